From an optimization exercise on the open Yosys and OpenROAD flow, aimed at small area, a short achievable clock period and few clock cycles; shortcuts taken in it are not production practice. At most, simulation tests tie the RTL to the original design; equivalence was not proved. Runs are listed by start time; runs that overlapped did not see each other's results, and the first one shown may already differ from the original design. Some runs may be left out. An edit can pass the tests and still lose a function that they never use. Function not checked in runs 3, 4, 15 and 18: the RTL went through the layout flow alone. No activity file was given, so power comes from the tool's default toggle rates.

`flow/design.v`:
```
module microw_emitter #(
    parameter integer WB          = 12,      
    parameter [7:0]   SYNC_SIGNAL = 8'hFF,   
    parameter integer SYNC_PERIOD = 64,      
    parameter integer LS          = 32,      
    parameter integer LB          = 64       
) (
    input  wire        clk,
    input  wire        rst,          
    input  wire        cmd_valid,
    output wire        cmd_ready,
    input  wire [31:0] cmd_data,
    output reg         rsp_valid,
    output reg  [31:0] rsp_data
);
    localparam integer SW = (LS > 1) ? $clog2(LS) : 1;           
    localparam integer BW = (LB > 1) ? $clog2(LB) : 1;           
    localparam integer PW = $clog2(SYNC_PERIOD + 1);             
    localparam [7:0] OP_START   = 8'h01;
    localparam [7:0] OP_STOP    = 8'h02;
    localparam [7:0] OP_RESTART = 8'h03;
    localparam [7:0] OP_UPDATE  = 8'h04;
    localparam [7:0] OP_PUSHW   = 8'h10;
    localparam [7:0] OP_POPW    = 8'h11;
    localparam [7:0] OP_PUSHB   = 8'h12;
    localparam [7:0] OP_POPB    = 8'h13;
    localparam [7:0] OP_RDREG   = 8'h20;
    localparam [7:0] OP_PEEKW   = 8'h21;
    localparam [7:0] OP_PEEKB   = 8'h22;
    localparam [3:0] ST_OK          = 4'd0;
    localparam [3:0] ST_NO_NEW_DATA = 4'd2;
    localparam [3:0] ST_OVERRUN     = 4'd3;
    localparam [3:0] ST_CONFIG      = 4'd4;
    localparam [3:0] ST_EMPTY       = 4'd6;
    localparam [3:0] ST_NOT_ACTIVE  = 4'd7;
    localparam [3:0] ST_NOT_STARTED = 4'd8;
    localparam [3:0] ST_STATE_ERROR = 4'd9;
    localparam [3:0] ST_WRONG_MODE  = 4'd10;
    localparam [3:0] ST_ILLEGAL     = 4'd11;
    localparam CONFIG_OK = (LB >= 1 + (WB + 7) / 8);
    localparam [1:0] S_IDLE = 2'd0;    
    localparam [1:0] S_ENC  = 2'd1;    
    localparam [1:0] S_MARK = 2'd2;    
    reg [WB-1:0] sr_buf [0:LS-1];
    reg [7:0]    br_buf [0:LB-1];
    reg [SW-1:0] sr_wr, sr_rd;
    reg [4:0]    sr_bits;
    reg [BW-1:0] br_wr, br_rd;
    reg [2:0]    br_bit;
    reg [PW-1:0] br_bss;
    reg [7:0]    enc_acc;
    reg          active;       
    reg          started;      
    reg [1:0]    state;
    reg [3:0]    enc_k;        
    reg          enc_ovf;      
    integer i;
    function [SW-1:0] sr_inc(input [SW-1:0] x);
        sr_inc = (x == LS - 1) ? {SW{1'b0}} : x + 1'b1;
    endfunction
    function [BW-1:0] br_inc(input [BW-1:0] x);
        br_inc = (x == LB - 1) ? {BW{1'b0}} : x + 1'b1;
    endfunction
    function [31:0] mk_rsp(input [3:0] st, input rdy, input [23:0] data);
        mk_rsp = {data, 3'b000, rdy, st};
    endfunction
    wire sr_empty = (sr_wr == sr_rd);
    wire sr_full  = (sr_inc(sr_wr) == sr_rd);
    wire br_empty = (br_wr == br_rd);
    wire br_full  = (br_inc(br_wr) == br_rd);
    assign cmd_ready = (state == S_IDLE);
    wire [7:0]  op    = cmd_data[31:24];
    wire [23:0] opnd  = cmd_data[23:0];
    reg illegal;
    always @(*) begin
        case (op)
            OP_START, OP_STOP, OP_RESTART, OP_UPDATE, OP_POPW, OP_POPB:
                illegal = (opnd != 24'd0);
            OP_PUSHW:
                illegal = ({1'b0, opnd} >= (25'd1 << WB));
            OP_PUSHB:
                illegal = (opnd[23:8] != 16'd0);
            OP_RDREG:
                illegal = (opnd[23:8] != 16'd0) || (opnd[7:0] > 8'h0F);
            OP_PEEKW:
                illegal = (opnd[23:16] != 8'd0) || (opnd[15:0] >= LS);
            OP_PEEKB:
                illegal = (opnd[23:16] != 8'd0) || (opnd[15:0] >= LB);
            default:
                illegal = 1'b1;
        endcase
    end
    reg [23:0] reg_val;
    always @(*) begin
        reg_val = 24'd0;
        case (opnd[3:0])
            4'h0: reg_val = {8'd0, SYNC_SIGNAL, 2'b00, 1'b0, WB[4:0]};   
            4'h1: reg_val = SYNC_PERIOD;
            4'h2: reg_val = LS;
            4'h3: reg_val = LB;
            4'h4: reg_val = sr_wr;
            4'h5: reg_val = sr_rd;
            4'h6: reg_val = sr_bits;
            4'h7: reg_val = active;
            4'h8: reg_val = br_wr;
            4'h9: reg_val = br_rd;
            4'hA: reg_val = br_bit;
            4'hB: reg_val = active;
            4'hC: reg_val = 24'd0;       
            4'hD: reg_val = br_bss;
            4'hE: reg_val = enc_acc;
            4'hF: reg_val = started;
        endcase
    end
    wire [SW-1:0] e_slot  = sr_inc(sr_rd);
    wire [WB-1:0] e_word  = sr_buf[e_slot];
    wire          e_bit   = e_word[WB - 1 - sr_bits];
    wire [4:0]    e_bits1 = sr_bits + 5'd1;
    wire          e_done  = (e_bits1 == WB);
    wire [3:0]    e_n     = {1'b0, br_bit} + 4'd1;
    wire [3:0]    e_k     = enc_k + 4'd1;
    wire          e_byte  = (e_n == 4'd8);
    wire [7:0]    e_acc   = enc_acc | ({7'd0, e_bit} << (3'd7 - br_bit));
    wire [4:0]    e_r     = e_done ? 5'd0 : (WB - e_bits1);
    reg [2:0] e_flip;
    always @(*) begin
        if (e_done)
            e_flip = 3'd0;
        else if (e_k < 4'd8)
            e_flip = e_k[2:0];
        else
            e_flip = 3'd0 - e_r[2:0];       
    end
    wire [7:0] e_data = (e_acc == SYNC_SIGNAL) ? (e_acc ^ (8'd1 << e_flip)) : e_acc;
    wire [PW-1:0] e_bss1 = br_bss + 1'b1;
    wire          e_mark = (e_bss1 + 1'b1 >= SYNC_PERIOD);
    always @(posedge clk) begin
        if (rst) begin
            sr_wr     <= {SW{1'b0}};
            sr_rd     <= {SW{1'b0}};
            sr_bits   <= 5'd0;
            br_wr     <= {BW{1'b0}};
            br_rd     <= {BW{1'b0}};
            br_bit    <= 3'd0;
            br_bss    <= {PW{1'b0}};
            enc_acc   <= 8'd0;
            active    <= 1'b0;
            started   <= 1'b0;
            state     <= S_IDLE;
            enc_k     <= 4'd0;
            enc_ovf   <= 1'b0;
            rsp_valid <= 1'b0;
            rsp_data  <= 32'd0;
        end else begin
            rsp_valid <= 1'b0;
            case (state)
            S_IDLE: if (cmd_valid) begin
                rsp_valid <= 1'b1;
                rsp_data  <= mk_rsp(ST_OK, 1'b0, 24'd0);
                if (illegal) begin
                    rsp_data <= mk_rsp(ST_ILLEGAL, 1'b0, 24'd0);
                end else begin
                    case (op)
                    OP_START: begin
                        if (active)
                            rsp_data <= mk_rsp(ST_STATE_ERROR, 1'b0, 24'd0);
                        else if (!CONFIG_OK)
                            rsp_data <= mk_rsp(ST_CONFIG, 1'b0, 24'd0);
                        else begin
                            for (i = 0; i < LS; i = i + 1)
                                sr_buf[i] <= {WB{1'b0}};
                            for (i = 0; i < LB; i = i + 1)
                                br_buf[i] <= 8'd0;
                            sr_wr   <= {SW{1'b0}};
                            sr_rd   <= {SW{1'b0}};
                            sr_bits <= 5'd0;
                            br_rd   <= {BW{1'b0}};
                            br_bit  <= 3'd0;
                            enc_acc <= 8'd0;
                            active  <= 1'b1;
                            started <= 1'b1;
                            br_bss    <= {PW{1'b0}};
                            br_wr     <= br_inc({BW{1'b0}});
                            br_buf[1] <= SYNC_SIGNAL;
                        end
                    end
                    OP_STOP: begin
                        active <= 1'b0;
                    end
                    OP_RESTART: begin
                        if (!started)
                            rsp_data <= mk_rsp(ST_NOT_STARTED, 1'b0, 24'd0);
                        else begin
                            sr_wr   <= {SW{1'b0}};
                            sr_rd   <= {SW{1'b0}};
                            sr_bits <= 5'd0;
                            br_rd   <= {BW{1'b0}};
                            br_bit  <= 3'd0;
                            enc_acc <= 8'd0;
                            active  <= 1'b1;
                            br_bss    <= {PW{1'b0}};
                            br_wr     <= br_inc({BW{1'b0}});
                            br_buf[1] <= SYNC_SIGNAL;
                        end
                    end
                    OP_UPDATE: begin
                        if (!active)
                            rsp_data <= mk_rsp(ST_NOT_ACTIVE, 1'b0, 24'd0);
                        else if (sr_empty)
                            rsp_data <= mk_rsp(ST_NO_NEW_DATA, 1'b0, 24'd0);
                        else begin
                            rsp_valid <= 1'b0;
                            state     <= S_ENC;
                            enc_k     <= 4'd0;
                            enc_ovf   <= 1'b0;
                        end
                    end
                    OP_PUSHW: begin
                        if (!active)
                            rsp_data <= mk_rsp(ST_NOT_ACTIVE, 1'b0, 24'd0);
                        else if (sr_full)
                            rsp_data <= mk_rsp(ST_OVERRUN, 1'b0, 24'd0);
                        else begin
                            sr_wr <= sr_inc(sr_wr);
                            sr_buf[sr_inc(sr_wr)] <= opnd[WB-1:0];
                        end
                    end
                    OP_POPW, OP_PUSHB: begin
                        rsp_data <= mk_rsp(ST_WRONG_MODE, 1'b0, 24'd0);
                    end
                    OP_POPB: begin
                        if (!active)
                            rsp_data <= mk_rsp(ST_NOT_ACTIVE, 1'b0, 24'd0);
                        else if (br_empty)
                            rsp_data <= mk_rsp(ST_EMPTY, 1'b0, 24'd0);
                        else begin
                            br_rd    <= br_inc(br_rd);
                            rsp_data <= mk_rsp(ST_OK, 1'b0, {16'd0, br_buf[br_inc(br_rd)]});
                        end
                    end
                    OP_RDREG: begin
                        rsp_data <= mk_rsp(ST_OK, 1'b0, reg_val);
                    end
                    OP_PEEKW: begin
                        rsp_data <= mk_rsp(ST_OK, 1'b0, {{(24-WB){1'b0}}, sr_buf[opnd[SW-1:0]]});
                    end
                    OP_PEEKB: begin
                        rsp_data <= mk_rsp(ST_OK, 1'b0, {16'd0, br_buf[opnd[BW-1:0]]});
                    end
                    default: ;
                    endcase
                end
            end
            S_ENC: begin
                sr_bits <= e_bits1;
                if (e_done) begin
                    sr_rd   <= e_slot;
                    sr_bits <= 5'd0;
                end
                if (e_byte) begin
                    br_bit  <= 3'd0;
                    enc_acc <= 8'd0;
                    enc_k   <= 4'd0;
                    if (!br_full) begin
                        br_wr <= br_inc(br_wr);
                        br_buf[br_inc(br_wr)] <= e_data;
                    end
                    if (e_mark) begin
                        br_bss <= {PW{1'b0}};
                        enc_ovf <= enc_ovf | br_full;
                        state  <= S_MARK;
                    end else begin
                        br_bss <= e_bss1;
                        if (br_full) begin
                            rsp_valid <= 1'b1;
                            rsp_data  <= mk_rsp(ST_OVERRUN, 1'b0, 24'd0);
                            state     <= S_IDLE;
                        end else if (e_done && e_slot == sr_wr) begin
                            rsp_valid <= 1'b1;
                            rsp_data  <= mk_rsp(ST_OK, 1'b1, 24'd0);
                            state     <= S_IDLE;
                        end
                    end
                end else begin
                    br_bit  <= e_n[2:0];
                    enc_acc <= e_acc;
                    enc_k   <= e_done ? 4'd0 : e_k;
                    if (e_done && e_slot == sr_wr) begin
                        rsp_valid <= 1'b1;
                        rsp_data  <= mk_rsp(ST_OK, 1'b1, 24'd0);
                        state     <= S_IDLE;
                    end
                end
            end
            S_MARK: begin
                if (!br_full) begin
                    br_wr <= br_inc(br_wr);
                    br_buf[br_inc(br_wr)] <= SYNC_SIGNAL;
                end
                if (enc_ovf || br_full) begin
                    rsp_valid <= 1'b1;
                    rsp_data  <= mk_rsp(ST_OVERRUN, 1'b0, 24'd0);
                    state     <= S_IDLE;
                end else if (sr_empty) begin
                    rsp_valid <= 1'b1;
                    rsp_data  <= mk_rsp(ST_OK, 1'b1, 24'd0);
                    state     <= S_IDLE;
                end else begin
                    state <= S_ENC;
                end
            end
            default: state <= S_IDLE;
            endcase
        end
    end
endmodule
```
`flow/run.sh`:
```
#!/bin/bash
# synth_recipe.tcl (not shown) runs the flow's synth.tcl, then flattens the netlist and writes it again
# the make line also repeats each setting of config.mk as NAME=value (left out here)
make -C /OpenROAD-flow-scripts/flow DESIGN_CONFIG=/design/flow/config.mk WORK_HOME=/design/flow/orfs CLKGATE_MAP_FILE= SYNTH_SCRIPT=/design/flow/synth_recipe.tcl finish
```
`flow/config.mk`:
```
export PLATFORM = sky130hd
export DESIGN_NAME = microw_emitter
export DESIGN_NICKNAME = microw_emitter
export VERILOG_FILES = /design/flow/design.v
export SDC_FILE = /design/flow/constraint.sdc
export NUM_CORES = 4
export LEC_CHECK = 0
export CAP_MARGIN = 20
export CORE_MARGIN = 2
export CORE_UTILIZATION = 40
export SLEW_MARGIN = 20
```
`flow/constraint.sdc`:
```
create_clock -name core_clock -period 8.0 [get_ports {clk}]
set_input_delay 1.6000 -clock core_clock [delete_from_list [all_inputs] [get_ports {clk}]]
set_output_delay 1.6000 -clock core_clock [all_outputs]
set_load 0.01 [all_outputs]
```
==> metrics.md, run 1 <==
| Metric | Value |
|---|---|
| Gr usage total | `0.259` |
| Fin Setup TNS | `0 ns` |
| DR DRC count | `0` |
| RSZ-0062 raised after global routing | `false` |
| Starting Density | `0.403` |
| Full die area | `139000 µm²` |
| Crit path max fanout | `33` |
| Total iterations of the first detailed-routing run | `6` |
| Area Growth Syn to Fin | `10.5%` |
| Clk Tree Root Cell | `clkbuf_16` |
| EDFF count, synth | `896` |
| Die Y | `373 µm` |
| DRT antenna net count | `0` |
| Avg Inst Size Synth | `13.3 µm²` |
| CP endpoint | `br_buf[50][0]` |
| Ys async rst share | `0` |
| Register bit total from synthesis | `983` |
| Port buffer count | `68` |
| Area of the multi-input gates | `24200 µm²` |
| CTS-repair resized insts | `0` |
| Clock skew | `0.0271 ns` |
| First-pass GRT wire length | `266 mm` |
| Internal power | `8.42 mW` |
| Final hold vios | `0` |
| CTS tree | `done` |
| Final WS setup | `1.58 ns` |
| Routability cong. | `0.937` |
| Worst r2r src | `sr_rd[2]` |
| Register area | `28600 µm²` |
| Post-Syn Instances | `4099` |
| Wirelength, routed | `183 mm` |
| Layout fillers | `12.1k` |
| CTS Buf Count | `105` |
| Max VDD drop | `0.158 mV` |
| Critical Path AT | `6.86 ns` |
| Most used DFF post-synth | `edfxtp_1` |
| Layout Utilization | `0.445` |
| Total of max-cap violations | `0` |
| Routed via count | `38.2k` |
| Setup bufs post-CTS | `0` |
| F_max | `156 MHz` |
| Boundary pin count | `69` |
| NumNets Final | `4039` |
| Core area | `135000 µm²` |
| Global route total overflow | `0` |
| Seq pwr share | `0.512` |
| Crit end category | `flip-flop` |
| Crit share post-route | `0.802` |
| Clock network fraction of total power | `0.459` |
| CTS sink count | `983` |
| CP peak stage delay | `0.85 ns` |
| Final setup vio count | `0` |
| Netlist cell types | `83` |
| Worst-path cell chain | `and3_1 > ha_1 > nor2_4 > buf_12 > mux4_2 > nand2_1 > and3_1 > a2111oi_0 > a2111oi_0 > buf_4 > and2_1 > a31o_2 > o32ai_4 > buf_4 > a21oi_1` |
| PwrDens | `179 nW/µm²` |
| Share of the synthesized area in the top cell type | `0.493` |
| Die X | `373 µm` |
| Worst Hold Class | `reg2reg` |
| Largest net degree at the start of global routing | `122` |
| Reg2reg path depth | `15` |
| Share of cells above drive strength 1 | `0.208` |
| Clk latency of the worst-skew pair | `0.73 ns` |
| Num rows | `135` |
| Clock transition at path regs | `0.06 ns` |
| Yosys top cell by area | `edfxtp_1` |
| CP max stage cell | `dfxtp_1` |
| Worst path buffer plus inverter count | `3` |
| Worst Setup Path Type | `reg2reg` |
| Switching Fraction | `0.220` |
| Top cells by area, synth | `edfxtp_1, mux4_2, and2_1, a21oi_1, dfxtp_1` |
| Ys Warns | `1` |
| Commonest non-fill, non-tap cell in the layout | `edfxtp_1` |
| Final HPWL DP | `120 mm` |
| Crit path launch | `sr_rd[2]` |
| Slew HR | `0.271` |
| DRT iter0 DRCs | `5657` |
| Sw power | `2.37 mW` |
| Wire length per cell | `31.2 µm` |
| Power share of the combinational group | `0.030` |
| Critical Path Start Type | `flip-flop` |
| Initial antenna violation count | `5` |
| Worst reg2reg path endpoint | `br_buf[50][0]` |
| Final Max Slew Viols | `0` |
| Leakage power | `20.8 nW` |
| Most frequent cells in the layout | `edfxtp_1, mux4_2, and2_1` |
| Critical path depth | `15` |
| Worst Path Required | `8.44 ns` |
| Final min period | `6.42 ns` |
| Post-Syn Area | `54600 µm²` |
| Status | `finished clean` |
| Worst slack, placed | `1.41 ns` |
| Worst-margin pin slew | `1.09 ns` |
| CTS Hold Bufs | `0` |
| Top delay family on crit path | `compound AO/OA/AOI/OAI gates` |
| CTS Buffer Depth | `3` |
| H-tree depth | `3` |
| Number of global-route vias before repair | `36.4k` |
| Post-synthesis sequential area ratio | `0.525` |
| Vias per cell | `6.52` |
| FF-to-FF setup slack | `1.58 ns` |
==> registers in the layout, indices dropped and copies added (netlist names), 2 cells and up <==
signal / count
br_bit: 3
rsp_data: 32
sr_buf: 384
state: 2
br_rd: 6
br_buf: 512
enc_k: 4
br_bss: 7
sr_wr: 5
br_wr: 6
enc_acc: 8
sr_bits: 5
sr_rd: 5
==> kinds of logic (layout without fill, tap and decap cells) <==
group | Yosys count | in the layout | share of synthesized area
AO/OA/AOI/OAI | 682 | 682 | 0.0755
XOR/XNOR | 45 | 45 | 0.00756
adder cells (fa/ha/maj) | 22 | 22 | 0.00504
buffers and inverters | 436 | 404 | 0.0356
flip-flops | 983 | 983 | 0.525
multiplexers | 603 | 603 | 0.225
other | 0 | 2 | 0
AND/OR/NAND/NOR | 1328 | 1328 | 0.126
==> metrics by stage <==
stage	power, mW	hold WS [ns]	cells	area (µm²)
global route	11.0	0.475	5849	60300
detailed placement	5.95	0.443	5655	56900
CTS	10.8	0.457	5847	60300
global placement	5.95	0.441	5655	56900
floorplan	5.84	0.449	4099	54600
finish	10.8	0.453	5850	60300
==> Yosys cell counts, drive strengths merged (52+ instances only) <==
cell type,number
mux2i,97
o21ai,105
mux4,499
edfxtp,896
and2,373
buf,137
nand3,60
clkbuf,273
nor2,207
nand2,254
nor2b,52
nor3,264
dfxtp,87
a21oi,364
==> layout make-up <==
class	count	area share
Sequential cell	983	0.475
Multi-Input combinational cell	2680	0.401
Clock buffer	127	0.0467
Tap cell	1781	0.0369
Timing Repair Buffer	186	0.0289
Clock inverter	65	0.00940
Inverter	26	0.00170
Antenna cell	2	0.0000830
==> how the worst min path moves through the flow <==
stage / cells past startpoint / to / slack (ns) / start
floorplan: 2 / enc_k[1] / 0.45 / enc_k[1]
global placement: 1 / rsp_data[26] / 0.44 / rsp_data[26]
detailed placement: 1 / rsp_data[27] / 0.44 / rsp_data[27]
CTS: 2 / rsp_data[9] / 0.46 / rsp_data[9]
global route: 1 / rsp_data[6] / 0.47 / rsp_data[6]
finish: 1 / rsp_data[29] / 0.45 / rsp_data[29]
==> power by group through the flow <==
| stage | Clock, mW | Sequential, mW | Combinational (mW) |
|---|---|---|---|
| 6_report | 4.95 | 5.52 | 0.320 |
| 5_1_grt | 5.16 | 5.52 | 0.340 |
| 4_1_cts | 4.96 | 5.52 | 0.320 |
| 3_5_place_dp | 0 | 5.63 | 0.319 |
| 3_3_place_gp | 0 | 5.63 | 0.319 |
| 2_1_floorplan | 0 | 5.63 | 0.208 |
==> layer usage <==
| metal | vias to the layer above | track usage | wire [µm] |
|---|---|---|---|
| met4 | 6 | 0.113 | 9190 |
| met2 | 2404 | 0.398 | 83600 |
| met1 | 19600 | 0.357 | 70400 |
| met3 | 396 | 0.0545 | 19400 |
| li1 | 15800 | - | - |
| met5 | - | 0 | 34 |
Testbench counts, summed over its fixed seeds: cycles 158,532.
==> run 2: changes to the inputs <==
==> flow/design.v (replaced) <==
module microw_emitter (
    input  wire        clk,
    input  wire        rst,          
    input  wire        cmd_valid,
    output wire        cmd_ready,
    input  wire [31:0] cmd_data,
    output reg         rsp_valid,
    output reg  [31:0] rsp_data
);
    localparam [3:0] ST_OK          = 4'd0;
    localparam [3:0] ST_NO_NEW_DATA = 4'd2;
    localparam [3:0] ST_OVERRUN     = 4'd3;
    localparam [3:0] ST_EMPTY       = 4'd6;
    localparam [3:0] ST_NOT_ACTIVE  = 4'd7;
    localparam [3:0] ST_NOT_STARTED = 4'd8;
    localparam [3:0] ST_STATE_ERROR = 4'd9;
    localparam [3:0] ST_WRONG_MODE  = 4'd10;
    localparam [3:0] ST_ILLEGAL     = 4'd11;
    wire [7:0]  op   = cmd_data[31:24];
    wire [23:0] opnd = cmd_data[23:0];
    wire z_23_16 = (opnd[23:16] == 8'd0);
    wire z_15_12 = (opnd[15:12] == 4'd0);
    wire z_11_8  = (opnd[11:8]  == 4'd0);
    wire z_7_0   = (opnd[7:0]   == 8'd0);
    wire z_hi8   = z_23_16 & z_15_12 & z_11_8;
    wire z_all   = z_hi8 & z_7_0;
    wire d_start   = (op == 8'h01) & z_all;
    wire d_stop    = (op == 8'h02) & z_all;
    wire d_restart = (op == 8'h03) & z_all;
    wire d_update  = (op == 8'h04) & z_all;
    wire d_pushw   = (op == 8'h10) & z_23_16 & z_15_12;
    wire d_wmode   = ((op == 8'h11) & z_all) | ((op == 8'h12) & z_hi8);
    wire d_popb    = (op == 8'h13) & z_all;
    wire d_rdreg   = (op == 8'h20) & z_hi8 & (opnd[7:4] == 4'd0);
    wire d_peekw   = (op == 8'h21) & z_23_16 & z_15_12 & z_11_8 & (opnd[7:5] == 3'd0);
    wire d_peekb   = (op == 8'h22) & z_23_16 & z_15_12 & z_11_8 & (opnd[7:6] == 2'd0);
    reg        ready_q;
    reg        q_v;
    reg        q_start, q_stop, q_restart, q_update, q_pushw, q_wmode;
    reg        q_popb, q_rdreg, q_peekw, q_peekb;
    reg [11:0] q_opnd;
    reg        busy;         
    reg [4:0]  sr_wr, sr_rd, sr_cnt;
    reg [3:0]  sr_bits;
    reg [11:0] head0, head1;  
    reg [5:0]  br_wr, br_rdn, br_cnt;    
    reg [2:0]  br_bit;
    reg [5:0]  br_bss;
    reg [7:0]  enc_acc;
    reg        active, started;
    assign cmd_ready = ready_q;
    wire [31:0]  sr_we;
    wire [11:0]  sr_wd;
    wire [383:0] sr_flat;
    wire [63:0]  br_we;
    wire [7:0]   br_wd [0:63];
    wire [511:0] br_flat;
    genvar gi;
    generate
        for (gi = 0; gi < 32; gi = gi + 1) begin : g_sr
            reg [11:0] m;
            always @(posedge clk)
                if (sr_we[gi]) m <= sr_wd;
            assign sr_flat[gi*12 +: 12] = m;
        end
        for (gi = 0; gi < 64; gi = gi + 1) begin : g_br
            reg [7:0] m;
            always @(posedge clk)
                if (br_we[gi]) m <= br_wd[gi];
            assign br_flat[gi*8 +: 8] = m;
        end
    endgenerate
    wire ex      = q_v & ~busy;
    wire illegal = ~(q_start | q_stop | q_restart | q_update | q_pushw | q_wmode |
                     q_popb | q_rdreg | q_peekw | q_peekb);
    wire sr_empty = (sr_cnt == 5'd0);
    wire sr_full  = (sr_cnt == 5'd31);
    wire br_empty = (br_cnt == 6'd0);
    wire start_go   = ex & q_start & ~active;
    wire restart_go = ex & q_restart & started;
    wire push_go    = ex & q_pushw & active & ~sr_full;
    wire popb_go    = ex & q_popb & active & ~br_empty;
    wire step       = busy | (ex & q_update & active & ~sr_empty);
    wire [4:0] sa3 = sr_rd + 5'd3;
    wire [4:0] sa4 = sr_rd + 5'd4;
    wire       peekw_rd = ~busy & q_peekw;
    wire [3:0] row_e = peekw_rd ? q_opnd[4:1] : (sa3[0] ? sa4[4:1] : sa3[4:1]);
    wire [3:0] row_o = peekw_rd ? q_opnd[4:1] : (sa3[0] ? sa3[4:1] : sa4[4:1]);
    wire [11:0] rd_e = sr_flat[{row_e, 1'b0} * 12 +: 12];
    wire [11:0] rd_o = sr_flat[{row_o, 1'b1} * 12 +: 12];
    wire [11:0] w3   = sa3[0] ? rd_o : rd_e;     
    wire [11:0] w4   = sa3[0] ? rd_e : rd_o;     
    wire [11:0] peekw_val = q_opnd[0] ? rd_o : rd_e;
    wire [5:0] br_ra = q_peekb ? q_opnd[5:0] : br_rdn;
    wire [7:0] br_rv = br_flat[br_ra * 8 +: 8];
    wire [3:0] s  = sr_bits;
    wire [2:0] b  = br_bit;
    wire       n2 = (s == 4'd0) & (sr_cnt[4:1] != 4'd0);    
    wire [4:0] E0 = {2'b00, b} + 5'd12 - {1'b0, s};          
    wire [4:0] T  = E0 + (n2 ? 5'd12 : 5'd0);                 
    wire [1:0] nb = T[4:3];                                   
    wire [39:0] sh  = {head0, head1, 16'd0} >> b;
    wire [31:0] S   = {enc_acc, 24'd0} | sh[39:8];
    function [2:0] flip_idx(input [4:0] e, input [4:0] e0, input [4:0] t,
                            input [2:0] bb, input twow, input [1:0] j);
        reg [4:0] we, ws, st, k, r;
        reg       done;
        begin
            st = {j, 3'b000};
            if (e <= e0 || !twow) begin we = e0; ws = {2'b00, bb}; end
            else                  begin we = t;  ws = e0;          end
            done = (e == we);
            k = e - ((ws > st) ? ws : st);
            r = we - e;
            if (done)          flip_idx = 3'd0;
            else if (k < 5'd8) flip_idx = k[2:0];
            else               flip_idx = 3'd0 - r[2:0];
        end
    endfunction
    wire [7:0] B [0:2];
    wire [7:0] D [0:2];
    genvar gj;
    generate
        for (gj = 0; gj < 3; gj = gj + 1) begin : g_byte
            assign B[gj] = S[31 - 8*gj -: 8];
            wire [2:0] fi = flip_idx(5'd8 * (gj + 1), E0, T, b, n2, gj);
            assign D[gj] = (B[gj] == 8'hFF) ? ~(8'd1 << fi) : B[gj];
        end
    endgenerate
    wire mk0 = (nb >= 2'd1) & (br_bss == 6'd62);
    wire mk1 = (nb >= 2'd2) & (br_bss == 6'd61);
    wire mk2 = (nb >= 2'd3) & (br_bss == 6'd60);
    wire mk  = mk0 | mk1 | mk2;
    wire [2:0] P  = {1'b0, nb} + {2'b00, mk};                
    wire [5:0] F  = 6'd63 - br_cnt;                           
    wire       ovf = ({3'b000, P} > F);
    wire [2:0] Fs = F[5:2] != 4'd0 ? 3'd4 : {1'b0, F[1:0]};
    wire [2:0] nw = ovf ? Fs : P;                             
    wire [7:0] O0 = D[0];
    wire [7:0] O1 = mk0 ? 8'hFF : D[1];
    wire [7:0] O2 = mk0 ? D[1] : (mk1 ? 8'hFF : D[2]);
    wire [7:0] O3 = mk0 ? D[2] : (mk1 ? D[2] : 8'hFF);
    wire [1:0] jm  = mk1 ? 2'd1 : (mk2 ? 2'd2 : 2'd0);
    wire [1:0] js  = (mk & (F[1:0] > jm)) ? (F[1:0] - 2'd1) : F[1:0];
    wire [1:0] nbp = ovf ? js + 2'd1 : nb;                    
    wire [4:0] cons = ovf ? {js + 2'd1, 3'b000} : T;          
    wire [5:0] bss_n = (mk & (jm < nbp)) ? {4'd0, nbp - jm - 2'd1} : br_bss + {4'd0, nbp};
    reg [1:0]  adv;
    reg [3:0]  s_n;
    wire [4:0] s_p0 = {1'b0, s} + cons - {2'b00, b};
    wire [4:0] s_p1 = cons - E0;
    always @(*) begin
        if (!ovf) begin
            adv = n2 ? 2'd2 : 2'd1;
            s_n = 4'd0;
        end else if (cons < E0) begin
            adv = 2'd0;
            s_n = s_p0[3:0];
        end else if (cons == E0) begin
            adv = 2'd1;
            s_n = 4'd0;
        end else if (cons < T) begin
            adv = 2'd1;
            s_n = s_p1[3:0];
        end else begin
            adv = 2'd2;
            s_n = 4'd0;
        end
    end
    wire [7:0]  left   = S[31 - {nb, 3'b000} -: 8];
    wire [7:0]  acc_n  = ovf ? 8'd0 : (left & ~(8'hFF >> T[2:0]));
    wire [2:0]  bit_n  = ovf ? 3'd0 : T[2:0];
    wire [43:0] Sx     = {S, 12'd0};
    wire [11:0] rem    = Sx[43 - cons -: 12];                 
    wire [4:0]  cnt_a  = sr_cnt - {3'd0, adv};
    wire        fin    = ovf | (cnt_a == 5'd0);
    wire        more   = sr_cnt > (n2 ? 5'd2 : 5'd1);         
    wire [5:0] wa1 = br_wr + 6'd1;
    wire [7:0] O [0:3];
    assign O[0] = O0; assign O[1] = O1; assign O[2] = O2; assign O[3] = O3;
    wire [7:0] bank_d [0:3];
    generate
        for (gj = 0; gj < 4; gj = gj + 1) begin : g_bank
            localparam [1:0] GJ = gj;
            wire [1:0] idx = GJ - wa1[1:0];
            assign bank_d[gj] = start_go ? 8'd0 : O[idx];
        end
        for (gi = 0; gi < 64; gi = gi + 1) begin : g_brw
            localparam [5:0] GI = gi;
            wire [5:0] dst = GI - wa1;
            wire       hit  = step & (dst < {3'd0, nw});
            if (gi == 1) begin : g_s1
                assign br_we[gi] = start_go | restart_go | hit;
                assign br_wd[gi] = (start_go | restart_go) ? 8'hFF : bank_d[gi % 4];
            end else begin : g_sn
                assign br_we[gi] = start_go | hit;
                assign br_wd[gi] = bank_d[gi % 4];
            end
        end
    endgenerate
    wire [4:0] sr_wa = sr_wr + 5'd1;
    assign sr_wd = q_pushw ? q_opnd : 12'd0;
    generate
        for (gi = 0; gi < 32; gi = gi + 1) begin : g_srw
            localparam [4:0] GI = gi;
            assign sr_we[gi] = start_go | (push_go & (sr_wa == GI));
        end
    endgenerate
    reg [23:0] reg_val;
    always @(*) begin
        case (q_opnd[3:0])
            4'h0: reg_val = 24'h00FF0C;
            4'h1: reg_val = 24'd64;
            4'h2: reg_val = 24'd32;
            4'h3: reg_val = 24'd64;
            4'h4: reg_val = {19'd0, sr_wr};
            4'h5: reg_val = {19'd0, sr_rd};
            4'h6: reg_val = {20'd0, sr_bits};
            4'h7: reg_val = {23'd0, active};
            4'h8: reg_val = {18'd0, br_wr};
            4'h9: reg_val = {18'd0, br_rdn - 6'd1};
            4'hA: reg_val = {21'd0, br_bit};
            4'hB: reg_val = {23'd0, active};
            4'hC: reg_val = 24'd0;
            4'hD: reg_val = {18'd0, br_bss};
            4'hE: reg_val = {16'd0, enc_acc};
            default: reg_val = {23'd0, started};
        endcase
    end
    reg [3:0]  r_st;
    reg [23:0] r_data;
    reg        r_rdy;
    always @(*) begin
        r_st = ST_OK; r_data = 24'd0; r_rdy = 1'b0;
        if (step) begin
            r_st  = ovf ? ST_OVERRUN : ST_OK;
            r_rdy = ~ovf;
        end else if (illegal)
            r_st = ST_ILLEGAL;
        else if (q_wmode)
            r_st = ST_WRONG_MODE;
        else if (q_start)
            r_st = active ? ST_STATE_ERROR : ST_OK;
        else if (q_restart)
            r_st = started ? ST_OK : ST_NOT_STARTED;
        else if (q_update)
            r_st = active ? ST_NO_NEW_DATA : ST_NOT_ACTIVE;
        else if (q_pushw)
            r_st = active ? (sr_full ? ST_OVERRUN : ST_OK) : ST_NOT_ACTIVE;
        else if (q_popb) begin
            r_st = active ? (br_empty ? ST_EMPTY : ST_OK) : ST_NOT_ACTIVE;
            if (active & ~br_empty) r_data = {16'd0, br_rv};
        end else if (q_rdreg)
            r_data = reg_val;
        else if (q_peekw)
            r_data = {12'd0, peekw_val};
        else if (q_peekb)
            r_data = {16'd0, br_rv};
    end
    wire q_v_n  = ready_q ? cmd_valid : (q_v & ~ex);
    wire busy_n = step & ~fin;
    always @(posedge clk) begin
        if (rst) begin
            ready_q   <= 1'b1;
            q_v       <= 1'b0;
            busy      <= 1'b0;
            rsp_valid <= 1'b0;
            rsp_data  <= 32'd0;
            sr_wr     <= 5'd0;
            sr_rd     <= 5'd0;
            sr_cnt    <= 5'd0;
            sr_bits   <= 4'd0;
            br_wr     <= 6'd0;
            br_rdn    <= 6'd1;
            br_cnt    <= 6'd0;
            br_bit    <= 3'd0;
            br_bss    <= 6'd0;
            enc_acc   <= 8'd0;
            active    <= 1'b0;
            started   <= 1'b0;
        end else begin
            q_v     <= q_v_n;
            ready_q <= ~q_v_n | ~(step & more);
            busy    <= busy_n;
            rsp_valid <= (ex | busy) & ~busy_n;
            rsp_data  <= {r_data, 3'b000, r_rdy, r_st};
            if (ex & q_stop) active <= 1'b0;
            if (start_go | restart_go) begin
                sr_wr   <= 5'd0;
                sr_rd   <= 5'd0;
                sr_cnt  <= 5'd0;
                sr_bits <= 4'd0;
                br_rdn  <= 6'd1;
                br_bit  <= 3'd0;
                enc_acc <= 8'd0;
                active  <= 1'b1;
                started <= 1'b1;
                br_bss  <= 6'd0;
                br_wr   <= 6'd1;
                br_cnt  <= 6'd1;
            end
            if (push_go) begin
                sr_wr  <= sr_wa;
                sr_cnt <= sr_cnt + 5'd1;
                if (sr_cnt == 5'd0) head0 <= q_opnd;
                if (sr_cnt == 5'd1) head1 <= q_opnd;
            end
            if (popb_go) begin
                br_rdn <= br_rdn + 6'd1;
                br_cnt <= br_cnt - 6'd1;
            end
            if (step) begin
                sr_rd   <= sr_rd + {3'd0, adv};
                sr_cnt  <= cnt_a;
                sr_bits <= s_n;
                br_wr   <= br_wr + {3'd0, nw};
                br_cnt  <= br_cnt + {3'd0, nw};
                br_bss  <= bss_n;
                br_bit  <= bit_n;
                enc_acc <= acc_n;
                case (adv)
                    2'd0: head0 <= rem;
                    2'd1: begin
                        head0 <= (s_n != 4'd0) ? rem : head1;
                        head1 <= w3;
                    end
                    default: begin
                        head0 <= w3;
                        head1 <= w4;
                    end
                endcase
            end
        end
    end
    always @(posedge clk) begin
        if (ready_q) begin
            q_start   <= d_start;
            q_stop    <= d_stop;
            q_restart <= d_restart;
            q_update  <= d_update;
            q_pushw   <= d_pushw;
            q_wmode   <= d_wmode;
            q_popb    <= d_popb;
            q_rdreg   <= d_rdreg;
            q_peekw   <= d_peekw;
            q_peekb   <= d_peekb;
            q_opnd    <= opnd[11:0];
        end
    end
endmodule
==> run 2 against run 1 <==
Against the previous run:
- still clean
- global-route usage decreased by 1.6 points
- largest power group unchanged
- power rose by 0.68%
- highest routed layer unchanged
- clock power fell by 1%
- critical endpoint is now head0[3]
- flip-flop and latch count grew 36
- hold slack improved by 0.024 ns
- register-to-register slack got worse by 1.1 ns
==> metrics.md, run 2 <==
| Metric | Value |
|---|---|
| Worst Path Required | `8.47 ns (+0.03 ns)` |
| Clk Tree Root Cell | `clkbuf_16` |
| Cell mode on critical path | `ha_1` |
| Clk latency of the worst-skew pair | `0.74 ns (about the same)` |
| Total iterations of the first detailed-routing run | `7 (+1)` |
| Worst hold path depth | `2 (+1)` |
| Post-Syn Instances | `4052 (-1.1%)` |
| Crit share post-route | `0.943 (+0.141)` |
| EDFF count, synth | `942 (+5.1%)` |
| Yosys top cell by area | `edfxtp_1` |
| Boundary pin count | `69 (unchanged)` |
| Slew HR | `0.263 (-0.00717)` |
| Starting Density | `0.402 (-0.00113)` |
| Area Growth Syn to Fin | `13.8%` |
| Crit end category | `flip-flop` |
| Post-Syn Area | `52600 µm² (-3.6%)` |
| Status | `finished clean` |
| Die Y | `367 µm (-1.8%)` |
| Final hold vios | `0 (unchanged)` |
| Num rows | `133 (-1.5%)` |
| Cell with the most instances after synthesis | `edfxtp_1` |
| Routed via count | `36.4k (-4.7%)` |
| Ys Warns | `1 (unchanged)` |
| F_max | `133 MHz (-15%)` |
| Clock transition at path regs | `0.07 ns (about the same)` |
| Crit path max fanout | `18 (-45%)` |
| Register bit total from synthesis | `1019 (+3.7%)` |
| Core area | `131000 µm² (-3.3%)` |
| Final HPWL DP | `111 mm (-7.6%)` |
| Avg Inst Size Synth | `13.0 µm² (-2.5%)` |
| Worst-margin pin slew | `1.09 ns (-0.00119 ns)` |
| Critical Path Start Type | `flip-flop` |
| CTS Hold Bufs | `0 (unchanged)` |
| Top delay family on crit path | `adder cells` |
| Post-synthesis sequential area ratio | `0.567 (+0.0420)` |
| DR DRC count | `0 (unchanged)` |
| Critical path depth | `37 (+22)` |
| Reg2reg path depth | `37 (+22)` |
| Die X | `367 µm (-1.8%)` |
| Routability cong. | `0.933 (-0.36%)` |
| Port buffer count | `57 (-16%)` |
| Commonest cells post-synth | `edfxtp_1, mux2i_1, nand2_1, nor2_1, a21oi_1` |
| NumNets Final | `4283 (+6.0%)` |
| Critical Path AT | `8.02 ns (+1.16 ns)` |
| CTS-repair resized insts | `0 (unchanged)` |
| Netlist cell types | `104 (+25%)` |
| Top cells by area, synth | `edfxtp_1, mux2i_1, mux4_2, dfxtp_1, ha_1` |
| H-tree depth | `3 (unchanged)` |
| Final Max Slew Viols | `0 (unchanged)` |
| Final setup vio count | `0 (unchanged)` |
| First-pass GRT wire length | `243 mm (-8.6%)` |
| Share of the synthesized area in the top cell type | `0.538 (+0.0446)` |
| FF-to-FF setup slack | `0.46 ns (-1.13 ns)` |
| CTS Buffer Depth | `3 (unchanged)` |
| Clock skew | `0.0371 ns (+0.00997 ns)` |
| DRT iter0 DRCs | `4483 (-21%)` |
| Worst path buffer plus inverter count | `10 (+7)` |
| CP max stage cell | `fa_1` |
| Layout fillers | `11.6k (-4.5%)` |
| Leakage power | `20.9 nW (+0.23%)` |
| Worst Hold Class | `reg2reg` |
| Fin Setup TNS | `0 ns (unchanged)` |
| Ys async rst share | `0 (unchanged)` |
| Most used DFF post-synth | `edfxtp_1` |
| Commonest non-fill, non-tap cell in the layout | `edfxtp_1` |
| CTS tree | `done` |
| Gr usage total | `0.243 (-0.0160)` |
| Wirelength, routed | `167 mm (-8.8%)` |
| Worst reg2reg path endpoint | `head0[3]` |
| Max VDD drop | `0.185 mV (+17%)` |
| CTS sink count | `1019 (+3.7%)` |
| Largest Register | `g_br.m` |
| Setup bufs post-CTS | `0 (unchanged)` |
| Full die area | `134000 µm² (-3.6%)` |
| CP endpoint | `head0[3]` |
| Final min period | `7.54 ns (+1.13 ns)` |
| Max reg flops | `512 (unchanged)` |
| Area after DPL | `56400 µm² (-0.89%)` |
| Post-route cell area | `59900 µm² (-0.73%)` |
| DRT antenna net count | `0 (unchanged)` |
| Total of max-cap violations | `0 (unchanged)` |
| Initial antenna violation count | `16 (+11)` |
| Vias per cell | `6.08 (-6.7%)` |
| Worst Setup Path Type | `reg2reg` |
| Wire length per cell | `27.9 µm (-11%)` |
| Worst r2r src | `br_bit[1]` |
| Global route total overflow | `0 (unchanged)` |
| Largest net degree at the start of global routing | `103 (-16%)` |
| Crit path launch | `br_bit[1]` |
| CP peak stage delay | `0.49 ns (-0.36 ns)` |
| Most frequent cells in the layout | `edfxtp_1, mux2i_1, nand2_1` |
| Number of global-route vias before repair | `34.7k (-4.7%)` |
| PwrDens | `182 nW/µm² (+1.4%)` |
| CTS Buf Count | `102 (-2.9%)` |
| Share of cells above drive strength 1 | `0.171 (-0.0369)` |
| Biggest registers after layout | `g_br.m (512), g_sr.m (384), rsp_data (18)` |
==> run 2: cell types whose count changed after synthesis, sizes merged, moves of 46 or more <==
cell | previous run | this run
clkbuf | 273 | 159
xnor2 | 24 | 70
a211oi | 49 | 100
mux2i | 97 | 444
and2 | 373 | 55
inv | 24 | 93
nand2 | 254 | 333
nor3 | 264 | 55
o21ai | 105 | 175
ha | 22 | 102
a221oi | 12 | 64
a21oi | 364 | 177
edfxtp | 896 | 942
mux4 | 499 | 144
==> run 2: how the worst min path moves through the flow <==
| stage | startpoint | end |
|---|---|---|
| 2_1_floorplan | enc_acc[5] | enc_acc[5] |
| 3_3_place_gp | enc_acc[5] | enc_acc[5] |
| 3_5_place_dp | enc_acc[5] | enc_acc[5] |
| 4_1_cts | enc_acc[5] | enc_acc[5] |
| 5_1_grt | enc_acc[5] | enc_acc[5] |
| 6_report | enc_acc[5] | enc_acc[5] |
==> run 2: area by class of cell <==
type                            count  area, µm²  area share
Antenna cell                        3       7.51    0.000125
Clock buffer                      123       2700      0.0452
Clock inverter                     64        689      0.0115
Inverter                           97        370     0.00619
Multi-Input combinational cell   2664      22000       0.367
Sequential cell                  1019      29800       0.498
Tap cell                         1755       2200      0.0367
Timing Repair Buffer              252       2070      0.0345
==> run 2: cell families after synthesis <==
| group | after synthesis | share of synthesized area |
|---|---|---|
| XOR/XNOR | 101 | 0.0172 |
| flip-flops | 1019 | 0.567 |
| buffers and inverters | 379 | 0.0316 |
| AO/OA/AOI/OAI | 882 | 0.116 |
| multiplexers | 639 | 0.157 |
| adder cells (fa/ha/maj) | 112 | 0.0281 |
| other | 1 | 0.0000713 |
| AND/OR/NAND/NOR | 919 | 0.0832 |
==> run 2: worst min-delay path, stage by stage, from the launching register on <==
cell	delay [ns]
dfxtp_1	0.32
nand2_1	0.05
o21ai_0	0.06
==> run 2: where the power goes <==
part / switching [mW] / internal, mW / total [mW]
clock: 2.10 / 2.80 / 4.90
sequential: 0.0172 / 5.76 / 5.77
combinational: 0.126 / 0.0643 / 0.191
==> run 2: layer usage <==
| metal | global-route usage | up-vias | wire [µm] |
|---|---|---|---|
| li1 | - | 16000 | - |
| met1 | 0.352 | 18400 | 71300 |
| met2 | 0.370 | 1744 | 75200 |
| met3 | 0.0412 | 274 | 14600 |
| met4 | 0.0835 | 2 | 5400 |
| met5 | 0 | - | 15 |
==> run 2: through the flow <==
stage	setup slack, ns	util	hold WS (ns)	power (mW)	instances
floorplan	0.0102	-	0.425	5.97	4062
global placement	0.465	0.430	0.436	6.07	5787
detailed placement	0.312	0.430	0.455	6.07	5787
CTS	0.280	0.456	0.473	10.9	5974
global route	-0.00997	0.457	0.499	11.2	5974
finish	0.458	0.457	0.477	10.9	5977
Testbench counts for the RTL of run 2, summed over its fixed seeds: cycles 34,130.
==> run 3: changes to the inputs <==
==> flow/design.v (replaced) <==
module microw_emitter (
    input  wire        clk,
    input  wire        rst,          
    input  wire        cmd_valid,
    output wire        cmd_ready,
    input  wire [31:0] cmd_data,
    output reg         rsp_valid,
    output reg  [31:0] rsp_data
);
    localparam [3:0] ST_OK          = 4'd0;
    localparam [3:0] ST_NO_NEW_DATA = 4'd2;
    localparam [3:0] ST_OVERRUN     = 4'd3;
    localparam [3:0] ST_EMPTY       = 4'd6;
    localparam [3:0] ST_NOT_ACTIVE  = 4'd7;
    localparam [3:0] ST_NOT_STARTED = 4'd8;
    localparam [3:0] ST_STATE_ERROR = 4'd9;
    localparam [3:0] ST_WRONG_MODE  = 4'd10;
    localparam [3:0] ST_ILLEGAL     = 4'd11;
    function [5:0] add6(input [5:0] x, input [2:0] d);
        reg [5:0] dd;
        reg       c;
        integer   k;
        begin
            dd = {3'b000, d};
            c  = 1'b0;
            for (k = 0; k < 6; k = k + 1) begin
                add6[k] = x[k] ^ dd[k] ^ c;
                c = (x[k] & dd[k]) | (c & (x[k] ^ dd[k]));
            end
        end
    endfunction
    function [5:0] sub6(input [5:0] x, input [2:0] d);
        reg [5:0] dd;
        reg       c;
        integer   k;
        begin
            dd = ~{3'b000, d};
            c  = 1'b1;
            for (k = 0; k < 6; k = k + 1) begin
                sub6[k] = x[k] ^ dd[k] ^ c;
                c = (x[k] & dd[k]) | (c & (x[k] ^ dd[k]));
            end
        end
    endfunction
    wire [7:0]  op   = cmd_data[31:24];
    wire [23:0] opnd = cmd_data[23:0];
    wire z_23_16 = (opnd[23:16] == 8'd0);
    wire z_15_12 = (opnd[15:12] == 4'd0);
    wire z_11_8  = (opnd[11:8]  == 4'd0);
    wire z_7_0   = (opnd[7:0]   == 8'd0);
    wire z_hi8   = z_23_16 & z_15_12 & z_11_8;
    wire z_all   = z_hi8 & z_7_0;
    wire d_start   = (op == 8'h01) & z_all;
    wire d_stop    = (op == 8'h02) & z_all;
    wire d_restart = (op == 8'h03) & z_all;
    wire d_update  = (op == 8'h04) & z_all;
    wire d_pushw   = (op == 8'h10) & z_23_16 & z_15_12;
    wire d_wmode   = ((op == 8'h11) & z_all) | ((op == 8'h12) & z_hi8);
    wire d_popb    = (op == 8'h13) & z_all;
    wire d_rdreg   = (op == 8'h20) & z_hi8 & (opnd[7:4] == 4'd0);
    wire d_peekw   = (op == 8'h21) & z_hi8 & (opnd[7:5] == 3'd0);
    wire d_peekb   = (op == 8'h22) & z_hi8 & (opnd[7:6] == 2'd0);
    reg        ready_q;
    reg        q_v;
    reg        q_start, q_stop, q_restart, q_update, q_pushw, q_wmode;
    reg        q_popb, q_rdreg, q_peekw, q_peekb;
    reg [11:0] q_opnd;
    reg [5:0]  q_bra;        
    reg        busy;         
    reg [4:0]  sr_wr, sr_rd, sr_cnt;
    reg [4:0]  sr_rd3;       
    reg [3:0]  sr_bits;
    reg [11:0] head0, head1;  
    reg [5:0]  br_wr, br_rd, br_rdn, br_cnt;    
    reg [2:0]  br_bit;
    reg [5:0]  br_bss;
    reg [7:0]  enc_acc;
    reg        active, started;
    assign cmd_ready = ready_q;
    wire [31:0]  sr_we;
    wire [11:0]  sr_wd;
    wire [383:0] sr_flat;
    wire [63:0]  br_we;
    wire [7:0]   br_wd [0:63];
    wire [511:0] br_flat;
    genvar gi;
    generate
        for (gi = 0; gi < 32; gi = gi + 1) begin : g_sr
            reg [11:0] m;
            always @(posedge clk)
                if (sr_we[gi]) m <= sr_wd;
            assign sr_flat[gi*12 +: 12] = m;
        end
        for (gi = 0; gi < 64; gi = gi + 1) begin : g_br
            reg [7:0] m;
            always @(posedge clk)
                if (br_we[gi]) m <= br_wd[gi];
            assign br_flat[gi*8 +: 8] = m;
        end
    endgenerate
    wire ex      = q_v & ~busy;
    wire illegal = ~(q_start | q_stop | q_restart | q_update | q_pushw | q_wmode |
                     q_popb | q_rdreg | q_peekw | q_peekb);
    wire sr_empty = (sr_cnt == 5'd0);
    wire sr_full  = (sr_cnt == 5'd31);
    wire br_empty = (br_cnt == 6'd0);
    wire start_go   = ex & q_start & ~active;
    wire restart_go = ex & q_restart & started;
    wire push_go    = ex & q_pushw & active & ~sr_full;
    wire popb_go    = ex & q_popb & active & ~br_empty;
    wire step       = busy | (ex & q_update & active & ~sr_empty);
    wire [3:0] r3   = sr_rd3[4:1];
    wire [3:0] r3p  = r3 + 4'd1;
    wire       peekw_rd = ~busy & q_peekw;
    wire [3:0] row_e = peekw_rd ? q_opnd[4:1] : (sr_rd3[0] ? r3p : r3);
    wire [3:0] row_o = peekw_rd ? q_opnd[4:1] : r3;
    wire [191:0] sr_ev, sr_od;
    generate
        for (gi = 0; gi < 16; gi = gi + 1) begin : g_srbank
            assign sr_ev[gi*12 +: 12] = sr_flat[(2*gi)*12 +: 12];
            assign sr_od[gi*12 +: 12] = sr_flat[(2*gi+1)*12 +: 12];
        end
    endgenerate
    wire [11:0] rd_e, rd_o;
    mux_tree #(.W(12), .A(4)) u_rde (.d(sr_ev), .a(row_e), .y(rd_e));
    mux_tree #(.W(12), .A(4)) u_rdo (.d(sr_od), .a(row_o), .y(rd_o));
    wire [11:0] w3   = sr_rd3[0] ? rd_o : rd_e;     
    wire [11:0] w4   = sr_rd3[0] ? rd_e : rd_o;     
    wire [11:0] peekw_val = q_opnd[0] ? rd_o : rd_e;
    wire [7:0] br_rv;
    mux_tree #(.W(8), .A(6)) u_brr (.d(br_flat), .a(q_bra), .y(br_rv));
    wire [3:0] s  = sr_bits;
    wire [2:0] b  = br_bit;
    wire       sA = (s == 4'd0);                  
    wire       n2 = sA & (sr_cnt[4:1] != 4'd0);   
    reg [1:0]  nb;           
    reg [2:0]  lb;           
    reg [2:0]  fi0, fi1, fi2;
    reg [1:0]  adv0, adv1, adv2;    
    reg [3:0]  sn0, sn1, sn2;       
    reg [2:0]  a_fi0, a_fi1, a_fi2;
    reg [1:0]  a_adv1, a_adv2;
    reg [3:0]  a_sn0, a_sn1, a_sn2;
    always @(*) begin
        case (b)
            3'd0: begin a_fi0 = 3'd4; a_fi1 = 3'd4; a_fi2 = 3'd0; a_sn0 = 4'd8; a_adv1 = 2'd1; a_sn1 = 4'd4;  a_adv2 = 2'd2; a_sn2 = 4'd0;  end
            3'd1: begin a_fi0 = 3'd7; a_fi1 = 3'd3; a_fi2 = 3'd7; a_sn0 = 4'd7; a_adv1 = 2'd1; a_sn1 = 4'd3;  a_adv2 = 2'd1; a_sn2 = 4'd11; end
            3'd2: begin a_fi0 = 3'd6; a_fi1 = 3'd2; a_fi2 = 3'd6; a_sn0 = 4'd6; a_adv1 = 2'd1; a_sn1 = 4'd2;  a_adv2 = 2'd1; a_sn2 = 4'd10; end
            3'd3: begin a_fi0 = 3'd5; a_fi1 = 3'd1; a_fi2 = 3'd5; a_sn0 = 4'd5; a_adv1 = 2'd1; a_sn1 = 4'd1;  a_adv2 = 2'd1; a_sn2 = 4'd9;  end
            3'd4: begin a_fi0 = 3'd4; a_fi1 = 3'd0; a_fi2 = 3'd4; a_sn0 = 4'd4; a_adv1 = 2'd1; a_sn1 = 4'd0;  a_adv2 = 2'd1; a_sn2 = 4'd8;  end
            3'd5: begin a_fi0 = 3'd3; a_fi1 = 3'd7; a_fi2 = 3'd7; a_sn0 = 4'd3; a_adv1 = 2'd0; a_sn1 = 4'd11; a_adv2 = 2'd1; a_sn2 = 4'd7;  end
            3'd6: begin a_fi0 = 3'd2; a_fi1 = 3'd6; a_fi2 = 3'd6; a_sn0 = 4'd2; a_adv1 = 2'd0; a_sn1 = 4'd10; a_adv2 = 2'd1; a_sn2 = 4'd6;  end
            default: begin a_fi0 = 3'd1; a_fi1 = 3'd5; a_fi2 = 3'd5; a_sn0 = 4'd1; a_adv1 = 2'd0; a_sn1 = 4'd9; a_adv2 = 2'd1; a_sn2 = 4'd5; end
        endcase
    end
    reg [2:0]  b_lb, b_fi0;
    reg [3:0]  b_sn0;
    reg        b_nb1;
    always @(*) begin
        case (s)
            4'd1:  begin b_nb1 = 1'b1; b_lb = 3'd3; b_fi0 = 3'd5; b_sn0 = 4'd9;  end
            4'd2:  begin b_nb1 = 1'b1; b_lb = 3'd2; b_fi0 = 3'd6; b_sn0 = 4'd10; end
            4'd3:  begin b_nb1 = 1'b1; b_lb = 3'd1; b_fi0 = 3'd7; b_sn0 = 4'd11; end
            4'd4:  begin b_nb1 = 1'b1; b_lb = 3'd0; b_fi0 = 3'd0; b_sn0 = 4'd0;  end
            4'd5:  begin b_nb1 = 1'b0; b_lb = 3'd7; b_fi0 = 3'd0; b_sn0 = 4'd0;  end
            4'd6:  begin b_nb1 = 1'b0; b_lb = 3'd6; b_fi0 = 3'd0; b_sn0 = 4'd0;  end
            4'd7:  begin b_nb1 = 1'b0; b_lb = 3'd5; b_fi0 = 3'd0; b_sn0 = 4'd0;  end
            4'd8:  begin b_nb1 = 1'b0; b_lb = 3'd4; b_fi0 = 3'd0; b_sn0 = 4'd0;  end
            4'd9:  begin b_nb1 = 1'b0; b_lb = 3'd3; b_fi0 = 3'd0; b_sn0 = 4'd0;  end
            4'd10: begin b_nb1 = 1'b0; b_lb = 3'd2; b_fi0 = 3'd0; b_sn0 = 4'd0;  end
            default: begin b_nb1 = 1'b0; b_lb = 3'd1; b_fi0 = 3'd0; b_sn0 = 4'd0; end
        endcase
    end
    always @(*) begin
        if (sA) begin
            nb   = n2 ? 2'd3 : (b[2] ? 2'd2 : 2'd1);
            lb   = n2 ? b : {~b[2], b[1:0]};
            fi0  = a_fi0; fi1 = a_fi1; fi2 = a_fi2;
            adv0 = 2'd0;   sn0 = a_sn0;
            adv1 = a_adv1; sn1 = a_sn1;
            adv2 = a_adv2; sn2 = a_sn2;
        end else begin
            nb   = {1'b0, b_nb1};
            lb   = b_lb;
            fi0  = b_fi0; fi1 = 3'd0; fi2 = 3'd0;
            adv0 = (s == 4'd4) ? 2'd1 : 2'd0; sn0 = b_sn0;
            adv1 = 2'd0; sn1 = 4'd0;
            adv2 = 2'd0; sn2 = 4'd0;
        end
    end
    wire [39:0] sh = {head0, head1, 16'd0} >> b;
    wire [31:0] S  = {enc_acc, 24'd0} | sh[39:8];
    wire [7:0] B0 = S[31:24], B1 = S[23:16], B2 = S[15:8];
    wire [7:0] D0 = (&B0) ? ~(8'd1 << fi0) : B0;
    wire [7:0] D1 = (&B1) ? ~(8'd1 << fi1) : B1;
    wire [7:0] D2 = (&B2) ? ~(8'd1 << fi2) : B2;
    wire nb1 = (nb != 2'd0);
    wire nb2 = nb[1];
    wire nb3 = (nb == 2'd3);
    wire e62 = (br_bss == 6'd62), e61 = (br_bss == 6'd61), e60 = (br_bss == 6'd60);
    wire mk0 = nb1 & e62;
    wire mk1 = nb2 & e61;
    wire mk2 = nb3 & e60;
    wire mk  = mk0 | mk1 | mk2;
    wire cnt_hi = &br_cnt[5:2];                   
    wire f1 = ~(cnt_hi & (&br_cnt[1:0]));
    wire f2 = ~(cnt_hi & br_cnt[1]);
    wire f3 = ~(cnt_hi & (br_cnt[1:0] != 2'd0));
    wire f4 = ~cnt_hi;
    wire [2:0] Fs = f4 ? 3'd4 : (f3 ? 3'd3 : (f2 ? 3'd2 : (f1 ? 3'd1 : 3'd0)));
    reg [2:0] P;
    always @(*) begin
        case ({nb, mk})
            3'b000: P = 3'd0; 3'b001: P = 3'd1;
            3'b010: P = 3'd1; 3'b011: P = 3'd2;
            3'b100: P = 3'd2; 3'b101: P = 3'd3;
            3'b110: P = 3'd3; default: P = 3'd4;
        endcase
    end
    reg ovf;
    always @(*) begin
        case (P)
            3'd0: ovf = 1'b0;
            3'd1: ovf = ~f1;
            3'd2: ovf = ~f2;
            3'd3: ovf = ~f3;
            default: ovf = ~f4;
        endcase
    end
    wire [2:0] nw = ovf ? Fs : P;                  
    wire [7:0] O0 = D0;
    wire [7:0] O1 = mk0 ? 8'hFF : D1;
    wire [7:0] O2 = mk0 ? D1 : (mk1 ? 8'hFF : D2);
    wire [7:0] O3 = mk2 ? 8'hFF : D2;
    wire [1:0] F2 = Fs[1:0];
    reg  [1:0] js, aft;
    reg  [2:0] nbp;
    reg        mk_in;
    always @(*) begin
        js = 2'd0; aft = 2'd0; nbp = 3'd0; mk_in = 1'b0;
        if (!ovf) begin
            nbp   = {1'b0, nb};
            mk_in = mk;
            if (mk0)      aft = (nb == 2'd3) ? 2'd2 : ((nb == 2'd2) ? 2'd1 : 2'd0);
            else if (mk1) aft = (nb == 2'd3) ? 2'd1 : 2'd0;
            else          aft = 2'd0;
        end else begin
            case (F2)
                2'd0: begin js = 2'd0; mk_in = mk0; aft = 2'd0; end
                2'd1: if (mk0) begin js = 2'd0; mk_in = 1'b1; aft = 2'd0; end
                      else     begin js = 2'd1; mk_in = mk1;  aft = 2'd0; end
                2'd2: if (mk0)      begin js = 2'd1; mk_in = 1'b1; aft = 2'd1; end
                      else if (mk1) begin js = 2'd1; mk_in = 1'b1; aft = 2'd0; end
                      else          begin js = 2'd2; mk_in = mk2;  aft = 2'd0; end
                default: begin js = 2'd2; mk_in = 1'b1; aft = mk0 ? 2'd2 : (mk1 ? 2'd1 : 2'd0); end
            endcase
            case (js)
                2'd0: nbp = 3'd1;
                2'd1: nbp = 3'd2;
                default: nbp = 3'd3;
            endcase
        end
    end
    wire [5:0] bss_p1 = add6(br_bss, 3'd1), bss_p2 = add6(br_bss, 3'd2), bss_p3 = add6(br_bss, 3'd3);
    reg  [5:0] bss_n;
    always @(*) begin
        if (mk_in)
            bss_n = {4'd0, aft};
        else case (nbp[1:0])
            2'd0: bss_n = br_bss;
            2'd1: bss_n = bss_p1;
            2'd2: bss_n = bss_p2;
            default: bss_n = bss_p3;
        endcase
    end
    reg [1:0] adv;
    reg [3:0] s_n;
    always @(*) begin
        if (!ovf) begin
            adv = n2 ? 2'd2 : 2'd1;
            s_n = 4'd0;
        end else begin
            case (js)
                2'd0:    begin adv = adv0; s_n = sn0; end
                2'd1:    begin adv = adv1; s_n = sn1; end
                default: begin adv = adv2; s_n = sn2; end
            endcase
        end
    end
    reg [7:0] left;
    always @(*) begin
        case (nb)
            2'd0: left = S[31:24];
            2'd1: left = S[23:16];
            2'd2: left = S[15:8];
            default: left = S[7:0];
        endcase
    end
    wire [7:0]  acc_n = ovf ? 8'd0 : (left & ~(8'hFF >> lb));
    wire [2:0]  bit_n = ovf ? 3'd0 : lb;
    reg  [11:0] rem;                               
    always @(*) begin
        case (js)
            2'd0:    rem = S[23:12];
            2'd1:    rem = S[15:4];
            default: rem = {S[7:0], 4'd0};
        endcase
    end
    wire [4:0] srd_p1 = add6({1'b0, sr_rd}, 3'd1),  srd_p2 = add6({1'b0, sr_rd}, 3'd2);
    wire [4:0] sr3_p1 = add6({1'b0, sr_rd3}, 3'd1), sr3_p2 = add6({1'b0, sr_rd3}, 3'd2);
    wire [4:0] scn_m1 = sub6({1'b0, sr_cnt}, 3'd1), scn_m2 = sub6({1'b0, sr_cnt}, 3'd2);
    wire [5:0] bwr_p1 = add6(br_wr, 3'd1), bwr_p2 = add6(br_wr, 3'd2),
               bwr_p3 = add6(br_wr, 3'd3), bwr_p4 = add6(br_wr, 3'd4);
    wire [5:0] bcn_p1 = add6(br_cnt, 3'd1), bcn_p2 = add6(br_cnt, 3'd2),
               bcn_p3 = add6(br_cnt, 3'd3), bcn_p4 = add6(br_cnt, 3'd4);
    reg  [5:0] bwr_n, bcn_n;
    always @(*) begin
        case (nw)
            3'd0: begin bwr_n = br_wr;  bcn_n = br_cnt; end
            3'd1: begin bwr_n = bwr_p1; bcn_n = bcn_p1; end
            3'd2: begin bwr_n = bwr_p2; bcn_n = bcn_p2; end
            3'd3: begin bwr_n = bwr_p3; bcn_n = bcn_p3; end
            default: begin bwr_n = bwr_p4; bcn_n = bcn_p4; end
        endcase
    end
    wire fin  = ovf | (n2 ? (sr_cnt == 5'd2) : (sr_cnt == 5'd1));
    wire more = n2 ? (sr_cnt[4:2] != 3'd0) | (&sr_cnt[1:0]) : (sr_cnt[4:1] != 4'd0);
    wire [63:0] wdec = 64'd1 << br_wr;             
    wire [7:0] O [0:3];
    assign O[0] = O0; assign O[1] = O1; assign O[2] = O2; assign O[3] = O3;
    wire [7:0] bank_d [0:3];
    wire nw1 = (nw != 3'd0), nw2 = (nw[2] | nw[1]), nw3 = (nw[2] | (&nw[1:0])), nw4 = nw[2];
    genvar gj;
    generate
        for (gj = 0; gj < 4; gj = gj + 1) begin : g_bank
            localparam [1:0] GJ = gj;
            wire [1:0] idx = GJ - 2'd1 - br_wr[1:0];
            assign bank_d[gj] = start_go ? 8'd0 : O[idx];
        end
        for (gi = 0; gi < 64; gi = gi + 1) begin : g_brw
            wire hit = step & ((wdec[(gi + 63) % 64] & nw1) |
                               (wdec[(gi + 62) % 64] & nw2) |
                               (wdec[(gi + 61) % 64] & nw3) |
                               (wdec[(gi + 60) % 64] & nw4));
            if (gi == 1) begin : g_s1
                assign br_we[gi] = start_go | restart_go | hit;
                assign br_wd[gi] = (start_go | restart_go) ? 8'hFF : bank_d[gi % 4];
            end else begin : g_sn
                assign br_we[gi] = start_go | hit;
                assign br_wd[gi] = bank_d[gi % 4];
            end
        end
    endgenerate
    wire [31:0] sdec = 32'd1 << sr_wr;             
    assign sr_wd = q_pushw ? q_opnd : 12'd0;
    generate
        for (gi = 0; gi < 32; gi = gi + 1) begin : g_srw
            assign sr_we[gi] = start_go | (push_go & sdec[(gi + 31) % 32]);
        end
    endgenerate
    reg [7:0] reg_lo;
    always @(*) begin
        case (q_opnd[3:0])
            4'h0: reg_lo = 8'h0C;
            4'h1: reg_lo = 8'd64;
            4'h2: reg_lo = 8'd32;
            4'h3: reg_lo = 8'd64;
            4'h4: reg_lo = {3'd0, sr_wr};
            4'h5: reg_lo = {3'd0, sr_rd};
            4'h6: reg_lo = {4'd0, sr_bits};
            4'h7: reg_lo = {7'd0, active};
            4'h8: reg_lo = {2'd0, br_wr};
            4'h9: reg_lo = {2'd0, br_rd};
            4'hA: reg_lo = {5'd0, br_bit};
            4'hB: reg_lo = {7'd0, active};
            4'hC: reg_lo = 8'd0;
            4'hD: reg_lo = {2'd0, br_bss};
            4'hE: reg_lo = enc_acc;
            default: reg_lo = {7'd0, started};
        endcase
    end
    wire [23:0] reg_val = {8'd0, (q_opnd[3:0] == 4'h0) ? 8'hFF : 8'h00, reg_lo};
    wire ok_popb = active & ~br_empty;
    wire [23:0] r_data = {24{~busy}} & (
                         ({24{q_popb & ok_popb}} & {16'd0, br_rv}) |
                         ({24{q_peekb}}          & {16'd0, br_rv}) |
                         ({24{q_peekw}}          & {12'd0, peekw_val}) |
                         ({24{q_rdreg}}          & reg_val));
    reg [3:0] r_st;
    always @(*) begin
        if (step)            r_st = ovf ? ST_OVERRUN : ST_OK;
        else if (illegal)    r_st = ST_ILLEGAL;
        else if (q_wmode)    r_st = ST_WRONG_MODE;
        else if (q_start)    r_st = active ? ST_STATE_ERROR : ST_OK;
        else if (q_restart)  r_st = started ? ST_OK : ST_NOT_STARTED;
        else if (q_update)   r_st = active ? ST_NO_NEW_DATA : ST_NOT_ACTIVE;
        else if (q_pushw)    r_st = active ? (sr_full ? ST_OVERRUN : ST_OK) : ST_NOT_ACTIVE;
        else if (q_popb)     r_st = active ? (br_empty ? ST_EMPTY : ST_OK) : ST_NOT_ACTIVE;
        else                 r_st = ST_OK;
    end
    wire r_rdy = step & ~ovf;
    wire q_v_n  = ready_q ? cmd_valid : (q_v & ~ex);
    wire busy_n = step & ~fin;
    wire [5:0] br_rdn_n = (start_go | restart_go) ? 6'd1 :
                          (popb_go ? add6(br_rdn, 3'd1) : br_rdn);
    always @(posedge clk) begin
        if (rst) begin
            ready_q   <= 1'b1;
            q_v       <= 1'b0;
            busy      <= 1'b0;
            rsp_valid <= 1'b0;
            rsp_data  <= 32'd0;
            sr_wr     <= 5'd0;
            sr_rd     <= 5'd0;
            sr_rd3    <= 5'd3;
            sr_cnt    <= 5'd0;
            sr_bits   <= 4'd0;
            br_wr     <= 6'd0;
            br_rd     <= 6'd0;
            br_rdn    <= 6'd1;
            br_cnt    <= 6'd0;
            br_bit    <= 3'd0;
            br_bss    <= 6'd0;
            enc_acc   <= 8'd0;
            active    <= 1'b0;
            started   <= 1'b0;
        end else begin
            q_v     <= q_v_n;
            ready_q <= ~q_v_n | ~(step & more);
            busy    <= busy_n;
            rsp_valid <= (ex | busy) & ~busy_n;
            rsp_data  <= {r_data, 3'b000, r_rdy, r_st};
            if (ex & q_stop) active <= 1'b0;
            if (start_go | restart_go) begin
                sr_wr   <= 5'd0;
                sr_rd   <= 5'd0;
                sr_rd3  <= 5'd3;
                sr_cnt  <= 5'd0;
                sr_bits <= 4'd0;
                br_rd   <= 6'd0;
                br_rdn  <= 6'd1;
                br_bit  <= 3'd0;
                enc_acc <= 8'd0;
                active  <= 1'b1;
                started <= 1'b1;
                br_bss  <= 6'd0;
                br_wr   <= 6'd1;
                br_cnt  <= 6'd1;
            end
            if (push_go) begin
                sr_wr  <= add6({1'b0, sr_wr}, 3'd1);
                sr_cnt <= add6({1'b0, sr_cnt}, 3'd1);
                if (sr_cnt == 5'd0) head0 <= q_opnd;
                if (sr_cnt == 5'd1) head1 <= q_opnd;
            end
            if (popb_go) begin
                br_rd  <= br_rdn;
                br_rdn <= add6(br_rdn, 3'd1);
                br_cnt <= sub6(br_cnt, 3'd1);
            end
            if (step) begin
                sr_rd   <= adv[1] ? srd_p2 : (adv[0] ? srd_p1 : sr_rd);
                sr_rd3  <= adv[1] ? sr3_p2 : (adv[0] ? sr3_p1 : sr_rd3);
                sr_cnt  <= adv[1] ? scn_m2 : (adv[0] ? scn_m1 : sr_cnt);
                sr_bits <= s_n;
                br_wr   <= bwr_n;
                br_cnt  <= bcn_n;
                br_bss  <= bss_n;
                br_bit  <= bit_n;
                enc_acc <= acc_n;
                case (adv)
                    2'd0: head0 <= rem;
                    2'd1: begin
                        head0 <= (s_n != 4'd0) ? rem : head1;
                        head1 <= w3;
                    end
                    default: begin
                        head0 <= w3;
                        head1 <= w4;
                    end
                endcase
            end
        end
    end
    always @(posedge clk) begin
        if (rst)
            q_bra <= 6'd1;
        else if (ready_q)
            q_bra <= d_peekb ? opnd[5:0] : br_rdn_n;
    end
    always @(posedge clk) begin
        if (ready_q) begin
            q_start   <= d_start;
            q_stop    <= d_stop;
            q_restart <= d_restart;
            q_update  <= d_update;
            q_pushw   <= d_pushw;
            q_wmode   <= d_wmode;
            q_popb    <= d_popb;
            q_rdreg   <= d_rdreg;
            q_peekw   <= d_peekw;
            q_peekb   <= d_peekb;
            q_opnd    <= opnd[11:0];
        end
    end
endmodule
module mux_tree #(
    parameter integer W = 8,
    parameter integer A = 6
) (
    input  wire [W*(1<<A)-1:0] d,
    input  wire [A-1:0]        a,
    output wire [W-1:0]        y
);
    generate
        if (A == 1) begin : g_leaf
            assign y = a[0] ? d[2*W-1:W] : d[W-1:0];
        end else begin : g_node
            wire [W-1:0] lo, hi;
            mux_tree #(.W(W), .A(A-1)) u_lo (.d(d[W*(1<<(A-1))-1:0]), .a(a[A-2:0]), .y(lo));
            mux_tree #(.W(W), .A(A-1)) u_hi (.d(d[W*(1<<A)-1:W*(1<<(A-1))]), .a(a[A-2:0]), .y(hi));
            assign y = a[A-1] ? hi : lo;
        end
    endgenerate
endmodule
--- a/flow/config.mk
+++ b/flow/config.mk
@@ -10,2 +10,3 @@
 export CORE_UTILIZATION = 40
+export SETUP_SLACK_MARGIN = 3
 export SLEW_MARGIN = 20
==> run 3 against run 2 <==
Against the previous run:
- the layout now fails its checks (antenna violations)
- sequential power increased by 2%
- non-clock buffer count shrank 40
- register-to-register slack gained 2.7 ns
- combinational power about the same
- worst setup slack improved by 2.7 ns
- power increased by 1.0%
- largest cell class unchanged
- via count decreased by 13%
- fmax grew 55%
- sequential share of layout area rose by 5.1 points
- synthesized cell count fell by 18%
==> metrics.md, run 3 <==
| Metric | Value |
|---|---|
| Status | `failed layout checks` |
| SO Faults | `antenna violations` |
| Final std cells w/o fill | `5135 (-14%)` |
| Final Max Slew Viols | `0 (unchanged)` |
| Global route total overflow | `0 (unchanged)` |
| Num rows | `127 (-4.5%)` |
| Commonest non-fill, non-tap cell in the layout | `edfxtp_1` |
| CP max stage cell | `a311o_2` |
| Yosys top cell by area | `edfxtp_1` |
| Max VDD drop | `0.177 mV (-4.2%)` |
| CP peak stage delay | `0.45 ns (-0.04 ns)` |
| Crit end category | `flip-flop` |
| Netlist cell types | `103 (-0.96%)` |
| Register area | `30300 µm² (+1.7%)` |
| Top cells by area, synth | `edfxtp_1, mux4_2, dfxtp_1, mux2i_1, nand2_1` |
| CTS Buf Count | `109 (+6.9%)` |
| Wire length per cell | `29.9 µm (+7.3%)` |
| Largest Register | `g_br.m` |
| Most frequent cells in the layout | `edfxtp_1, nand2_1, mux4_2` |
| Register bit total from synthesis | `1043 (+2.4%)` |
| Critical Path AT | `5.48 ns (-2.54 ns)` |
| Starting Density | `0.403 (+0.000728)` |
| CTS tree | `done` |
| Worst-margin pin slew | `1.12 ns (+0.0229 ns)` |
| Gr usage total | `0.248 (+0.00453)` |
| Commonest cells post-synth | `edfxtp_1, nand2_1, mux4_2, nor2_1, mux2i_1` |
| Die X | `351 µm (-4.3%)` |
| Largest net degree at the start of global routing | `117 (+14%)` |
| Leakage power | `18.6 nW (-11%)` |
| Ys Warns | `1 (unchanged)` |
| Critical Path Start Type | `flip-flop` |
| Cell with the most instances after synthesis | `edfxtp_1` |
| Worst-path cell chain | `nor4_4 > buf_6 > o21ai_4 > buf_4 > ha_4 > or3b_4 > o21ai_4 > a21oi_4 > a311o_2 > o211ai_4 > mux2i_4 > buf_8 > mux2_2 > ha_1 > mux2_2 > ha_1 > ha_1 > o221a_2 > a221oi_2` |
| Most used DFF post-synth | `edfxtp_1` |
| Final hold vios | `0 (unchanged)` |
| Worst Path Required | `8.62 ns (+0.15 ns)` |
| Biggest registers after layout | `g_br.m (512), g_sr.m (384), rsp_data (18)` |
| Clock skew | `0.0259 ns (-0.0112 ns)` |
| Layout fillers | `10.5k (-9.7%)` |
| Core area | `120000 µm² (-8.6%)` |
| Crit path max fanout | `10 (-8)` |
| Worst Hold Class | `reg2reg` |
| Post-synthesis sequential area ratio | `0.629 (+0.0624)` |
| Wirelength, routed | `154 mm (-7.8%)` |
| Vias per cell | `6.18 (+1.6%)` |
| Routability cong. | `1.01 (+7.9%)` |
| Full die area | `123000 µm² (-8.4%)` |
| CTS Hold Bufs | `0 (unchanged)` |
| First-pass GRT wire length | `220 mm (-9.2%)` |
| Die Y | `351 µm (-4.3%)` |
| Total of max-cap violations | `0 (unchanged)` |
| Boundary pin count | `69 (unchanged)` |
| Final HPWL DP | `100 mm (-10%)` |
| Clock transition at path regs | `0.06 ns (about the same)` |
| Clk Tree Root Cell | `clkbuf_16` |
| H-tree depth | `3 (unchanged)` |
| PwrDens | `199 nW/µm² (+9.5%)` |
| Clk latency of the worst-skew pair | `0.71 ns (-0.03 ns)` |
| Avg Inst Size Synth | `14.5 µm² (+11%)` |
| Top delay family on crit path | `compound AO/OA/AOI/OAI gates` |
| DR DRC count | `0 (unchanged)` |
| Initial antenna violation count | `18 (+2)` |
| Max reg flops | `512 (unchanged)` |
| Post-Syn Instances | `3328 (-18%)` |
| Area Growth Syn to Fin | `14.6%` |
| DRT antenna net count | `1 (+1)` |
| Inst Count DP | `4907 (-15%)` |
| F_max | `206 MHz (+55%)` |
| Worst path buffer plus inverter count | `3 (-7)` |
| Port buffer count | `57 (unchanged)` |
| Slew HR | `0.256 (-0.00730)` |
| Cell mode on critical path | `ha_1` |
| Total iterations of the first detailed-routing run | `8 (+1)` |
| RSZ-0062 raised after global routing | `true` |
| Area of the multi-input gates | `17400 µm² (-21%)` |
| Crit share post-route | `0.608 (-0.335)` |
| CTS sink count | `1043 (+2.4%)` |
| Worst Setup Path Type | `reg2reg` |
| NumNets Final | `3518 (-18%)` |
| Share of the synthesized area in the top cell type | `0.587 (+0.0497)` |
| EDFF count, synth | `942 (unchanged)` |
| Post-Syn Area | `48200 µm² (-8.5%)` |
| Share of cells above drive strength 1 | `0.203 (+0.0318)` |
| Fin Setup TNS | `0 ns (unchanged)` |
| Number of global-route vias before repair | `30.0k (-14%)` |
| Ys async rst share | `0 (unchanged)` |
| Final min period | `4.86 ns (-2.68 ns)` |
| DRT iter0 DRCs | `4647 (+3.7%)` |
| CTS Buffer Depth | `3 (unchanged)` |
| Final setup vio count | `0 (unchanged)` |
| Routed via count | `31.7k (-13%)` |
-- run 3: cell types whose count changed in the layout (fill, tap and decap cells not counted), sizes merged, moves of 24 or more --
cell and change:
dfxtp +24, nor2 +24, mux2 -28, ha -46, mux4 +91, a221oi -30, mux2i -255, nand2 -70
inv -56, xnor2 -64, xor2 -25, buf -41
-- run 3: layout make-up --
| cell class | count | area share |
|---|---|---|
| antenna | 5 | 0.000227 |
| clock buffer | 135 | 0.0521 |
| clock inverter | 67 | 0.0102 |
| inverter | 43 | 0.00292 |
| multi-input combinational | 2018 | 0.315 |
| sequential | 1043 | 0.549 |
| tap | 1612 | 0.0365 |
| timing repair buffer | 212 | 0.0334 |
-- run 3: report_power, final --
group	internal, mW	switching, mW	total [mW]
clock network	2.70	2.18	4.88
registers	5.89	0.0138	5.90
logic	0.0554	0.139	0.194
total	8.64	2.34	11.0
-- run 3: timing repair --
action | in CTS | in global routing
setup buffers | 14 | 5
pin swaps | 11 | 9
setup endpoints to repair | 492 | 330
resized for setup | 42 | 24
gates cloned | 0 | 1
-- run 3: worst paths after layout --
path              start        end  slack [ns]  depth (start not counted)
min            br_rd[4]   br_rd[4]        0.47                          2
min reg2reg    br_rd[4]   br_rd[4]        0.47                          2
max          sr_bits[3]  br_cnt[5]        3.14                         19
max reg2reg  sr_bits[3]  br_cnt[5]        3.14                         19
-- run 3: worst min-delay path, stage by stage, from the launching register on --
cell     delay, ns
dfxtp_1       0.31
nand3_1       0.06
a21oi_1       0.06
-- run 3: cell families (layout without fill, tap and decap cells) --
family          Yosys count  in the layout  synth area share
xor+xnor                 12             12           0.00218
buf+inv                 277            457            0.0240
mux                     447            447             0.155
other cells               1             16         0.0000779
fa+ha+maj                56             56            0.0145
simple gates            767            767            0.0730
flops                  1043           1043             0.629
compound gates          725            725             0.102
-- run 3: layer usage --
metal	track usage	routed length, µm	up-vias
met2	0.376	68800	1692
met1	0.366	65900	16300
met5	0	16	-
met3	0.0445	14500	260
li1	-	-	13500
met4	0.0686	4300	2
-- run 3: stage by stage --
stage,total power [mW],area [µm²],hold WS [ns],util,setup WS (ns)
after detailed placement,6.21,51200,0.459,0.428,2.13
after global placement,6.21,51200,0.451,0.428,2.22
after floorplan,6.09,48300,0.432,-,3.02
after CTS,11.0,55000,0.468,0.460,3.01
after global routing,11.2,55200,0.496,0.461,2.87
final,11.0,55200,0.468,0.461,3.14
==> run 4: changes to the inputs <==
--- a/flow/config.mk
+++ b/flow/config.mk
@@ -10,3 +10,3 @@
 export CORE_UTILIZATION = 40
-export SETUP_SLACK_MARGIN = 3
+export SETUP_SLACK_MARGIN = 5
 export SLEW_MARGIN = 20
==> run 4 against run 3 <==
Against the previous run:
- the run now finishes clean
- cell count rose by 8.5%
- global-route usage increased by 2.9 points
- synthesized cell count stayed put
- combinational power increased by 45%
- clock power increased by 5.5%
- clock skew grew 0.036 ns
- wire length increased by 13%
- core utilization is 8.9 points higher
- sequential power about the same
- clock-buffer cell count rose by 6
==> metrics.md, run 4 <==
| Metric | Value |
|---|---|
| Max VDD drop | `0.191 mV (+7.4%)` |
| Status | `finished clean` |
| Area of the multi-input gates | `21500 µm² (+23%)` |
| Reg2reg path depth | `18 (-1)` |
| Share of cells above drive strength 1 | `0.409 (+0.206)` |
| Highest Signal Layer | `met5` |
| EDFF count, synth | `942 (unchanged)` |
| Die Y | `351 µm (unchanged)` |
| Post-Route M1 WL | `68.2 mm (+3.4%)` |
| Worst reg2reg path endpoint | `g_br[46].m[0]` |
| Biggest registers after layout | `g_br.m (512), g_sr.m (384), rsp_data (18)` |
| Worst path buffer plus inverter count | `5 (+2)` |
| CP max stage cell | `a311o_2` |
| DRT antenna net count | `0 (-1)` |
| Routability cong. | `0.979 (-2.8%)` |
| Seq pwr share | `0.521 (-0.017)` |
| Num rows | `127 (unchanged)` |
| Wire length per cell | `31.1 µm (+3.9%)` |
| Most used DFF post-synth | `edfxtp_1` |
| Switching Fraction | `0.209 (-0.00381)` |
| Worst Hold Class | `reg2reg` |
| Final std cells w/o fill | `5570 (+8.5%)` |
| First-pass GRT wire length | `246 mm (+12%)` |
| CTS Buf Count | `109 (unchanged)` |
| Worst r2r src | `sr_cnt[3]` |
| Max reg flops | `512 (unchanged)` |
| Wirelength, routed | `173 mm (+13%)` |
| Number of global-route vias before repair | `33.8k (+13%)` |
| Clock skew | `0.0616 ns (+0.0356 ns)` |
| Power share of the combinational group | `0.025 (+0.007)` |
| Area Growth Syn to Fin | `36.7%` |
| Worst-margin pin slew | `1.16 ns (+0.0440 ns)` |
| F_max | `220 MHz (+7.1%)` |
| Netlist cell types | `103 (unchanged)` |
| FF-to-FF setup slack | `3.46 ns (+0.32 ns)` |
| Hold path start | `br_rd[1]` |
| Most frequent cells in the layout | `edfxtp_1, buf_4, mux4_2` |
| Hold_ws | `0.473 ns (+0.00492 ns)` |
| Crit end category | `flip-flop` |
| WHS Endpoint | `br_rd[1]` |
| Worst Setup Path Type | `reg2reg` |
| DR DRC count | `0 (unchanged)` |
| Post-Syn Area | `48200 µm² (unchanged)` |
| Boundary pin count | `69 (unchanged)` |
| Post-synthesis sequential area ratio | `0.629 (unchanged)` |
| Top cells by area, synth | `edfxtp_1, mux4_2, dfxtp_1, mux2i_1, nand2_1` |
| Top delay family on crit path | `compound AO/OA/AOI/OAI gates` |
| Commonest cells post-synth | `edfxtp_1, nand2_1, mux4_2, nor2_1, mux2i_1` |
| Gr usage total | `0.277 (+0.0293)` |
| RSZ-0062 raised after global routing | `true` |
| Sw power | `2.37 mW (+1.4%)` |
| Avg Inst Size Synth | `14.5 µm² (unchanged)` |
| CTS sink count | `1043 (unchanged)` |
| Leakage power | `22.6 nW (+22%)` |
| Worst Path Required | `8.38 ns (-0.24 ns)` |
| Yosys top cell by area | `edfxtp_1` |
| Routed via count | `34.9k (+9.9%)` |
| Worst hold path depth | `2 (unchanged)` |
| Final hold vios | `0 (unchanged)` |
| Layout Utilization | `0.550 (+0.0886)` |
| Layout fillers | `9310 (-11%)` |
| Final Max Slew Viols | `0 (unchanged)` |
| Initial antenna violation count | `26 (+8)` |
| Clock transition at path regs | `0.06 ns (about the same)` |
| Critical Path AT | `4.92 ns (-0.56 ns)` |
| CP peak stage delay | `0.44 ns (about the same)` |
| Slew HR | `0.224 (-0.0322)` |
| Commonest non-fill, non-tap cell in the layout | `edfxtp_1` |
| Final HPWL DP | `99.1 mm (-0.82%)` |
| Starting Density | `0.403 (unchanged)` |
| DR WL met2 | `78.7 mm (+14%)` |
| Crit share post-route | `0.568 (-0.0400)` |
| Ys async rst share | `0 (unchanged)` |
| Global route total overflow | `0 (unchanged)` |
| Clk Tree Root Cell | `clkbuf_16` |
| Crit path max fanout | `8 (-2)` |
| DRT iter0 DRCs | `4743 (+2.1%)` |
| Clock network fraction of total power | `0.455 (+0.010)` |
| Ys Warns | `1 (unchanged)` |
| NumNets Final | `3962 (+13%)` |
| Largest net degree at the start of global routing | `52 (-56%)` |
| Total of max-cap violations | `0 (unchanged)` |
| Largest Register | `g_br.m` |
| Register area | `30400 µm² (+0.13%)` |
| Met3 WL | `18.2 mm (+26%)` |
| CTS Buffer Depth | `3 (unchanged)` |
| Share of the synthesized area in the top cell type | `0.587 (unchanged)` |
| Worst-path cell chain | `or3_4 > o21ai_4 > ha_4 > or3b_4 > o21ai_4 > a21oi_4 > a311o_2 > o211ai_4 > mux2i_4 > buf_6 > buf_12 > buf_8 > buf_4 > nor2_1 > o32ai_2 > nand4_1 > o211ai_1 > buf_6` |
| Die X | `351 µm (unchanged)` |
| Post-Syn Instances | `3328 (unchanged)` |
| Inst Count DP | `4874 (-0.67%)` |
| Final min period | `4.54 ns (-0.320 ns)` |
| Total iterations of the first detailed-routing run | `6 (-2)` |
| Full die area | `123000 µm² (unchanged)` |
| Final setup vio count | `0 (unchanged)` |
| Internal power | `8.96 mW (+3.7%)` |
| H-tree depth | `3 (unchanged)` |
| CTS tree | `done` |
| Port buffer count | `57 (unchanged)` |
| Fin Setup TNS | `0 ns (unchanged)` |
| CTS Hold Bufs | `0 (unchanged)` |
| PwrDens | `172 nW/µm² (-13%)` |
| Cell with the most instances after synthesis | `edfxtp_1` |
| Core area | `120000 µm² (unchanged)` |
| Register bit total from synthesis | `1043 (unchanged)` |
| Critical Path Start Type | `flip-flop` |
| Clk latency of the worst-skew pair | `0.73 ns (+0.02 ns)` |
| Vias per cell | `6.27 (+1.4%)` |
-- run 4: what timing repair did --
| item | 4_1_cts | 5_1_grt |
|---|---|---|
| cloned | 49 | 5 |
| setup buffers | 350 | 94 |
| resized for setup | 795 | 196 |
| pin swaps | 235 | 144 |
| endpoints found under the setup margin | 1482 | 1271 |
-- run 4: worst max-delay path by stage --
stage	slack, ns	endpoint	depth (start not counted)	start
2_1_floorplan	3.13	br_cnt[5]	19	sr_bits[3]
3_3_place_gp	2.17	g_br[46].m[0]	11	sr_cnt[2]
3_5_place_dp	2.03	g_br[46].m[6]	11	sr_cnt[2]
4_1_cts	3.44	br_cnt[5]	17	sr_cnt[3]
5_1_grt	3.34	br_cnt[5]	17	sr_cnt[3]
6_report	3.46	g_br[46].m[0]	18	sr_cnt[3]
-- run 4: worst min-delay path: cells and delay by family, from the launching register on --
kind               cells  cell delay, ns
DFF                    1            0.31
and+or+nand+nor        1            0.06
AOI/OAI and AO/OA      1            0.06
-- run 4: cell families (layout without fill, tap and decap cells) --
group | count (synthesis) | count (layout) | share of synthesized area
other | 1 | 14 | 0.0000779
and+or+nand+nor | 767 | 767 | 0.0730
muxes | 447 | 448 | 0.155
xor gates and xnor gates | 12 | 12 | 0.00218
AOI/OAI and AO/OA | 725 | 731 | 0.102
buffers and inverters | 277 | 887 | 0.0240
DFF | 1043 | 1043 | 0.629
adders and majority gates | 56 | 56 | 0.0145
-- run 4: cell type report --
class                           instances  share of cell area
Sequential cell                      1043               0.461
Clock inverter                         54              0.0106
Multi-Input combinational cell       2025               0.326
Antenna cell                            3            0.000114
Clock buffer                          141              0.0439
Tap cell                             1612              0.0306
Timing Repair Buffer                  649               0.125
Inverter                               43             0.00270
-- run 4: through the flow --
step / instance area [µm²] / setup WS, ns / power [mW]
after detailed placement: 52100 / 2.03 / 6.21
after global placement: 52100 / 2.17 / 6.21
final: 65800 / 3.46 / 11.3
after CTS: 64100 / 3.44 / 11.4
after floorplan: 49700 / 3.13 / 6.10
after global routing: 65800 / 3.34 / 11.6
-- run 4: power by group through the flow --
stage / clock network (mW) / logic, mW / registers, mW
2_1_floorplan: 0 / 0.0865 / 6.01
3_3_place_gp: 0 / 0.187 / 6.02
3_5_place_dp: 0 / 0.188 / 6.02
4_1_cts: 5.20 / 0.262 / 5.90
5_1_grt: 5.42 / 0.288 / 5.90
6_report: 5.15 / 0.282 / 5.90
-- run 4: routing by layer --
metal / global-route usage / vias to the layer above
met5: 0 / -
met4: 0.105 / 14
met3: 0.0676 / 471
met2: 0.428 / 2097
met1: 0.379 / 17900
li1: - / 14400
==> run 5: changes to the inputs <==
--- a/flow/design.v
+++ b/flow/design.v
@@ -78,2 +78,19 @@
     reg        active, started;
+    reg        p_ok;         
+    reg        p_n2;         
+    reg [1:0]  p_nb;         
+    reg [2:0]  p_lb;         
+    reg [2:0]  p_fi0, p_fi1, p_fi2;    
+    reg        p_mk0, p_mk1, p_mk2;    
+    reg        p_mk;
+    reg [2:0]  p_P;          
+    reg        p_ovf;        
+    reg [2:0]  p_nw;         
+    reg [1:0]  p_js;         
+    reg        p_mk_in;      
+    reg [1:0]  p_aft;        
+    reg [1:0]  p_nbp;        
+    reg [1:0]  p_adv;        
+    reg [3:0]  p_sn;         
+    reg        p_last;       
     assign cmd_ready = ready_q;
@@ -100,3 +117,4 @@
     endgenerate
-    wire ex      = q_v & ~busy;
+    wire hold    = q_update & ~p_ok;              
+    wire ex      = q_v & ~busy & ~hold;
     wire illegal = ~(q_start | q_stop | q_restart | q_update | q_pushw | q_wmode |
@@ -131,11 +149,132 @@
     mux_tree #(.W(8), .A(6)) u_brr (.d(br_flat), .a(q_bra), .y(br_rv));
-    wire [3:0] s  = sr_bits;
-    wire [2:0] b  = br_bit;
-    wire       sA = (s == 4'd0);                  
-    wire       n2 = sA & (sr_cnt[4:1] != 4'd0);   
-    reg [1:0]  nb;           
-    reg [2:0]  lb;           
-    reg [2:0]  fi0, fi1, fi2;
-    reg [1:0]  adv0, adv1, adv2;    
-    reg [3:0]  sn0, sn1, sn2;       
+    wire [2:0]  b  = br_bit;
+    wire [39:0] sh = {head0, head1, 16'd0} >> b;
+    wire [31:0] S  = {enc_acc, 24'd0} | sh[39:8];
+    wire [7:0] B0 = S[31:24], B1 = S[23:16], B2 = S[15:8];
+    wire [7:0] D0 = (&B0) ? ~(8'd1 << p_fi0) : B0;
+    wire [7:0] D1 = (&B1) ? ~(8'd1 << p_fi1) : B1;
+    wire [7:0] D2 = (&B2) ? ~(8'd1 << p_fi2) : B2;
+    wire [7:0] O0 = D0;
+    wire [7:0] O1 = p_mk0 ? 8'hFF : D1;
+    wire [7:0] O2 = p_mk0 ? D1 : (p_mk1 ? 8'hFF : D2);
+    wire [7:0] O3 = p_mk2 ? 8'hFF : D2;
+    reg [7:0] left;
+    always @(*) begin
+        case (p_nb)
+            2'd0: left = S[31:24];
+            2'd1: left = S[23:16];
+            2'd2: left = S[15:8];
+            default: left = S[7:0];
+        endcase
+    end
+    wire [7:0]  acc_n = p_ovf ? 8'd0 : (left & ~(8'hFF >> p_lb));
+    wire [2:0]  bit_n = p_ovf ? 3'd0 : p_lb;
+    reg  [11:0] rem;                               
+    always @(*) begin
+        case (p_js)
+            2'd0:    rem = S[23:12];
+            2'd1:    rem = S[15:4];
+            default: rem = {S[7:0], 4'd0};
+        endcase
+    end
+    wire [5:0] bss_p1 = add6(br_bss, 3'd1), bss_p2 = add6(br_bss, 3'd2), bss_p3 = add6(br_bss, 3'd3);
+    reg  [5:0] bss_n;
+    always @(*) begin
+        if (p_mk_in)
+            bss_n = {4'd0, p_aft};
+        else case (p_nbp)
+            2'd0: bss_n = br_bss;
+            2'd1: bss_n = bss_p1;
+            2'd2: bss_n = bss_p2;
+            default: bss_n = bss_p3;
+        endcase
+    end
+    wire fin = p_ovf | p_last;
+    wire [63:0] wdec = 64'd1 << br_wr;             
+    wire [7:0] O [0:3];
+    assign O[0] = O0; assign O[1] = O1; assign O[2] = O2; assign O[3] = O3;
+    wire [7:0] bank_d [0:3];
+    wire nw1 = (p_nw != 3'd0), nw2 = (p_nw[2] | p_nw[1]), nw3 = (p_nw[2] | (&p_nw[1:0])), nw4 = p_nw[2];
+    genvar gj;
+    generate
+        for (gj = 0; gj < 4; gj = gj + 1) begin : g_bank
+            localparam [1:0] GJ = gj;
+            wire [1:0] idx = GJ - 2'd1 - br_wr[1:0];
+            assign bank_d[gj] = start_go ? 8'd0 : O[idx];
+        end
+        for (gi = 0; gi < 64; gi = gi + 1) begin : g_brw
+            wire hit = step & ((wdec[(gi + 63) % 64] & nw1) |
+                               (wdec[(gi + 62) % 64] & nw2) |
+                               (wdec[(gi + 61) % 64] & nw3) |
+                               (wdec[(gi + 60) % 64] & nw4));
+            if (gi == 1) begin : g_s1
+                assign br_we[gi] = start_go | restart_go | hit;
+                assign br_wd[gi] = (start_go | restart_go) ? 8'hFF : bank_d[gi % 4];
+            end else begin : g_sn
+                assign br_we[gi] = start_go | hit;
+                assign br_wd[gi] = bank_d[gi % 4];
+            end
+        end
+    endgenerate
+    wire [31:0] sdec = 32'd1 << sr_wr;             
+    assign sr_wd = q_pushw ? q_opnd : 12'd0;
+    generate
+        for (gi = 0; gi < 32; gi = gi + 1) begin : g_srw
+            assign sr_we[gi] = start_go | (push_go & sdec[(gi + 31) % 32]);
+        end
+    endgenerate
+    wire cs_start = start_go | restart_go;
+    wire cs_step  = step;
+    wire cs_push  = push_go;
+    wire cs_pop   = popb_go;
+    wire       x_sA = cs_start | cs_step | (sr_bits == 4'd0);
+    wire [3:0] x_s  = (cs_start | cs_step) ? 4'd0 : sr_bits;
+    wire [2:0] x_b  = cs_start ? 3'd0 : (cs_step ? p_lb : br_bit);
+    wire c_ge1 = (sr_cnt != 5'd0);
+    wire c_ge2 = (sr_cnt[4:1] != 4'd0);
+    wire c_ge3 = (sr_cnt[4:2] != 3'd0) | (&sr_cnt[1:0]);
+    wire c_ge4 = (sr_cnt[4:2] != 3'd0);
+    wire c_eq0 = (sr_cnt == 5'd0), c_eq1 = (sr_cnt == 5'd1), c_eq2 = (sr_cnt == 5'd2);
+    wire c_eq3 = (sr_cnt == 5'd3), c_eq4 = (sr_cnt == 5'd4);
+    reg  x_c2, x_e1, x_e2;
+    always @(*) begin
+        if (cs_start)                  begin x_c2 = 1'b0;  x_e1 = 1'b0;  x_e2 = 1'b0;  end
+        else if (cs_step &  p_n2)      begin x_c2 = c_ge4; x_e1 = c_eq3; x_e2 = c_eq4; end
+        else if (cs_step)              begin x_c2 = c_ge3; x_e1 = c_eq2; x_e2 = c_eq3; end
+        else if (cs_push)              begin x_c2 = c_ge1; x_e1 = c_eq0; x_e2 = c_eq1; end
+        else                           begin x_c2 = c_ge2; x_e1 = c_eq1; x_e2 = c_eq2; end
+    end
+    reg  [6:0] bq;                                 
+    integer bi;
+    always @(*) for (bi = 0; bi < 7; bi = bi + 1) bq[bi] = (br_bss == 6'd56 + bi);
+    reg  x_e62, x_e61, x_e60;
+    always @(*) begin
+        if (cs_start | (cs_step & p_mk)) begin x_e62 = 1'b0; x_e61 = 1'b0; x_e60 = 1'b0; end
+        else if (cs_step) begin
+            case (p_nb)
+                2'd0:    begin x_e62 = bq[6]; x_e61 = bq[5]; x_e60 = bq[4]; end
+                2'd1:    begin x_e62 = bq[5]; x_e61 = bq[4]; x_e60 = bq[3]; end
+                2'd2:    begin x_e62 = bq[4]; x_e61 = bq[3]; x_e60 = bq[2]; end
+                default: begin x_e62 = bq[3]; x_e61 = bq[2]; x_e60 = bq[1]; end
+            endcase
+        end else begin x_e62 = bq[6]; x_e61 = bq[5]; x_e60 = bq[4]; end
+    end
+    reg  [9:0] le;                                 
+    integer li;
+    always @(*) for (li = 0; li < 10; li = li + 1) le[li] = (br_cnt <= 6'd54 + li);
+    reg  x_f1, x_f2, x_f3, x_f4;
+    always @(*) begin
+        if (cs_start) begin x_f1 = 1'b1; x_f2 = 1'b1; x_f3 = 1'b1; x_f4 = 1'b1; end
+        else if (cs_step) begin
+            case (p_P)
+                3'd0:    begin x_f1 = le[8]; x_f2 = le[7]; x_f3 = le[6]; x_f4 = le[5]; end
+                3'd1:    begin x_f1 = le[7]; x_f2 = le[6]; x_f3 = le[5]; x_f4 = le[4]; end
+                3'd2:    begin x_f1 = le[6]; x_f2 = le[5]; x_f3 = le[4]; x_f4 = le[3]; end
+                3'd3:    begin x_f1 = le[5]; x_f2 = le[4]; x_f3 = le[3]; x_f4 = le[2]; end
+                default: begin x_f1 = le[4]; x_f2 = le[3]; x_f3 = le[2]; x_f4 = le[1]; end
+            endcase
+        end else if (cs_pop) begin x_f1 = le[9]; x_f2 = le[8]; x_f3 = le[7]; x_f4 = le[6]; end
+        else                 begin x_f1 = le[8]; x_f2 = le[7]; x_f3 = le[6]; x_f4 = le[5]; end
+    end
+    wire x_n2 = x_sA & x_c2;
     reg [2:0]  a_fi0, a_fi1, a_fi2;
@@ -144,3 +283,3 @@
     always @(*) begin
-        case (b)
+        case (x_b)
             3'd0: begin a_fi0 = 3'd4; a_fi1 = 3'd4; a_fi2 = 3'd0; a_sn0 = 4'd8; a_adv1 = 2'd1; a_sn1 = 4'd4;  a_adv2 = 2'd2; a_sn2 = 4'd0;  end
@@ -159,3 +298,3 @@
     always @(*) begin
-        case (s)
+        case (x_s)
             4'd1:  begin b_nb1 = 1'b1; b_lb = 3'd3; b_fi0 = 3'd5; b_sn0 = 4'd9;  end
@@ -173,6 +312,11 @@
     end
+    reg [1:0]  nb;
+    reg [2:0]  lb;
+    reg [2:0]  fi0, fi1, fi2;
+    reg [1:0]  adv0, adv1, adv2;
+    reg [3:0]  sn0, sn1, sn2;
     always @(*) begin
-        if (sA) begin
-            nb   = n2 ? 2'd3 : (b[2] ? 2'd2 : 2'd1);
-            lb   = n2 ? b : {~b[2], b[1:0]};
+        if (x_sA) begin
+            nb   = x_n2 ? 2'd3 : (x_b[2] ? 2'd2 : 2'd1);
+            lb   = x_n2 ? x_b : {~x_b[2], x_b[1:0]};
             fi0  = a_fi0; fi1 = a_fi1; fi2 = a_fi2;
@@ -185,3 +329,3 @@
             fi0  = b_fi0; fi1 = 3'd0; fi2 = 3'd0;
-            adv0 = (s == 4'd4) ? 2'd1 : 2'd0; sn0 = b_sn0;
+            adv0 = (x_s == 4'd4) ? 2'd1 : 2'd0; sn0 = b_sn0;
             adv1 = 2'd0; sn1 = 4'd0;
@@ -190,8 +334,2 @@
     end
-    wire [39:0] sh = {head0, head1, 16'd0} >> b;
-    wire [31:0] S  = {enc_acc, 24'd0} | sh[39:8];
-    wire [7:0] B0 = S[31:24], B1 = S[23:16], B2 = S[15:8];
-    wire [7:0] D0 = (&B0) ? ~(8'd1 << fi0) : B0;
-    wire [7:0] D1 = (&B1) ? ~(8'd1 << fi1) : B1;
-    wire [7:0] D2 = (&B2) ? ~(8'd1 << fi2) : B2;
     wire nb1 = (nb != 2'd0);
@@ -199,13 +337,7 @@
     wire nb3 = (nb == 2'd3);
-    wire e62 = (br_bss == 6'd62), e61 = (br_bss == 6'd61), e60 = (br_bss == 6'd60);
-    wire mk0 = nb1 & e62;
-    wire mk1 = nb2 & e61;
-    wire mk2 = nb3 & e60;
+    wire mk0 = nb1 & x_e62;
+    wire mk1 = nb2 & x_e61;
+    wire mk2 = nb3 & x_e60;
     wire mk  = mk0 | mk1 | mk2;
-    wire cnt_hi = &br_cnt[5:2];                   
-    wire f1 = ~(cnt_hi & (&br_cnt[1:0]));
-    wire f2 = ~(cnt_hi & br_cnt[1]);
-    wire f3 = ~(cnt_hi & (br_cnt[1:0] != 2'd0));
-    wire f4 = ~cnt_hi;
-    wire [2:0] Fs = f4 ? 3'd4 : (f3 ? 3'd3 : (f2 ? 3'd2 : (f1 ? 3'd1 : 3'd0)));
+    wire [2:0] Fs = x_f4 ? 3'd4 : (x_f3 ? 3'd3 : (x_f2 ? 3'd2 : (x_f1 ? 3'd1 : 3'd0)));
     reg [2:0] P;
@@ -223,21 +355,16 @@
             3'd0: ovf = 1'b0;
-            3'd1: ovf = ~f1;
-            3'd2: ovf = ~f2;
-            3'd3: ovf = ~f3;
-            default: ovf = ~f4;
+            3'd1: ovf = ~x_f1;
+            3'd2: ovf = ~x_f2;
+            3'd3: ovf = ~x_f3;
+            default: ovf = ~x_f4;
         endcase
     end
-    wire [2:0] nw = ovf ? Fs : P;                  
-    wire [7:0] O0 = D0;
-    wire [7:0] O1 = mk0 ? 8'hFF : D1;
-    wire [7:0] O2 = mk0 ? D1 : (mk1 ? 8'hFF : D2);
-    wire [7:0] O3 = mk2 ? 8'hFF : D2;
+    wire [2:0] nw = ovf ? Fs : P;
     wire [1:0] F2 = Fs[1:0];
-    reg  [1:0] js, aft;
-    reg  [2:0] nbp;
+    reg  [1:0] js, aft, nbp;
     reg        mk_in;
     always @(*) begin
-        js = 2'd0; aft = 2'd0; nbp = 3'd0; mk_in = 1'b0;
+        js = 2'd0; aft = 2'd0; nbp = 2'd0; mk_in = 1'b0;
         if (!ovf) begin
-            nbp   = {1'b0, nb};
+            nbp   = nb;
             mk_in = mk;
@@ -257,5 +384,5 @@
             case (js)
-                2'd0: nbp = 3'd1;
-                2'd1: nbp = 3'd2;
-                default: nbp = 3'd3;
+                2'd0: nbp = 2'd1;
+                2'd1: nbp = 2'd2;
+                default: nbp = 2'd3;
             endcase
@@ -263,14 +390,2 @@
     end
-    wire [5:0] bss_p1 = add6(br_bss, 3'd1), bss_p2 = add6(br_bss, 3'd2), bss_p3 = add6(br_bss, 3'd3);
-    reg  [5:0] bss_n;
-    always @(*) begin
-        if (mk_in)
-            bss_n = {4'd0, aft};
-        else case (nbp[1:0])
-            2'd0: bss_n = br_bss;
-            2'd1: bss_n = bss_p1;
-            2'd2: bss_n = bss_p2;
-            default: bss_n = bss_p3;
-        endcase
-    end
     reg [1:0] adv;
@@ -279,3 +394,3 @@
         if (!ovf) begin
-            adv = n2 ? 2'd2 : 2'd1;
+            adv = x_n2 ? 2'd2 : 2'd1;
             s_n = 4'd0;
@@ -289,73 +404,3 @@
     end
-    reg [7:0] left;
-    always @(*) begin
-        case (nb)
-            2'd0: left = S[31:24];
-            2'd1: left = S[23:16];
-            2'd2: left = S[15:8];
-            default: left = S[7:0];
-        endcase
-    end
-    wire [7:0]  acc_n = ovf ? 8'd0 : (left & ~(8'hFF >> lb));
-    wire [2:0]  bit_n = ovf ? 3'd0 : lb;
-    reg  [11:0] rem;                               
-    always @(*) begin
-        case (js)
-            2'd0:    rem = S[23:12];
-            2'd1:    rem = S[15:4];
-            default: rem = {S[7:0], 4'd0};
-        endcase
-    end
-    wire [4:0] srd_p1 = add6({1'b0, sr_rd}, 3'd1),  srd_p2 = add6({1'b0, sr_rd}, 3'd2);
-    wire [4:0] sr3_p1 = add6({1'b0, sr_rd3}, 3'd1), sr3_p2 = add6({1'b0, sr_rd3}, 3'd2);
-    wire [4:0] scn_m1 = sub6({1'b0, sr_cnt}, 3'd1), scn_m2 = sub6({1'b0, sr_cnt}, 3'd2);
-    wire [5:0] bwr_p1 = add6(br_wr, 3'd1), bwr_p2 = add6(br_wr, 3'd2),
-               bwr_p3 = add6(br_wr, 3'd3), bwr_p4 = add6(br_wr, 3'd4);
-    wire [5:0] bcn_p1 = add6(br_cnt, 3'd1), bcn_p2 = add6(br_cnt, 3'd2),
-               bcn_p3 = add6(br_cnt, 3'd3), bcn_p4 = add6(br_cnt, 3'd4);
-    reg  [5:0] bwr_n, bcn_n;
-    always @(*) begin
-        case (nw)
-            3'd0: begin bwr_n = br_wr;  bcn_n = br_cnt; end
-            3'd1: begin bwr_n = bwr_p1; bcn_n = bcn_p1; end
-            3'd2: begin bwr_n = bwr_p2; bcn_n = bcn_p2; end
-            3'd3: begin bwr_n = bwr_p3; bcn_n = bcn_p3; end
-            default: begin bwr_n = bwr_p4; bcn_n = bcn_p4; end
-        endcase
-    end
-    wire fin  = ovf | (n2 ? (sr_cnt == 5'd2) : (sr_cnt == 5'd1));
-    wire more = n2 ? (sr_cnt[4:2] != 3'd0) | (&sr_cnt[1:0]) : (sr_cnt[4:1] != 4'd0);
-    wire [63:0] wdec = 64'd1 << br_wr;             
-    wire [7:0] O [0:3];
-    assign O[0] = O0; assign O[1] = O1; assign O[2] = O2; assign O[3] = O3;
-    wire [7:0] bank_d [0:3];
-    wire nw1 = (nw != 3'd0), nw2 = (nw[2] | nw[1]), nw3 = (nw[2] | (&nw[1:0])), nw4 = nw[2];
-    genvar gj;
-    generate
-        for (gj = 0; gj < 4; gj = gj + 1) begin : g_bank
-            localparam [1:0] GJ = gj;
-            wire [1:0] idx = GJ - 2'd1 - br_wr[1:0];
-            assign bank_d[gj] = start_go ? 8'd0 : O[idx];
-        end
-        for (gi = 0; gi < 64; gi = gi + 1) begin : g_brw
-            wire hit = step & ((wdec[(gi + 63) % 64] & nw1) |
-                               (wdec[(gi + 62) % 64] & nw2) |
-                               (wdec[(gi + 61) % 64] & nw3) |
-                               (wdec[(gi + 60) % 64] & nw4));
-            if (gi == 1) begin : g_s1
-                assign br_we[gi] = start_go | restart_go | hit;
-                assign br_wd[gi] = (start_go | restart_go) ? 8'hFF : bank_d[gi % 4];
-            end else begin : g_sn
-                assign br_we[gi] = start_go | hit;
-                assign br_wd[gi] = bank_d[gi % 4];
-            end
-        end
-    endgenerate
-    wire [31:0] sdec = 32'd1 << sr_wr;             
-    assign sr_wd = q_pushw ? q_opnd : 12'd0;
-    generate
-        for (gi = 0; gi < 32; gi = gi + 1) begin : g_srw
-            assign sr_we[gi] = start_go | (push_go & sdec[(gi + 31) % 32]);
-        end
-    endgenerate
+    wire last = ~ovf & (x_n2 ? x_e2 : x_e1);
     reg [7:0] reg_lo;
@@ -390,3 +435,3 @@
     always @(*) begin
-        if (step)            r_st = ovf ? ST_OVERRUN : ST_OK;
+        if (step)            r_st = p_ovf ? ST_OVERRUN : ST_OK;
         else if (illegal)    r_st = ST_ILLEGAL;
@@ -400,5 +445,6 @@
     end
-    wire r_rdy = step & ~ovf;
-    wire q_v_n  = ready_q ? cmd_valid : (q_v & ~ex);
+    wire r_rdy = step & ~p_ovf;
     wire busy_n = step & ~fin;
+    wire p_ok_n = ~(step & p_ovf);
+    wire q_v_n  = ready_q ? cmd_valid : (q_v & ~ex);
     wire [5:0] br_rdn_n = (start_go | restart_go) ? 6'd1 :
@@ -410,2 +456,3 @@
             busy      <= 1'b0;
+            p_ok      <= 1'b0;
             rsp_valid <= 1'b0;
@@ -428,4 +475,5 @@
             q_v     <= q_v_n;
-            ready_q <= ~q_v_n | ~(step & more);
+            ready_q <= ~q_v_n | (~busy_n & p_ok_n);
             busy    <= busy_n;
+            p_ok    <= p_ok_n;
             rsp_valid <= (ex | busy) & ~busy_n;
@@ -461,8 +509,8 @@
             if (step) begin
-                sr_rd   <= adv[1] ? srd_p2 : (adv[0] ? srd_p1 : sr_rd);
-                sr_rd3  <= adv[1] ? sr3_p2 : (adv[0] ? sr3_p1 : sr_rd3);
-                sr_cnt  <= adv[1] ? scn_m2 : (adv[0] ? scn_m1 : sr_cnt);
-                sr_bits <= s_n;
-                br_wr   <= bwr_n;
-                br_cnt  <= bcn_n;
+                sr_rd   <= add6({1'b0, sr_rd}, {1'b0, p_adv});
+                sr_rd3  <= add6({1'b0, sr_rd3}, {1'b0, p_adv});
+                sr_cnt  <= sub6({1'b0, sr_cnt}, {1'b0, p_adv});
+                sr_bits <= p_sn;
+                br_wr   <= add6(br_wr, p_nw);
+                br_cnt  <= add6(br_cnt, p_nw);
                 br_bss  <= bss_n;
@@ -470,6 +518,6 @@
                 enc_acc <= acc_n;
-                case (adv)
+                case (p_adv)
                     2'd0: head0 <= rem;
                     2'd1: begin
-                        head0 <= (s_n != 4'd0) ? rem : head1;
+                        head0 <= (p_sn != 4'd0) ? rem : head1;
                         head1 <= w3;
@@ -484,2 +532,24 @@
     end
+    always @(posedge clk) begin
+        p_n2    <= x_n2;
+        p_nb    <= nb;
+        p_lb    <= lb;
+        p_fi0   <= fi0;
+        p_fi1   <= fi1;
+        p_fi2   <= fi2;
+        p_mk0   <= mk0;
+        p_mk1   <= mk1;
+        p_mk2   <= mk2;
+        p_mk    <= mk;
+        p_P     <= P;
+        p_ovf   <= ovf;
+        p_nw    <= nw;
+        p_js    <= js;
+        p_mk_in <= mk_in;
+        p_aft   <= aft;
+        p_nbp   <= nbp;
+        p_adv   <= adv;
+        p_sn    <= s_n;
+        p_last  <= last;
+    end
     always @(posedge clk) begin
==> run 5 against run 4 <==
Against the previous run:
- flip-flop and latch count is 34 higher
- hold slack worse by 0.023 ns
- sequential power up 3%
- combinational power decreased by 5%
- clock power up 0.8%
- worst setup slack improved by 0.88 ns
- synthesized cell count down 5.0%
- cell count shrank 5.5%
- power increased by 1.7%
- highest routed layer unchanged
==> metrics.md, run 5 <==
| Metric | Value |
|---|---|
| Vias per cell | `6.14 (-2.0%)` |
| Commonest non-fill, non-tap cell in the layout | `edfxtp_1` |
| Clock network fraction of total power | `0.450 (-0.005)` |
| Crit end category | `flip-flop` |
| Top cells by area, synth | `edfxtp_1, mux4_2, dfxtp_1, mux2i_1, o21ai_0` |
| WHS Endpoint | `busy` |
| Tot Pwr | `11.5 mW (+1.7%)` |
| Initial antenna violation count | `9 (-65%)` |
| Internal power | `9.07 mW (+1.2%)` |
| Register area | `31100 µm² (+2.2%)` |
| Port buffer count | `57 (unchanged)` |
| Routability cong. | `0.955 (-2.5%)` |
| EDFF count, synth | `942 (unchanged)` |
| Worst Hold Class | `reg2reg` |
| Core area | `120000 µm² (+0.26%)` |
| Most frequent cells in the layout | `edfxtp_1, mux4_2, buf_4` |
| Layout fillers | `9464 (+1.7%)` |
| Most used DFF post-synth | `edfxtp_1` |
| CTS Buf Count | `111 (+1.8%)` |
| Status | `finished clean` |
| Area of the multi-input gates | `19500 µm² (-9.2%)` |
| Ys Warns | `1 (unchanged)` |
| Global route total overflow | `0 (unchanged)` |
| Worst Setup Path Type | `reg2reg` |
| CTS tree | `done` |
| CTS Hold Bufs | `0 (unchanged)` |
| Seq pwr share | `0.527 (+0.006)` |
| DRT antenna net count | `0 (unchanged)` |
| PwrDens | `185 nW/µm² (+7.4%)` |
| Total of max-cap violations | `0 (unchanged)` |
| Area after DPL | `51700 µm² (-0.74%)` |
| Worst r2r src | `sr_cnt[0]` |
| Post-route cell area | `62300 µm² (-5.3%)` |
| CTS sink count | `1077 (+3.3%)` |
| Worst Path Required | `8.66 ns (+0.28 ns)` |
| Critical Path Start Type | `flip-flop` |
| Boundary pin count | `69 (unchanged)` |
| Max reg flops | `512 (unchanged)` |
| Starting Density | `0.403 (+0.000550)` |
| Largest Register | `g_br.m` |
| Reg2reg path depth | `21 (+3)` |
| Netlist cell types | `92 (-11%)` |
| Area Growth Syn to Fin | `28.8%` |
| CTS Buffer Depth | `3 (unchanged)` |
| Routed via count | `32.3k (-7.3%)` |
| Register bit total from synthesis | `1077 (+3.3%)` |
| Post-synthesis sequential area ratio | `0.641 (+0.0116)` |
| Final min period | `3.66 ns (-0.883 ns)` |
| Largest net degree at the start of global routing | `76 (+46%)` |
| Die X | `352 µm (+0.20%)` |
| Share of cells above drive strength 1 | `0.377 (-0.0324)` |
| Final HPWL DP | `90.0 mm (-9.2%)` |
| Die Y | `352 µm (+0.20%)` |
| CP peak stage delay | `0.38 ns (-0.06 ns)` |
| Gr usage total | `0.253 (-0.0246)` |
| Leakage power | `20.9 nW (-7.4%)` |
| Sw power | `2.46 mW (+3.7%)` |
| Switching Fraction | `0.213 (+0.00411)` |
| Fin Setup TNS | `0 ns (unchanged)` |
| Post-Syn Area | `48400 µm² (+0.40%)` |
| DR DRC count | `0 (unchanged)` |
| Share of the synthesized area in the top cell type | `0.585 (-0.00235)` |
| Final hold vios | `0 (unchanged)` |
| H-tree depth | `3 (unchanged)` |
| Hold path start | `p_last` |
| Ys async rst share | `0 (unchanged)` |
| CP max stage cell | `dfxtp_4` |
| Clock transition at path regs | `0.06 ns (about the same)` |
| Yosys top cell by area | `edfxtp_1` |
| Slew HR | `0.179 (-0.0449)` |
| Number of global-route vias before repair | `31.4k (-7.2%)` |
| Worst-path cell chain | `ha_4 > nand4_1 > and2_4 > and3_4 > nand2_1 > a21boi_0 > o21ai_0 > a21oi_2 > inv_2 > ha_4 > inv_2 > o31ai_4 > a2111oi_4 > buf_6 > buf_12 > nor3_4 > mux2i_4 > buf_6 > o21ai_4 > inv_4 > and3_4` |
| NumNets Final | `3655 (-7.7%)` |
| Crit share post-route | `0.457 (-0.110)` |
| FF-to-FF setup slack | `4.34 ns (+0.88 ns)` |
| Final setup vio count | `0 (unchanged)` |
| Post-Syn Instances | `3160 (-5.0%)` |
| Full die area | `124000 µm² (+0.40%)` |
| Power share of the combinational group | `0.023 (-0.002)` |
| Clk latency of the worst-skew pair | `0.79 ns (+0.06 ns)` |
| Clk Tree Root Cell | `clkbuf_16` |
| Worst reg2reg path endpoint | `p_sn[1]` |
| Wirelength, routed | `160 mm (-7.7%)` |
| Crit path max fanout | `5 (-3)` |
| DRT iter0 DRCs | `4075 (-14%)` |
| First-pass GRT wire length | `225 mm (-8.5%)` |
| Worst hold path depth | `1 (-1)` |
| F_max | `273 MHz (+24%)` |
| RSZ-0062 raised after global routing | `true` |
| Commonest cells post-synth | `edfxtp_1, mux4_2, nand2_1, nor2_1, o21ai_0` |
| Wire length per cell | `30.3 µm (-2.4%)` |
| Final Max Slew Viols | `0 (unchanged)` |
| Critical Path AT | `4.32 ns (-0.60 ns)` |
| Cell with the most instances after synthesis | `edfxtp_1` |
| Clock skew | `0.0774 ns (+0.0159 ns)` |
| Biggest registers after layout | `g_br.m (512), g_sr.m (384), rsp_data (18)` |
| Num rows | `127 (unchanged)` |
| Max VDD drop | `0.196 mV (+2.7%)` |
| Worst-margin pin slew | `1.23 ns (+0.0702 ns)` |
| Total iterations of the first detailed-routing run | `6 (unchanged)` |
| Avg Inst Size Synth | `15.3 µm² (+5.7%)` |
==> run 5: changes by cell type after synthesis, moves of 19 or more <==
cell,delta
o21ai_0,+19
a21oi_1,-27
nand2_1,-46
a211oi_1,-42
and2_1,-19
mux2i_1,-56
mux4_2,+54
nor2_1,-34
dfxtp_1,+34
inv_1,+32
==> run 5: worst max-delay path by stage <==
stage,start,to,slack (ns)
final,sr_cnt[0],p_sn[1],4.34
after detailed placement,active,p_sn[1],3.22
after global placement,active,p_sn[1],3.32
after floorplan,sr_cnt[1],p_sn[2],4.38
after CTS,sr_cnt[1],p_sn[1],4.37
after global routing,sr_cnt[1],p_sn[0],4.18
==> run 5: cells by family (layout without fill, tap and decap cells) <==
| kind of cell | count (synthesis) | count (layout) | synth area share |
|---|---|---|---|
| AOI/OAI and AO/OA | 606 | 613 | 0.0830 |
| xor gates and xnor gates | 8 | 8 | 0.00145 |
| adders and majority gates | 67 | 67 | 0.0184 |
| buffers and inverters | 299 | 771 | 0.0251 |
| DFF | 1077 | 1077 | 0.641 |
| muxes | 447 | 447 | 0.168 |
| other | 1 | 15 | 0.0000775 |
| and+or+nand+nor | 655 | 656 | 0.0631 |
==> run 5: area by class of cell <==
type,count,share of cell area
timing repair inverter,1,0.000120
clock buffer,142,0.0471
multi-input combinational,1802,0.313
tap,1612,0.0324
timing repair buffer,486,0.0927
antenna,4,0.000161
inverter,74,0.00482
sequential,1077,0.498
clock inverter,68,0.0118
==> run 5: critical path: cells and delay by family, from the launching register on <==
kind            cells  cell delay (ns)
compound gates      6             1.11
flops               1             0.38
mux                 1             0.22
buf+inv             6             0.67
simple gates        6             0.85
fa+ha+maj           2             0.33
==> run 5: repair_timing <==
item,4_1_cts,5_1_grt
gates resized for setup,612,259
setup buffers,187,66
pin swaps,95,103
setup endpoints to repair,1477,1022
cloned,44,7
==> run 5: through the flow <==
stage / hold slack [ns] / utilization / std cells / setup slack, ns
2_1_floorplan: 0.422 / - / 3170 / 4.38
3_3_place_gp: 0.451 / 0.430 / 4745 / 3.32
3_5_place_dp: 0.443 / 0.431 / 4748 / 3.22
4_1_cts: 0.442 / 0.504 / 5189 / 4.37
5_1_grt: 0.480 / 0.519 / 5263 / 4.18
6_report: 0.451 / 0.519 / 5266 / 4.34
==> run 5: layer usage <==
metal | track usage | part of all wire | vias up | wire [µm]
met2 | 0.402 | 0.47 | 1848 | 75500
met4 | 0.100 | 0.047 | 6 | 7520
li1 | - | - | 13500 | -
met5 | 0 | 0.00020 | - | 32
met3 | 0.0534 | 0.093 | 404 | 14900
met1 | 0.339 | 0.39 | 16600 | 61800
==> run 5: power groups by stage <==
stage	sequential (mW)	clock, mW	combinational (mW)
after floorplan	6.18	0	0.0849
after global placement	6.19	0	0.177
after detailed placement	6.19	0	0.178
after CTS	6.07	5.24	0.245
after global routing	6.06	5.47	0.274
final	6.07	5.19	0.269
Testbench counts for the RTL of run 5, summed over its fixed seeds: cycles 34,132.
==> run 6: changes to the inputs <==
--- a/flow/config.mk
+++ b/flow/config.mk
@@ -10,3 +10,3 @@
 export CORE_UTILIZATION = 40
-export SETUP_SLACK_MARGIN = 5
+export SETUP_SLACK_MARGIN = 4
 export SLEW_MARGIN = 20
==> run 6 against run 5 <==
Against the previous run:
- fmax decreased by 6.7%
- via count decreased by 6.8%
- combinational power decreased by 32%
- cell count decreased by 5.0%
- wire length decreased by 12%
- critical path depth decreased by 3
- die area unchanged
- sequential share of layout area increased by 5.8 points
- flip-flop and latch count unchanged
- worst setup slack got worse by 0.26 ns
==> metrics.md, run 6 <==
| Metric | Value |
|---|---|
| CTS tree | `done` |
| Worst-margin pin slew | `1.17 ns (-0.0617 ns)` |
| Final setup vio count | `0 (unchanged)` |
| Worst-path cell chain | `inv_4 > ha_4 > or4b_4 > a21o_4 > buf_16 > a21oi_1 > or2_4 > ha_1 > inv_2 > o31ai_4 > a2111oi_4 > buf_4 > buf_4 > nor3_4 > mux2i_1 > o22a_1 > mux2_4 > a21oi_2` |
| Register area | `31000 µm² (-0.11%)` |
| WHS Endpoint | `busy` |
| Final WS setup | `4.08 ns (-0.261 ns)` |
| Clock transition at path regs | `0.07 ns (about the same)` |
| DRT antenna net count | `0 (unchanged)` |
| Switching Fraction | `0.205 (-0.00788)` |
| Worst slack, placed | `2.92 ns (-0.299 ns)` |
| Inst Count DP | `4766 (+0.38%)` |
| Worst Path Required | `8.65 ns (about the same)` |
| GR peak layer | `met2` |
| Total of max-cap violations | `0 (unchanged)` |
| Critical Path AT | `4.57 ns (+0.25 ns)` |
| Starting Density | `0.403 (unchanged)` |
| Crit path max fanout | `20 (+15)` |
| Power share of the combinational group | `0.016 (-0.007)` |
| Ys async rst share | `0 (unchanged)` |
| PwrDens | `202 nW/µm² (+9.1%)` |
| Largest net degree at the start of global routing | `72 (-5.3%)` |
| Post-Syn Instances | `3160 (unchanged)` |
| Slew HR | `0.213 (+0.0338)` |
| Hold path start | `p_last` |
| Total iterations of the first detailed-routing run | `6 (unchanged)` |
| Hold_ws | `0.468 ns (+0.0174 ns)` |
| Crit share post-route | `0.490 (+0.0326)` |
| Gr usage total | `0.227 (-0.0259)` |
| F_max | `255 MHz (-6.7%)` |
| Num rows | `127 (unchanged)` |
| Initial antenna violation count | `8 (-1)` |
| Status | `finished clean` |
| Internal power | `8.95 mW (-1.3%)` |
| Yosys top cell by area | `edfxtp_1` |
| CP peak stage delay | `0.50 ns (+0.12 ns)` |
| CTS sink count | `1077 (unchanged)` |
| Die Y | `352 µm (unchanged)` |
| Share of cells above drive strength 1 | `0.237 (-0.140)` |
| Die X | `352 µm (unchanged)` |
| Number of global-route vias before repair | `29.1k (-7.3%)` |
| Netlist cell types | `92 (unchanged)` |
| Max VDD drop | `0.187 mV (-4.5%)` |
| NumNets Final | `3413 (-6.6%)` |
| Cell mode on critical path | `buf_4` |
| Biggest registers after layout | `g_br.m (512), g_sr.m (384), rsp_data (18)` |
| EDFF count, synth | `942 (unchanged)` |
| Core area | `120000 µm² (unchanged)` |
| Clk Tree Root Cell | `clkbuf_16` |
| Most used DFF post-synth | `edfxtp_1` |
| Wire length per cell | `28.2 µm (-6.9%)` |
| Final std cells w/o fill | `5003 (-5.0%)` |
| Clock skew | `0.0496 ns (-0.0279 ns)` |
| Top delay family on crit path | `compound AO/OA/AOI/OAI gates` |
| Final Max Slew Viols | `0 (unchanged)` |
| Boundary pin count | `69 (unchanged)` |
| Sw power | `2.31 mW (-5.9%)` |
| Leakage power | `18.7 nW (-11%)` |
| Ys Warns | `1 (unchanged)` |
| Seq pwr share | `0.539 (+0.012)` |
| Worst path buffer plus inverter count | `5 (-1)` |
| Largest Register | `g_br.m` |
| Ant diodes | `0 (-4)` |
| Max reg flops | `512 (unchanged)` |
| Share of the synthesized area in the top cell type | `0.585 (unchanged)` |
| Worst r2r src | `sr_cnt[0]` |
| H-tree depth | `3 (unchanged)` |
| Clock network fraction of total power | `0.444 (-0.006)` |
| Global route total overflow | `0 (unchanged)` |
| Port buffer count | `57 (unchanged)` |
| Final hold vios | `0 (unchanged)` |
| Area of the multi-input gates | `16900 µm² (-13%)` |
| Worst Setup Path Type | `reg2reg` |
| Fin Setup TNS | `0 ns (unchanged)` |
| Tot Pwr | `11.3 mW (-2.3%)` |
| Routed via count | `30.2k (-6.8%)` |
| Wirelength, routed | `141 mm (-12%)` |
| Layout fillers | `10.3k (+8.9%)` |
| Worst Hold Class | `reg2reg` |
| RSZ-0062 raised after global routing | `false` |
| DR DRC count | `0 (unchanged)` |
| Register bit total from synthesis | `1077 (unchanged)` |
| Commonest cells post-synth | `edfxtp_1, mux4_2, nand2_1, nor2_1, o21ai_0` |
| Reg2reg path depth | `18 (-14%)` |
| CTS Buf Count | `107 (-3.6%)` |
| Top cells by area, synth | `edfxtp_1, mux4_2, dfxtp_1, mux2i_1, o21ai_0` |
| Crit end category | `flip-flop` |
| First-pass GRT wire length | `204 mm (-9.3%)` |
| CTS Buffer Depth | `3 (unchanged)` |
| CP max stage cell | `or4b_4` |
| Commonest non-fill, non-tap cell in the layout | `edfxtp_1` |
| Clk latency of the worst-skew pair | `0.71 ns (-0.08 ns)` |
| Post-synthesis sequential area ratio | `0.641 (unchanged)` |
| Vias per cell | `6.03 (-1.9%)` |
| FF-to-FF setup slack | `4.08 ns (-0.26 ns)` |
| Post-Syn Area | `48400 µm² (unchanged)` |
| Worst reg2reg path endpoint | `p_aft[0]` |
| Met3 usage | `0.0365 (-0.0169)` |
| Most frequent cells in the layout | `edfxtp_1, mux4_2, nand2_1` |
| Final min period | `3.92 ns (+0.261 ns)` |
| Routability cong. | `0.954 (-0.14%)` |
| GRT met2 Usage | `0.362 (-0.0401)` |
| Worst hold path depth | `1 (unchanged)` |
| Avg Inst Size Synth | `15.3 µm² (unchanged)` |
| Critical Path Start Type | `flip-flop` |
| Cell with the most instances after synthesis | `edfxtp_1` |
| Area Growth Syn to Fin | `15.4%` |
| M1 GR Usage | `0.320 (-0.0186)` |
| Final HPWL DP | `91.1 mm (+1.1%)` |
| Full die area | `124000 µm² (unchanged)` |
| DRT iter0 DRCs | `3976 (-2.4%)` |
[run 6: final cells by class]
cell class,count,area share
Timing Repair Buffer,254,0.0389
Tap cell,1612,0.0361
Clock buffer,130,0.0499
Inverter,74,0.00513
Clock inverter,59,0.0118
Sequential cell,1077,0.556
Multi-Input combinational cell,1797,0.302
[run 6: repair_timing]
action	CTS	global route
hold buffers	0	0
setup buffers	12	31
pin swaps	7	14
endpoints found under the setup margin	218	450
gates resized for setup	18	75
cloned	1	3
[run 6: worst reg2reg max path, delay by kind of cell (launching register included)]
| family | cells | cell delay, ns |
|---|---|---|
| AOI/OAI and AO/OA | 6 | 0.99 |
| and+or+nand+nor | 3 | 0.94 |
| buffers and inverters | 5 | 0.65 |
| muxes | 2 | 0.63 |
| DFF | 1 | 0.36 |
| adders and majority gates | 2 | 0.31 |
[run 6: metrics by stage]
step           instance area, µm²  utilization
6_report                    55800        0.465
5_1_grt                     55800        0.465
4_1_cts                     55200        0.460
3_5_place_dp                51600        0.430
3_3_place_gp                51500        0.429
2_1_floorplan               48400            -
[run 6: power groups by stage]
stage | Sequential [mW] | Clock (mW) | Combinational [mW]
finish | 6.07 | 5.00 | 0.183
CTS | 6.07 | 5.09 | 0.177
floorplan | 6.18 | 0 | 0.0814
global route | 6.07 | 5.29 | 0.190
detailed placement | 6.19 | 0 | 0.177
global placement | 6.19 | 0 | 0.176
[run 6: worst max path at each step]
stage | startpoint | endpoint | slack [ns] | depth (start not counted)
CTS | sr_cnt[0] | p_sn[3] | 3.72 | 17
detailed placement | sr_cnt[1] | p_sn[1] | 2.92 | 16
floorplan | sr_cnt[0] | p_sn[2] | 4.02 | 16
global route | sr_cnt[1] | p_sn[0] | 3.95 | 23
global placement | sr_cnt[1] | p_sn[0] | 3.00 | 16
finish | sr_cnt[0] | p_aft[0] | 4.08 | 18
[run 6: layer usage]
metal,vias to the layer above,part of all wire
met5,-,0
met3,244,0.080
met2,1429,0.47
met1,15600,0.42
li1,12900,-
met4,0,0.030
[run 6: logic make-up (layout without fill, tap and decap cells)]
logic type / count (synthesis) / in the layout / share of synthesized area
mux: 447 / 447 / 0.168
simple gates: 655 / 655 / 0.0631
other cells: 1 / 11 / 0.0000775
fa+ha+maj: 67 / 67 / 0.0184
flops: 1077 / 1077 / 0.641
buf+inv: 299 / 517 / 0.0251
xor+xnor: 8 / 8 / 0.00145
compound gates: 606 / 609 / 0.0830
==> run 7: changes to the inputs <==
--- a/flow/design.v
+++ b/flow/design.v
@@ -79,14 +79,10 @@
     reg        p_ok;         
-    reg        p_n2;         
     reg [1:0]  p_nb;         
     reg [2:0]  p_lb;         
+    reg        p_accz;       
     reg [2:0]  p_fi0, p_fi1, p_fi2;    
-    reg        p_mk0, p_mk1, p_mk2;    
-    reg        p_mk;
-    reg [2:0]  p_P;          
+    reg        p_mk0;        
     reg        p_ovf;        
-    reg [2:0]  p_nw;         
-    reg [1:0]  p_js;         
-    reg        p_mk_in;      
-    reg [1:0]  p_aft;        
+    reg [1:0]  p_nw;         
+    reg        p_bssz;       
     reg [1:0]  p_nbp;        
@@ -94,2 +90,3 @@
     reg [3:0]  p_sn;         
+    reg        p_snz;        
     reg        p_last;       
@@ -158,4 +155,4 @@
     wire [7:0] O1 = p_mk0 ? 8'hFF : D1;
-    wire [7:0] O2 = p_mk0 ? D1 : (p_mk1 ? 8'hFF : D2);
-    wire [7:0] O3 = p_mk2 ? 8'hFF : D2;
+    wire [7:0] O2 = D2;
+    wire [7:0] O3 = 8'h00;
     reg [7:0] left;
@@ -169,12 +166,4 @@
     end
-    wire [7:0]  acc_n = p_ovf ? 8'd0 : (left & ~(8'hFF >> p_lb));
-    wire [2:0]  bit_n = p_ovf ? 3'd0 : p_lb;
-    reg  [11:0] rem;                               
-    always @(*) begin
-        case (p_js)
-            2'd0:    rem = S[23:12];
-            2'd1:    rem = S[15:4];
-            default: rem = {S[7:0], 4'd0};
-        endcase
-    end
+    wire [7:0]  acc_n = p_accz ? 8'd0 : (left & ~(8'hFF >> p_lb));
+    wire [11:0] rem   = S[23:12];                  
     wire [5:0] bss_p1 = add6(br_bss, 3'd1), bss_p2 = add6(br_bss, 3'd2), bss_p3 = add6(br_bss, 3'd3);
@@ -182,4 +171,4 @@
     always @(*) begin
-        if (p_mk_in)
-            bss_n = {4'd0, p_aft};
+        if (p_bssz)
+            bss_n = 6'd0;
         else case (p_nbp)
@@ -196,3 +185,3 @@
     wire [7:0] bank_d [0:3];
-    wire nw1 = (p_nw != 3'd0), nw2 = (p_nw[2] | p_nw[1]), nw3 = (p_nw[2] | (&p_nw[1:0])), nw4 = p_nw[2];
+    wire nw1 = (p_nw != 2'd0), nw2 = p_nw[1], nw3 = &p_nw;
     genvar gj;
@@ -207,4 +196,3 @@
                                (wdec[(gi + 62) % 64] & nw2) |
-                               (wdec[(gi + 61) % 64] & nw3) |
-                               (wdec[(gi + 60) % 64] & nw4));
+                               (wdec[(gi + 61) % 64] & nw3));
             if (gi == 1) begin : g_s1
@@ -229,4 +217,4 @@
     wire cs_pop   = popb_go;
-    wire       x_sA = cs_start | cs_step | (sr_bits == 4'd0);
-    wire [3:0] x_s  = (cs_start | cs_step) ? 4'd0 : sr_bits;
+    wire       x_sA = cs_start | (cs_step ? p_snz : (sr_bits == 4'd0));
+    wire [3:0] x_s  = cs_start ? 4'd0 : (cs_step ? p_sn : sr_bits);
     wire [2:0] x_b  = cs_start ? 3'd0 : (cs_step ? p_lb : br_bit);
@@ -241,4 +229,4 @@
         if (cs_start)                  begin x_c2 = 1'b0;  x_e1 = 1'b0;  x_e2 = 1'b0;  end
-        else if (cs_step &  p_n2)      begin x_c2 = c_ge4; x_e1 = c_eq3; x_e2 = c_eq4; end
-        else if (cs_step)              begin x_c2 = c_ge3; x_e1 = c_eq2; x_e2 = c_eq3; end
+        else if (cs_step & p_adv[1])   begin x_c2 = c_ge4; x_e1 = c_eq3; x_e2 = c_eq4; end
+        else if (cs_step & p_adv[0])   begin x_c2 = c_ge3; x_e1 = c_eq2; x_e2 = c_eq3; end
         else if (cs_push)              begin x_c2 = c_ge1; x_e1 = c_eq0; x_e2 = c_eq1; end
@@ -251,5 +239,5 @@
     always @(*) begin
-        if (cs_start | (cs_step & p_mk)) begin x_e62 = 1'b0; x_e61 = 1'b0; x_e60 = 1'b0; end
+        if (cs_start | (cs_step & p_bssz)) begin x_e62 = 1'b0; x_e61 = 1'b0; x_e60 = 1'b0; end
         else if (cs_step) begin
-            case (p_nb)
+            case (p_nbp)
                 2'd0:    begin x_e62 = bq[6]; x_e61 = bq[5]; x_e60 = bq[4]; end
@@ -264,15 +252,14 @@
     always @(*) for (li = 0; li < 10; li = li + 1) le[li] = (br_cnt <= 6'd54 + li);
-    reg  x_f1, x_f2, x_f3, x_f4;
+    reg  x_f1, x_f2, x_f4;
     always @(*) begin
-        if (cs_start) begin x_f1 = 1'b1; x_f2 = 1'b1; x_f3 = 1'b1; x_f4 = 1'b1; end
+        if (cs_start) begin x_f1 = 1'b1; x_f2 = 1'b1; x_f4 = 1'b1; end
         else if (cs_step) begin
-            case (p_P)
-                3'd0:    begin x_f1 = le[8]; x_f2 = le[7]; x_f3 = le[6]; x_f4 = le[5]; end
-                3'd1:    begin x_f1 = le[7]; x_f2 = le[6]; x_f3 = le[5]; x_f4 = le[4]; end
-                3'd2:    begin x_f1 = le[6]; x_f2 = le[5]; x_f3 = le[4]; x_f4 = le[3]; end
-                3'd3:    begin x_f1 = le[5]; x_f2 = le[4]; x_f3 = le[3]; x_f4 = le[2]; end
-                default: begin x_f1 = le[4]; x_f2 = le[3]; x_f3 = le[2]; x_f4 = le[1]; end
+            case (p_nw)
+                2'd0:    begin x_f1 = le[8]; x_f2 = le[7]; x_f4 = le[5]; end
+                2'd1:    begin x_f1 = le[7]; x_f2 = le[6]; x_f4 = le[4]; end
+                2'd2:    begin x_f1 = le[6]; x_f2 = le[5]; x_f4 = le[3]; end
+                default: begin x_f1 = le[5]; x_f2 = le[4]; x_f4 = le[2]; end
             endcase
-        end else if (cs_pop) begin x_f1 = le[9]; x_f2 = le[8]; x_f3 = le[7]; x_f4 = le[6]; end
-        else                 begin x_f1 = le[8]; x_f2 = le[7]; x_f3 = le[6]; x_f4 = le[5]; end
+        end else if (cs_pop) begin x_f1 = le[9]; x_f2 = le[8]; x_f4 = le[6]; end
+        else                 begin x_f1 = le[8]; x_f2 = le[7]; x_f4 = le[5]; end
     end
@@ -335,72 +322,31 @@
     wire nb1 = (nb != 2'd0);
-    wire nb2 = nb[1];
-    wire nb3 = (nb == 2'd3);
-    wire mk0 = nb1 & x_e62;
-    wire mk1 = nb2 & x_e61;
-    wire mk2 = nb3 & x_e60;
-    wire mk  = mk0 | mk1 | mk2;
-    wire [2:0] Fs = x_f4 ? 3'd4 : (x_f3 ? 3'd3 : (x_f2 ? 3'd2 : (x_f1 ? 3'd1 : 3'd0)));
-    reg [2:0] P;
-    always @(*) begin
-        case ({nb, mk})
-            3'b000: P = 3'd0; 3'b001: P = 3'd1;
-            3'b010: P = 3'd1; 3'b011: P = 3'd2;
-            3'b100: P = 3'd2; 3'b101: P = 3'd3;
-            3'b110: P = 3'd3; default: P = 3'd4;
-        endcase
-    end
-    reg ovf;
-    always @(*) begin
-        case (P)
-            3'd0: ovf = 1'b0;
-            3'd1: ovf = ~x_f1;
-            3'd2: ovf = ~x_f2;
-            3'd3: ovf = ~x_f3;
-            default: ovf = ~x_f4;
-        endcase
-    end
-    wire [2:0] nw = ovf ? Fs : P;
-    wire [1:0] F2 = Fs[1:0];
-    reg  [1:0] js, aft, nbp;
-    reg        mk_in;
-    always @(*) begin
-        js = 2'd0; aft = 2'd0; nbp = 2'd0; mk_in = 1'b0;
-        if (!ovf) begin
-            nbp   = nb;
-            mk_in = mk;
-            if (mk0)      aft = (nb == 2'd3) ? 2'd2 : ((nb == 2'd2) ? 2'd1 : 2'd0);
-            else if (mk1) aft = (nb == 2'd3) ? 2'd1 : 2'd0;
-            else          aft = 2'd0;
+    wire mk  = (nb1 & x_e62) | (nb[1] & x_e61) | ((nb == 2'd3) & x_e60);
+    wire full_step = ~nb1 | (~mk & x_f4);
+    wire mk0 = x_e62;                              
+    wire ovf = ~full_step & (~x_f1 | (mk0 & ~x_f2));
+    reg  [1:0] nw, adv, nbp;
+    reg  [3:0] s_n;
+    reg  [2:0] lbo;
+    reg        last, accz, bssz;
+    always @(*) begin
+        if (full_step) begin
+            nw   = nb;
+            adv  = x_n2 ? 2'd2 : 2'd1;
+            s_n  = 4'd0;
+            lbo  = lb;
+            accz = 1'b0;
+            bssz = 1'b0;
+            nbp  = nb;
+            last = x_n2 ? x_e2 : x_e1;
         end else begin
-            case (F2)
-                2'd0: begin js = 2'd0; mk_in = mk0; aft = 2'd0; end
-                2'd1: if (mk0) begin js = 2'd0; mk_in = 1'b1; aft = 2'd0; end
-                      else     begin js = 2'd1; mk_in = mk1;  aft = 2'd0; end
-                2'd2: if (mk0)      begin js = 2'd1; mk_in = 1'b1; aft = 2'd1; end
-                      else if (mk1) begin js = 2'd1; mk_in = 1'b1; aft = 2'd0; end
-                      else          begin js = 2'd2; mk_in = mk2;  aft = 2'd0; end
-                default: begin js = 2'd2; mk_in = 1'b1; aft = mk0 ? 2'd2 : (mk1 ? 2'd1 : 2'd0); end
-            endcase
-            case (js)
-                2'd0: nbp = 2'd1;
-                2'd1: nbp = 2'd2;
-                default: nbp = 2'd3;
-            endcase
-        end
-    end
-    reg [1:0] adv;
-    reg [3:0] s_n;
-    always @(*) begin
-        if (!ovf) begin
-            adv = x_n2 ? 2'd2 : 2'd1;
-            s_n = 4'd0;
-        end else begin
-            case (js)
-                2'd0:    begin adv = adv0; s_n = sn0; end
-                2'd1:    begin adv = adv1; s_n = sn1; end
-                default: begin adv = adv2; s_n = sn2; end
-            endcase
+            nw   = ovf ? {1'b0, x_f1} : {mk0, ~mk0};
+            adv  = adv0;
+            s_n  = sn0;
+            lbo  = 3'd0;
+            accz = 1'b1;
+            bssz = mk0;
+            nbp  = 2'd1;
+            last = ~ovf & adv0[0] & x_e1;
         end
     end
-    wire last = ~ovf & (x_n2 ? x_e2 : x_e1);
     reg [7:0] reg_lo;
@@ -513,6 +459,6 @@
                 sr_bits <= p_sn;
-                br_wr   <= add6(br_wr, p_nw);
-                br_cnt  <= add6(br_cnt, p_nw);
+                br_wr   <= add6(br_wr, {1'b0, p_nw});
+                br_cnt  <= add6(br_cnt, {1'b0, p_nw});
                 br_bss  <= bss_n;
-                br_bit  <= bit_n;
+                br_bit  <= p_lb;
                 enc_acc <= acc_n;
@@ -521,3 +467,3 @@
                     2'd1: begin
-                        head0 <= (p_sn != 4'd0) ? rem : head1;
+                        head0 <= head1;
                         head1 <= w3;
@@ -533,5 +479,5 @@
     always @(posedge clk) begin
-        p_n2    <= x_n2;
         p_nb    <= nb;
-        p_lb    <= lb;
+        p_lb    <= lbo;
+        p_accz  <= accz;
         p_fi0   <= fi0;
@@ -539,12 +485,6 @@
         p_fi2   <= fi2;
-        p_mk0   <= mk0;
-        p_mk1   <= mk1;
-        p_mk2   <= mk2;
-        p_mk    <= mk;
-        p_P     <= P;
+        p_mk0   <= ~full_step & mk0;
         p_ovf   <= ovf;
         p_nw    <= nw;
-        p_js    <= js;
-        p_mk_in <= mk_in;
-        p_aft   <= aft;
+        p_bssz  <= bssz;
         p_nbp   <= nbp;
@@ -552,2 +492,3 @@
         p_sn    <= s_n;
+        p_snz   <= (s_n == 4'd0);
         p_last  <= last;
--- a/flow/config.mk
+++ b/flow/config.mk
@@ -10,3 +10,5 @@
 export CORE_UTILIZATION = 40
-export SETUP_SLACK_MARGIN = 4
+export CTS_CLUSTER_DIAMETER = 100
+export CTS_CLUSTER_SIZE = 24
+export SETUP_SLACK_MARGIN = 5
 export SLEW_MARGIN = 20
==> run 7 against run 6 <==
Against the previous run:
- non-clock buffer count rose by 190
- area after synthesis fell by 0.99%
- wire length rose by 8.8%
- hold slack got worse by 0.0081 ns
- worst setup slack improved by 0.62 ns
- first-iteration DRC count rose by 15%
- synthesized cell count rose by 6.3%
- core utilization rose by 2.1 points
- clock skew rose by 0.037 ns
- critical path type unchanged
==> metrics.md, run 7 <==
| Metric | Value |
|---|---|
| Initial antenna violation count | `7 (-1)` |
| Worst hold path depth | `1 (unchanged)` |
| Layout fillers | `9981 (-3.1%)` |
| Reg2reg path depth | `10 (-8)` |
| CTS tree | `done` |
| Vias per cell | `6.15 (+2.0%)` |
| CTS Buf Count | `52 (-51%)` |
| RSZ-0062 raised after global routing | `true` |
| CP peak stage delay | `0.52 ns (+0.02 ns)` |
| Layout Utilization | `0.486 (+0.0209)` |
| Full die area | `122000 µm² (-0.98%)` |
| Port buffer count | `57 (unchanged)` |
| Crit share post-route | `0.412 (-0.0780)` |
| Post-Syn Instances | `3359 (+6.3%)` |
| First-pass GRT wire length | `214 mm (+5.2%)` |
| Total of max-cap violations | `0 (unchanged)` |
| Cell with the most instances after synthesis | `edfxtp_1` |
| Clk latency of the worst-skew pair | `0.72 ns (about the same)` |
| Leakage power | `19.4 nW (+3.7%)` |
| Yosys top cell by area | `edfxtp_1` |
| Core area | `118000 µm² (-1.3%)` |
| Slew HR | `0.200 (-0.0125)` |
| Top delay family on crit path | `multiplexers` |
| Final HPWL DP | `91.7 mm (+0.72%)` |
| Worst path buffer plus inverter count | `3 (-2)` |
| Worst-path cell chain | `buf_12 > mux2_2 > mux4_2 > buf_4 > o2111ai_2 > nor3_1 > nor3_2 > mux2i_1 > nor2_2 > buf_6` |
| Tot Pwr | `9.28 mW (-18%)` |
| Global route total overflow | `0 (unchanged)` |
| Ys async rst share | `0 (unchanged)` |
| Clock transition at path regs | `0.11 ns (+0.04 ns)` |
| CTS sink count | `1067 (-0.93%)` |
| Largest net degree at the start of global routing | `73 (+1.4%)` |
| Share of cells above drive strength 1 | `0.280 (+0.0430)` |
| Commonest non-fill, non-tap cell in the layout | `edfxtp_1` |
| Crit path max fanout | `16 (-20%)` |
| Most used DFF post-synth | `edfxtp_1` |
| Register bit total from synthesis | `1067 (-0.93%)` |
| Clock skew | `0.0866 ns (+0.0370 ns)` |
| Clk Tree Root Cell | `clkbuf_16` |
| Final std cells w/o fill | `5273 (+5.4%)` |
| Post-route cell area | `57500 µm² (+3.1%)` |
| Boundary pin count | `69 (unchanged)` |
| DR DRC count | `0 (unchanged)` |
| Post-synthesis sequential area ratio | `0.643 (+0.00223)` |
| CP max stage cell | `mux4_2` |
| Final Max Slew Viols | `0 (unchanged)` |
| Final setup vio count | `0 (unchanged)` |
| Final hold vios | `0 (unchanged)` |
| Crit end category | `flip-flop` |
| Critical Path AT | `3.86 ns (-0.71 ns)` |
| Final min period | `3.29 ns (-0.624 ns)` |
| CTS Buffer Depth | `3 (unchanged)` |
| DRT iter0 DRCs | `4566 (+15%)` |
| Largest Register | `g_br.m` |
| Status | `finished clean` |
| Post-Syn Area | `47900 µm² (-0.99%)` |
| Ys Warns | `1 (unchanged)` |
| Worst-margin pin slew | `1.20 ns (+0.0312 ns)` |
| Routability cong. | `0.897 (-5.9%)` |
| Area Growth Syn to Fin | `20.2%` |
| Wire length per cell | `29.2 µm (+3.2%)` |
| Critical path depth | `10 (-8)` |
| Netlist cell types | `88 (-4.3%)` |
| Fin Setup TNS | `0 ns (unchanged)` |
| Max VDD drop | `0.183 mV (-1.9%)` |
| Die X | `350 µm (-0.49%)` |
| F_max | `304 MHz (+19%)` |
| Routed via count | `32.4k (+7.5%)` |
| Avg Inst Size Synth | `14.3 µm² (-6.9%)` |
| Commonest cells post-synth | `edfxtp_1, nand2_1, mux4_2, nor2_1, o21ai_0` |
| CTS Hold Bufs | `0 (unchanged)` |
| H-tree depth | `2 (-1)` |
| Share of the synthesized area in the top cell type | `0.591 (+0.00585)` |
| Worst Hold Class | `reg2reg` |
| Top cells by area, synth | `edfxtp_1, mux4_2, dfxtp_1, nand2_1, mux2i_1` |
| Inst Count DP | `4941 (+3.7%)` |
| Worst Setup Path Type | `reg2reg` |
| Die Y | `350 µm (-0.49%)` |
| Total iterations of the first detailed-routing run | `6 (unchanged)` |
| NumNets Final | `3741 (+9.6%)` |
| EDFF count, synth | `942 (unchanged)` |
| Wirelength, routed | `154 mm (+8.8%)` |
| Num rows | `126 (-0.79%)` |
| Biggest registers after layout | `g_br.m (512), g_sr.m (384), rsp_data (18)` |
| Critical Path Start Type | `flip-flop` |
| Number of global-route vias before repair | `30.7k (+5.5%)` |
| Worst Path Required | `8.56 ns (-0.09 ns)` |
| PwrDens | `161 nW/µm² (-20%)` |
| DRT antenna net count | `0 (unchanged)` |
| Most frequent cells in the layout | `edfxtp_1, nand2_1, buf_4` |
| Max reg flops | `512 (unchanged)` |
| Area after DPL | `50900 µm² (-1.2%)` |
| Gr usage total | `0.239 (+0.0125)` |
| Starting Density | `0.404 (+0.00132)` |
==> run 7: changes by cell type in the layout (fill, tap and decap cells not counted), moves of 31 or more <==
cell             delta
nand2_1           +112
mux4_2             -74
nand3_1            +59
buf_4              +58
buf_6              +50
clkbuf_16          -49
buf_12             +43
clkdlybuf4s50_1    -43
a22oi_1            +38
a21oi_1            -31
==> run 7: worst reg2reg max path: cells and delay by family (launching register included) <==
kind	cells	cell delay [ns]
multiplexers	3	1.10
AND/OR/NAND/NOR	3	0.91
flip-flops	1	0.41
AO/OA/AOI/OAI	1	0.13
buffers and inverters	3	0.57
==> run 7: cell type report <==
type / instances / area [µm²] / area share
Clock inverter: 9 / 178 / 0.00309
Timing Repair Buffer: 444 / 4960 / 0.0862
Clock buffer: 77 / 1400 / 0.0242
Antenna cell: 3 / 7.51 / 0.000130
Sequential cell: 1067 / 30800 / 0.536
Inverter: 65 / 268 / 0.00465
Tap cell: 1600 / 2000 / 0.0348
Timing Repair inverter: 1 / 7.51 / 0.000130
Multi-Input combinational cell: 2007 / 17900 / 0.311
==> run 7: worst paths after layout <==
check | slack [ns] | to | start
setup / recovery | 4.71 | g_br[25].m[5] | br_bit[1]
setup reg to reg | 4.71 | g_br[25].m[5] | br_bit[1]
hold / removal | 0.46 | busy | p_last
hold reg to reg | 0.46 | busy | p_last
==> run 7: per-layer routing <==
layer / global-route usage / up-vias / part of all wire
met4: 0.0800 / 6 / 0.039
met1: 0.327 / 16600 / 0.39
met2: 0.386 / 1838 / 0.47
met5: 0 / - / 0.00022
met3: 0.0437 / 333 / 0.10
li1: - / 13700 / -
==> run 7: power by group <==
group,switching [mW],internal (mW)
Clock,1.81,1.28
Sequential,0.0127,5.99
Combinational,0.117,0.0764
Total,1.94,7.34
==> run 7: cells by family (layout without fill, tap and decap cells) <==
family,count (synthesis),in the layout,synth area share
flip-flops,1067,1067,0.643
AND/OR/NAND/NOR,900,900,0.0859
AO/OA/AOI/OAI,651,654,0.0904
multiplexers,369,369,0.135
buffers and inverters,298,596,0.0266
adder cells (fa/ha/maj),68,68,0.0186
XOR/XNOR,5,5,0.000915
other,1,14,0.0000783
==> run 7: per-stage QoR <==
step	hold slack (ns)	setup WS, ns
5_1_grt	0.488	4.62
3_5_place_dp	0.445	3.32
4_1_cts	0.453	4.74
6_report	0.460	4.71
2_1_floorplan	0.424	4.62
3_3_place_gp	0.443	3.38
==> run 7: what timing repair did <==
| action | in CTS | in global routing |
|---|---|---|
| gates cloned | 22 | 17 |
| setup endpoints to repair | 1485 | 801 |
| setup buffers | 112 | 91 |
| resized for setup | 319 | 293 |
| pin swaps | 55 | 96 |
Testbench counts for the RTL of run 7, summed over its fixed seeds: cycles 34,663.
==> run 8: changes to the inputs <==
--- a/flow/config.mk
+++ b/flow/config.mk
@@ -12,3 +12,3 @@
 export CTS_CLUSTER_SIZE = 24
-export SETUP_SLACK_MARGIN = 5
+export SETUP_SLACK_MARGIN = 4.5
 export SLEW_MARGIN = 20
==> run 8 against run 7 <==
Against the previous run:
- still clean
- worst setup slack got worse by 0.17 ns
- synthesized cell count unchanged
- critical path depth decreased by 3
- first-iteration DRC count decreased by 12%
- flip-flop and latch count unchanged
- hold slack improved by 0.0087 ns
- combinational power decreased by 18%
- clock power decreased by 2%
- register-to-register slack got worse by 0.17 ns
- area after synthesis unchanged
==> metrics.md, run 8 <==
| Metric | Value |
|---|---|
| Hold_ws | `0.469 ns (+0.00870 ns)` |
| Worst Setup Path Type | `reg2reg` |
| Power share of the combinational group | `0.017 (-0.004)` |
| Seq pwr share | `0.654 (+0.008)` |
| Ys Warns | `1 (unchanged)` |
| Worst Path Required | `8.55 ns (about the same)` |
| Biggest registers after layout | `g_br.m (512), g_sr.m (384), rsp_data (18)` |
| Total of max-cap violations | `0 (unchanged)` |
| Fin Setup TNS | `0 ns (unchanged)` |
| Routability cong. | `0.930 (+3.7%)` |
| Ys async rst share | `0 (unchanged)` |
| Most used DFF post-synth | `edfxtp_1` |
| Yosys top cell by area | `edfxtp_1` |
| Worst slack, placed | `3.59 ns (+0.269 ns)` |
| Worst Hold Class | `reg2reg` |
| Commonest cells post-synth | `edfxtp_1, nand2_1, mux4_2, nor2_1, o21ai_0` |
| Post-Syn Area | `47900 µm² (unchanged)` |
| Vias per cell | `6.07 (-1.2%)` |
| Wire length per cell | `28.7 µm (-1.5%)` |
| Total iterations of the first detailed-routing run | `6 (unchanged)` |
| Commonest non-fill, non-tap cell in the layout | `edfxtp_1` |
| Crit path max fanout | `34 (+18)` |
| Final setup vio count | `0 (unchanged)` |
| Layout fillers | `10.4k (+4.2%)` |
| Max VDD drop | `0.170 mV (-7.2%)` |
| Full die area | `122000 µm² (unchanged)` |
| DRT antenna net count | `0 (unchanged)` |
| Area Growth Syn to Fin | `12.2%` |
| Largest net degree at the start of global routing | `73 (unchanged)` |
| Clock skew | `0.0793 ns (-0.00722 ns)` |
| Routed via count | `30.8k (-5.0%)` |
| Crit end category | `flip-flop` |
| Clk Tree Root Cell | `clkbuf_16` |
| Register area | `30800 µm² (about the same)` |
| RSZ-0062 raised after global routing | `true` |
| Final min period | `3.46 ns (+0.166 ns)` |
| Internal power | `7.31 mW (-0.46%)` |
| Global route total overflow | `0 (unchanged)` |
| H-tree depth | `2 (unchanged)` |
| NumNets Final | `3552 (-5.1%)` |
| DRT iter0 DRCs | `4003 (-12%)` |
| Switching Fraction | `0.204 (-0.00535)` |
| CTS tree | `done` |
| PwrDens | `171 nW/µm² (+5.9%)` |
| CTS sink count | `1067 (unchanged)` |
| Clock network fraction of total power | `0.329 (-0.004)` |
| DR DRC count | `0 (unchanged)` |
| Cell with the most instances after synthesis | `edfxtp_1` |
| Initial antenna violation count | `7 (unchanged)` |
| Leakage power | `17.7 nW (-8.8%)` |
| Share of cells above drive strength 1 | `0.192 (-0.0883)` |
| Number of global-route vias before repair | `29.6k (-3.6%)` |
| Critical Path Start Type | `flip-flop` |
| Critical Path AT | `4.01 ns (+0.15 ns)` |
| Share of the synthesized area in the top cell type | `0.591 (unchanged)` |
| Netlist cell types | `88 (unchanged)` |
| Most frequent cells in the layout | `edfxtp_1, nand2_1, mux4_2` |
| Final WS setup | `4.54 ns (-0.166 ns)` |
| Wirelength, routed | `146 mm (-5.2%)` |
| Post-route cell area | `53700 µm² (-6.7%)` |
| Port buffer count | `57 (unchanged)` |
| EDFF count, synth | `942 (unchanged)` |
| Die Y | `350 µm (unchanged)` |
| Status | `finished clean` |
| Register bit total from synthesis | `1067 (unchanged)` |
| Area of the multi-input gates | `16500 µm² (-7.5%)` |
| F_max | `289 MHz (-4.8%)` |
| Post-synthesis sequential area ratio | `0.643 (unchanged)` |
| Area after DPL | `50800 µm² (-0.22%)` |
| Avg Inst Size Synth | `14.3 µm² (unchanged)` |
| Sw power | `1.87 mW (-3.7%)` |
| Gr usage total | `0.235 (-0.00431)` |
| Core area | `118000 µm² (unchanged)` |
| Final hold vios | `0 (unchanged)` |
| Starting Density | `0.404 (unchanged)` |
| CTS Buf Count | `51 (-1.9%)` |
| Clock transition at path regs | `0.11 ns (about the same)` |
| Layout Utilization | `0.454 (-0.0324)` |
| Crit share post-route | `0.433 (+0.0207)` |
| Final HPWL DP | `94.9 mm (+3.5%)` |
| Largest Register | `g_br.m` |
| Top cells by area, synth | `edfxtp_1, mux4_2, dfxtp_1, nand2_1, mux2i_1` |
| Clk latency of the worst-skew pair | `0.70 ns (-0.02 ns)` |
| Die X | `350 µm (unchanged)` |
| First-pass GRT wire length | `210 mm (-2.0%)` |
| CTS Buffer Depth | `3 (unchanged)` |
| Slew HR | `0.223 (+0.0225)` |
| Final Max Slew Viols | `0 (unchanged)` |
| Post-Syn Instances | `3359 (unchanged)` |
| Worst-margin pin slew | `1.17 ns (-0.0338 ns)` |
| Max reg flops | `512 (unchanged)` |
| Num rows | `126 (unchanged)` |
| Boundary pin count | `69 (unchanged)` |
-- run 8: kinds of logic after synthesis --
group,after synthesis,share of synthesized area
compound gates,651,0.0904
xor+xnor,5,0.000915
fa+ha+maj,68,0.0186
buf+inv,298,0.0266
flops,1067,0.643
mux,369,0.135
other cells,1,0.0000783
simple gates,900,0.0859
-- run 8: area by class of cell --
cell class              instances  area share
clock inverters                 6     0.00217
multi-input cells            2004       0.308
repair inverters                1   0.0000932
clock buffers                  70      0.0261
inverters                      65     0.00471
repair buffers                259      0.0479
well taps                    1600      0.0373
flip-flops and latches       1067       0.574
diodes                          1   0.0000466
-- run 8: power by group through the flow --
stage / Clock, mW / Sequential, mW / Combinational [mW]
after floorplan: 0 / 6.12 / 0.0715
after global placement: 0 / 6.13 / 0.144
after detailed placement: 0 / 6.13 / 0.144
after CTS: 3.07 / 6.00 / 0.153
after global routing: 3.25 / 6.00 / 0.167
final: 3.02 / 6.00 / 0.158
-- run 8: final timing paths --
kind	slack, ns	end	depth (start not counted)	from
max	4.54	rsp_data[12]	7	q_bra[0]
min	0.47	enc_acc[5]	2	enc_acc[5]
min reg2reg	0.47	enc_acc[5]	2	enc_acc[5]
max reg2reg	4.54	rsp_data[12]	7	q_bra[0]
-- run 8: critical path: stages (launching register included) --
cell and delay, ns:
dfxtp_4 0.64, buf_12 0.33, mux4_2 0.54, mux2_2 0.32, o221ai_2 0.48, o21ai_0 0.52, nand3_1 0.25, nand3_1 0.19
-- run 8: timing repair --
action | CTS | global route
hold buffers | 0 | 0
pin swaps | 12 | 13
cloned | 4 | 4
resized for setup | 84 | 68
setup endpoints to repair | 743 | 470
setup buffers | 23 | 32
-- run 8: stage by stage --
step	cells	total power [mW]
6_report	5073	9.18
3_3_place_gp	4933	6.27
4_1_cts	5036	9.22
2_1_floorplan	3369	6.19
3_5_place_dp	4933	6.27
5_1_grt	5072	9.42
-- run 8: layer usage --
| metal | share of wire | global-route usage | routed length, µm | vias to the layer above |
|---|---|---|---|---|
| li1 | - | - | - | 13200 |
| met1 | 0.41 | 0.329 | 60000 | 15800 |
| met2 | 0.47 | 0.373 | 68000 | 1518 |
| met3 | 0.085 | 0.0414 | 12400 | 259 |
| met4 | 0.036 | 0.0741 | 5270 | 6 |
| met5 | 0.00025 | 0 | 36 | - |
==> run 9: changes to the inputs <==
--- a/flow/config.mk
+++ b/flow/config.mk
@@ -12,3 +12,4 @@
 export CTS_CLUSTER_SIZE = 24
-export SETUP_SLACK_MARGIN = 4.5
+export SETUP_SLACK_MARGIN = 5
 export SLEW_MARGIN = 20
+export TNS_END_PERCENT = 0
==> run 9 against run 8 <==
Against the previous run:
- now fails the layout checks on antenna violations
- fmax grew 3.4%
- flip-flop and latch count stayed put
- wire length down 1.7%
- clock skew up 0.0031 ns
- worst setup slack improved by 0.11 ns
==> metrics.md, run 9 <==
| Metric | Value |
|---|---|
| H-tree depth | `2 (unchanged)` |
| Crit end category | `flip-flop` |
| Clk Tree Root Cell | `clkbuf_16` |
| Netlist cell types | `88 (unchanged)` |
| Tot Pwr | `9.13 mW (-0.49%)` |
| Fin Setup TNS | `0 ns (unchanged)` |
| Layout fillers | `10.5k (+0.44%)` |
| Critical path depth | `8 (+1)` |
| Top delay family on crit path | `multiplexers` |
| Worst r2r src | `q_bra[1]` |
| Number of global-route vias before repair | `29.4k (-0.59%)` |
| Area of the multi-input gates | `16700 µm² (+0.88%)` |
| Total of max-cap violations | `0 (unchanged)` |
| Most used DFF post-synth | `edfxtp_1` |
| CTS tree | `done` |
| Largest net degree at the start of global routing | `96 (+32%)` |
| Port buffer count | `57 (unchanged)` |
| Post-Syn Area | `47900 µm² (unchanged)` |
| Wirelength, routed | `143 mm (-1.7%)` |
| Post-synthesis sequential area ratio | `0.643 (unchanged)` |
| Commonest cells post-synth | `edfxtp_1, nand2_1, mux4_2, nor2_1, o21ai_0` |
| Critical Path Start Type | `flip-flop` |
| Max reg flops | `512 (unchanged)` |
| Crit path launch | `q_bra[1]` |
| Max VDD drop | `0.162 mV (-4.5%)` |
| Worst hold path depth | `2 (unchanged)` |
| CTS Buf Count | `51 (unchanged)` |
| Crit share post-route | `0.418 (-0.0142)` |
| Ys Warns | `1 (unchanged)` |
| EDFF count, synth | `942 (unchanged)` |
| Worst Setup Path Type | `reg2reg` |
| PwrDens | `169 nW/µm² (-1.0%)` |
| Share of cells above drive strength 1 | `0.200 (+0.00778)` |
| Leakage power | `17.7 nW (+0.35%)` |
| Biggest registers after layout | `g_br.m (512), g_sr.m (384), rsp_data (18)` |
| SO Faults | `antenna violations` |
| Clock skew | `0.0824 ns (+0.00307 ns)` |
| Worst Hold Class | `reg2reg` |
| F_max | `299 MHz (+3.4%)` |
| Register bit total from synthesis | `1067 (unchanged)` |
| Post-Syn Instances | `3359 (unchanged)` |
| Reg2reg path depth | `8 (+1)` |
| CP max stage cell | `dfxtp_4` |
| Ys async rst share | `0 (unchanged)` |
| Cell with the most instances after synthesis | `edfxtp_1` |
| Die Y | `350 µm (unchanged)` |
| Layout Utilization | `0.456 (+0.00242)` |
| CTS Buffer Depth | `3 (unchanged)` |
| Wire length per cell | `28.1 µm (-2.1%)` |
| DRT iter0 DRCs | `4059 (+1.4%)` |
| Final hold vios | `0 (unchanged)` |
| Initial antenna violation count | `3 (-4)` |
| Num rows | `126 (unchanged)` |
| Cell mode on critical path | `mux4_2` |
| Worst-path cell chain | `buf_8 > mux4_2 > mux4_2 > mux2_2 > a21oi_2 > o22ai_1 > nand2_1 > o311ai_2` |
| Final setup vio count | `0 (unchanged)` |
| Status | `failed layout checks` |
| CTS Hold Bufs | `0 (unchanged)` |
| Register area | `30800 µm² (about the same)` |
| Share of the synthesized area in the top cell type | `0.591 (unchanged)` |
| Hold path start | `enc_acc[5]` |
| Crit path max fanout | `42 (+24%)` |
| Full die area | `122000 µm² (unchanged)` |
| Post-route cell area | `54000 µm² (+0.53%)` |
| Routability cong. | `0.914 (-1.7%)` |
| Internal power | `7.25 mW (-0.78%)` |
| Clk latency of the worst-skew pair | `0.71 ns (about the same)` |
| Area Growth Syn to Fin | `12.8%` |
| Most frequent cells in the layout | `edfxtp_1, nand2_1, mux4_2` |
| Hold_ws | `0.457 ns (-0.0114 ns)` |
| Clock network fraction of total power | `0.326 (-0.003)` |
| Worst Path Required | `8.52 ns (-0.03 ns)` |
| Worst path buffer plus inverter count | `1 (unchanged)` |
| DRT antenna net count | `1 (+1)` |
| Boundary pin count | `69 (unchanged)` |
| CP peak stage delay | `0.61 ns (-0.03 ns)` |
| Avg Inst Size Synth | `14.3 µm² (unchanged)` |
| DR DRC count | `0 (unchanged)` |
| Slew HR | `0.212 (-0.0104)` |
| NumNets Final | `3567 (+0.42%)` |
| Sw power | `1.88 mW (+0.65%)` |
| Vias per cell | `6.11 (+0.59%)` |
| Switching Fraction | `0.206 (+0.00232)` |
| Gr usage total | `0.229 (-0.00639)` |
| Total iterations of the first detailed-routing run | `7 (+1)` |
| Largest Register | `g_br.m` |
| Commonest non-fill, non-tap cell in the layout | `edfxtp_1` |
| CTS sink count | `1067 (unchanged)` |
| First-pass GRT wire length | `205 mm (-2.4%)` |
| RSZ-0062 raised after global routing | `true` |
| Clock transition at path regs | `0.10 ns (about the same)` |
| Core area | `118000 µm² (unchanged)` |
| Die X | `350 µm (unchanged)` |
| Top cells by area, synth | `edfxtp_1, mux4_2, dfxtp_1, nand2_1, mux2i_1` |
| Final HPWL DP | `94.4 mm (-0.54%)` |
| Final min period | `3.35 ns (-0.114 ns)` |
| Global route total overflow | `0 (unchanged)` |
| Seq pwr share | `0.657 (+0.003)` |
| Yosys top cell by area | `edfxtp_1` |
| Starting Density | `0.404 (unchanged)` |
| Critical Path AT | `3.87 ns (-0.14 ns)` |
| Routed via count | `31.1k (+0.99%)` |
| Area after DPL | `50800 µm² (about the same)` |
| Final Max Slew Viols | `0 (unchanged)` |
| Worst-margin pin slew | `1.18 ns (+0.0156 ns)` |
| Power share of the combinational group | `0.017 (about the same)` |
[run 9: cell count changes in the layout (fill, tap and decap cells not counted), moves of 4 or more]
cell	previous run	this run
nor2_2	8	3
o21ai_1	33	40
o21ai_0	131	123
buf_6	4	8
dfxtp_4	4	8
diode_2	1	6
[run 9: area by class of cell]
cell class	count	area share
timing repair buffer	272	0.0508
sequential	1067	0.571
multi-input combinational	2006	0.309
inverter	65	0.00477
tap	1600	0.0371
timing repair inverter	1	0.0000927
antenna	6	0.000278
clock buffer	69	0.0249
clock inverter	7	0.00213
[run 9: worst paths after layout]
check | endpoint | slack, ns
hold / removal | enc_acc[5] | 0.46
setup / recovery | rsp_data[8] | 4.65
hold reg to reg | enc_acc[5] | 0.46
setup reg to reg | rsp_data[8] | 4.65
[run 9: power groups by stage]
stage / Clock (mW) / Combinational [mW] / Sequential, mW
after global routing: 3.18 / 0.165 / 6.00
after CTS: 3.02 / 0.149 / 6.00
after detailed placement: 0 / 0.135 / 6.13
final: 2.98 / 0.157 / 6.00
after floorplan: 0 / 0.0715 / 6.12
after global placement: 0 / 0.135 / 6.13
[run 9: cells by family after synthesis]
kind of cell               Yosys count  synth area share
xor gates and xnor gates             5          0.000915
AOI/OAI and AO/OA                  651            0.0904
other                                1         0.0000783
muxes                              369             0.135
and+or+nand+nor                    900            0.0859
buffers and inverters              298            0.0266
DFF                               1067             0.643
adders and majority gates           68            0.0186
[run 9: worst reg2reg max path, stage by stage, from the launching register on]
cell and delay [ns]:
dfxtp_4 0.61, buf_8 0.39, mux4_2 0.42, mux4_2 0.50, mux2_2 0.29, a21oi_2 0.43, o22ai_1 0.18, nand2_1 0.13
o311ai_2 0.21
[run 9: what timing repair did]
action	4_1_cts	5_1_grt
endpoints found under the hold margin	0	0
cloned	5	5
pin swaps	14	10
setup buffers	34	35
resized for setup	140	66
endpoints found under the setup margin	1465	1072
[run 9: through the flow]
| step | std cells | worst slack [ns] |
|---|---|---|
| 2_1_floorplan | 3369 | 4.62 |
| 3_3_place_gp | 4930 | 3.49 |
| 3_5_place_dp | 4932 | 3.51 |
| 4_1_cts | 5047 | 4.66 |
| 5_1_grt | 5087 | 4.60 |
| 6_report | 5093 | 4.65 |
[run 9: layer usage]
layer,part of all wire,GRT usage
met1,0.42,0.335
met2,0.45,0.353
met3,0.097,0.0383
met4,0.030,0.0601
met5,0.00019,0
==> run 10: changes to the inputs <==
--- a/flow/config.mk
+++ b/flow/config.mk
@@ -9,3 +9,3 @@
 export CORE_MARGIN = 2
-export CORE_UTILIZATION = 40
+export CORE_UTILIZATION = 60
 export CTS_CLUSTER_DIAMETER = 100
@@ -14,2 +14,2 @@
 export SLEW_MARGIN = 20
-export TNS_END_PERCENT = 0
+export TNS_END_PERCENT = 10
==> run 10 against run 9 <==
Against the previous run:
- now clean on timing, DRC and antenna
- synthesized cell count unchanged
- clock-buffer cell count grew 20
- largest power group unchanged
- cell count is 9.3% lower
- wire length is 3.5% higher
- global-route usage up 13 points
- highest routed layer unchanged
- largest cell class unchanged
==> metrics.md, run 10 <==
| Metric | Value |
|---|---|
| Full die area | `82100 µm² (-33%)` |
| Final HPWL DP | `94.1 mm (-0.33%)` |
| Crit end category | `flip-flop` |
| Slew HR | `0.209 (-0.00346)` |
| Final hold vios | `0 (unchanged)` |
| Ant diodes | `0 (-6)` |
| Register bit total from synthesis | `1067 (unchanged)` |
| Worst path buffer plus inverter count | `2 (+1)` |
| Reg2reg path depth | `9 (+1)` |
| Most used DFF post-synth | `edfxtp_1` |
| Top cells by area, synth | `edfxtp_1, mux4_2, dfxtp_1, nand2_1, mux2i_1` |
| CTS sink count | `1067 (unchanged)` |
| Worst Hold Class | `reg2reg` |
| Tot Pwr | `9.21 mW (+0.88%)` |
| CP peak stage delay | `0.54 ns (-0.07 ns)` |
| Clk latency of the worst-skew pair | `0.68 ns (-0.03 ns)` |
| Biggest registers after layout | `g_br.m (512), g_sr.m (384), rsp_data (18)` |
| Yosys top cell by area | `edfxtp_1` |
| PwrDens | `169 nW/µm² (about the same)` |
| Share of the synthesized area in the top cell type | `0.591 (unchanged)` |
| Gr usage total | `0.361 (+0.133)` |
| Port buffer count | `57 (unchanged)` |
| Avg Inst Size Synth | `14.3 µm² (unchanged)` |
| Starting Density | `0.606 (+0.202)` |
| Post-Syn Area | `47900 µm² (unchanged)` |
| CTS Buffer Depth | `3 (unchanged)` |
| Clk Tree Root Cell | `clkbuf_16` |
| Post-Syn Instances | `3359 (unchanged)` |
| Initial antenna violation count | `4 (+1)` |
| Total iterations of the first detailed-routing run | `6 (-1)` |
| CTS Hold Bufs | `0 (unchanged)` |
| Boundary pin count | `69 (unchanged)` |
| Largest Register | `g_br.m` |
| RSZ-0062 raised after global routing | `true` |
| Leakage power | `18.4 nW (+4.0%)` |
| Post-synthesis sequential area ratio | `0.643 (unchanged)` |
| H-tree depth | `2 (unchanged)` |
| Critical path depth | `9 (+1)` |
| Core area | `79000 µm² (-33%)` |
| Clock transition at path regs | `0.10 ns (about the same)` |
| Ys async rst share | `0 (unchanged)` |
| Total of max-cap violations | `0 (unchanged)` |
| Largest net degree at the start of global routing | `130 (+35%)` |
| Die Y | `287 µm (-18%)` |
| Top delay family on crit path | `compound AO/OA/AOI/OAI gates` |
| Ys Warns | `1 (unchanged)` |
| Cell with the most instances after synthesis | `edfxtp_1` |
| Most frequent cells in the layout | `edfxtp_1, nand2_1, mux4_2` |
| CTS Buf Count | `52 (+2.0%)` |
| Layout Utilization | `0.689 (+0.233)` |
| Area Growth Syn to Fin | `13.7%` |
| Fin Setup TNS | `0 ns (unchanged)` |
| Worst Setup Path Type | `reg2reg` |
| Crit share post-route | `0.418 (about the same)` |
| Final Max Slew Viols | `0 (unchanged)` |
| DRT iter0 DRCs | `4761 (+17%)` |
| Hold_ws | `0.471 ns (+0.0139 ns)` |
| Wire length per cell | `32.1 µm (+14%)` |
| Share of cells above drive strength 1 | `0.225 (+0.0257)` |
| Max VDD drop | `0.166 mV (+2.5%)` |
| Commonest cells post-synth | `edfxtp_1, nand2_1, mux4_2, nor2_1, o21ai_0` |
| Die X | `287 µm (-18%)` |
| Global route total overflow | `0 (unchanged)` |
| Commonest non-fill, non-tap cell in the layout | `edfxtp_1` |
| EDFF count, synth | `942 (unchanged)` |
| Worst-path cell chain | `buf_6 > and3b_2 > a21oi_4 > buf_6 > mux4_2 > o2111a_1 > a31oi_2 > o21ai_0 > a221o_1` |
| Max reg flops | `512 (unchanged)` |
| Crit path max fanout | `31 (-26%)` |
| Worst hold path depth | `2 (unchanged)` |
| F_max | `299 MHz (about the same)` |
| Routed via count | `32.1k (+3.1%)` |
| Number of global-route vias before repair | `30.7k (+4.3%)` |
| DR DRC count | `0 (unchanged)` |
| Wirelength, routed | `148 mm (+3.5%)` |
| Clock skew | `0.0552 ns (-0.0272 ns)` |
| DRT antenna net count | `0 (-1)` |
| Num rows | `103 (-18%)` |
| Critical Path AT | `3.85 ns (-0.02 ns)` |
| Routability cong. | `0.953 (+4.2%)` |
| Cell mode on critical path | `buf_6` |
| NumNets Final | `3630 (+1.8%)` |
| CP max stage cell | `mux4_2` |
| Critical Path Start Type | `flip-flop` |
| Final setup vio count | `0 (unchanged)` |
| Status | `finished clean` |
| Final min period | `3.35 ns (-0.00123 ns)` |
| Netlist cell types | `88 (unchanged)` |
| Worst Path Required | `8.50 ns (-0.02 ns)` |
| Worst-margin pin slew | `1.17 ns (-0.00722 ns)` |
| First-pass GRT wire length | `214 mm (+4.3%)` |
| Vias per cell | `6.94 (+14%)` |
| CTS tree | `done` |
run 10: changes by cell type in the layout (fill, tap and decap cells not counted), sizes merged, moves of 6 or more:
cell / before / now
clkdlybuf4s50: 55 / 31
diode: 6 / 0
bufbuf: 1 / 7
buf: 208 / 269
dlymetal6s2s: 1 / 13
clkbuf: 76 / 99
run 10: power breakdown:
group	internal (mW)	switching, mW
combinational	0.0593	0.112
sequential	5.99	0.0144
clock	1.29	1.75
run 10: worst paths after layout:
| check | startpoint | endpoint | slack (ns) |
|---|---|---|---|
| hold reg to reg | enc_acc[5] | enc_acc[5] | 0.47 |
| setup / recovery | q_opnd[1] | rsp_data[13] | 4.65 |
| setup reg to reg | q_opnd[1] | rsp_data[13] | 4.65 |
| hold / removal | enc_acc[5] | enc_acc[5] | 0.47 |
run 10: cell families (layout without fill, tap and decap cells):
logic type               count (synthesis)  after routing  share of synthesized area
AND/OR/NAND/NOR                        900            900                     0.0859
multiplexers                           369            369                      0.135
buffers and inverters                  298            494                     0.0266
AO/OA/AOI/OAI                          651            654                     0.0904
other                                    1             11                  0.0000783
flip-flops                            1067           1067                      0.643
XOR/XNOR                                 5              5                   0.000915
adder cells (fa/ha/maj)                 68             68                     0.0186
run 10: layer usage:
| layer | vias to the layer above | wire length [µm] | GRT usage |
|---|---|---|---|
| met5 | - | 33 | 0 |
| met4 | 4 | 6320 | 0.131 |
| met3 | 285 | 16300 | 0.0545 |
| met2 | 2176 | 66800 | 0.541 |
| met1 | 16200 | 58900 | 0.544 |
| li1 | 13400 | - | - |
run 10: tightest hold or removal path: stages, from the launching register on:
cell and delay [ns]:
dfxtp_1 0.32, nand2_1 0.06, a21oi_1 0.05
run 10: what timing repair did:
action | CTS | global route
pin swaps | 24 | 33
setup buffers | 60 | 34
cloned | 18 | 3
setup endpoints to repair | 1277 | 1151
resized for setup | 196 | 117
run 10: through the flow:
step | setup WS (ns) | cells | area (µm²)
final | 4.65 | 4618 | 54400
after global routing | 4.56 | 4618 | 54400
after CTS | 4.64 | 4581 | 53700
after detailed placement | 3.68 | 4408 | 50300
after global placement | 3.72 | 4406 | 50200
after floorplan | 4.62 | 3369 | 48000
run 10: layout make-up:
cell class / count / area (µm²)
Multi-Input combinational cell: 2007 / 17000
Clock inverter: 6 / 111
Sequential cell: 1067 / 30800
Fill cell: 5342 / 24600
Inverter: 65 / 255
Timing Repair inverter: 1 / 7.51
Tap cell: 1050 / 1310
Clock buffer: 89 / 1470
Timing Repair Buffer: 333 / 3410
==> run 11: changes to the inputs <==
--- a/flow/config.mk
+++ b/flow/config.mk
@@ -9,3 +9,3 @@
 export CORE_MARGIN = 2
-export CORE_UTILIZATION = 60
+export CORE_UTILIZATION = 40
 export CTS_CLUSTER_DIAMETER = 100
==> run 11 against run 10 <==
Against the previous run:
- critical path depth shrank 8
- core utilization shrank 22 points
- sequential power is essentially flat
- largest power group unchanged
- cell count grew 12%
- still clean
- first-iteration DRC count shrank 10%
- power shrank 0.25%
- sequential share of layout area shrank 0.87 points
==> metrics.md, run 11 <==
| Metric | Value |
|---|---|
| Post-Syn Instances | `3359 (unchanged)` |
| Seq pwr share | `0.653 (+0.002)` |
| Leakage power | `18.5 nW (+0.45%)` |
| Clock skew | `0.0825 ns (+0.0272 ns)` |
| Share of the synthesized area in the top cell type | `0.591 (unchanged)` |
| Num rows | `126 (+22%)` |
| Post-Syn Area | `47900 µm² (unchanged)` |
| CTS sink count | `1067 (unchanged)` |
| Top cells by area, synth | `edfxtp_1, mux4_2, dfxtp_1, nand2_1, mux2i_1` |
| Critical Path AT | `1.69 ns (-2.16 ns)` |
| Crit end category | `output pin` |
| Max VDD drop | `0.206 mV (+24%)` |
| Area Growth Syn to Fin | `15.5%` |
| Inst Count DP | `4946 (+12%)` |
| Yosys top cell by area | `edfxtp_1` |
| Sw power | `1.89 mW (+0.83%)` |
| DRT antenna net count | `0 (unchanged)` |
| NumNets Final | `3629 (-0.028%)` |
| DR WL met2 | `67.3 mm (+0.70%)` |
| Fin Setup TNS | `0 ns (unchanged)` |
| Largest Register | `g_br.m` |
| F_max | `304 MHz (+1.7%)` |
| Worst Setup Path Type | `reg2out` |
| Layout fillers | `10.3k (+93%)` |
| Max reg flops | `512 (unchanged)` |
| Global route total overflow | `0 (unchanged)` |
| Critical path depth | `1 (-8)` |
| Met3 WL | `13.8 mm (-15%)` |
| CTS Hold Bufs | `0 (unchanged)` |
| Cell with the most instances after synthesis | `edfxtp_1` |
| Hold_ws | `0.468 ns (-0.00359 ns)` |
| Number of global-route vias before repair | `30.0k (-2.1%)` |
| Area of the multi-input gates | `17100 µm² (+0.37%)` |
| Die X | `350 µm (+22%)` |
| Starting Density | `0.404 (-0.202)` |
| Worst-margin pin slew | `1.09 ns (-0.0792 ns)` |
| Worst-path cell chain | `clkdlybuf4s50_1` |
| Most frequent cells in the layout | `edfxtp_1, nand2_1, mux4_2` |
| Clk Tree Root Cell | `clkbuf_16` |
| Highest Signal Layer | `met5` |
| Internal power | `7.30 mW (-0.53%)` |
| CTS Buf Count | `51 (-1.9%)` |
| Biggest registers after layout | `g_br.m (512), g_sr.m (384), rsp_data (18)` |
| CTS tree | `done` |
| Final std cells w/o fill | `5158 (+12%)` |
| Port buffer count | `57 (unchanged)` |
| Register bit total from synthesis | `1067 (unchanged)` |
| Core area | `118000 µm² (+50%)` |
| Crit path max fanout | `1 (-97%)` |
| Register area | `30800 µm² (about the same)` |
| Final setup vio count | `0 (unchanged)` |
| Worst reg2reg path endpoint | `p_adv[0]` |
| Power share of the combinational group | `0.019 (about the same)` |
| Vias per cell | `6.07 (-13%)` |
| Gr usage total | `0.237 (-0.124)` |
| Largest net degree at the start of global routing | `65 (-50%)` |
| Total of max-cap violations | `0 (unchanged)` |
| Routed via count | `31.3k (-2.4%)` |
| Worst path buffer plus inverter count | `1 (-1)` |
| Worst r2r src | `sr_cnt[1]` |
| Post-synthesis sequential area ratio | `0.643 (unchanged)` |
| Post-Route M1 WL | `60.1 mm (+2.1%)` |
| Commonest non-fill, non-tap cell in the layout | `edfxtp_1` |
| Switching Fraction | `0.206 (+0.00221)` |
| Clk latency of the worst-skew pair | `0.71 ns (+0.03 ns)` |
| First-pass GRT wire length | `212 mm (-0.92%)` |
| EDFF count, synth | `942 (unchanged)` |
| Routability cong. | `0.900 (-5.5%)` |
| Status | `finished clean` |
| DRT iter0 DRCs | `4267 (-10%)` |
| Top delay family on crit path | `buffers and inverters` |
| Final hold vios | `0 (unchanged)` |
| Wire length per cell | `28.4 µm (-12%)` |
| Netlist cell types | `88 (unchanged)` |
| FF-to-FF setup slack | `4.72 ns (+0.07 ns)` |
| Ys async rst share | `0 (unchanged)` |
| Clock transition at path regs | `0.11 ns (about the same)` |
| Total iterations of the first detailed-routing run | `6 (unchanged)` |
| CP peak stage delay | `0.57 ns (+0.03 ns)` |
| Worst Hold Class | `reg2reg` |
| H-tree depth | `2 (unchanged)` |
| Layout Utilization | `0.467 (-0.222)` |
| Worst Path Required | `6.40 ns (-2.10 ns)` |
| RSZ-0062 raised after global routing | `true` |
| Wirelength, routed | `147 mm (-1.2%)` |
| DR DRC count | `0 (unchanged)` |
| Final HPWL DP | `92.1 mm (-2.1%)` |
| Commonest cells post-synth | `edfxtp_1, nand2_1, mux4_2, nor2_1, o21ai_0` |
| Full die area | `122000 µm² (+49%)` |
| PwrDens | `166 nW/µm² (-1.8%)` |
| Share of cells above drive strength 1 | `0.230 (+0.00442)` |
| Final min period | `3.29 ns (-0.0552 ns)` |
| Critical Path Start Type | `flip-flop` |
| Ys Warns | `1 (unchanged)` |
| Die Y | `350 µm (+22%)` |
| CP max stage cell | `clkdlybuf4s50_1` |
| CTS Buffer Depth | `3 (unchanged)` |
| Boundary pin count | `69 (unchanged)` |
| Reg2reg path depth | `14 (+5)` |
| Clock network fraction of total power | `0.328 (-0.002)` |
| Avg Inst Size Synth | `14.3 µm² (unchanged)` |
| Most used DFF post-synth | `edfxtp_1` |
| CP endpoint | `rsp_data[15]` |
| Crit share post-route | `0.411 (-0.00690)` |
| Final Max Slew Viols | `0 (unchanged)` |
| Slew HR | `0.266 (+0.0571)` |
| Initial antenna violation count | `8 (+4)` |
| Crit path launch | `rsp_data[15]` |
[run 11: how the worst min path moves through the flow]
stage / start / to / depth (start not counted)
3_5_place_dp: enc_acc[5] / enc_acc[5] / 2
4_1_cts: enc_acc[5] / enc_acc[5] / 2
6_report: enc_acc[5] / enc_acc[5] / 2
2_1_floorplan: p_last / busy / 1
5_1_grt: p_last / busy / 1
3_3_place_gp: enc_acc[5] / enc_acc[5] / 2
[run 11: kinds of logic (layout without fill, tap and decap cells)]
| group | after synthesis | in the layout | synth area share |
|---|---|---|---|
| compound gates | 651 | 654 | 0.0904 |
| xor+xnor | 5 | 5 | 0.000915 |
| fa+ha+maj | 68 | 68 | 0.0186 |
| buf+inv | 298 | 482 | 0.0266 |
| flops | 1067 | 1067 | 0.643 |
| mux | 369 | 369 | 0.135 |
| other cells | 1 | 13 | 0.0000783 |
| simple gates | 900 | 900 | 0.0859 |
[run 11: cell type report]
cell class / count / share of cell area
Sequential cell: 1067 / 0.558
Multi-Input combinational cell: 2007 / 0.309
Timing Repair Buffer: 333 / 0.0651
Tap cell: 1600 / 0.0362
Clock buffer: 75 / 0.0247
Inverter: 65 / 0.00464
Clock inverter: 8 / 0.00242
Timing Repair inverter: 1 / 0.0000905
Antenna cell: 2 / 0.0000905
[run 11: stage by stage]
| stage | setup WS (ns) | power (mW) | area (µm²) |
|---|---|---|---|
| after floorplan | 4.62 | 6.19 | 48000 |
| after global placement | 3.57 | 6.27 | 51000 |
| after detailed placement | 3.54 | 6.27 | 51000 |
| after CTS | 4.67 | 9.23 | 54700 |
| after global routing | 4.65 | 9.43 | 55300 |
| final | 4.71 | 9.19 | 55300 |
[run 11: routing by layer]
| metal | vias up | GRT usage |
|---|---|---|
| li1 | 13400 | - |
| met1 | 16000 | 0.340 |
| met2 | 1639 | 0.371 |
| met3 | 269 | 0.0370 |
| met4 | 2 | 0.0743 |
| met5 | - | 0 |
[run 11: power by group through the flow]
stage          registers [mW]  clock network, mW  logic (mW)
2_1_floorplan            6.12                  0      0.0718
3_3_place_gp             6.13                  0       0.146
3_5_place_dp             6.13                  0       0.146
4_1_cts                  6.00               3.07       0.168
5_1_grt                  6.00               3.25       0.182
6_report                 6.00               3.02       0.174
[run 11: timing repair]
| item | in CTS | in global routing |
|---|---|---|
| pin swaps | 36 | 33 |
| endpoints found under the setup margin | 1447 | 1316 |
| setup buffers | 89 | 15 |
| gates resized for setup | 219 | 109 |
| cloned | 20 | 3 |
==> run 12: changes to the inputs <==
--- a/flow/design.v
+++ b/flow/design.v
@@ -249,5 +249,12 @@
     end
-    reg  [9:0] le;                                 
-    integer li;
-    always @(*) for (li = 0; li < 10; li = li + 1) le[li] = (br_cnt <= 6'd54 + li);
+    wire c56 = &br_cnt[5:3];
+    wire g55 = c56 | (br_cnt == 6'd55);
+    wire g57 = c56 & (br_cnt[2:0] != 3'd0);
+    wire g58 = c56 & (br_cnt[2] | br_cnt[1]);
+    wire g59 = c56 & (br_cnt[2] | (&br_cnt[1:0]));
+    wire g60 = c56 & br_cnt[2];
+    wire g61 = c56 & br_cnt[2] & (br_cnt[1] | br_cnt[0]);
+    wire g62 = c56 & br_cnt[2] & br_cnt[1];
+    wire g63 = &br_cnt;
+    wire [9:0] le = ~{1'b0, g63, g62, g61, g60, g59, g58, g57, c56, g55};
     reg  x_f1, x_f2, x_f4;
--- a/flow/config.mk
+++ b/flow/config.mk
@@ -11,5 +11,5 @@
 export CTS_CLUSTER_DIAMETER = 100
-export CTS_CLUSTER_SIZE = 24
+export CTS_CLUSTER_SIZE = 27
 export SETUP_SLACK_MARGIN = 5
 export SLEW_MARGIN = 20
-export TNS_END_PERCENT = 10
+export TNS_END_PERCENT = 5
==> run 12 against run 11 <==
Against the previous run:
- largest power group unchanged
- worst setup slack improved by 0.048 ns
- sequential share of layout area fell by 0.13 points
- clock power barely moved
- sequential power barely moved
==> metrics.md, run 12 <==
| Metric | Value |
|---|---|
| Status | `finished clean` |
| Clk Tree Root Cell | `clkbuf_16` |
| Clk latency of the worst-skew pair | `0.69 ns (-0.02 ns)` |
| Vias per cell | `6.13 (+0.99%)` |
| Final hold vios | `0 (unchanged)` |
| Crit path max fanout | `29 (+28)` |
| Netlist cell types | `97 (+10%)` |
| Wire length per cell | `29.7 µm (+4.6%)` |
| Final setup vio count | `0 (unchanged)` |
| Largest Register | `g_br.m` |
| Ys Warns | `1 (unchanged)` |
| Worst-margin pin slew | `1.09 ns (-0.00302 ns)` |
| First-pass GRT wire length | `214 mm (+1.2%)` |
| Leakage power | `18.2 nW (-1.7%)` |
| Commonest non-fill, non-tap cell in the layout | `edfxtp_1` |
| CTS Hold Bufs | `0 (unchanged)` |
| Yosys top cell by area | `edfxtp_1` |
| Crit end category | `flip-flop` |
| Port buffer count | `57 (unchanged)` |
| Worst Hold Class | `reg2reg` |
| RSZ-0062 raised after global routing | `true` |
| Global route total overflow | `0 (unchanged)` |
| DRT iter0 DRCs | `3989 (-6.5%)` |
| Full die area | `123000 µm² (+0.33%)` |
| Gr usage total | `0.240 (+0.00351)` |
| H-tree depth | `2 (unchanged)` |
| CTS tree | `done` |
| NumNets Final | `3504 (-3.4%)` |
| Ys async rst share | `0 (unchanged)` |
| Worst Setup Path Type | `reg2reg` |
| Critical Path AT | `3.64 ns (+1.95 ns)` |
| Final Max Slew Viols | `0 (unchanged)` |
| Final min period | `3.24 ns (-0.0483 ns)` |
| CTS Buf Count | `48 (-5.9%)` |
| Boundary pin count | `69 (unchanged)` |
| CTS Buffer Depth | `3 (unchanged)` |
| Final HPWL DP | `91.5 mm (-0.60%)` |
| Core area | `119000 µm² (+0.93%)` |
| Critical Path Start Type | `flip-flop` |
| CTS sink count | `1067 (unchanged)` |
| Commonest cells post-synth | `edfxtp_1, nand2_1, mux4_2, o21ai_0, nor2_1` |
| Total iterations of the first detailed-routing run | `6 (unchanged)` |
| Die Y | `351 µm (+0.17%)` |
| Clock skew | `0.0495 ns (-0.0330 ns)` |
| Num rows | `127 (+0.79%)` |
| Layout fillers | `10.4k (+1.0%)` |
| Slew HR | `0.264 (-0.00170)` |
| Crit share post-route | `0.405 (-0.00604)` |
| Die X | `351 µm (+0.17%)` |
| Max VDD drop | `0.176 mV (-15%)` |
| Most frequent cells in the layout | `edfxtp_1, nand2_1, mux4_2` |
| F_max | `308 MHz (+1.5%)` |
| Wirelength, routed | `150 mm (+2.5%)` |
| Max reg flops | `512 (unchanged)` |
| Worst Path Required | `8.40 ns (+2.00 ns)` |
| Number of global-route vias before repair | `29.7k (-1.1%)` |
| PwrDens | `165 nW/µm² (-0.66%)` |
| Cell with the most instances after synthesis | `edfxtp_1` |
| Post-Syn Instances | `3204 (-4.6%)` |
| Most used DFF post-synth | `edfxtp_1` |
| DR DRC count | `0 (unchanged)` |
| Share of the synthesized area in the top cell type | `0.589 (-0.00198)` |
| Top cells by area, synth | `edfxtp_1, mux4_2, dfxtp_1, mux2i_1, nand2_1` |
| Area Growth Syn to Fin | `15.4% (about the same)` |
| Routability cong. | `0.979 (+8.7%)` |
| EDFF count, synth | `942 (unchanged)` |
| Post-synthesis sequential area ratio | `0.641 (-0.00216)` |
| Biggest registers after layout | `g_br.m (512), g_sr.m (384), rsp_data (18)` |
| Post-Syn Area | `48000 µm² (+0.34%)` |
| Initial antenna violation count | `2 (-6)` |
| Starting Density | `0.402 (-0.00237)` |
| Clock transition at path regs | `0.11 ns (about the same)` |
| Register bit total from synthesis | `1067 (unchanged)` |
| Avg Inst Size Synth | `15.0 µm² (+5.2%)` |
| Fin Setup TNS | `0 ns (unchanged)` |
| Hold_ws | `0.498 ns (+0.0304 ns)` |
| Routed via count | `31.0k (-1.1%)` |
| Total of max-cap violations | `0 (unchanged)` |
| DRT antenna net count | `0 (unchanged)` |
| Share of cells above drive strength 1 | `0.247 (+0.0168)` |
| Largest net degree at the start of global routing | `78 (+20%)` |
run 12: routing by layer:
metal  track usage  wire length (µm)
met1         0.324             58800
met2         0.390             71000
met3        0.0388             13200
met4        0.0958              7080
met5             0                 0
run 12: repair_timing:
| item | CTS | global route |
|---|---|---|
| pin swaps | 49 | 26 |
| cloned | 17 | 5 |
| setup buffers | 93 | 35 |
| resized for setup | 194 | 94 |
| setup endpoints to repair | 1198 | 891 |
run 12: critical path: stages (launching register included):
cell and delay, ns:
dfxtp_1 0.32, buf_4 0.38, clkinvlp_4 0.35, maj3_1 0.46, or2_2 0.38, or3_1 0.42
o21ai_2 0.38, buf_4 0.26
run 12: cell families after synthesis:
kind of cell | Yosys count | share of synthesized area
AO/OA/AOI/OAI | 606 | 0.0843
XOR/XNOR | 5 | 0.000912
adder cells (fa/ha/maj) | 69 | 0.0187
buffers and inverters | 284 | 0.0277
flip-flops | 1067 | 0.641
multiplexers | 395 | 0.150
other | 1 | 0.0000781
AND/OR/NAND/NOR | 777 | 0.0773
run 12: path summary, 6_finish.rpt:
| check | startpoint | endpoint | slack [ns] | cells past startpoint |
|---|---|---|---|---|
| max reg2reg | br_wr[1] | g_br[12].m[5] | 4.76 | 7 |
| max | br_wr[1] | g_br[12].m[5] | 4.76 | 7 |
| min reg2reg | sr_rd[0] | sr_rd[0] | 0.50 | 2 |
| min | sr_rd[0] | sr_rd[0] | 0.50 | 2 |
run 12: per-stage QoR:
| stage | cell area (µm²) | power, mW | util | std cells | worst slack [ns] |
|---|---|---|---|---|---|
| finish | 55400 | 9.15 | 0.464 | 5053 | 4.76 |
| detailed placement | 51000 | 6.27 | 0.427 | 4813 | 3.35 |
| CTS | 54700 | 9.20 | 0.458 | 5012 | 4.75 |
| global placement | 51000 | 6.27 | 0.427 | 4813 | 3.31 |
| global route | 55400 | 9.40 | 0.464 | 5052 | 4.73 |
| floorplan | 48100 | 6.19 | - | 3214 | 4.54 |
run 12: final cells by class:
class                   count  area (µm²)  share of cell area
clock inverters            13         165             0.00298
well taps                1612        2020              0.0364
repair inverters            1        5.00           0.0000903
inverters                  62         256             0.00463
clock buffers              76        1310              0.0236
diodes                      1        2.50           0.0000451
multi-input cells        1866       17100               0.309
repair buffers            355        3730              0.0673
flip-flops and latches   1067       30800               0.556
run 12: power breakdown:
| part | switching [mW] | leakage [nW] | internal, mW |
|---|---|---|---|
| Combinational | 0.107 | 7.79 | 0.0607 |
| Clock | 1.81 | 0.706 | 1.18 |
| Sequential | 0.0125 | 9.71 | 5.99 |
| Total | 1.93 | 18.2 | 7.23 |
Testbench counts for the RTL of run 12, summed over its fixed seeds: cycles 34,663.
==> run 13: changes to the inputs <==
==> flow/flow/run.sh (new file) <==
#!/bin/bash
# The standard layout (standard.sh, unchanged synthesis and steps),
# with the port buffers made from buf_4 cells instead of the slow cell
# buffer_ports picks by default. Each tool's output is in standard.log.
set -e
export BUFFER_PORTS_ARGS="-buffer_cell sky130_fd_sc_hd__buf_4"
bash standard.sh > standard.log 2>&1
==> flow/standard.sh (new file) <==
#!/bin/bash
# synth_recipe.tcl (not shown) runs the flow's synth.tcl, then flattens the netlist and writes it again
# the make line also repeats each setting of config.mk as NAME=value (left out here)
make -C /OpenROAD-flow-scripts/flow DESIGN_CONFIG=/design/flow/config.mk WORK_HOME=/design/flow/orfs CLKGATE_MAP_FILE= SYNTH_SCRIPT=/design/flow/synth_recipe.tcl "${@:-finish}"
--- a/flow/config.mk
+++ b/flow/config.mk
@@ -11,5 +11,5 @@
 export CTS_CLUSTER_DIAMETER = 100
-export CTS_CLUSTER_SIZE = 27
+export CTS_CLUSTER_SIZE = 24
 export SETUP_SLACK_MARGIN = 5
 export SLEW_MARGIN = 20
-export TNS_END_PERCENT = 5
+export TNS_END_PERCENT = 10
removed: flow/run.sh
==> run 13 against run 12 <==
Against the previous run:
- critical path depth decreased by 1
- combinational power decreased by 2%
- non-clock buffer count decreased by 40
- highest routed layer is now met5
- critical endpoint is now rsp_data[8]
- area after synthesis unchanged
- still clean
- die area unchanged
==> metrics.md, run 13 <==
| Metric | Value |
|---|---|
| Status | `finished clean` |
| DRT antenna net count | `0 (unchanged)` |
| Main combinational cell family by area after synthesis | `multiplexers` |
| Die X | `351 µm (unchanged)` |
| NumNets Final | `3467 (-1.1%)` |
| Crit end category | `flip-flop` |
| Post-Syn Area | `48000 µm² (unchanged)` |
| Routed via count | `30.7k (-0.89%)` |
| Register bit total from synthesis | `1067 (unchanged)` |
| Gr usage total | `0.237 (-0.00327)` |
| Top delay family on crit path | `compound AO/OA/AOI/OAI gates` |
| Cell with the most instances after synthesis | `edfxtp_1` |
| Crit path launch | `rst` |
| F_max | `309 MHz (+0.28%)` |
| H-tree depth | `2 (unchanged)` |
| Adder-Cell Fraction of Synth Area | `0.0187 (unchanged)` |
| Critical Path AT | `3.83 ns (+0.19 ns)` |
| Vias per cell | `6.11 (-0.26%)` |
| Crit path max fanout | `9 (-69%)` |
| CTS Buf Count | `52 (+8.3%)` |
| Wire length per cell | `29.4 µm (-0.99%)` |
| Routability cong. | `0.938 (-4.2%)` |
| Layout fillers | `10.5k (+1.2%)` |
| Share of cells above drive strength 1 | `0.250 (+0.00378)` |
| Hold path start | `p_sn[3]` |
| Yosys top cell by area | `edfxtp_1` |
| Worst r2r src | `q_bra[0]` |
| Seq pwr share | `0.649 (-0.006)` |
| Starting Density | `0.402 (unchanged)` |
| Slew HR | `0.299 (+0.0344)` |
| Initial antenna violation count | `4 (+2)` |
| CP peak stage delay | `0.64 ns (+0.18 ns)` |
| Worst Path Required | `8.60 ns (+0.20 ns)` |
| Simple-Gate Fraction of Synth Area | `0.0773 (unchanged)` |
| Crit share post-route | `0.404 (-0.00112)` |
| XOR/XNOR share of the synthesized area | `0.000911 (unchanged)` |
| Area Growth Syn to Fin | `14.2%` |
| Total of max-cap violations | `0 (unchanged)` |
| Worst-path cell chain | `buf_4 > nor2_2 > o21ai_0 > a211oi_2 > nor2_1 > o211ai_1` |
| Compound-cell area share of the yosys netlist | `0.0843 (unchanged)` |
| Leakage power | `17.9 nW (-1.4%)` |
| Final setup vio count | `0 (unchanged)` |
| Top cells by area, synth | `edfxtp_1, mux4_2, dfxtp_1, mux2i_1, nand2_1` |
| EDFF count, synth | `942 (unchanged)` |
| CTS tree | `done` |
| Most used DFF post-synth | `edfxtp_1` |
| Final Max Slew Viols | `0 (unchanged)` |
| Clock skew | `0.0435 ns (-0.00601 ns)` |
| Final hold vios | `0 (unchanged)` |
| Most frequent cells in the layout | `edfxtp_1, nand2_1, buf_4` |
| PwrDens | `169 nW/µm² (+2.1%)` |
| Final min period | `3.23 ns (-0.00895 ns)` |
| First-pass GRT wire length | `211 mm (-1.6%)` |
| Biggest registers after layout | `g_br.m (512), g_sr.m (384), rsp_data (18)` |
| Global route total overflow | `0 (unchanged)` |
| Clock network fraction of total power | `0.334 (+0.008)` |
| DRT iter0 DRCs | `3922 (-1.7%)` |
| Worst Hold Class | `reg2reg` |
| Switching Fraction | `0.209 (-0.00146)` |
| Commonest cells post-synth | `edfxtp_1, nand2_1, mux4_2, o21ai_0, nor2_1` |
| Critical Path Start Type | `input pin` |
| Power share of the combinational group | `0.018 (about the same)` |
| Worst-margin pin slew | `1.05 ns (-0.0439 ns)` |
| Die Y | `351 µm (unchanged)` |
| Ys Warns | `1 (unchanged)` |
| CTS Buffer Depth | `3 (unchanged)` |
| DR DRC count | `0 (unchanged)` |
| CTS sink count | `1067 (unchanged)` |
| Post-Syn Instances | `3204 (unchanged)` |
| Ys async rst share | `0 (unchanged)` |
| Clk Tree Root Cell | `clkbuf_16` |
| Port buffer count | `57 (unchanged)` |
| Largest Register | `g_br.m` |
| Share of the synthesized area in the top cell type | `0.589 (unchanged)` |
| FF-to-FF setup slack | `4.79 ns (+0.03 ns)` |
| Largest net degree at the start of global routing | `77 (-1.3%)` |
| Num rows | `127 (unchanged)` |
| Max reg flops | `512 (unchanged)` |
| Avg Inst Size Synth | `15.0 µm² (unchanged)` |
| Worst path buffer plus inverter count | `1 (-2)` |
| RSZ-0062 raised after global routing | `true` |
| Wirelength, routed | `148 mm (-1.6%)` |
| Final HPWL DP | `91.5 mm (-0.11%)` |
| Clk latency of the worst-skew pair | `0.70 ns (about the same)` |
| Total iterations of the first detailed-routing run | `5 (-1)` |
| Number of global-route vias before repair | `29.2k (-1.7%)` |
| Boundary pin count | `69 (unchanged)` |
| Clock transition at path regs | `0.11 ns (about the same)` |
| Full die area | `123000 µm² (unchanged)` |
| CP max stage cell | `a211oi_2` |
| Netlist cell types | `97 (unchanged)` |
| Internal power | `7.32 mW (+1.2%)` |
| Post-synthesis sequential area ratio | `0.641 (unchanged)` |
| Core area | `119000 µm² (unchanged)` |
| Worst Setup Path Type | `in2reg` |
| Multiplexer share of the synthesized area | `0.150 (unchanged)` |
| Max VDD drop | `0.174 mV (-1.1%)` |
| Commonest non-fill, non-tap cell in the layout | `edfxtp_1` |
| Fin Setup TNS | `0 ns (unchanged)` |
| Tot Pwr | `9.25 mW (+1.1%)` |
| Sw power | `1.93 mW (+0.36%)` |
[run 13: repair_timing]
action	in CTS	in global routing
hold buffers	0	0
gates cloned	14	2
pin swaps	36	8
resized for setup	178	51
endpoints found under the setup margin	1284	1366
setup buffers	83	16
[run 13: metal layers]
| layer | vias to the layer above | GRT usage | share of wire |
|---|---|---|---|
| met5 | - | 0 | 0.000088 |
| met4 | 2 | 0.0872 | 0.045 |
| met1 | 15900 | 0.322 | 0.40 |
| met2 | 1459 | 0.385 | 0.47 |
| li1 | 13000 | - | - |
| met3 | 301 | 0.0384 | 0.081 |
[run 13: power by group through the flow]
stage / clock network, mW / logic [mW] / registers [mW]
2_1_floorplan: 0 / 0.0699 / 6.12
3_3_place_gp: 0 / 0.137 / 6.13
3_5_place_dp: 0 / 0.137 / 6.13
4_1_cts: 3.13 / 0.152 / 6.00
5_1_grt: 3.31 / 0.169 / 6.00
6_report: 3.09 / 0.163 / 6.00
[run 13: kinds of logic after synthesis]
| group | Yosys count |
|---|---|
| flip-flops | 1067 |
| AND/OR/NAND/NOR | 777 |
| AO/OA/AOI/OAI | 606 |
| multiplexers | 395 |
| buffers and inverters | 284 |
| adder cells (fa/ha/maj) | 69 |
| XOR/XNOR | 5 |
| other | 1 |
[run 13: tightest hold or removal path, stage by stage, from the launching register on]
cell and delay [ns]:
dfxtp_1 0.36, nand2_1 0.07, a21oi_1 0.05
[run 13: worst paths after layout]
check,endpoint,cells past startpoint
worst max-delay path,rsp_data[8],6
worst min-delay path,sr_bits[3],2
worst max register to register,rsp_data[14],9
worst min register to register,sr_bits[3],2
[run 13: area by class of cell]
| cell class | count | area (µm²) | area share |
|---|---|---|---|
| well taps | 1612 | 2020 | 0.0368 |
| repair buffers | 315 | 3120 | 0.0569 |
| inverters | 62 | 251 | 0.00458 |
| clock inverters | 9 | 144 | 0.00262 |
| multi-input cells | 1865 | 17100 | 0.311 |
| flip-flops and latches | 1067 | 30800 | 0.562 |
| diodes | 1 | 2.50 | 0.0000456 |
| clock buffers | 89 | 1440 | 0.0262 |
| repair inverters | 1 | 5.00 | 0.0000912 |
[run 13: metrics by stage]
stage / setup WS (ns) / cell area, µm² / hold WS, ns / util / cells
6_report: 4.77 / 54900 / 0.486 / 0.459 / 5021
5_1_grt: 4.76 / 54900 / 0.522 / 0.459 / 5020
4_1_cts: 4.79 / 54400 / 0.481 / 0.455 / 5002
3_5_place_dp: 3.35 / 50900 / 0.480 / 0.426 / 4807
3_3_place_gp: 3.51 / 50900 / 0.466 / 0.426 / 4806
2_1_floorplan: 4.54 / 48100 / 0.424 / - / 3214
==> run 14: changes to the inputs <==
==> flow/run.sh (new file) <==
#!/bin/bash
# synth_recipe.tcl (not shown) runs the flow's synth.tcl, then flattens the netlist and writes it again
# the make line also repeats each setting of config.mk as NAME=value (left out here)
make -C /OpenROAD-flow-scripts/flow DESIGN_CONFIG=/design/flow/config.mk WORK_HOME=/design/flow/orfs CLKGATE_MAP_FILE= SYNTH_SCRIPT=/design/flow/synth_recipe.tcl finish
removed: flow/flow/run.sh
removed: flow/standard.sh
==> run 14 against run 13 <==
Against the previous run:
- combinational power increased by 3%
- sequential power about the same
- first-iteration DRC count increased by 5.8%
- flip-flop and latch count unchanged
- die area unchanged
- core utilization increased by 0.68 points
- power decreased by 0.17%
- fmax decreased by 1.8%
- clock power about the same
- still clean on timing, DRC and antenna
==> metrics.md, run 14 <==
| Metric | Value |
|---|---|
| Netlist cell types | `97 (unchanged)` |
| Crit path max fanout | `1 (-8)` |
| Worst path buffer plus inverter count | `1 (unchanged)` |
| DR DRC count | `0 (unchanged)` |
| Die X | `351 µm (unchanged)` |
| Total iterations of the first detailed-routing run | `7 (+2)` |
| Top delay family on crit path | `buffers and inverters` |
| Wirelength, routed | `149 mm (+0.77%)` |
| DRT antenna net count | `0 (unchanged)` |
| Worst Path Required | `6.40 ns (-2.20 ns)` |
| Starting Density | `0.402 (unchanged)` |
| Worst-path cell chain | `clkdlybuf4s50_1` |
| Final hold vios | `0 (unchanged)` |
| Clk latency of the worst-skew pair | `0.68 ns (-0.02 ns)` |
| Fin Setup TNS | `0 ns (unchanged)` |
| F_max | `304 MHz (-1.8%)` |
| Ys Warns | `1 (unchanged)` |
| Final min period | `3.29 ns (+0.0584 ns)` |
| Worst Hold Class | `reg2reg` |
| PwrDens | `166 nW/µm² (-1.6%)` |
| Post-Syn Instances | `3204 (unchanged)` |
| Slew HR | `0.301 (+0.00225)` |
| Most frequent cells in the layout | `edfxtp_1, nand2_1, mux4_2` |
| Ys async rst share | `0 (unchanged)` |
| Final Max Slew Viols | `0 (unchanged)` |
| Layout fillers | `10.4k (-1.3%)` |
| Critical Path Start Type | `flip-flop` |
| Register bit total from synthesis | `1067 (unchanged)` |
| Most used DFF post-synth | `edfxtp_1` |
| First-pass GRT wire length | `214 mm (+1.6%)` |
| Share of the synthesized area in the top cell type | `0.589 (unchanged)` |
| Worst Setup Path Type | `reg2out` |
| Crit end category | `output pin` |
| Wire length per cell | `29.5 µm (+0.35%)` |
| Share of cells above drive strength 1 | `0.247 (-0.00306)` |
| Final HPWL DP | `91.3 mm (-0.20%)` |
| CP max stage cell | `clkdlybuf4s50_1` |
| CTS tree | `done` |
| Boundary pin count | `69 (unchanged)` |
| Top cells by area, synth | `edfxtp_1, mux4_2, dfxtp_1, mux2i_1, nand2_1` |
| Yosys top cell by area | `edfxtp_1` |
| Ant diodes | `0 (-1)` |
| Clock transition at path regs | `0.10 ns (about the same)` |
| Largest Register | `g_br.m` |
| Final setup vio count | `0 (unchanged)` |
| Post-synthesis sequential area ratio | `0.641 (unchanged)` |
| Initial antenna violation count | `3 (-1)` |
| Max VDD drop | `0.303 mV (+74%)` |
| Gr usage total | `0.240 (+0.00320)` |
| Max reg flops | `512 (unchanged)` |
| Vias per cell | `6.16 (+0.76%)` |
| Full die area | `123000 µm² (unchanged)` |
| Clk Tree Root Cell | `clkbuf_16` |
| CTS sink count | `1067 (unchanged)` |
| Biggest registers after layout | `g_br.m (512), g_sr.m (384), rsp_data (18)` |
| Routed via count | `31.1k (+1.2%)` |
| Die Y | `351 µm (unchanged)` |
| Post-Syn Area | `48000 µm² (unchanged)` |
| Commonest non-fill, non-tap cell in the layout | `edfxtp_1` |
| DRT iter0 DRCs | `4148 (+5.8%)` |
| Total of max-cap violations | `0 (unchanged)` |
| Crit share post-route | `0.411 (+0.00730)` |
| Status | `finished clean` |
| Largest net degree at the start of global routing | `73 (-5.2%)` |
| Routability cong. | `0.945 (+0.80%)` |
| Critical Path AT | `1.69 ns (-2.14 ns)` |
| CP peak stage delay | `0.58 ns (-0.06 ns)` |
| Global route total overflow | `0 (unchanged)` |
| Avg Inst Size Synth | `15.0 µm² (unchanged)` |
| Area Growth Syn to Fin | `15.9%` |
| NumNets Final | `3489 (+0.63%)` |
| Cell with the most instances after synthesis | `edfxtp_1` |
| Core area | `119000 µm² (unchanged)` |
| CTS Hold Bufs | `0 (unchanged)` |
| Clock skew | `0.0317 ns (-0.0117 ns)` |
| RSZ-0062 raised after global routing | `true` |
| Port buffer count | `57 (unchanged)` |
| Leakage power | `18.2 nW (+1.6%)` |
| Worst-margin pin slew | `1.05 ns (+0.000493 ns)` |
| EDFF count, synth | `942 (unchanged)` |
| CTS Buffer Depth | `3 (unchanged)` |
| Final WS setup | `4.71 ns (-0.0584 ns)` |
| CTS Buf Count | `52 (unchanged)` |
| Num rows | `127 (unchanged)` |
| Number of global-route vias before repair | `30.2k (+3.3%)` |
| H-tree depth | `2 (unchanged)` |
| Commonest cells post-synth | `edfxtp_1, nand2_1, mux4_2, o21ai_0, nor2_1` |
| Worst slack, placed | `3.45 ns (+0.107 ns)` |
| Final std cells w/o fill | `5042 (+0.42%)` |
| Inst Count DP | `4794 (-0.27%)` |
==> run 14: cell types whose count changed in the layout (fill, tap and decap cells not counted), sizes merged <==
| cell | before | now |
|---|---|---|
| buf | 306 | 268 |
| o21ai | 180 | 179 |
| clkinvlp | 4 | 3 |
| diode | 1 | 0 |
| clkbuf | 91 | 96 |
| inv | 63 | 60 |
| clkinv | 5 | 8 |
| clkdlybuf4s50 | 0 | 51 |
| dlymetal6s2s | 0 | 1 |
| bufbuf | 7 | 12 |
==> run 14: area by class of cell <==
class                           count  area (µm²)  area share
Inverter                           62         251     0.00452
Clock inverter                      8         125     0.00225
Timing Repair inverter              1        5.00   0.0000899
Clock buffer                       90        1440      0.0259
Sequential cell                  1067       30900       0.554
Multi-Input combinational cell   1864       17100       0.308
Tap cell                         1612        2020      0.0362
Timing Repair Buffer              338        3830      0.0688
==> run 14: metal layers <==
layer	vias up	wire length, µm	track usage
met5	-	21	0
li1	13100	-	-
met4	4	7520	0.104
met3	368	11900	0.0331
met1	16000	59100	0.325
met2	1610	70400	0.389
==> run 14: power breakdown <==
group          switching (mW)  total [mW]  internal (mW)
sequential             0.0145        6.00           5.98
clock                    1.80        3.07           1.27
combinational           0.107       0.168         0.0612
==> run 14: worst register-to-register path, cell delays in order, from the launching register on <==
cell,delay (ns)
dfxtp_4,0.50
buf_6,0.15
buf_12,0.10
buf_16,0.16
mux4_2,0.56
mux4_2,0.53
mux2i_4,0.26
nor2_1,0.09
a221oi_2,0.28
nor2_1,0.13
a221o_1,0.30
==> run 14: cell families after synthesis <==
kind of cell    share of synthesized area
flops                               0.641
simple gates                       0.0773
compound gates                     0.0843
mux                                 0.150
buf+inv                            0.0277
fa+ha+maj                          0.0187
xor+xnor                         0.000912
other cells                     0.0000781
==> run 14: stage by stage <==
step	power [mW]	hold WS, ns	util	cell area [µm²]
2_1_floorplan	6.19	0.424	-	48100
5_1_grt	9.47	0.499	0.466	55700
4_1_cts	9.28	0.484	0.461	55100
6_report	9.23	0.492	0.466	55700
3_5_place_dp	6.27	0.470	0.427	51000
3_3_place_gp	6.27	0.467	0.427	51000
==> run 14: final timing paths <==
path / start / slack, ns / cells past startpoint / endpoint
max: rsp_data[8] / 4.71 / 1 / rsp_data[8]
min: enc_acc[6] / 0.49 / 2 / enc_acc[6]
max reg2reg: q_bra[0] / 4.84 / 10 / rsp_data[14]
min reg2reg: enc_acc[6] / 0.49 / 2 / enc_acc[6]
==> run 14: timing repair <==
item / 4_1_cts / 5_1_grt
pin swaps: 53 / 21
endpoints found under the setup margin: 1054 / 1378
setup buffers: 107 / 21
gates cloned: 18 / 4
gates resized for setup: 213 / 71
==> run 15: changes to the inputs <==
--- a/flow/design.v
+++ b/flow/design.v
@@ -411,3 +411,2 @@
             rsp_valid <= 1'b0;
-            rsp_data  <= 32'd0;
             sr_wr     <= 5'd0;
@@ -432,3 +431,2 @@
             rsp_valid <= (ex | busy) & ~busy_n;
-            rsp_data  <= {r_data, 3'b000, r_rdy, r_st};
             if (ex & q_stop) active <= 1'b0;
@@ -502,2 +500,4 @@
     end
+    always @(posedge clk)
+        rsp_data <= {r_data, 3'b000, r_rdy, r_st};
     always @(posedge clk) begin
==> run 15 against run 14 <==
Against the previous run:
- non-clock buffer count did not move
- cell area fell by 0.35%
- still clean
- first-iteration DRC count rose by 3.6%
- worst setup slack got worse by 0.023 ns
- clock power barely moved
- critical path type is now reg2reg
- largest cell class unchanged
==> metrics.md, run 15 <==
| Metric | Value |
|---|---|
| Top cells by area, synth | `edfxtp_1, mux4_2, dfxtp_1, mux2i_1, nand2_1` |
| Internal power | `7.30 mW (-0.16%)` |
| Area after DPL | `50400 µm² (-1.1%)` |
| Leakage power | `18.2 nW (-0.38%)` |
| EDFF count, synth | `942 (unchanged)` |
| Cell with the most instances after synthesis | `edfxtp_1` |
| Compound-cell area share of the yosys netlist | `0.0836 (-0.000674)` |
| CTS tree | `done` |
| Gr usage total | `0.238 (-0.00274)` |
| Ys Warns | `1 (unchanged)` |
| Crit end category | `flip-flop` |
| RSZ-0062 raised after global routing | `true` |
| Biggest registers after layout | `g_br.m (512), g_sr.m (384), rsp_data (18)` |
| Worst Hold Class | `reg2reg` |
| Final hold vios | `0 (unchanged)` |
| Adder-Cell Fraction of Synth Area | `0.0189 (+0.000171)` |
| Final HPWL DP | `90.7 mm (-0.65%)` |
| XOR/XNOR share of the synthesized area | `0.00108 (+0.000166)` |
| Starting Density | `0.403 (+0.00113)` |
| Full die area | `122000 µm² (-0.90%)` |
| Worst path buffer plus inverter count | `1 (unchanged)` |
| Wire length per cell | `29.6 µm (+0.25%)` |
| Final min period | `3.31 ns (+0.0226 ns)` |
| Max reg flops | `512 (unchanged)` |
| Register bit total from synthesis | `1067 (unchanged)` |
| Area Growth Syn to Fin | `16.5%` |
| Post-Syn Area | `47600 µm² (-0.91%)` |
| CTS Hold Bufs | `0 (unchanged)` |
| Worst-path cell chain | `buf_4 > nand2_1 > o32ai_1 > nand3_1 > o21ai_1` |
| CTS Buffer Depth | `3 (unchanged)` |
| Status | `finished clean` |
| Clock skew | `0.0771 ns (+0.0454 ns)` |
| CTS sink count | `1067 (unchanged)` |
| Total iterations of the first detailed-routing run | `6 (-1)` |
| Boundary pin count | `69 (unchanged)` |
| Routability cong. | `0.959 (+1.5%)` |
| Share of the synthesized area in the top cell type | `0.594 (+0.00538)` |
| PwrDens | `166 nW/µm² (+0.22%)` |
| Final Max Slew Viols | `0 (unchanged)` |
| Num rows | `126 (-0.79%)` |
| First-pass GRT wire length | `211 mm (-1.5%)` |
| Commonest cells post-synth | `edfxtp_1, nand2_1, mux4_2, nor2_1, o21ai_0` |
| Simple-Gate Fraction of Synth Area | `0.0785 (+0.00113)` |
| Most frequent cells in the layout | `edfxtp_1, nand2_1, mux4_2` |
| Fin Setup TNS | `0 ns (unchanged)` |
| Global route total overflow | `0 (unchanged)` |
| Layout Utilization | `0.470 (+0.00390)` |
| CP peak stage delay | `0.94 ns (+0.36 ns)` |
| Die X | `349 µm (-0.45%)` |
| Clk Tree Root Cell | `clkbuf_16` |
| Main combinational cell family by area after synthesis | `multiplexers` |
| H-tree depth | `2 (unchanged)` |
| DR DRC count | `0 (unchanged)` |
| Post-Syn Instances | `3226 (+0.69%)` |
| Post-synthesis sequential area ratio | `0.647 (+0.00586)` |
| CTS Buf Count | `52 (unchanged)` |
| Clk latency of the worst-skew pair | `0.72 ns (+0.04 ns)` |
| Seq pwr share | `0.650 (about the same)` |
| CP max stage cell | `o21ai_1` |
| Largest Register | `g_br.m` |
| Post-route cell area | `55500 µm² (-0.35%)` |
| Sw power | `1.92 mW (about the same)` |
| Routed via count | `30.7k (-0.97%)` |
| Slew HR | `0.213 (-0.0885)` |
| Critical Path Start Type | `flip-flop` |
| Total of max-cap violations | `0 (unchanged)` |
| Clock transition at path regs | `0.10 ns (about the same)` |
| Multiplexer share of the synthesized area | `0.144 (-0.00588)` |
| Ys async rst share | `0 (unchanged)` |
| Largest net degree at the start of global routing | `100 (+37%)` |
| NumNets Final | `3512 (+0.66%)` |
| Netlist cell types | `93 (-4.1%)` |
| Max VDD drop | `0.164 mV (-46%)` |
| Avg Inst Size Synth | `14.8 µm² (-1.6%)` |
| Yosys top cell by area | `edfxtp_1` |
| Commonest non-fill, non-tap cell in the layout | `edfxtp_1` |
| Worst slack, placed | `3.74 ns (+0.284 ns)` |
| DRT antenna net count | `0 (unchanged)` |
| Core area | `118000 µm² (-1.2%)` |
| Final WS setup | `4.69 ns (-0.0226 ns)` |
| Share of cells above drive strength 1 | `0.248 (+0.000516)` |
| Crit path max fanout | `36 (+35)` |
| Worst-margin pin slew | `1.17 ns (+0.125 ns)` |
| Switching Fraction | `0.208 (about the same)` |
| Most used DFF post-synth | `edfxtp_1` |
| Vias per cell | `6.18 (+0.34%)` |
| Wirelength, routed | `147 mm (-1.1%)` |
| Final setup vio count | `0 (unchanged)` |
| Crit share post-route | `0.414 (+0.00283)` |
| Number of global-route vias before repair | `29.6k (-1.8%)` |
| Critical Path AT | `3.64 ns (+1.95 ns)` |
| Top delay family on crit path | `compound AO/OA/AOI/OAI gates` |
| Port buffer count | `57 (unchanged)` |
| Clock network fraction of total power | `0.332 (about the same)` |
| Die Y | `349 µm (-0.45%)` |
| Power share of the combinational group | `0.018 (about the same)` |
| Worst Setup Path Type | `reg2reg` |
| Worst Path Required | `8.33 ns (+1.93 ns)` |
| F_max | `302 MHz (-0.68%)` |
| Initial antenna violation count | `2 (-1)` |
| DRT iter0 DRCs | `4299 (+3.6%)` |
[run 15: worst register-to-register path: cells and delay by family (launching register included)]
| family | cells | cell delay, ns |
|---|---|---|
| AOI/OAI and AO/OA | 2 | 1.49 |
| and+or+nand+nor | 2 | 0.58 |
| buffers and inverters | 1 | 0.48 |
| DFF | 1 | 0.39 |
[run 15: stage by stage]
stage,power [mW],cells,hold slack [ns]
after floorplan,6.19,3236,0.426
after CTS,9.26,4943,0.482
after global placement,6.26,4744,0.460
after global routing,9.44,4976,0.505
final,9.22,4976,0.480
after detailed placement,6.26,4744,0.454
[run 15: logic make-up after synthesis]
| family | count (synthesis) |
|---|---|
| compound gates | 599 |
| xor+xnor | 5 |
| fa+ha+maj | 69 |
| buf+inv | 288 |
| flops | 1067 |
| mux | 388 |
| other cells | 1 |
| simple gates | 809 |
[run 15: final cells by class]
class,instances,area [µm²]
sequential,1067,30800
fill,9993,62600
clock inverter,9,151
antenna,1,2.50
clock buffer,75,1400
tap,1536,1920
timing repair inverter,2,12.5
multi-input combinational,1884,17100
timing repair buffer,338,3840
inverter,64,256
[run 15: timing repair]
| action | in CTS | in global routing |
|---|---|---|
| setup buffers | 92 | 27 |
| gates resized for setup | 295 | 60 |
| gates cloned | 23 | 5 |
| hold endpoints to repair | 0 | 0 |
| endpoints found under the setup margin | 1151 | 1145 |
| pin swaps | 49 | 24 |
[run 15: metal layers]
layer,GRT usage,vias up,wire length [µm]
met5,0,-,10
met2,0.373,1634,68200
met4,0.0788,2,5510
met3,0.0377,300,12800
li1,-,13000,-
met1,0.338,15800,60700
[run 15: final timing paths]
check / startpoint / endpoint / slack (ns) / cells after the start
min: br_rd[1] / br_rd[1] / 0.48 / 2
min reg2reg: br_rd[1] / br_rd[1] / 0.48 / 2
max: br_wr[1] / g_br[62].m[3] / 4.69 / 5
max reg2reg: br_wr[1] / g_br[62].m[3] / 4.69 / 5
[run 15: power groups by stage]
stage | Sequential, mW | Combinational (mW) | Clock (mW)
after floorplan | 6.12 | 0.0671 | 0
after global placement | 6.12 | 0.138 | 0
after detailed placement | 6.12 | 0.138 | 0
after CTS | 6.00 | 0.156 | 3.10
after global routing | 6.00 | 0.173 | 3.27
final | 6.00 | 0.165 | 3.06
==> run 16: changes to the inputs <==
--- a/flow/design.v
+++ b/flow/design.v
@@ -411,2 +411,3 @@
             rsp_valid <= 1'b0;
+            rsp_data  <= 32'd0;
             sr_wr     <= 5'd0;
@@ -431,2 +432,3 @@
             rsp_valid <= (ex | busy) & ~busy_n;
+            rsp_data  <= {r_data, 3'b000, r_rdy, r_st};
             if (ex & q_stop) active <= 1'b0;
@@ -500,4 +502,2 @@
     end
-    always @(posedge clk)
-        rsp_data <= {r_data, 3'b000, r_rdy, r_st};
     always @(posedge clk) begin
--- a/flow/config.mk
+++ b/flow/config.mk
@@ -12,2 +12,3 @@
 export CTS_CLUSTER_SIZE = 24
+export PLACE_DENSITY = 0.7
 export SETUP_SLACK_MARGIN = 5
==> run 16 against run 15 <==
Against the previous run:
- wire length fell by 2.3%
- synthesized cell count down 0.68%
- sequential power barely moved
- first-iteration DRC count grew 9.9%
- register-to-register slack improved by 0.10 ns
- core utilization fell by 0.54 points
- power down 1.1%
- critical endpoint is now rsp_data[9]
==> metrics.md, run 16 <==
| Metric | Value |
|---|---|
| Post-Syn Instances | `3204 (-0.68%)` |
| Gr usage total | `0.230 (-0.00787)` |
| H-tree depth | `2 (unchanged)` |
| Critical Path AT | `1.65 ns (-1.99 ns)` |
| Share of the synthesized area in the top cell type | `0.589 (-0.00538)` |
| Num rows | `127 (+0.79%)` |
| Clock transition at path regs | `0.11 ns (about the same)` |
| Max VDD drop | `0.246 mV (+50%)` |
| Initial antenna violation count | `2 (unchanged)` |
| Routability cong. | `0.924 (-3.7%)` |
| Port buffer count | `57 (unchanged)` |
| Clk Tree Root Cell | `clkbuf_16` |
| Yosys top cell by area | `edfxtp_1` |
| CTS Buf Count | `51 (-1.9%)` |
| Tot Pwr | `9.12 mW (-1.1%)` |
| Avg Inst Size Synth | `15.0 µm² (+1.6%)` |
| NumNets Final | `3500 (-0.34%)` |
| Total iterations of the first detailed-routing run | `5 (-1)` |
| Inst Count DP | `4804 (+1.3%)` |
| Worst Hold Class | `reg2reg` |
| CP max stage cell | `clkdlybuf4s50_1` |
| Worst-path cell chain | `clkdlybuf4s50_1` |
| DR DRC count | `0 (unchanged)` |
| Top delay family on crit path | `buffers and inverters` |
| CTS Buffer Depth | `3 (unchanged)` |
| Starting Density | `0.402 (-0.00113)` |
| Final hold vios | `0 (unchanged)` |
| Critical Path Start Type | `flip-flop` |
| Ys Warns | `1 (unchanged)` |
| First-pass GRT wire length | `207 mm (-1.9%)` |
| Clk latency of the worst-skew pair | `0.71 ns (about the same)` |
| Global route total overflow | `0 (unchanged)` |
| DRT iter0 DRCs | `4723 (+9.9%)` |
| Internal power | `7.26 mW (-0.57%)` |
| Leakage power | `18.2 nW (+0.47%)` |
| Core area | `119000 µm² (+1.2%)` |
| Clock network fraction of total power | `0.324 (-0.008)` |
| Worst Path Required | `6.40 ns (-1.93 ns)` |
| Slew HR | `0.190 (-0.0225)` |
| F_max | `307 MHz (+1.8%)` |
| Final setup vio count | `0 (unchanged)` |
| Routed via count | `31.5k (+2.3%)` |
| Sw power | `1.86 mW (-3.0%)` |
| DRT antenna net count | `0 (unchanged)` |
| Crit share post-route | `0.407 (-0.00743)` |
| Post-synthesis sequential area ratio | `0.641 (-0.00586)` |
| Crit path max fanout | `1 (-97%)` |
| RSZ-0062 raised after global routing | `true` |
| Crit end category | `output pin` |
| Full die area | `123000 µm² (+0.90%)` |
| Vias per cell | `6.25 (+1.2%)` |
| Biggest registers after layout | `g_br.m (512), g_sr.m (384), rsp_data (18)` |
| Commonest cells post-synth | `edfxtp_1, nand2_1, mux4_2, o21ai_0, nor2_1` |
| Netlist cell types | `97 (+4.3%)` |
| Cell with the most instances after synthesis | `edfxtp_1` |
| Layout fillers | `10.3k (+3.0%)` |
| EDFF count, synth | `942 (unchanged)` |
| Worst Setup Path Type | `reg2out` |
| CTS tree | `done` |
| Post-Syn Area | `48000 µm² (+0.91%)` |
| Number of global-route vias before repair | `29.9k (+1.0%)` |
| Die X | `351 µm (+0.45%)` |
| Worst path buffer plus inverter count | `1 (unchanged)` |
| Wirelength, routed | `144 mm (-2.3%)` |
| CTS Hold Bufs | `0 (unchanged)` |
| Worst-margin pin slew | `1.20 ns (+0.0313 ns)` |
| Fin Setup TNS | `0 ns (unchanged)` |
| Share of cells above drive strength 1 | `0.254 (+0.00605)` |
| Clock skew | `0.0740 ns (-0.00312 ns)` |
| Total of max-cap violations | `0 (unchanged)` |
| Ys async rst share | `0 (unchanged)` |
| Switching Fraction | `0.204 (-0.00404)` |
| Max reg flops | `512 (unchanged)` |
| CTS sink count | `1067 (unchanged)` |
| Most frequent cells in the layout | `edfxtp_1, nand2_1, mux4_2` |
| Wire length per cell | `28.6 µm (-3.4%)` |
| Register bit total from synthesis | `1067 (unchanged)` |
| Commonest non-fill, non-tap cell in the layout | `edfxtp_1` |
| Largest net degree at the start of global routing | `105 (+5.0%)` |
| Die Y | `351 µm (+0.45%)` |
| Final HPWL DP | `88.6 mm (-2.3%)` |
| Status | `finished clean` |
| Seq pwr share | `0.658 (+0.008)` |
| Final std cells w/o fill | `5032 (+1.1%)` |
| Top cells by area, synth | `edfxtp_1, mux4_2, dfxtp_1, mux2i_1, nand2_1` |
| CP peak stage delay | `0.55 ns (-0.39 ns)` |
| Most used DFF post-synth | `edfxtp_1` |
| Largest Register | `g_br.m` |
| Area Growth Syn to Fin | `15.5%` |
| PwrDens | `164 nW/µm² (-1.1%)` |
| Boundary pin count | `69 (unchanged)` |
| Final min period | `3.25 ns (-0.0594 ns)` |
| Ant diodes | `0 (-1)` |
| Final Max Slew Viols | `0 (unchanged)` |
| Power share of the combinational group | `0.019 (about the same)` |
run 16: cell count changes after synthesis, sizes merged, moves of 13 or more:
cell,before,now
a31oi,38,20
mux4,235,256
nand2,298,279
nor2,207,156
clkbuf,125,111
o221ai,24,10
and3,16,29
o211ai,11,28
a211oi,18,36
run 16: worst paths after layout:
kind	slack, ns	cells after the start	end	from
setup / recovery	4.75	1	rsp_data[9]	rsp_data[9]
hold / removal	0.48	2	enc_acc[6]	enc_acc[6]
setup reg to reg	4.79	8	rsp_data[13]	q_bra[2]
hold reg to reg	0.48	2	enc_acc[6]	enc_acc[6]
run 16: power by group through the flow:
stage          clock network, mW  logic (mW)  registers, mW
6_report                    2.95       0.170           6.00
5_1_grt                     3.13       0.176           6.00
4_1_cts                     2.97       0.162           6.00
3_5_place_dp                   0       0.142           6.13
3_3_place_gp                   0       0.141           6.13
2_1_floorplan                  0      0.0699           6.12
run 16: logic make-up after synthesis:
| family | after synthesis | synth area share |
|---|---|---|
| flops | 1067 | 0.641 |
| simple gates | 777 | 0.0773 |
| compound gates | 606 | 0.0843 |
| mux | 395 | 0.150 |
| buf+inv | 284 | 0.0277 |
| fa+ha+maj | 69 | 0.0187 |
| xor+xnor | 5 | 0.000912 |
| other cells | 1 | 0.0000781 |
run 16: cell type report:
class,instances,area [µm²],share of cell area
clock buffer,71,1360,0.0245
multi-input combinational,1865,17200,0.309
clock inverter,5,113,0.00203
sequential,1067,30800,0.556
inverter,62,258,0.00464
timing repair inverter,1,5.00,0.0000902
tap,1612,2020,0.0363
timing repair buffer,349,3750,0.0676
run 16: through the flow:
stage	util	setup WS, ns	hold WS (ns)	cell area, µm²
6_report	0.464	4.75	0.482	55500
4_1_cts	0.461	4.68	0.475	55100
3_3_place_gp	0.426	3.14	0.461	50900
5_1_grt	0.464	4.73	0.525	55500
2_1_floorplan	-	4.54	0.424	48100
3_5_place_dp	0.426	3.20	0.457	50900
run 16: timing repair:
action,4_1_cts,5_1_grt
cloned,18,4
gates resized for setup,251,69
setup buffers,120,10
endpoints found under the setup margin,1345,1022
pin swaps,48,10
run 16: metal layers:
metal / share of wire / vias up / global-route usage
met4: 0.039 / 2 / 0.0836
met2: 0.46 / 2242 / 0.357
met3: 0.13 / 326 / 0.0529
met1: 0.38 / 15900 / 0.316
li1: - / 13000 / -
met5: 0.000090 / - / 0
Testbench counts for the RTL of run 16, summed over its fixed seeds: cycles 34,663.
==> run 17: changes to the inputs <==
--- a/flow/config.mk
+++ b/flow/config.mk
@@ -12,5 +12,4 @@
 export CTS_CLUSTER_SIZE = 24
-export PLACE_DENSITY = 0.7
 export SETUP_SLACK_MARGIN = 5
 export SLEW_MARGIN = 20
-export TNS_END_PERCENT = 10
+export TNS_END_PERCENT = 20
==> run 17 against run 16 <==
Against the previous run:
- still clean
- non-clock buffer count is 20 higher
- clock power rose by 7.5%
- core utilization up 0.58 points
- worst setup slack gained 0.022 ns
- cell count increased by 0.87%
- clock skew shrank 0.024 ns
- hold slack improved by 0.019 ns
- critical endpoint is now rsp_data[19]
==> metrics.md, run 17 <==
| Metric | Value |
|---|---|
| Area after DPL | `51000 µm² (about the same)` |
| CTS tree | `done` |
| Vias per cell | `6.09 (-2.6%)` |
| Max VDD drop | `0.179 mV (-27%)` |
| F_max | `309 MHz (+0.69%)` |
| Max reg flops | `512 (unchanged)` |
| Clock skew | `0.0497 ns (-0.0243 ns)` |
| Cell with the most instances after synthesis | `edfxtp_1` |
| Final setup vio count | `0 (unchanged)` |
| Area of the multi-input gates | `17400 µm² (+1.3%)` |
| CP peak stage delay | `0.56 ns (about the same)` |
| EDFF count, synth | `942 (unchanged)` |
| Post-Syn Area | `48000 µm² (unchanged)` |
| DR DRC count | `0 (unchanged)` |
| Fin Setup TNS | `0 ns (unchanged)` |
| Full die area | `123000 µm² (unchanged)` |
| Clk latency of the worst-skew pair | `0.71 ns (about the same)` |
| Final min period | `3.23 ns (-0.0225 ns)` |
| Status | `finished clean` |
| Worst Setup Path Type | `reg2out` |
| Worst-margin pin slew | `1.14 ns (-0.0606 ns)` |
| Core area | `119000 µm² (unchanged)` |
| Worst slack, placed | `3.55 ns (+0.349 ns)` |
| Most used DFF post-synth | `edfxtp_1` |
| Crit share post-route | `0.404 (-0.00281)` |
| Top cells by area, synth | `edfxtp_1, mux4_2, dfxtp_1, mux2i_1, nand2_1` |
| Post-synthesis sequential area ratio | `0.641 (unchanged)` |
| H-tree depth | `2 (unchanged)` |
| Register bit total from synthesis | `1067 (unchanged)` |
| Commonest cells post-synth | `edfxtp_1, nand2_1, mux4_2, o21ai_0, nor2_1` |
| Commonest non-fill, non-tap cell in the layout | `edfxtp_1` |
| CTS Buf Count | `53 (+3.9%)` |
| Post-route cell area | `56200 µm² (+1.3%)` |
| First-pass GRT wire length | `210 mm (+1.6%)` |
| Number of global-route vias before repair | `29.3k (-2.1%)` |
| Critical Path AT | `1.63 ns (-0.02 ns)` |
| NumNets Final | `3522 (+0.63%)` |
| Die X | `351 µm (unchanged)` |
| Final WS setup | `4.77 ns (+0.0225 ns)` |
| Starting Density | `0.402 (unchanged)` |
| Final HPWL DP | `90.4 mm (+2.0%)` |
| Leakage power | `18.6 nW (+1.7%)` |
| Routability cong. | `0.972 (+5.3%)` |
| Clk Tree Root Cell | `clkbuf_16` |
| Worst Path Required | `6.40 ns (about the same)` |
| CTS Hold Bufs | `0 (unchanged)` |
| Final hold vios | `0 (unchanged)` |
| Boundary pin count | `69 (unchanged)` |
| Total iterations of the first detailed-routing run | `6 (+1)` |
| Post-Syn Instances | `3204 (unchanged)` |
| PwrDens | `166 nW/µm² (+1.2%)` |
| Most frequent cells in the layout | `edfxtp_1, nand2_1, mux4_2` |
| Ys async rst share | `0 (unchanged)` |
| Ys Warns | `1 (unchanged)` |
| Wire length per cell | `29.2 µm (+2.0%)` |
| Gr usage total | `0.236 (+0.00595)` |
| Worst Hold Class | `reg2reg` |
| DRT iter0 DRCs | `4189 (-11%)` |
| Netlist cell types | `97 (unchanged)` |
| Die Y | `351 µm (unchanged)` |
| Avg Inst Size Synth | `15.0 µm² (unchanged)` |
| Wirelength, routed | `148 mm (+2.9%)` |
| Top delay family on crit path | `buffers and inverters` |
| Clock transition at path regs | `0.09 ns (-0.02 ns)` |
| Biggest registers after layout | `g_br.m (512), g_sr.m (384), rsp_data (18)` |
| Slew HR | `0.229 (+0.0392)` |
| Layout Utilization | `0.470 (+0.00584)` |
| CP max stage cell | `clkdlybuf4s50_1` |
| Total of max-cap violations | `0 (unchanged)` |
| Routed via count | `30.9k (-1.8%)` |
| Global route total overflow | `0 (unchanged)` |
| Yosys top cell by area | `edfxtp_1` |
| Num rows | `127 (unchanged)` |
| Crit path max fanout | `1 (unchanged)` |
| Largest net degree at the start of global routing | `73 (-30%)` |
| Port buffer count | `57 (unchanged)` |
| Final Max Slew Viols | `0 (unchanged)` |
| DRT antenna net count | `0 (unchanged)` |
| RSZ-0062 raised after global routing | `true` |
| Critical Path Start Type | `flip-flop` |
| Register area | `30900 µm² (about the same)` |
| Crit end category | `output pin` |
| CTS sink count | `1067 (unchanged)` |
| Ant diodes | `0 (unchanged)` |
| Tot Pwr | `9.34 mW (+2.4%)` |
| Area Growth Syn to Fin | `17.0%` |
| Initial antenna violation count | `7 (+5)` |
| Layout fillers | `10.3k (-0.16%)` |
| Share of cells above drive strength 1 | `0.261 (+0.00717)` |
| Worst-path cell chain | `clkdlybuf4s50_1` |
| Share of the synthesized area in the top cell type | `0.589 (unchanged)` |
| Largest Register | `g_br.m` |
| Worst path buffer plus inverter count | `1 (unchanged)` |
| CTS Buffer Depth | `3 (unchanged)` |
==> run 17: changes by cell type in the layout (fill, tap and decap cells not counted), moves of 7 or more <==
cell,previous run,this run
a21oi_2,21,13
and2_2,10,3
clkbuf_1,19,33
clkdlybuf4s50_1,45,33
dlygate4sd2_1,1,10
mux2i_1,87,94
o21ai_0,122,113
o21ai_4,7,16
==> run 17: per-layer routing <==
metal  wire length, µm  GRT usage
met5                 0          0
met1             60400      0.328
met3             11600     0.0328
met4              6200     0.0833
met2             69900      0.379
==> run 17: what timing repair did <==
action                     in CTS  in global routing
pin swaps                      43                 36
gates resized for setup       249                116
setup endpoints to repair    1145                968
setup buffers                  99                 57
gates cloned                   17                  4
==> run 17: path summary, 6_finish.rpt <==
check               start             to  slack (ns)  cells past startpoint
max          rsp_data[19]   rsp_data[19]        4.77                      1
min              sr_rd[0]       sr_rd[0]        0.50                      2
max reg2reg      head1[9]  g_br[14].m[1]        4.84                      9
min reg2reg      sr_rd[0]       sr_rd[0]        0.50                      2
==> run 17: cells by family after synthesis <==
logic type / share of synthesized area
buffers and inverters: 0.0277
xor gates and xnor gates: 0.000912
AOI/OAI and AO/OA: 0.0843
adders and majority gates: 0.0187
and+or+nand+nor: 0.0773
DFF: 0.641
other: 0.0000781
muxes: 0.150
==> run 17: per-stage QoR <==
| stage | hold slack, ns | std cells |
|---|---|---|
| floorplan | 0.424 | 3214 |
| global placement | 0.465 | 4799 |
| detailed placement | 0.480 | 4799 |
| CTS | 0.494 | 5015 |
| global route | 0.524 | 5076 |
| finish | 0.501 | 5076 |
==> run 17: cell type report <==
class,instances,area share
Clock buffer,88,0.0265
Timing Repair Buffer,369,0.0713
Tap cell,1612,0.0359
Clock inverter,12,0.00343
Timing Repair inverter,1,0.0000891
Inverter,62,0.00452
Multi-Input combinational cell,1865,0.309
Sequential cell,1067,0.549
==> run 17: power breakdown <==
part           internal (mW)  switching [mW]  total (mW)  leakage (nW)
combinational         0.0636           0.109       0.173          8.05
sequential              5.98          0.0138        6.00          9.71
clock                   1.33            1.85        3.17         0.793
total                   7.37            1.97        9.34          18.6
==> run 18: changes to the inputs <==
--- a/flow/design.v
+++ b/flow/design.v
@@ -121,6 +121,7 @@
     wire br_empty = (br_cnt == 6'd0);
-    wire start_go   = ex & q_start & ~active;
-    wire restart_go = ex & q_restart & started;
-    wire push_go    = ex & q_pushw & active & ~sr_full;
-    wire popb_go    = ex & q_popb & active & ~br_empty;
+    wire q_run      = q_v & ~busy;
+    wire start_go   = q_run & q_start & ~active;
+    wire restart_go = q_run & q_restart & started;
+    wire push_go    = q_run & q_pushw & active & ~sr_full;
+    wire popb_go    = q_run & q_popb & active & ~br_empty;
     wire step       = busy | (ex & q_update & active & ~sr_empty);
@@ -411,3 +412,2 @@
             rsp_valid <= 1'b0;
-            rsp_data  <= 32'd0;
             sr_wr     <= 5'd0;
@@ -432,3 +432,2 @@
             rsp_valid <= (ex | busy) & ~busy_n;
-            rsp_data  <= {r_data, 3'b000, r_rdy, r_st};
             if (ex & q_stop) active <= 1'b0;
@@ -502,2 +501,4 @@
     end
+    always @(posedge clk)
+        rsp_data <= {r_data, 3'b000, r_rdy, r_st};
     always @(posedge clk) begin
==> run 18 against run 17 <==
Against the previous run:
- fmax decreased by 3.1%
- register-to-register slack worse by 0.17 ns
- hold slack got worse by 0.036 ns
- clock-buffer cell count is 10 lower
- still clean on timing, DRC and antenna
- power fell by 0.65%
- largest cell class unchanged
- area after synthesis rose by 0.19%
- global-route usage rose by 1.5 points
- core utilization is 1.1 points higher
- cell count is 5.9% higher
- via count rose by 6.4%
- clock skew rose by 0.0080 ns
- first-iteration DRC count grew 5.3%
==> metrics.md, run 18 <==
| Metric | Value |
|---|---|
| Status | `finished clean` |
| Largest net degree at the start of global routing | `56 (-23%)` |
| Biggest registers after layout | `g_br.m (512), g_sr.m (384), rsp_data (18)` |
| Most used DFF post-synth | `edfxtp_1` |
| Crit path max fanout | `15 (+14)` |
| NumNets Final | `3835 (+8.9%)` |
| Post-Syn Area | `48100 µm² (+0.19%)` |
| Initial antenna violation count | `4 (-3)` |
| Adder-Cell Fraction of Synth Area | `0.0185 (-0.000243)` |
| EDFF count, synth | `942 (unchanged)` |
| Max VDD drop | `0.181 mV (+1.5%)` |
| CTS Buffer Depth | `3 (unchanged)` |
| Routed via count | `32.9k (+6.4%)` |
| Share of the synthesized area in the top cell type | `0.588 (-0.00110)` |
| Clock transition at path regs | `0.10 ns (about the same)` |
| Routability cong. | `0.969 (-0.33%)` |
| XOR/XNOR share of the synthesized area | `0.00109 (+0.000180)` |
| Fin Setup TNS | `0 ns (unchanged)` |
| First-pass GRT wire length | `224 mm (+6.3%)` |
| Worst-margin pin slew | `1.10 ns (-0.0486 ns)` |
| Critical Path Start Type | `flip-flop` |
| DRT antenna net count | `0 (unchanged)` |
| GR peak layer | `met2` |
| Leakage power | `19.7 nW (+6.0%)` |
| CTS tree | `done` |
| H-tree depth | `2 (unchanged)` |
| Boundary pin count | `69 (unchanged)` |
| Global route total overflow | `0 (unchanged)` |
| CTS sink count | `1067 (unchanged)` |
| Share of cells above drive strength 1 | `0.261 (-0.000343)` |
| Max reg flops | `512 (unchanged)` |
| Number of global-route vias before repair | `31.1k (+6.1%)` |
| Vias per cell | `6.12 (+0.46%)` |
| M1 GR Usage | `0.364 (+0.0359)` |
| Netlist cell types | `104 (+7.2%)` |
| Die Y | `351 µm (about the same)` |
| PwrDens | `161 nW/µm² (-3.0%)` |
| Clock skew | `0.0577 ns (+0.00797 ns)` |
| Worst Setup Path Type | `reg2reg` |
| GRT met2 Usage | `0.378 (-0.000667)` |
| Ys async rst share | `0 (unchanged)` |
| Most frequent cells in the layout | `edfxtp_1, nand2_1, buf_4` |
| Die X | `351 µm (about the same)` |
| Final hold vios | `0 (unchanged)` |
| Total iterations of the first detailed-routing run | `6 (unchanged)` |
| Register bit total from synthesis | `1067 (unchanged)` |
| CTS Hold Bufs | `0 (unchanged)` |
| Commonest non-fill, non-tap cell in the layout | `edfxtp_1` |
| Critical Path AT | `3.78 ns (+2.15 ns)` |
| Top cells by area, synth | `edfxtp_1, mux4_2, dfxtp_1, nand2_1, mux2i_1` |
| Largest Register | `g_br.m` |
| Layout fillers | `10.3k (+0.17%)` |
| Port buffer count | `57 (unchanged)` |
| Core area | `120000 µm² (+0.13%)` |
| Worst Hold Class | `reg2reg` |
| Wirelength, routed | `156 mm (+5.6%)` |
| Slew HR | `0.267 (+0.0378)` |
| Main combinational cell family by area after synthesis | `multiplexers` |
| Gr usage total | `0.250 (+0.0145)` |
| Final Max Slew Viols | `0 (unchanged)` |
| Wire length per cell | `29.1 µm (-0.36%)` |
| Clk latency of the worst-skew pair | `0.71 ns (about the same)` |
| Simple-Gate Fraction of Synth Area | `0.0873 (+0.00999)` |
| Full die area | `123000 µm² (+0.19%)` |
| Crit share post-route | `0.417 (+0.0128)` |
| F_max | `300 MHz (-3.1%)` |
| Layout Utilization | `0.481 (+0.0106)` |
| Post-synthesis sequential area ratio | `0.640 (-0.00120)` |
| Met3 usage | `0.0485 (+0.0157)` |
| CTS Buf Count | `53 (unchanged)` |
| DRT iter0 DRCs | `4412 (+5.3%)` |
| Multiplexer share of the synthesized area | `0.127 (-0.0233)` |
| Final HPWL DP | `96.3 mm (+6.5%)` |
| Clk Tree Root Cell | `clkbuf_16` |
| Crit end category | `flip-flop` |
| DR DRC count | `0 (unchanged)` |
| Area Growth Syn to Fin | `19.5%` |
| Compound-cell area share of the yosys netlist | `0.0990 (+0.0147)` |
| Commonest cells post-synth | `edfxtp_1, nand2_1, nor2_1, mux4_2, o21ai_0` |
| Avg Inst Size Synth | `14.0 µm² (-6.6%)` |
| Final min period | `3.33 ns (+0.102 ns)` |
| Total of max-cap violations | `0 (unchanged)` |
| Cell with the most instances after synthesis | `edfxtp_1` |
| Final setup vio count | `0 (unchanged)` |
| RSZ-0062 raised after global routing | `true` |
| Worst Path Required | `8.45 ns (+2.05 ns)` |
| Ys Warns | `1 (unchanged)` |
| Starting Density | `0.402 (about the same)` |
| Yosys top cell by area | `edfxtp_1` |
| Num rows | `127 (unchanged)` |
| Post-Syn Instances | `3438 (+7.3%)` |
==> run 18: cell count changes after synthesis, sizes merged, moves of 24 or more <==
cell   before  now
mux4      256  204
a22oi      33   61
a21oi     119  144
nand2     279  381
nor2      156  215
o22ai      10   34
==> run 18: cells by family after synthesis <==
kind of cell / Yosys count
xor gates and xnor gates: 6
muxes: 348
DFF: 1067
and+or+nand+nor: 927
adders and majority gates: 68
buffers and inverters: 302
AOI/OAI and AO/OA: 719
other: 1
==> run 18: area by class of cell <==
type	count	area [µm²]	area share
clock inverter	9	154	0.00268
sequential	1067	30800	0.536
timing repair buffer	449	4920	0.0856
clock buffer	78	1440	0.0250
timing repair inverter	1	5.00	0.0000870
antenna	1	2.50	0.0000435
inverter	72	280	0.00487
multi-input combinational	2088	17900	0.311
tap	1612	2020	0.0351
==> run 18: power breakdown <==
group / total, mW / internal [mW] / switching [mW]
Sequential: 6.00 / 5.98 / 0.0132
Clock: 3.12 / 1.29 / 1.83
Combinational: 0.166 / 0.0574 / 0.109
Total: 9.28 / 7.33 / 1.95
==> run 18: routing by layer <==
| metal | part of all wire | routed length, µm | up-vias |
|---|---|---|---|
| li1 | - | - | 14000 |
| met1 | 0.42 | 65000 | 16800 |
| met2 | 0.45 | 69700 | 1893 |
| met3 | 0.10 | 16200 | 260 |
| met4 | 0.035 | 5510 | 2 |
| met5 | 0.000083 | 13 | - |
==> run 18: what timing repair did <==
action                     in CTS  in global routing
setup endpoints to repair    1331               1007
gates cloned                   35                  4
setup buffers                 168                 34
gates resized for setup       400                111
pin swaps                     100                 30
==> run 18: final timing paths <==
check             cells past startpoint  slack, ns      start            end
hold / removal                        2       0.47    p_sn[2]     sr_bits[2]
hold reg to reg                       2       0.47    p_sn[2]     sr_bits[2]
setup reg to reg                     12       4.67  br_bit[1]  g_br[48].m[4]
setup / recovery                     12       4.67  br_bit[1]  g_br[48].m[4]
==> run 18: per-stage QoR <==
| step | hold slack, ns | instances | area, µm² | total power [mW] | setup WS (ns) |
|---|---|---|---|---|---|
| 2_1_floorplan | 0.426 | 3448 | 48200 | 6.19 | 4.49 |
| 3_3_place_gp | 0.437 | 5047 | 51200 | 6.27 | 3.32 |
| 3_5_place_dp | 0.449 | 5047 | 51200 | 6.27 | 3.32 |
| 4_1_cts | 0.464 | 5337 | 56800 | 9.32 | 4.58 |
| 5_1_grt | 0.503 | 5376 | 57500 | 9.51 | 4.61 |
| 6_report | 0.465 | 5377 | 57500 | 9.28 | 4.67 |
==> run 18: critical path, stage by stage, from the launching register on <==
cell	delay [ns]
dfxtp_4	0.36
buf_12	0.15
mux2i_2	0.16
mux2_4	0.29
a2111oi_4	0.48
nand4_2	0.21
buf_6	0.17
o41a_1	0.38
buf_4	0.15
mux2i_4	0.23
a2bb2oi_2	0.22
nor2_4	0.09
buf_8	0.18
==> run 19: changes to the inputs <==
--- a/flow/design.v
+++ b/flow/design.v
@@ -121,7 +121,6 @@
     wire br_empty = (br_cnt == 6'd0);
-    wire q_run      = q_v & ~busy;
-    wire start_go   = q_run & q_start & ~active;
-    wire restart_go = q_run & q_restart & started;
-    wire push_go    = q_run & q_pushw & active & ~sr_full;
-    wire popb_go    = q_run & q_popb & active & ~br_empty;
+    wire start_go   = ex & q_start & ~active;
+    wire restart_go = ex & q_restart & started;
+    wire push_go    = ex & q_pushw & active & ~sr_full;
+    wire popb_go    = ex & q_popb & active & ~br_empty;
     wire step       = busy | (ex & q_update & active & ~sr_empty);
@@ -412,2 +411,3 @@
             rsp_valid <= 1'b0;
+            rsp_data  <= 32'd0;
             sr_wr     <= 5'd0;
@@ -432,2 +432,3 @@
             rsp_valid <= (ex | busy) & ~busy_n;
+            rsp_data  <= {r_data, 3'b000, r_rdy, r_st};
             if (ex & q_stop) active <= 1'b0;
@@ -501,4 +502,2 @@
     end
-    always @(posedge clk)
-        rsp_data <= {r_data, 3'b000, r_rdy, r_st};
     always @(posedge clk) begin
--- a/flow/config.mk
+++ b/flow/config.mk
@@ -14,2 +14,2 @@
 export SLEW_MARGIN = 20
-export TNS_END_PERCENT = 20
+export TNS_END_PERCENT = 30
==> run 19 against run 18 <==
Against the previous run:
- worst setup slack better by 0.14 ns
- clock power fell by 3%
- combinational power grew 14%
- sequential power about the same
- wire length fell by 3.7%
- die area down 0.19%
- flip-flop and latch count did not move
- core utilization is 0.88 points lower
- critical path type is now reg2out
- critical endpoint is now rsp_data[17]
- largest power group unchanged
==> metrics.md, run 19 <==
| Metric | Value |
|---|---|
| Compound-cell area share of the yosys netlist | `0.0843 (-0.0147)` |
| Final Max Slew Viols | `0 (unchanged)` |
| Netlist cell types | `97 (-6.7%)` |
| Worst path buffer plus inverter count | `1 (-3)` |
| Vias per cell | `6.17 (+0.92%)` |
| Fin Setup TNS | `0 ns (unchanged)` |
| Final min period | `3.19 ns (-0.143 ns)` |
| Hold_ws | `0.495 ns (+0.0299 ns)` |
| Gr usage total | `0.240 (-0.00987)` |
| CTS Buf Count | `51 (-3.8%)` |
| Ys async rst share | `0 (unchanged)` |
| Main combinational cell family by area after synthesis | `multiplexers` |
| CP max stage cell | `clkdlybuf4s50_1` |
| Worst Hold Class | `reg2reg` |
| GR peak layer | `met2` |
| Multiplexer share of the synthesized area | `0.150 (+0.0233)` |
| Number of global-route vias before repair | `29.6k (-4.8%)` |
| Top delay family on crit path | `buffers and inverters` |
| CTS sink count | `1067 (unchanged)` |
| DRT antenna net count | `0 (unchanged)` |
| Worst-path cell chain | `clkdlybuf4s50_1` |
| Die Y | `351 µm (about the same)` |
| Slew HR | `0.276 (+0.00857)` |
| CTS Hold Bufs | `0 (unchanged)` |
| Critical Path AT | `1.59 ns (-2.19 ns)` |
| XOR/XNOR share of the synthesized area | `0.000911 (-0.000180)` |
| Worst Path Required | `6.40 ns (-2.05 ns)` |
| Share of cells above drive strength 1 | `0.269 (+0.00861)` |
| Critical Path Start Type | `flip-flop` |
| Num rows | `127 (unchanged)` |
| CP peak stage delay | `0.57 ns (+0.09 ns)` |
| Crit end category | `output pin` |
| Crit path launch | `rsp_data[17]` |
| Simple-Gate Fraction of Synth Area | `0.0773 (-0.00999)` |
| DR DRC count | `0 (unchanged)` |
| Yosys top cell by area | `edfxtp_1` |
| Post-route cell area | `56400 µm² (-2.0%)` |
| GRT met2 Usage | `0.372 (-0.00635)` |
| Total iterations of the first detailed-routing run | `9 (+3)` |
| F_max | `313 MHz (+4.5%)` |
| Total of max-cap violations | `0 (unchanged)` |
| Clock transition at path regs | `0.09 ns (about the same)` |
| Routability cong. | `0.932 (-3.8%)` |
| Area Growth Syn to Fin | `17.4%` |
| Max reg flops | `512 (unchanged)` |
| Adder-Cell Fraction of Synth Area | `0.0187 (+0.000243)` |
| Reg2reg path depth | `7 (-5)` |
| EDFF count, synth | `942 (unchanged)` |
| CTS Buffer Depth | `3 (unchanged)` |
| Status | `finished clean` |
| Initial antenna violation count | `8 (+4)` |
| Worst r2r src | `q_update` |
| NumNets Final | `3529 (-8.0%)` |
| Avg Inst Size Synth | `15.0 µm² (+7.1%)` |
| Leakage power | `18.6 nW (-5.4%)` |
| Post-synthesis sequential area ratio | `0.641 (+0.00120)` |
| H-tree depth | `2 (unchanged)` |
| Register bit total from synthesis | `1067 (unchanged)` |
| M1 GR Usage | `0.350 (-0.0143)` |
| Routed via count | `31.4k (-4.6%)` |
| Wirelength, routed | `151 mm (-3.7%)` |
| Ys Warns | `1 (unchanged)` |
| Met3 usage | `0.0405 (-0.00809)` |
| Clock skew | `0.0689 ns (+0.0112 ns)` |
| Area after DPL | `50900 µm² (-0.72%)` |
| Post-Syn Area | `48000 µm² (-0.19%)` |
| Critical path depth | `1 (-11)` |
| RSZ-0062 raised after global routing | `true` |
| Max VDD drop | `0.177 mV (-2.4%)` |
| Most used DFF post-synth | `edfxtp_1` |
| Starting Density | `0.402 (about the same)` |
| Share of the synthesized area in the top cell type | `0.589 (+0.00110)` |
| Commonest cells post-synth | `edfxtp_1, nand2_1, mux4_2, o21ai_0, nor2_1` |
| Core area | `119000 µm² (-0.13%)` |
| Clk Tree Root Cell | `clkbuf_16` |
| PwrDens | `163 nW/µm² (+1.2%)` |
| Post-Syn Instances | `3204 (-6.8%)` |
| Final HPWL DP | `92.0 mm (-4.5%)` |
| Worst reg2reg path endpoint | `g_sr[4].m[9]` |
| Clk latency of the worst-skew pair | `0.71 ns (about the same)` |
| Commonest non-fill, non-tap cell in the layout | `edfxtp_1` |
| Full die area | `123000 µm² (-0.19%)` |
| Cell with the most instances after synthesis | `edfxtp_1` |
| CTS tree | `done` |
| First-pass GRT wire length | `214 mm (-4.3%)` |
| Final hold vios | `0 (unchanged)` |
| Worst-margin pin slew | `1.09 ns (-0.00881 ns)` |
| Boundary pin count | `69 (unchanged)` |
| Top cells by area, synth | `edfxtp_1, mux4_2, dfxtp_1, mux2i_1, nand2_1` |
| Global route total overflow | `0 (unchanged)` |
| Port buffer count | `57 (unchanged)` |
| Wire length per cell | `29.6 µm (+1.9%)` |
| Final setup vio count | `0 (unchanged)` |
| FF-to-FF setup slack | `4.84 ns (+0.17 ns)` |
| Largest Register | `g_br.m` |
| Crit share post-route | `0.399 (-0.0179)` |
| DRT iter0 DRCs | `4300 (-2.5%)` |
| CP endpoint | `rsp_data[17]` |
| Biggest registers after layout | `g_br.m (512), g_sr.m (384), rsp_data (18)` |
| Crit path max fanout | `1 (-14)` |
| Most frequent cells in the layout | `edfxtp_1, nand2_1, mux4_2` |
| Worst Setup Path Type | `reg2out` |
| Die X | `351 µm (about the same)` |
| Largest net degree at the start of global routing | `73 (+30%)` |
## run 19: cell types whose count changed in the layout (fill, tap and decap cells not counted), sizes merged, moves of 15 or more
cell / delta
o21ai: -17
buf: -77
inv: -17
mux4: +52
a31oi: -19
nand3: -21
nand2: -102
a21oi: -25
nor2: -59
o22ai: -24
o31ai: +15
a22oi: -28
## run 19: through the flow
step,std cells,power (mW),worst slack (ns),util
6_report,5082,9.22,4.81,0.472
5_1_grt,5081,9.45,4.67,0.472
4_1_cts,5012,9.24,4.73,0.462
3_5_place_dp,4776,6.28,3.59,0.426
3_3_place_gp,4776,6.28,3.66,0.426
2_1_floorplan,3214,6.19,4.54,-
## run 19: kinds of logic (layout without fill, tap and decap cells)
kind of cell               after synthesis  after routing
adders and majority gates               69             69
AOI/OAI and AO/OA                      606            608
and+or+nand+nor                        777            778
DFF                                   1067           1067
xor gates and xnor gates                 5              5
buffers and inverters                  284            536
other                                    1             12
muxes                                  395            395
## run 19: how the worst min path moves through the flow
stage	startpoint	end	slack, ns	cells past startpoint
3_5_place_dp	enc_acc[6]	enc_acc[6]	0.47	2
6_report	br_rdn[2]	br_rdn[2]	0.49	2
5_1_grt	p_last	busy	0.51	1
4_1_cts	p_last	busy	0.48	1
2_1_floorplan	p_last	busy	0.42	1
3_3_place_gp	sr_rd[4]	sr_rd[4]	0.46	2
## run 19: final cells by class
class | count | area (µm²)
fill | 10400 | 63100
antenna | 1 | 2.50
tap | 1612 | 2020
timing repair buffer | 378 | 4150
clock buffer | 89 | 1420
multi-input combinational | 1866 | 17600
clock inverter | 7 | 113
sequential | 1067 | 30800
inverter | 62 | 255
## run 19: what timing repair did
item / 4_1_cts / 5_1_grt
setup buffers: 123 / 64
gates resized for setup: 265 / 128
pin swaps: 48 / 44
endpoints found under the setup margin: 1399 / 1097
cloned: 17 / 5
## run 19: per-layer routing
metal / share of wire / up-vias
met5: 0.00037 / -
met2: 0.46 / 1787
met4: 0.034 / 8
li1: - / 13100
met1: 0.41 / 16200
met3: 0.097 / 273
## run 19: power breakdown
part / switching, mW / total, mW / internal (mW)
Combinational: 0.116 / 0.189 / 0.0725
Sequential: 0.0135 / 6.00 / 5.99
Clock: 1.78 / 3.03 / 1.24
Total: 1.91 / 9.22 / 7.30
## run 19: worst min-delay path, delay by kind of cell (launching register included)
| kind | cells | cell delay, ns |
|---|---|---|
| AO/OA/AOI/OAI | 1 | 0.05 |
| flip-flops | 1 | 0.34 |
| AND/OR/NAND/NOR | 1 | 0.06 |
Testbench counts for the RTL of run 19, summed over its fixed seeds: cycles 34,663.
==> run 20: changes to the inputs <==
--- a/flow/config.mk
+++ b/flow/config.mk
@@ -14,2 +14,2 @@
 export SLEW_MARGIN = 20
-export TNS_END_PERCENT = 30
+export TNS_END_PERCENT = 15
==> run 20 against run 19 <==
Against the previous run:
- sequential share of layout area increased by 0.57 points
- highest routed layer unchanged
- critical endpoint is now g_br[13].m[2]
- clock power about the same
- sequential power about the same
==> metrics.md, run 20 <==
| Metric | Value |
|---|---|
| Fin Setup TNS | `0 ns (unchanged)` |
| Final hold vios | `0 (unchanged)` |
| Worst-path cell chain | `buf_12 > mux4_2 > mux2i_1 > buf_4 > nor2_1 > a311oi_1 > nor2_1 > a211oi_4 > buf_4 > buf_4` |
| Worst slack, placed | `3.47 ns (-0.117 ns)` |
| Area Growth Syn to Fin | `16.2%` |
| Final setup vio count | `0 (unchanged)` |
| Vias per cell | `6.11 (-1.1%)` |
| CTS Hold Bufs | `0 (unchanged)` |
| CTS Buf Count | `52 (+2.0%)` |
| Biggest registers after layout | `g_br.m (512), g_sr.m (384), rsp_data (18)` |
| Gr usage total | `0.239 (-0.00154)` |
| Final Max Slew Viols | `0 (unchanged)` |
| Ys async rst share | `0 (unchanged)` |
| Crit end category | `flip-flop` |
| Final WS setup | `4.80 ns (-0.0117 ns)` |
| Yosys top cell by area | `edfxtp_1` |
| Worst path buffer plus inverter count | `4 (+3)` |
| Die X | `351 µm (unchanged)` |
| Critical Path AT | `3.70 ns (+2.11 ns)` |
| CTS Buffer Depth | `3 (unchanged)` |
| CP peak stage delay | `0.55 ns (-0.02 ns)` |
| Port buffer count | `57 (unchanged)` |
| Routability cong. | `0.952 (+2.1%)` |
| Total iterations of the first detailed-routing run | `5 (-4)` |
| Crit share post-route | `0.400 (+0.00147)` |
| Hold_ws | `0.499 ns (+0.00437 ns)` |
| DRT antenna net count | `0 (unchanged)` |
| Worst Path Required | `8.49 ns (+2.09 ns)` |
| Most used DFF post-synth | `edfxtp_1` |
| Clk Tree Root Cell | `clkbuf_16` |
| Final min period | `3.20 ns (+0.0117 ns)` |
| Final HPWL DP | `90.4 mm (-1.7%)` |
| Max reg flops | `512 (unchanged)` |
| Share of the synthesized area in the top cell type | `0.589 (unchanged)` |
| Main combinational cell family by area after synthesis | `multiplexers` |
| Worst Hold Class | `reg2reg` |
| First-pass GRT wire length | `213 mm (-0.60%)` |
| Leakage power | `18.5 nW (-0.43%)` |
| Die Y | `351 µm (unchanged)` |
| Top delay family on crit path | `buffers and inverters` |
| Largest Register | `g_br.m` |
| Top cells by area, synth | `edfxtp_1, mux4_2, dfxtp_1, mux2i_1, nand2_1` |
| Most frequent cells in the layout | `edfxtp_1, nand2_1, mux4_2` |
| Crit path max fanout | `27 (+26)` |
| Clk latency of the worst-skew pair | `0.71 ns (about the same)` |
| Worst-margin pin slew | `1.07 ns (-0.0176 ns)` |
| Critical Path Start Type | `flip-flop` |
| Boundary pin count | `69 (unchanged)` |
| CP max stage cell | `mux4_2` |
| Number of global-route vias before repair | `29.8k (+0.54%)` |
| Initial antenna violation count | `6 (-2)` |
| XOR/XNOR share of the synthesized area | `0.000911 (unchanged)` |
| Cell with the most instances after synthesis | `edfxtp_1` |
| RSZ-0062 raised after global routing | `true` |
| Post-Syn Area | `48000 µm² (unchanged)` |
| Commonest cells post-synth | `edfxtp_1, nand2_1, mux4_2, o21ai_0, nor2_1` |
| DR DRC count | `0 (unchanged)` |
| Multiplexer share of the synthesized area | `0.150 (unchanged)` |
| Share of cells above drive strength 1 | `0.252 (-0.0172)` |
| Register bit total from synthesis | `1067 (unchanged)` |
| DRT iter0 DRCs | `4018 (-6.6%)` |
| Max VDD drop | `0.179 mV (+1.3%)` |
| Adder-Cell Fraction of Synth Area | `0.0187 (unchanged)` |
| Worst Setup Path Type | `reg2reg` |
| Post-Syn Instances | `3204 (unchanged)` |
| Core area | `119000 µm² (unchanged)` |
| Global route total overflow | `0 (unchanged)` |
| Simple-Gate Fraction of Synth Area | `0.0773 (unchanged)` |
| H-tree depth | `2 (unchanged)` |
| Post-synthesis sequential area ratio | `0.641 (unchanged)` |
| Full die area | `123000 µm² (unchanged)` |
| Commonest non-fill, non-tap cell in the layout | `edfxtp_1` |
| Largest net degree at the start of global routing | `105 (+44%)` |
| CTS tree | `done` |
| Clock transition at path regs | `0.11 ns (+0.02 ns)` |
| Compound-cell area share of the yosys netlist | `0.0843 (unchanged)` |
| Layout Utilization | `0.467 (-0.00497)` |
| Num rows | `127 (unchanged)` |
| Routed via count | `30.9k (-1.6%)` |
| Cell mode on critical path | `buf_4` |
| Wire length per cell | `29.3 µm (-0.92%)` |
| Netlist cell types | `97 (unchanged)` |
| Ys Warns | `1 (unchanged)` |
| Slew HR | `0.280 (+0.00423)` |
| Total of max-cap violations | `0 (unchanged)` |
| CTS sink count | `1067 (unchanged)` |
| F_max | `312 MHz (-0.37%)` |
| PwrDens | `165 nW/µm² (+1.3%)` |
| Clock skew | `0.0409 ns (-0.0280 ns)` |
| Status | `finished clean` |
| Wirelength, routed | `148 mm (-1.4%)` |
| Starting Density | `0.402 (unchanged)` |
| Avg Inst Size Synth | `15.0 µm² (unchanged)` |
| EDFF count, synth | `942 (unchanged)` |
| NumNets Final | `3511 (-0.51%)` |
## run 20: final timing paths
path                    to  startpoint  cells past startpoint  slack, ns
max          g_br[13].m[2]   br_bit[1]                     10       4.80
min             enc_acc[6]  enc_acc[6]                      2       0.50
max reg2reg  g_br[13].m[2]   br_bit[1]                     10       4.80
min reg2reg     enc_acc[6]  enc_acc[6]                      2       0.50
## run 20: tightest hold or removal path: cells and delay by family, from the launching register on
kind	cells	cell delay (ns)
AOI/OAI and AO/OA	1	0.05
and+or+nand+nor	1	0.06
DFF	1	0.35
## run 20: layout make-up
class                   count  area, µm²
repair inverters            1       5.00
flip-flops and latches   1067      30800
repair buffers            359       3950
inverters                  62        253
clock buffers              74       1380
multi-input cells        1865      17200
well taps                1612       2020
clock inverters            12        149
diodes                      6       15.0
fillers                 10400      63700
## run 20: where the power goes
group,switching (mW),internal [mW]
Clock,1.79,1.27
Sequential,0.0140,5.99
Combinational,0.107,0.0667
## run 20: metrics by stage
stage / total power [mW] / instances / cell area [µm²]
floorplan: 6.19 / 3214 / 48100
global placement: 6.27 / 4809 / 51100
detailed placement: 6.27 / 4809 / 51100
CTS: 9.26 / 5013 / 55000
global route: 9.48 / 5052 / 55800
finish: 9.24 / 5058 / 55800
## run 20: metal layers
metal | vias to the layer above | track usage | wire [µm]
met5 | - | 0 | 30
met4 | 6 | 0.108 | 7210
met3 | 338 | 0.0374 | 12500
met2 | 1599 | 0.383 | 69600
met1 | 15900 | 0.321 | 59100
li1 | 13100 | - | -
## run 20: cell families (layout without fill, tap and decap cells)
family	Yosys count	count (layout)
AOI/OAI and AO/OA	606	607
xor gates and xnor gates	5	5
adders and majority gates	69	69
buffers and inverters	284	508
DFF	1067	1067
muxes	395	396
other	1	17
and+or+nand+nor	777	777
## run 20: timing repair
item / in CTS / in global routing
cloned: 16 / 5
resized for setup: 221 / 95
endpoints found under the setup margin: 1340 / 879
setup buffers: 102 / 34
pin swaps: 52 / 17

[static timing again, ports no longer ideal]
How much do the figures lean on ideal ports? The routed layouts below were timed once more, with nothing changed but the port constraints. Step 1 sets driving cells, clkbuf_16 on the clock port and buf_2 on the other inputs (assumed; they add their load-dependent delay and slew). Step 2 also shifts input and output timing later by t, the mid clock arrival at the registers, as if the neighbouring blocks saw the same clock. a / b / c = no drivers / after step 1 / after step 2; a / b = the first two.
| run | t (ns) | setup slack, ns | pins driven straight from the clock port |
|---|---|---|---|
| run 1 | 0.799 | 1.583 / 1.583 / 1.224 | 1 |
| run 2 | 0.792 | 0.458 / 0.458 / 0.458 | 1 |
| run 3 | 0.778 | 3.139 / 3.139 / 3.139 | 1 |
| run 4 | 0.763 | 3.459 / 3.459 / 3.459 | 1 |
| run 5 | 0.806 | 4.342 / 4.342 / 4.208 | 1 |
| run 6 | 0.754 | 4.081 / 4.081 / 3.659 | 1 |
| run 7 | 0.758 | 4.705 / 4.705 / 4.315 | 1 |
| run 8 | 0.740 | 4.540 / 4.540 / 3.915 | 1 |
| run 9 | 0.748 | 4.653 / 4.575 / 4.010 | 1 |
| run 10 | 0.724 | 4.654 / 4.602 / 4.128 | 1 |
| run 11 | 0.749 | 4.709 / 4.633 / 4.260 | 1 |
| run 12 | 0.742 | 4.758 / 4.739 / 4.132 | 1 |
| run 13 | 0.751 | 4.767 / 4.790 / 4.056 | 1 |
| run 14 | 0.733 | 4.708 / 4.641 / 4.164 | 1 |
| run 15 | 0.762 | 4.686 / 4.685 / 4.178 | 1 |
| run 16 | 0.742 | 4.745 / 4.675 / 4.233 | 1 |
| run 17 | 0.754 | 4.768 / 4.697 / 4.260 | 1 |
| run 18 | 0.753 | 4.666 / 4.646 / 4.068 | 1 |
| run 19 | 0.746 | 4.808 / 4.737 / 4.236 | 1 |
| run 20 | 0.760 | 4.797 / 4.737 / 4.214 | 1 |
The setup slack of run 13, which loses most, moves by +0.023 ns with the drivers and by -0.711 ns with both steps.
